Context: an optimization exercise on an open-source flow, tuned for small area, a short achievable clock period and few clock cycles. The choices shown serve that exercise and are no tape-out recipe. RTL that was checked went through simulation tests only; none was proved equivalent to the original. Runs are listed by start time; runs that overlapped did not see each other's results, and the first one shown may already differ from the original design. The series may have gaps, and a smaller design here may also do less where the tests do not look. Only the layout flow was run in runs 5 to 8, 11, 16, 20 and 23; the RTL was not checked for function there.

$ cat run.sh
#!/bin/bash
# synth_recipe.tcl (not shown) runs the flow's synth.tcl, then flattens the netlist and writes it again
# the make line also repeats each setting of config.mk as NAME=value (left out here)
make -C /OpenROAD-flow-scripts/flow DESIGN_CONFIG=/design/flow/config.mk WORK_HOME=/design/flow/orfs CLKGATE_MAP_FILE= SYNTH_SCRIPT=/design/flow/synth_recipe.tcl finish
$ cat config.mk
export PLATFORM = sky130hd
export DESIGN_NAME = rsu_radix
export DESIGN_NICKNAME = rsu_radix
export VERILOG_FILES = /design/flow/design.v
export SDC_FILE = /design/flow/constraint.sdc
export NUM_CORES = 4
export LEC_CHECK = 0
export CAP_MARGIN = 20
export CORE_MARGIN = 2
export CORE_UTILIZATION = 40
export SLEW_MARGIN = 20
$ cat constraint.sdc
create_clock -name core_clock -period 8.0 [get_ports {clk}]
set_input_delay 1.6000 -clock core_clock [delete_from_list [all_inputs] [get_ports {clk}]]
set_output_delay 1.6000 -clock core_clock [all_outputs]
set_load 0.01 [all_outputs]
$ cat design.v
module rsu_radix (
    input  wire        clk,
    input  wire        rst,         
    input  wire        start,
    input  wire [7:0]  cmd,         
    input  wire [15:0] len,         
    input  wire [63:0] val,         
    output wire        ready,
    input  wire        in_valid,
    input  wire [7:0]  in_data,
    output wire        in_ready,
    output wire        out_valid,
    output wire [7:0]  out_data,
    input  wire        out_ready,
    output reg         done,
    output reg  [2:0]  err,
    output reg  [15:0] out_len,
    output reg  [63:0] res          
);
    localparam [4:0] OP_BIN_ENC     = 5'h01,
                     OP_BIN_DEC     = 5'h02,
                     OP_BIN_ENC_INT = 5'h03,
                     OP_BIN_DEC_INT = 5'h04,
                     OP_HEX_ENC     = 5'h05,
                     OP_HEX_DEC     = 5'h06,
                     OP_HEX_ENC_INT = 5'h07,
                     OP_HEX_DEC_INT = 5'h08,
                     OP_B64_ENC     = 5'h09,
                     OP_B64_DEC     = 5'h0A;
    localparam [2:0] ERR_OK        = 3'd0,
                     ERR_INVALID   = 3'd1,
                     ERR_ILLEGAL   = 3'd4,
                     ERR_BAD_LEN   = 3'd5;
    localparam [15:0] IBUF_SIZE = 16'd4096;
    localparam [2:0] S_IDLE   = 3'd0,
                     S_FETCH  = 3'd1,    
                     S_EMIT   = 3'd2,    
                     S_EMIT1  = 3'd3,    
                     S_TAIL   = 3'd4,    
                     S_FINISH = 3'd5;    
    reg [2:0]  state;
    reg [4:0]  op;
    reg        delim;
    reg [1:0]  wsel;         
    reg [63:0] ival;         
    reg [63:0] racc;         
    reg [3:0]  nbytes;       
    reg [15:0] remaining;    
    reg        first;        
    reg [23:0] cur;          
    reg [1:0]  nacc;         
    reg        pfx;          
    reg [3:0]  idx;          
    reg [3:0]  nemit;        
    reg [1:0]  pad;          
    reg [7:0]  acc;          
    reg [2:0]  dcnt;         
    reg [5:0]  last6;        
    reg        eq_seen;      
    reg [1:0]  qcnt;         
    reg        bad;          
    reg [7:0]  obyte;        
    reg [15:0] outcnt;
    reg [2:0]  res_err;
    wire [4:0] cmd_op    = cmd[4:0];
    wire       cmd_delim = cmd[5];
    reg        cmd_legal;
    always @(*) begin
        case (cmd_op)
            OP_BIN_ENC, OP_HEX_ENC:             cmd_legal = (cmd[7:6] == 2'b00);
            OP_BIN_ENC_INT, OP_HEX_ENC_INT:     cmd_legal = 1'b1;
            OP_BIN_DEC_INT, OP_HEX_DEC_INT:     cmd_legal = (cmd[5] == 1'b0);
            OP_BIN_DEC, OP_HEX_DEC,
            OP_B64_ENC, OP_B64_DEC:             cmd_legal = (cmd[7:5] == 3'b000);
            default:                            cmd_legal = 1'b0;
        endcase
    end
    wire cmd_int_enc = (cmd_op == OP_BIN_ENC_INT) || (cmd_op == OP_HEX_ENC_INT);
    reg [63:0] val_aligned;
    always @(*) begin
        case (cmd[7:6])
            2'd0:    val_aligned = {val[7:0],  56'd0};
            2'd1:    val_aligned = {val[15:0], 48'd0};
            2'd2:    val_aligned = {val[31:0], 32'd0};
            default: val_aligned = val;
        endcase
    end
    wire bin_enc = (op == OP_BIN_ENC) || (op == OP_BIN_ENC_INT);
    wire hex_enc = (op == OP_HEX_ENC) || (op == OP_HEX_ENC_INT);
    wire int_enc = (op == OP_BIN_ENC_INT) || (op == OP_HEX_ENC_INT);
    wire bin_dec = (op == OP_BIN_DEC) || (op == OP_BIN_DEC_INT);
    wire hex_dec = (op == OP_HEX_DEC) || (op == OP_HEX_DEC_INT);
    wire int_dec = (op == OP_BIN_DEC_INT) || (op == OP_HEX_DEC_INT);
    wire [3:0] wbytes = 4'd1 << wsel;
    wire [7:0] c = in_data;
    wire [7:0] src = int_enc ? ival[63:56] : in_data;    
    wire is_space = (c == 8'h20);
    wire is_bin   = (c == 8'h30) || (c == 8'h31);
    reg        hex_ok;
    reg  [3:0] hex_val;
    always @(*) begin
        hex_ok  = 1'b1;
        hex_val = 4'd0;
        if (c >= 8'h30 && c <= 8'h39)      hex_val = c[3:0];
        else if (c >= 8'h41 && c <= 8'h46) hex_val = c[3:0] + 4'd9;
        else if (c >= 8'h61 && c <= 8'h66) hex_val = c[3:0] + 4'd9;
        else                               hex_ok  = 1'b0;
    end
    reg        b64_ok;
    reg  [5:0] b64_val;
    always @(*) begin
        b64_ok  = 1'b1;
        b64_val = 6'd0;
        if (c >= 8'h41 && c <= 8'h5A)      b64_val = c - 8'h41;
        else if (c >= 8'h61 && c <= 8'h7A) b64_val = c - 8'h61 + 8'd26;
        else if (c >= 8'h30 && c <= 8'h39) b64_val = c - 8'h30 + 8'd52;
        else if (c == 8'h2B)               b64_val = 6'd62;
        else if (c == 8'h2F)               b64_val = 6'd63;
        else                               b64_ok  = 1'b0;
    end
    wire is_eq = (c == 8'h3D);
    wire [3:0] k = idx - {3'd0, pfx};    
    reg  [3:0] nib;
    reg  [5:0] sext;
    reg  [7:0] enc_char;
    always @(*) begin
        nib  = (k == 4'd0) ? cur[7:4] : cur[3:0];
        case (k[1:0])
            2'd0:    sext = cur[23:18];
            2'd1:    sext = cur[17:12];
            2'd2:    sext = cur[11:6];
            default: sext = cur[5:0];
        endcase
        enc_char = 8'h20;
        if (pfx && idx == 4'd0) begin
            enc_char = 8'h20;
        end else begin
            case (1'b1)
                bin_enc: enc_char = cur[3'd7 - k[2:0]] ? 8'h31 : 8'h30;
                hex_enc: enc_char = (nib < 4'd10) ? (8'h30 + {4'd0, nib})
                                                  : (8'h41 + {4'd0, nib} - 8'd10);
                default: begin
                    if ((k == 4'd3 && pad != 2'd0) || (k == 4'd2 && pad == 2'd2))
                        enc_char = 8'h3D;
                    else if (sext < 6'd26) enc_char = 8'h41 + {2'd0, sext};
                    else if (sext < 6'd52) enc_char = 8'h61 + {2'd0, sext} - 8'd26;
                    else if (sext < 6'd62) enc_char = 8'h30 + {2'd0, sext} - 8'd52;
                    else if (sext == 6'd62) enc_char = 8'h2B;
                    else                   enc_char = 8'h2F;
                end
            endcase
        end
    end
    assign ready     = (state == S_IDLE);
    assign in_ready  = (state == S_FETCH) && (remaining != 16'd0) && !int_enc;
    assign out_valid = (state == S_EMIT) || (state == S_EMIT1);
    assign out_data  = (state == S_EMIT1) ? obyte : enc_char;
    always @(posedge clk) begin
        if (rst) begin
            state   <= S_IDLE;
            done    <= 1'b0;
            err     <= ERR_OK;
            out_len <= 16'd0;
            res     <= 64'd0;
        end else begin
            done <= 1'b0;
            case (state)
                S_IDLE: begin
                    if (start) begin
                        op        <= cmd_op;
                        delim     <= cmd_delim;
                        wsel      <= cmd[7:6];
                        ival      <= val_aligned;
                        racc      <= 64'd0;
                        nbytes    <= 4'd0;
                        remaining <= cmd_int_enc ? ({15'd0, 1'b1} << cmd[7:6]) : len;
                        first     <= 1'b1;
                        nacc      <= 2'd0;
                        pad       <= 2'd0;
                        dcnt      <= 3'd0;
                        eq_seen   <= 1'b0;
                        qcnt      <= 2'd0;
                        bad       <= 1'b0;
                        outcnt    <= 16'd0;
                        if (!cmd_legal) begin
                            res_err <= ERR_ILLEGAL;
                            state   <= S_FINISH;
                        end else if (len > IBUF_SIZE && !cmd_int_enc) begin
                            res_err <= ERR_BAD_LEN;
                            state   <= S_FINISH;
                        end else begin
                            res_err <= ERR_OK;
                            state   <= S_FETCH;
                        end
                    end
                end
                S_FETCH: begin
                    if (remaining == 16'd0) begin
                        state <= S_TAIL;
                    end else if (int_enc || in_valid) begin
                        remaining <= remaining - 16'd1;
                        if (bin_enc || hex_enc) begin
                            cur[7:0] <= src;
                            ival     <= {ival[55:0], 8'd0};
                            pfx      <= delim && !first;
                            first    <= 1'b0;
                            idx      <= 4'd0;
                            if (bin_enc)
                                nemit <= (delim && !first) ? 4'd9 : 4'd8;
                            else
                                nemit <= (delim && !first) ? 4'd3 : 4'd2;
                            state    <= S_EMIT;
                        end else if (op == OP_B64_ENC) begin
                            cur <= {cur[15:0], c};
                            pfx <= 1'b0;
                            idx <= 4'd0;
                            if (nacc == 2'd2) begin
                                nacc  <= 2'd0;
                                nemit <= 4'd4;
                                state <= S_EMIT;
                            end else begin
                                nacc  <= nacc + 2'd1;
                            end
                        end else if (bin_dec) begin
                            if (is_bin) begin
                                acc  <= {acc[6:0], c[0]};
                                dcnt <= dcnt + 3'd1;
                                if (dcnt == 3'd7) begin
                                    obyte <= {acc[6:0], c[0]};
                                    if (int_dec) begin
                                        racc <= {racc[55:0], acc[6:0], c[0]};
                                        if (nbytes != 4'd15) nbytes <= nbytes + 4'd1;
                                    end else if (!bad) begin
                                        state <= S_EMIT1;
                                    end
                                end
                            end else if (!is_space) begin
                                bad <= 1'b1;
                            end
                        end else if (hex_dec) begin
                            if (hex_ok) begin
                                acc  <= {acc[3:0], hex_val};
                                dcnt <= {2'b00, ~dcnt[0]};
                                if (dcnt[0]) begin
                                    obyte <= {acc[3:0], hex_val};
                                    if (int_dec) begin
                                        racc <= {racc[55:0], acc[3:0], hex_val};
                                        if (nbytes != 4'd15) nbytes <= nbytes + 4'd1;
                                    end else if (!bad) begin
                                        state <= S_EMIT1;
                                    end
                                end
                            end else if (!is_space) begin
                                bad <= 1'b1;
                            end
                        end else begin  
                            if (is_eq) begin
                                eq_seen <= 1'b1;
                                if (qcnt != 2'd3) qcnt <= qcnt + 2'd1;
                            end else if (b64_ok && !eq_seen) begin
                                last6 <= b64_val;
                                dcnt  <= {1'b0, dcnt[1:0] + 2'd1};
                                case (dcnt[1:0])
                                    2'd0: ;
                                    2'd1: obyte <= {last6, b64_val[5:4]};
                                    2'd2: obyte <= {last6[3:0], b64_val[5:2]};
                                    default: obyte <= {last6[1:0], b64_val};
                                endcase
                                if (dcnt[1:0] != 2'd0 && !bad) state <= S_EMIT1;
                            end else begin
                                bad <= 1'b1;
                            end
                        end
                    end
                end
                S_EMIT: begin
                    if (out_ready) begin
                        idx    <= idx + 4'd1;
                        outcnt <= outcnt + 16'd1;
                        if (idx == nemit - 4'd1)
                            state <= (pad != 2'd0) ? S_FINISH : S_FETCH;
                    end
                end
                S_EMIT1: begin
                    if (out_ready) begin
                        outcnt <= outcnt + 16'd1;
                        state  <= S_FETCH;
                    end
                end
                S_TAIL: begin
                    state <= S_FINISH;
                    case (op)
                        OP_B64_ENC: begin
                            if (nacc != 2'd0) begin
                                cur   <= (nacc == 2'd1) ? {cur[7:0], 16'd0}
                                                        : {cur[15:0], 8'd0};
                                pad   <= (nacc == 2'd1) ? 2'd2 : 2'd1;
                                pfx   <= 1'b0;
                                idx   <= 4'd0;
                                nemit <= 4'd4;
                                state <= S_EMIT;
                            end
                        end
                        OP_BIN_DEC: if (bad || dcnt != 3'd0)   res_err <= ERR_INVALID;
                        OP_HEX_DEC: if (bad || dcnt[0])        res_err <= ERR_INVALID;
                        OP_BIN_DEC_INT, OP_HEX_DEC_INT: begin
                            if (bad || (bin_dec && dcnt != 3'd0) || (hex_dec && dcnt[0])
                                    || nbytes != wbytes)
                                res_err <= ERR_INVALID;
                            else
                                res <= racc;
                        end
                        OP_B64_DEC: begin
                            if (bad || dcnt[1:0] == 2'd1)
                                res_err <= ERR_INVALID;
                            else if (qcnt != 2'd0 && qcnt != (2'd0 - dcnt[1:0]))
                                res_err <= ERR_INVALID;
                        end
                        default: ;
                    endcase
                end
                default: begin  
                    done    <= 1'b1;
                    err     <= res_err;
                    out_len <= (res_err == ERR_OK) ? outcnt : 16'd0;
                    state   <= S_IDLE;
                end
            endcase
        end
    end
endmodule
==> impl_metrics.ini, run 1 <==
[run_status]
status = complete, no violations

[final_layout]
fill_cells = 3653
drive_gt1_share_pct = 7.74
multiInputGateArea_sq_mm = 0.00689
layout.nets = 1888
regArea_sq_mm = 0.00893
syn2layout_area_growth_pct = 22.0

[yosys]
synth_async_sr_flop_share_pct = 0
syn_area_per_cell_sq_um = 10.2
synthesis.nets = 1742
synth-edff-count = 240
ys_warn_count = 1
ys_seq_area_share_pct = 54.6
ys_types = 78
synth_ff_type = edfxtp_1
netlist_area_sq_mm = 0.0164
ys_seq_elements = 326
synthCells = 1607

[critical_path]
cp.arrival_ns = 4.54
path_max_fanout = 13
path_class = flop to output port
reg2regPathDepth = 8
critPathCaptureType = output port
critPathRequiredTime_ns = 6.40
start_kind = flop
reg2reg_slack_ns = 4.18

[timing]
slew_viol_final = 0
maxSlewHeadroom_pct = 36.5
finalCritPeriodShare_pct = 76.8
worst_pin_slew_ns = 0.953
fmax_mhz = 163
period_minus_slack_ns = 6.14
rsz0062_at_grt = false
fin_tns_setup_ns = 0
setup_viol = 0
hold_viol = 0
clock_skew_ns = 0.0263

[clock_tree]
clk-insertion-delay-late_ns = 0.56
cts_resized = 0
root_buffer = clkbuf_16
hold_buffers = 0
clock_path_buffers = 3
htree_num_levels = 2
cts_tree = built
clk_pin_slew_ns = 0.06
clock-sinks = 326
post_cts_buffers = 0
cts_inserted_buffers = 38

[die]
core_area_sq_mm = 0.0406
die_w_um = 206
num_rows = 74
dieHeight_um = 206
initial_core_util_pct = 40.3
io_pins = 196
dieArea_sq_mm = 0.0425

[min_path]
hold_path.class = flop to flop
holdPathStages = 2

[route]
via_count = 12599
ant_nets = 0
first_iter_violations = 1052
routedWlPerCell_um = 18.1
vias_per_cell = 5.44
dr.pass1.iters = 5
wl_um = 42000
drc = 0

[place]
gp_congestion = 0.907
io_buffers = 194
hpwl_um = 28800

[grt]
grt_antenna_before_repair = 2
grt_max_degree = 89
grt_pass1_vias = 11869
grt_first_pass_wirelength_um = 65300
track_usage_pct = 19.5
grt_remaining_overflow = 0

[flow_run]
maxCapViolCount = 0
## critical path, cell delays in order (launching register included)
cell and delay, ns:
edfxtp_1 0.42, inv_1 0.09, ha_1 0.20, ha_1 0.61
mux4_2 0.42, inv_1 0.09, ha_1 0.25, o41ai_2 0.63
o21ai_1 0.14, and3b_1 0.20, o41ai_1 0.33, clkdlybuf4s50_1 0.60
## cells by family (layout without fill, tap and decap cells)
| family | Yosys count | after routing | share of synthesized area [%] |
|---|---|---|---|
| other | 1 | 3 | 0.0229 |
| AO/OA/AOI/OAI | 306 | 306 | 12.2 |
| AND/OR/NAND/NOR | 686 | 686 | 19.5 |
| adder cells (fa/ha/maj) | 34 | 34 | 2.60 |
| XOR/XNOR | 49 | 49 | 2.62 |
| multiplexers | 59 | 59 | 4.85 |
| flip-flops | 326 | 326 | 54.6 |
| buffers and inverters | 146 | 322 | 3.58 |
## path summary, 6_finish.rpt
check                       startpoint                     end
hold / removal    res[63]$_SDFFE_PP0P_    res[63]$_SDFFE_PP0P_
setup / recovery  idx[0]$_SDFFCE_PN0P_             out_data[3]
setup reg to reg       op[3]$_DFFE_PP_  racc[59]$_SDFFCE_PN0P_
hold reg to reg   res[63]$_SDFFE_PP0P_    res[63]$_SDFFE_PP0P_
## synth_stat cells (all sizes together), types with 27 or more instances
cell | n | area share [%]
nand2 | 304 | 7.0
edfxtp | 240 | 44
nor2 | 125 | 2.9
a21oi | 116 | 3.6
dfxtp | 86 | 11
clkbuf | 81 | 1.9
and2 | 68 | 2.6
o21ai | 54 | 1.7
nand3 | 53 | 1.6
inv | 40 | 0.92
nor3 | 37 | 1.1
ha | 34 | 2.6
xnor2 | 31 | 1.7
a22o | 27 | 1.4
## final cells by class
class,count,share of cell area [%]
Tap cell,532,3.34
Sequential cell,326,44.8
Inverter,40,0.765
Clock inverter,24,1.02
Antenna cell,2,0.0251
Multi-Input combinational cell,1135,34.6
Clock buffer,46,5.13
Timing Repair Buffer,212,10.4
## placed cells by master, fill, tap and decap left out, types with 25 or more instances in the layout
master	instances
nand3_1	52
nand2_1	304
inv_1	37
and2_1	67
a221oi_1	25
clkbuf_16	40
a21oi_1	115
ha_1	34
xnor2_1	31
a22o_1	27
nor2_1	123
edfxtp_1	240
clkdlybuf4s50_1	193
dfxtp_1	86
nor3_1	35
o21ai_0	46
## registers in the layout (all words and copies together), names as in the netlist, 2 cells and up
| register | flops |
|---|---|
| ival | 64 |
| racc | 64 |
| res | 64 |
| cur | 24 |
| out_len | 16 |
| outcnt | 16 |
| remaining | 16 |
| obyte | 8 |
| acc | 7 |
| last6 | 6 |
| op | 5 |
| idx | 4 |
| nbytes | 4 |
| nemit | 4 |
| dcnt | 3 |
| state | 3 |
| err | 2 |
| nacc | 2 |
| pad | 2 |
| qcnt | 2 |
| res_err | 2 |
| wsel | 2 |
## metal layers
layer | part of all wire (%) | track usage, %
met5 | 0 | 0
met4 | 2.2 | 6.22
met3 | 6.7 | 3.74
met2 | 45 | 30.1
met1 | 46 | 27.7
## metrics by stage
step | utilization (%) | hold slack, ns | instance area [sq um] | instances | setup slack, ns
6_report | 49.2 | 0.447 | 19900 | 2317 | 1.86
5_1_grt | 49.2 | 0.468 | 19900 | 2316 | 1.44
4_1_cts | 49.1 | 0.451 | 19900 | 2315 | 1.81
3_5_place_dp | 46.1 | 0.445 | 18700 | 2245 | 2.41
3_3_place_gp | 46.1 | 0.439 | 18700 | 2244 | 2.41
2_1_floorplan | - | 0.476 | 16400 | 1607 | 0.0905
Testbench counts, summed over its fixed seeds: cycles 37,476.
Power of run 1 is not shown: the default activity estimate is doubtful for this run.
==> inputs of run 2 (changes only) <==
==> design.v (replaced) <==
module rsu_radix (
    input  wire        clk,
    input  wire        rst,         
    input  wire        start,
    input  wire [7:0]  cmd,         
    input  wire [15:0] len,         
    input  wire [63:0] val,         
    output wire        ready,
    input  wire        in_valid,
    input  wire [7:0]  in_data,
    output wire        in_ready,
    output wire        out_valid,
    output wire [7:0]  out_data,
    input  wire        out_ready,
    output reg         done,
    output wire [2:0]  err,
    output wire [15:0] out_len,
    output reg  [63:0] res          
);
    localparam [4:0] OP_BIN_ENC     = 5'h01,
                     OP_BIN_DEC     = 5'h02,
                     OP_BIN_ENC_INT = 5'h03,
                     OP_BIN_DEC_INT = 5'h04,
                     OP_HEX_ENC     = 5'h05,
                     OP_HEX_DEC     = 5'h06,
                     OP_HEX_ENC_INT = 5'h07,
                     OP_HEX_DEC_INT = 5'h08,
                     OP_B64_ENC     = 5'h09,
                     OP_B64_DEC     = 5'h0A;
    wire [4:0] cmd_op = cmd[4:0];
    reg        cmd_legal;
    always @(*) begin
        case (cmd_op)
            OP_BIN_ENC, OP_HEX_ENC:             cmd_legal = (cmd[7:6] == 2'b00);
            OP_BIN_ENC_INT, OP_HEX_ENC_INT:     cmd_legal = 1'b1;
            OP_BIN_DEC_INT, OP_HEX_DEC_INT:     cmd_legal = (cmd[5] == 1'b0);
            OP_BIN_DEC, OP_HEX_DEC,
            OP_B64_ENC, OP_B64_DEC:             cmd_legal = (cmd[7:5] == 3'b000);
            default:                            cmd_legal = 1'b0;
        endcase
    end
    wire cmd_int_enc = (cmd_op == OP_BIN_ENC_INT) || (cmd_op == OP_HEX_ENC_INT);
    wire cmd_badlen  = (len > 16'd4096) && !cmd_int_enc;
    wire cmd_bin = (cmd_op == OP_BIN_ENC) || (cmd_op == OP_BIN_DEC) ||
                   (cmd_op == OP_BIN_ENC_INT) || (cmd_op == OP_BIN_DEC_INT);
    wire cmd_hex = (cmd_op == OP_HEX_ENC) || (cmd_op == OP_HEX_DEC) ||
                   (cmd_op == OP_HEX_ENC_INT) || (cmd_op == OP_HEX_DEC_INT);
    wire cmd_dec = (cmd_op == OP_BIN_DEC) || (cmd_op == OP_HEX_DEC) ||
                   (cmd_op == OP_BIN_DEC_INT) || (cmd_op == OP_HEX_DEC_INT) ||
                   (cmd_op == OP_B64_DEC);
    wire cmd_int = (cmd_op == OP_BIN_ENC_INT) || (cmd_op == OP_HEX_ENC_INT) ||
                   (cmd_op == OP_BIN_DEC_INT) || (cmd_op == OP_HEX_DEC_INT);
    reg        idle;         
    reg        m_bin, m_hex, m_b64, m_dec, m_int, m_delim;
    reg [1:0]  wsel;
    reg [12:0] rem;          
    reg [7:0]  ib;           
    reg        ib_v;
    reg [63:0] sh;           
    reg [11:0] bbuf;         
    reg [3:0]  bcnt;         
    reg        first;        
    reg [7:0]  acc;          
    reg [2:0]  dc;           
    reg        bad;          
    reg        eqs;          
    reg [1:0]  qc;           
    reg [15:0] outcnt;       
    reg [2:0]  err_r;
    reg        olz;          
    reg        ov, sv;       
    reg [7:0]  od, sd;
    wire rem0   = (rem == 13'd0);
    wire remgt1 = |rem[12:1];
    wire run    = !idle;
    wire cango  = run && !sv;           
    wire enc    = !m_dec;
    reg  [7:0] wbyte;                   
    always @(*) begin
        case (wsel)
            2'd0:    wbyte = sh[7:0];
            2'd1:    wbyte = sh[15:8];
            2'd2:    wbyte = sh[31:24];
            default: wbyte = sh[63:56];
        endcase
    end
    wire [7:0] ebyte = m_int ? wbyte : ib;
    wire       eavail = m_int ? !rem0 : ib_v;
    wire       need  = m_bin ? (bcnt == 4'd0) :
                       m_hex ? (bcnt[3:2] == 2'b00) :
                               (bcnt < 4'd6);
    wire       ins   = cango && enc && need && eavail;
    wire [11:0] bnew = {ebyte, 4'd0} >> bcnt[2:1] >> bcnt[2:1];    
    wire [11:0] beff = ins ? (bbuf | bnew) : bbuf;
    wire [3:0]  neff = ins ? (bcnt + 4'd8) : bcnt;
    wire        e_sp   = ins && m_delim && !first;
    wire        e_bits = m_bin ? (neff != 4'd0) :
                         m_hex ? (neff[3:2] != 2'b00) :
                                 (neff >= 4'd6);
    wire        e_fl   = m_b64 && rem0 && (bcnt != 4'd0);           
    wire        e_pad  = m_b64 && rem0 && (bcnt == 4'd0) && (outcnt[1:0] != 2'd0);
    wire        e_push = cango && enc && (e_sp || e_bits || e_fl || e_pad);
    wire [3:0] hnib = beff[11:8];
    wire [5:0] sext = beff[11:6];
    reg  [7:0] echar;
    always @(*) begin
        if (e_sp)
            echar = 8'h20;
        else if (m_bin)
            echar = {7'b0011000, beff[11]};
        else if (m_hex)
            echar = (hnib < 4'd10) ? {4'h3, hnib} : ({4'h0, hnib} + 8'h37);
        else if (e_pad)
            echar = 8'h3D;
        else if (sext < 6'd26)
            echar = {2'b00, sext} + 8'h41;
        else if (sext < 6'd52)
            echar = {2'b00, sext} + 8'h47;
        else if (sext < 6'd62)
            echar = {2'b00, sext} - 8'd4;
        else if (sext == 6'd62)
            echar = 8'h2B;
        else
            echar = 8'h2F;
    end
    wire [3:0] esz = m_bin ? 4'd1 : m_hex ? 4'd4 : 4'd6;
    wire [7:0] c = ib;
    wire is_space = (c == 8'h20);
    wire is_bin   = (c[7:1] == 7'b0011000);
    wire is_digit = (c[7:4] == 4'h3) && (c[3:0] <= 4'h9);
    wire is_af    = (c[7:6] == 2'b01) && (c[4:3] == 2'b00) && (c[2:0] != 3'd0) && (c[2:0] != 3'd7);
    wire hex_ok   = is_digit || is_af;
    wire [3:0] hex_val = is_digit ? c[3:0] : (c[3:0] + 4'd9);
    reg        b64_ok;
    reg  [5:0] b64_val;
    always @(*) begin
        b64_ok  = 1'b1;
        b64_val = 6'd0;
        if (c >= 8'h41 && c <= 8'h5A)      b64_val = c[5:0] - 6'd1;         
        else if (c >= 8'h61 && c <= 8'h7A) b64_val = c[5:0] - 6'd7;         
        else if (is_digit)                 b64_val = {2'b11, c[3:0]} + 6'd4;  
        else if (c == 8'h2B)               b64_val = 6'd62;
        else if (c == 8'h2F)               b64_val = 6'd63;
        else                               b64_ok  = 1'b0;
    end
    wire is_eq = (c == 8'h3D);
    wire dcons = cango && m_dec && ib_v;            
    reg        d_byte;                              
    reg  [7:0] dbyte;
    always @(*) begin
        d_byte = 1'b0;
        dbyte  = 8'd0;
        if (m_bin) begin
            d_byte = is_bin && (dc == 3'd7);
            dbyte  = {acc[6:0], c[0]};
        end else if (m_hex) begin
            d_byte = hex_ok && dc[0];
            dbyte  = {acc[3:0], hex_val};
        end else begin
            d_byte = b64_ok && !eqs && (dc[1:0] != 2'd0);
            case (dc[1:0])
                2'd1:    dbyte = {acc[5:0], b64_val[5:4]};
                2'd2:    dbyte = {acc[3:0], b64_val[5:2]};
                default: dbyte = {acc[1:0], b64_val};
            endcase
        end
    end
    wire d_push = dcons && d_byte && !m_int;        
    wire d_int  = dcons && d_byte && m_int;         
    wire       push  = e_push || d_push;
    wire [7:0] pdata = m_dec ? dbyte : echar;
    assign out_valid = ov;
    assign out_data  = od;
    assign ready     = idle;
    wire consume = enc ? ins : dcons;
    assign in_ready = idle || (run && !(m_int && !m_dec) &&
                               (ib_v ? (remgt1 && consume) : !rem0));
    wire take = in_valid && in_ready;
    wire fin_clear = rem0 && (m_dec || ((bcnt == 4'd0) && (!m_b64 || outcnt[1:0] == 2'd0)));
    wire fin = run && fin_clear && !sv && (!ov || out_ready);
    wire [3:0] wbytes = 4'd1 << wsel;
    reg        inval;
    always @(*) begin
        if (m_bin)      inval = bad || (dc != 3'd0);
        else if (m_hex) inval = bad || dc[0];
        else            inval = bad || (dc[1:0] == 2'd1) ||
                                (qc != 2'd0 && qc != (2'd0 - dc[1:0]));
        if (m_int) inval = inval || (outcnt != {12'd0, wbytes});
    end
    wire [63:0] wmask = {{32{wsel == 2'd3}}, {16{wsel[1]}}, {8{wsel != 2'd0}}, 8'hFF};
    assign err     = err_r;
    assign out_len = olz ? 16'd0 : outcnt;
    always @(posedge clk) begin
        if (rst) begin
            idle <= 1'b1;
            done <= 1'b0;
            res  <= 64'd0;
            ov   <= 1'b0;
            sv   <= 1'b0;
        end else begin
            done <= 1'b0;
            if (idle) begin
                if (start) begin
                    if (!cmd_legal || cmd_badlen) begin
                        done  <= 1'b1;
                        err_r <= cmd_legal ? 3'd5 : 3'd4;
                        olz   <= 1'b1;
                    end else begin
                        idle  <= 1'b0;
                    end
                end
            end else if (fin) begin
                idle  <= 1'b1;
                done  <= 1'b1;
                err_r <= (m_dec && inval) ? 3'd1 : 3'd0;
                olz   <= (m_dec && (inval || m_int));
                if (m_dec && m_int && !inval)
                    res <= sh & wmask;
            end
            if (sv) begin
                if (out_ready) begin
                    od <= sd;
                    sv <= 1'b0;
                end
            end else if (push) begin
                if (!ov || out_ready) begin
                    od <= pdata;
                    ov <= 1'b1;
                end else begin
                    sd <= pdata;
                    sv <= 1'b1;
                end
            end else if (out_ready) begin
                ov <= 1'b0;
            end
        end
        if (idle) begin
            m_bin   <= cmd_bin;
            m_hex   <= cmd_hex;
            m_b64   <= !cmd_bin && !cmd_hex;
            m_dec   <= cmd_dec;
            m_int   <= cmd_int;
            m_delim <= cmd[5];
            wsel    <= cmd[7:6];
            rem     <= cmd_int_enc ? ({9'd0, 4'd1 << cmd[7:6]}) : len[12:0];
            sh      <= val;
            bbuf    <= 12'd0;
            bcnt    <= 4'd0;
            first   <= 1'b1;
            dc      <= 3'd0;
            bad     <= 1'b0;
            eqs     <= 1'b0;
            qc      <= 2'd0;
            outcnt  <= 16'd0;
            ib      <= in_data;
            ib_v    <= start && in_valid;
        end else begin
            if (take) begin
                ib   <= in_data;
                ib_v <= 1'b1;
            end else if (consume) begin
                ib_v <= 1'b0;
            end
            if (consume)
                rem <= rem - 13'd1;
            if (push || d_int)
                outcnt <= outcnt + 16'd1;
            if (ins) begin
                first <= 1'b0;
                if (m_int) sh <= {sh[55:0], 8'd0};
            end
            if (cango && enc) begin
                if (e_sp) begin
                    bbuf <= beff;
                    bcnt <= neff;
                end else if (e_bits) begin
                    bbuf <= beff << esz;
                    bcnt <= neff - esz;
                end else if (e_fl) begin
                    bbuf <= 12'd0;
                    bcnt <= 4'd0;
                end
            end
            if (dcons) begin
                if (m_bin) begin
                    if (is_bin) begin
                        acc <= {acc[6:0], c[0]};
                        dc  <= dc + 3'd1;
                    end else if (!is_space) begin
                        bad <= 1'b1;
                    end
                end else if (m_hex) begin
                    if (hex_ok) begin
                        acc <= {acc[3:0], hex_val};
                        dc  <= {2'b00, ~dc[0]};
                    end else if (!is_space) begin
                        bad <= 1'b1;
                    end
                end else begin
                    if (is_eq) begin
                        eqs <= 1'b1;
                        if (qc != 2'd3) qc <= qc + 2'd1;
                    end else if (b64_ok && !eqs) begin
                        acc <= {2'b00, b64_val};
                        dc  <= {1'b0, dc[1:0] + 2'd1};
                    end else begin
                        bad <= 1'b1;
                    end
                end
                if (d_int)
                    sh <= {sh[55:0], dbyte};
            end
        end
    end
endmodule
==> run 2 against run 1 <==
  * Worst hold slack improved by 0.0038 ns
  * Routed wire length is 4.8% lower
  * Die area shrank 22%
  * Sequential share of layout area fell by 12 points
  * Core utilization increased by 0.56 points
  * Area after synthesis is 22% lower
  * Global-route usage rose by 3.9 points
==> impl_metrics.ini, run 2 <==
[run_status]
status = complete, no violations

[final_layout]
syn2layout_area_growth_pct = 23.1
fin_cells = 2029
top_regs = res: 64 flops, sh: 64 flops, outcnt: 16 flops
regArea_sq_mm = 0.00513
fill_cells = 2995
final_common_cell = nand2_1
drive_gt1_share_pct = 7.50
multiInputGateArea_sq_mm = 0.00695
layout.nets = 1738
final_cell_mix = nand2_1, clkdlybuf4s50_1, dfxtp_1, a21oi_1, o21ai_0

[yosys]
netlist_area_sq_mm = 0.0127
synthTopCellsByArea = dfxtp_1, edfxtp_1, nand2_1
synth-edff-count = 56
ys_seq_elements = 228
synth_ff_type = dfxtp_1
synth_top_area_share_pct = 27.2
yosys-top-cells-count = nand2_1, dfxtp_1, a21oi_1
synthesis.nets = 1611
syn_area_per_cell_sq_um = 8.57
synth_area_leader_cell = dfxtp_1
synth_most_common_cell = nand2_1
synthCells = 1479
ys_warn_count = 1
ys_types = 96
ys_seq_area_share_pct = 40.4
synth_async_sr_flop_share_pct = 0

[die]
io_pins = 196
num_rows = 65
dieArea_sq_mm = 0.0331
core_area_sq_mm = 0.0314
dieHeight_um = 182
die_w_um = 182
initial_core_util_pct = 40.4

[min_path]
hold_start = res[35]$_SDFFE_PP0P_
hold_path.class = flop to flop

[clock_tree]
hold_buffers = 0
root_buffer = clkbuf_16
cts_inserted_buffers = 26
cts_resized = 0
htree_num_levels = 1
clock-sinks = 228
clk-insertion-delay-late_ns = 0.55
cts_tree = built
clk_pin_slew_ns = 0.07
post_cts_buffers = 0
clock_path_buffers = 3

[route]
wl_um = 40000
vias_per_cell = 5.75
routedWlPerCell_um = 19.7
ant_nets = 0
dr.pass1.iters = 6
via_count = 11660
drc = 0
first_iter_violations = 1032

[place]
dp_cells = 1980
hpwl_um = 28600
io_buffers = 194
gp_congestion = 0.918

[timing]
rsz0062_at_grt = false
finalCritPeriodShare_pct = 59.8
setup_viol = 0
worst_hold_slack_ns = 0.451
maxSlewHeadroom_pct = 35.7
clock_skew_ns = 0.0312
fmax_mhz = 209
period_minus_slack_ns = 4.79
fin_tns_setup_ns = 0
hold_viol = 0
slew_viol_final = 0
worst_pin_slew_ns = 0.963

[critical_path]
start_kind = flop
path_max_fanout = 26
critPathRequiredTime_ns = 6.40
startpoint = bcnt[1]$_SDFFE_PP0P_
path_class = flop to output port
reg2reg_slack_ns = 3.42
crit_chain = o21ai_0, a21o_1, a21o_1, nand3_1, o21ai_0, a21oi_1, inv_1, clkdlybuf4s50_1
critPathCaptureType = output port
r2r_start = bcnt[1]$_SDFFE_PP0P_
crit_path_top_delay_cell = dfxtp_1
cp.arrival_ns = 3.19
slowest_delay_ns = 0.95

[grt]
grt_first_pass_wirelength_um = 62500
grt_antenna_before_repair = 4
track_usage_pct = 23.5
grt_remaining_overflow = 0
grt_pass1_vias = 10754
grt_max_degree = 128

[flow_run]
maxCapViolCount = 0
run 2: cell types whose count changed in the layout (fill, tap and decap cells not counted), sizes merged, moves of 12 or more:
cell    before  now
nand3       53   92
edfxtp     240   56
nand2      304  212
a22o        27    3
and2        68   11
nor2       125   89
a221oi      25    9
xnor2       31   19
mux2i       23   72
dfxtp       86  172
o21ai       54  124
run 2: worst paths after layout:
path	depth (start not counted)	endpoint
setup / recovery	8	in_ready
setup reg to reg	13	od[3]$_DFFE_PP_
hold / removal	2	res[35]$_SDFFE_PP0P_
hold reg to reg	2	res[35]$_SDFFE_PP0P_
run 2: metrics by stage:
stage                     cell area (sq um)  utilization [%]  setup slack, ns
after floorplan                       12700                -             4.54
after global placement                14800             47.0             3.60
after detailed placement              14800             47.0             3.51
after CTS                             15600             49.7             3.18
after global routing                  15600             49.7             2.92
final                                 15600             49.7             3.21
run 2: cell type report:
| cell class | count | share of cell area, % |
|---|---|---|
| Antenna cell | 1 | 0.0160 |
| Tap cell | 402 | 3.22 |
| Multi-Input combinational cell | 1106 | 44.5 |
| Clock inverter | 8 | 0.393 |
| Timing Repair Buffer | 208 | 13.1 |
| Sequential cell | 228 | 32.9 |
| Inverter | 36 | 0.866 |
| Clock buffer | 40 | 5.03 |
run 2: logic make-up (layout without fill, tap and decap cells):
family,count (synthesis),after routing,share of synthesized area (%)
mux,96,96,8.32
fa+ha+maj,31,31,3.12
flops,228,228,40.4
buf+inv,145,292,4.97
simple gates,558,558,21.3
other cells,1,2,0.0296
compound gates,394,394,20.0
xor+xnor,26,26,1.80
run 2: routing by layer:
layer | part of all wire [%] | track usage (%) | up-vias
li1 | - | - | 5619
met1 | 46 | 33.8 | 5557
met2 | 45 | 37.4 | 425
met3 | 6.7 | 3.77 | 53
met4 | 1.6 | 4.77 | 6
met5 | 0.093 | 0 | -
run 2: worst max-delay path, delay by kind of cell (launching register included):
| family | cells | cell delay (ns) |
|---|---|---|
| simple gates | 1 | 0.06 |
| buf+inv | 2 | 0.55 |
| compound gates | 5 | 1.07 |
| flops | 1 | 0.95 |
Testbench counts for the RTL of run 2, summed over its fixed seeds: cycles 29,962.
Power of run 2 is not shown: the default activity estimate is doubtful for this run.
==> inputs of run 3 (changes only) <==
==> flow/run.sh (new file) <==
#!/bin/bash
# Standard ORFS layout (standard synthesis unchanged), with the port buffers
# made of the smallest plain buffer instead of the default choice.
set -euo pipefail
bash standard.sh BUFFER_PORTS_ARGS="-buffer_cell sky130_fd_sc_hd__buf_1" finish > orfs_flow.log 2>&1
==> standard.sh (new file) <==
#!/bin/bash
# synth_recipe.tcl (not shown) runs the flow's synth.tcl, then flattens the netlist and writes it again
# the make line also repeats each setting of config.mk as NAME=value (left out here)
make -C /OpenROAD-flow-scripts/flow DESIGN_CONFIG=/design/flow/config.mk WORK_HOME=/design/flow/orfs CLKGATE_MAP_FILE= SYNTH_SCRIPT=/design/flow/synth_recipe.tcl "${@:-finish}"
removed: run.sh
==> run 3 against run 2 <==
  * Clock skew shrank 0.019 ns
  * Via count fell by 0.38%
  * Core utilization down 3.9 points
  * Non-clock buffer count unchanged
  * Die area is the same
  * Global-route usage is 0.82 points lower
  * Sequential share of layout area rose by 2.8 points
  * Critical path type is now flop to flop
==> impl_metrics.ini, run 3 <==
[run_status]
status = complete, no violations

[min_path]
hold_start = res[51]$_SDFFE_PP0P_
hold_end = res[51]$_SDFFE_PP0P_
hold_path.class = flop to flop
holdPathStages = 2

[route]
routedWlPerCell_um = 19.2
ant_nets = 0
first_iter_violations = 974
wl_um = 38900
drc = 0
via_count = 11616
dr.pass1.iters = 5
vias_per_cell = 5.73

[yosys]
synth_top_area_share_pct = 27.2
synthTopCellsByArea = dfxtp_1, edfxtp_1, nand2_1
netlist_area_sq_mm = 0.0127
ys_warn_count = 1
synth-edff-count = 56
ys_seq_area_share_pct = 40.4
syn_area_per_cell_sq_um = 8.57
synthesis.nets = 1611
synth_async_sr_flop_share_pct = 0
synth_most_common_cell = nand2_1
synthCells = 1479
ys_types = 96
ys_seq_elements = 228
synth_ff_type = dfxtp_1
yosys-top-cells-count = nand2_1, dfxtp_1, a21oi_1
synth_area_leader_cell = dfxtp_1

[critical_path]
r2r_start = bcnt[1]$_SDFFE_PP0P_
path_max_fanout = 26
crit_chain = o21ai_0, a21o_1, and3_1, a31oi_4, inv_1, ha_1, or2_2, o211ai_2, xor2_1, nand3_1, a32o_1, mux2_4
slowest_delay_ns = 0.97
crit_path_top_delay_cell = dfxtp_1
reg2reg_slack_ns = 3.39
cp.arrival_ns = 4.90
critPathRequiredTime_ns = 8.29
start_kind = flop
path_class = flop to flop
startpoint = bcnt[1]$_SDFFE_PP0P_
r2r-end = od[1]$_DFFE_PP_
reg2regPathDepth = 12
critPathCaptureType = flop

[clock_tree]
cts_inserted_buffers = 26
cts_tree = built
root_buffer = clkbuf_16
post_cts_buffers = 0
clk-insertion-delay-late_ns = 0.54
clk_pin_slew_ns = 0.06
cts_resized = 0
hold_buffers = 0
htree_num_levels = 1
clock-sinks = 228
clock_path_buffers = 3

[final_layout]
syn2layout_area_growth_pct = 13.4
fill_cells = 3136
diodes = 0
final_common_cell = nand2_1
top_regs = res: 64 flops, sh: 64 flops, outcnt: 16 flops
layout.nets = 1738
fin_cells = 2027
drive_gt1_share_pct = 7.26
final_cell_mix = nand2_1, buf_1, dfxtp_1, a21oi_1, o21ai_0

[timing]
finalCritPeriodShare_pct = 57.6
fin_tns_setup_ns = 0
fmax_mhz = 217
clock_skew_ns = 0.0118
maxSlewHeadroom_pct = 27.0
slew_viol_final = 0
worst_hold_slack_ns = 0.448
worst_pin_slew_ns = 1.10
rsz0062_at_grt = false
period_minus_slack_ns = 4.61
setup_viol = 0
hold_viol = 0

[die]
die_w_um = 182
num_rows = 65
dieHeight_um = 182
initial_core_util_pct = 40.4
core_area_sq_mm = 0.0314
dieArea_sq_mm = 0.0331
io_pins = 196

[grt]
grt_pass1_vias = 10774
grt_max_degree = 84
grt_remaining_overflow = 0
track_usage_pct = 22.7
grt_first_pass_wirelength_um = 60600
grt_antenna_before_repair = 0

[place]
hpwl_um = 27500
gp_congestion = 0.916
dp_cells = 1980
io_buffers = 194

[flow_run]
maxCapViolCount = 0
## run 3: cell types whose count changed in the layout (fill, tap and decap cells not counted), sizes merged
cell | before | now
buf | 15 | 207
clkinvlp | 1 | 0
diode | 1 | 0
inv | 37 | 36
clkdlybuf4s50 | 193 | 0
clkbuf | 40 | 42
## run 3: kinds of logic after synthesis
kind of cell,synth area share [%]
and+or+nand+nor,21.3
AOI/OAI and AO/OA,20.0
DFF,40.4
buffers and inverters,4.97
muxes,8.32
adders and majority gates,3.12
xor gates and xnor gates,1.80
other,0.0296
## run 3: cell type report
type                    instances  area [sq um]  share of cell area [%]
clock buffers                  41           790                    5.49
clock inverters                 6          41.3                   0.287
inverters                      36           135                   0.940
multi-input cells            1106          6950                    48.3
flip-flops and latches        228          5130                    35.7
well taps                     402           503                    3.50
repair buffers                208           835                    5.80
## run 3: critical path, delay by kind of cell, from the launching register on
family	cells	cell delay [ns]
flip-flops	1	0.97
adder cells (fa/ha/maj)	1	0.35
AO/OA/AOI/OAI	5	1.53
multiplexers	1	0.26
XOR/XNOR	1	0.18
AND/OR/NAND/NOR	3	0.86
buffers and inverters	1	0.18
## run 3: how the worst max path moves through the flow
stage                       to
5_1_grt        od[1]$_DFFE_PP_
3_3_place_gp   od[2]$_DFFE_PP_
6_report       od[1]$_DFFE_PP_
4_1_cts        od[1]$_DFFE_PP_
2_1_floorplan  od[1]$_DFFE_PP_
3_5_place_dp   od[1]$_DFFE_PP_
## run 3: layer usage
| layer | share of wire [%] | GRT usage, % | vias to the layer above |
|---|---|---|---|
| li1 | - | - | 5624 |
| met1 | 46 | 32.0 | 5548 |
| met2 | 45 | 35.8 | 384 |
| met3 | 6.7 | 4.55 | 60 |
| met4 | 1.9 | 5.13 | 0 |
| met5 | 0 | 0 | - |
## run 3: metrics by stage
stage / setup WS (ns) / instance area, sq um / utilization, %
after global placement: 3.58 / 13500 / 43.1
final: 3.39 / 14400 / 45.8
after detailed placement: 3.50 / 13500 / 43.1
after CTS: 3.47 / 14400 / 45.8
after global routing: 3.08 / 14400 / 45.8
after floorplan: 4.54 / 12700 / -
Power of run 3 is not shown: the default activity estimate is doubtful for this run.
==> inputs of run 4 (changes only) <==
--- a/config.mk
+++ b/config.mk
@@ -8,4 +8,5 @@
 export CAP_MARGIN = 20
 export CORE_MARGIN = 2
 export CORE_UTILIZATION = 40
+export SETUP_SLACK_MARGIN = 4.0
 export SLEW_MARGIN = 20
==> run 4 against run 3 <==
  * Final area is 2.0% higher
  * Sequential cell count stayed put
  * Final cell count is 1.1% higher
  * Global-route usage is 0.23 points higher
  * Non-clock buffer count is 22 higher
  * Critical path depth stayed put
  * First-iteration DRC count is 2.1% higher
  * Area after synthesis stayed put
  * Maximum frequency is 16% higher
  * Routed wire length is 1.1% higher
  * Die area stayed put
==> impl_metrics.ini, run 4 <==
[run_status]
status = complete, no violations

[clock_tree]
clk-insertion-delay-late_ns = 0.54
clk_pin_slew_ns = 0.06
cts_tree = built
htree_num_levels = 1
clock_path_buffers = 3
hold_buffers = 0
clock-sinks = 228
cts_inserted_buffers = 26
root_buffer = clkbuf_16

[critical_path]
path_class = flop to flop
path_max_fanout = 15
crit_buf_inv = 1
critPathRequiredTime_ns = 8.29
critPathCaptureType = flop
critPathTopFamily = compound AO/OA/AOI/OAI gates
crit_path_top_delay_cell = edfxtp_1
start_kind = flop
cp.arrival_ns = 4.25
crit_chain = and2b_2, a221oi_2, mux2i_1, a31oi_4, inv_2, ha_1, or2_2, o211ai_2, xor2_1, nand3_1, a32o_1, mux2_4
slowest_delay_ns = 0.63

[yosys]
synth_area_leader_cell = dfxtp_1
synth.area.mux_share_pct = 8.32
netlist_area_sq_mm = 0.0127
ys_seq_elements = 228
synthTopCellsByArea = dfxtp_1, edfxtp_1, nand2_1
synth_async_sr_flop_share_pct = 0
syn_area_per_cell_sq_um = 8.57
synth_compound_area_share_pct = 20.0
yosys-top-cells-count = nand2_1, dfxtp_1, a21oi_1
synthesis.nets = 1611
synth_xor_area_share_pct = 1.80
ys_types = 96
ys_seq_area_share_pct = 40.4
yosys.area_share.adder_pct = 3.12
synth_ff_type = dfxtp_1
ys_warn_count = 1
synth-edff-count = 56
synth-simple-area-share_pct = 21.3
synth_top_area_share_pct = 27.2
synth_comb_area_leader = simple AND/OR/NAND/NOR gates
synth_most_common_cell = nand2_1
synthCells = 1479

[timing]
fin_tns_setup_ns = 0
finalCritPeriodShare_pct = 49.5
setup_viol = 0
rsz0062_at_grt = true
clock_skew_ns = 0.0125
fmax_mhz = 252
slew_viol_final = 0
hold_viol = 0
maxSlewHeadroom_pct = 42.0
period_minus_slack_ns = 3.96
worst_pin_slew_ns = 0.849

[die]
num_rows = 65
dieArea_sq_mm = 0.0331
io_pins = 196
dieHeight_um = 182
die_w_um = 182
initial_core_util_pct = 40.4
core_area_sq_mm = 0.0314

[route]
dr.pass1.iters = 7
routedWlPerCell_um = 19.2
ant_nets = 0
first_iter_violations = 994
wl_um = 39300
drc = 0
vias_per_cell = 5.70
via_count = 11670

[flow_run]
maxCapViolCount = 0

[final_layout]
multiInputGateArea_sq_mm = 0.00699
syn2layout_area_growth_pct = 15.6
top_regs = res: 64 flops, sh: 64 flops, outcnt: 16 flops
layout.nets = 1760
regArea_sq_mm = 0.00513
diodes = 0
final_common_cell = nand2_1
fill_cells = 3134
drive_gt1_share_pct = 9.17
stdcell_area_sq_mm = 0.0147
fin_cells = 2049
final_cell_mix = nand2_1, buf_1, dfxtp_1, a21oi_1, o21ai_0

[grt]
grt_antenna_before_repair = 0
grt_max_degree = 84
track_usage_pct = 22.9
grt_pass1_vias = 10859
grt_first_pass_wirelength_um = 61200
grt_remaining_overflow = 0

[place]
dp_cells = 1980
gp_congestion = 0.916
io_buffers = 194
hpwl_um = 27500
place_area_sq_mm = 0.0135

[min_path]
hold_path.class = flop to flop
==> run 4: cell counts after synthesis <==
Identical to the previous run, type by type.
==> run 4: routing by layer <==
| metal | global-route usage (%) | vias up | part of all wire (%) |
|---|---|---|---|
| met2 | 36.3 | 403 | 46 |
| met5 | 0 | - | 0 |
| met3 | 4.49 | 55 | 6.8 |
| met1 | 32.3 | 5546 | 46 |
| met4 | 5.26 | 0 | 1.8 |
| li1 | - | 5666 | - |
==> run 4: cell families after synthesis <==
family	Yosys count
simple gates	558
compound gates	394
flops	228
buf+inv	145
mux	96
fa+ha+maj	31
xor+xnor	26
other cells	1
==> run 4: final cells by class <==
| cell class | instances | share of cell area, % |
|---|---|---|
| multi-input combinational | 1106 | 47.7 |
| tap | 402 | 3.43 |
| sequential | 228 | 35.0 |
| clock buffer | 41 | 5.38 |
| clock inverter | 6 | 0.282 |
| inverter | 36 | 0.922 |
| timing repair buffer | 230 | 7.30 |
==> run 4: through the flow <==
stage	hold WS (ns)	utilization, %	worst slack (ns)
CTS	0.450	46.2	3.95
global route	0.463	46.7	3.94
global placement	0.436	43.1	3.58
floorplan	0.427	-	4.54
detailed placement	0.443	43.1	3.50
finish	0.448	46.7	4.04
==> run 4: path summary, 6_finish.rpt <==
kind                                            from  cells past startpoint                    to  slack, ns
worst max register to register       m_int$_DFFE_PP_                     12       od[1]$_DFFE_PP_       4.04
worst min register to register  res[51]$_SDFFE_PP0P_                      2  res[51]$_SDFFE_PP0P_       0.45
worst min-delay path            res[51]$_SDFFE_PP0P_                      2  res[51]$_SDFFE_PP0P_       0.45
worst max-delay path                 m_int$_DFFE_PP_                     12       od[1]$_DFFE_PP_       4.04
==> run 4: what timing repair did <==
action	in CTS	in global routing
setup buffers	9	13
endpoints found under the setup margin	83	29
pin swaps	1	7
gates resized for setup	8	14
==> run 4: worst register-to-register path, delay by kind of cell, from the launching register on <==
kind                     cells  cell delay (ns)
AO/OA/AOI/OAI                4             1.18
XOR/XNOR                     1             0.18
adder cells (fa/ha/maj)      1             0.31
buffers and inverters        1             0.11
flip-flops                   1             0.63
multiplexers                 2             0.50
AND/OR/NAND/NOR              3             0.79
Power of run 4 is not shown: the default activity estimate is doubtful for this run.
==> inputs of run 5 (changes only) <==
--- a/design.v
+++ b/design.v
@@ -54,12 +54,14 @@
     reg        m_bin, m_hex, m_b64, m_dec, m_int, m_delim;
     reg [1:0]  wsel;
     reg [12:0] rem;          
+    reg        t0;           
     reg [7:0]  ib;           
     reg        ib_v;
     reg [63:0] sh;           
     reg [11:0] bbuf;         
     reg [3:0]  bcnt;         
     reg        first;        
+    reg        sp;           
     reg [7:0]  acc;          
     reg [2:0]  dc;           
     reg        bad;          
@@ -70,8 +72,8 @@
     reg        olz;          
     reg        ov, sv;       
     reg [7:0]  od, sd;
-    wire rem0   = (rem == 13'd0);
-    wire remgt1 = |rem[12:1];
+    wire remhi  = |rem[12:1];
+    wire more   = remhi || (rem[0] && !t0);    
     wire run    = !idle;
     wire cango  = run && !sv;           
     wire enc    = !m_dec;
@@ -84,30 +86,39 @@
             default: wbyte = sh[63:56];
         endcase
     end
-    wire [7:0] ebyte = m_int ? wbyte : ib;
-    wire       eavail = m_int ? !rem0 : ib_v;
-    wire       need  = m_bin ? (bcnt == 4'd0) :
-                       m_hex ? (bcnt[3:2] == 2'b00) :
-                               (bcnt < 4'd6);
-    wire       ins   = cango && enc && need && eavail;
-    wire [11:0] bnew = {ebyte, 4'd0} >> bcnt[2:1] >> bcnt[2:1];    
-    wire [11:0] beff = ins ? (bbuf | bnew) : bbuf;
-    wire [3:0]  neff = ins ? (bcnt + 4'd8) : bcnt;
-    wire        e_sp   = ins && m_delim && !first;
-    wire        e_bits = m_bin ? (neff != 4'd0) :
-                         m_hex ? (neff[3:2] != 2'b00) :
-                                 (neff >= 4'd6);
-    wire        e_fl   = m_b64 && rem0 && (bcnt != 4'd0);           
-    wire        e_pad  = m_b64 && rem0 && (bcnt == 4'd0) && (outcnt[1:0] != 2'd0);
-    wire        e_push = cango && enc && (e_sp || e_bits || e_fl || e_pad);
-    wire [3:0] hnib = beff[11:8];
-    wire [5:0] sext = beff[11:6];
+    reg  [7:0] vbyte;                   
+    always @(*) begin
+        case (cmd[7:6])
+            2'd0:    vbyte = val[7:0];
+            2'd1:    vbyte = val[15:8];
+            2'd2:    vbyte = val[31:24];
+            default: vbyte = val[63:56];
+        endcase
+    end
+    wire       have  = m_bin ? (bcnt != 4'd0) :
+                       m_hex ? (bcnt[3:2] != 2'b00) :
+                               (bcnt >= 4'd6);
+    wire       e_bits = have && !sp;
+    wire       e_fl   = m_b64 && !more && !have && (bcnt != 4'd0);    
+    wire       e_pad  = m_b64 && !more && (bcnt == 4'd0) && (outcnt[1:0] != 2'd0);
+    wire       e_push = cango && enc && (sp || have || e_fl || e_pad);
+    wire       want  = cango && enc && more &&
+                       (sp ? 1'b0 :
+                        have ? (m_bin ? (bcnt == 4'd1) : m_hex ? (bcnt == 4'd4) : (bcnt != 4'd12))
+                             : 1'b1);
+    wire [3:0] esz   = m_bin ? 4'd1 : m_hex ? 4'd4 : 4'd6;
+    wire [3:0] rbits = e_bits ? (bcnt - esz) : (e_fl ? 4'd0 : bcnt);    
+    wire [11:0] bkeep = e_bits ? (bbuf << esz) : (e_fl ? 12'd0 : bbuf);
+    wire [7:0] ebyte = m_int ? wbyte : in_data;
+    wire [11:0] bnew  = {ebyte, 4'd0} >> rbits[2:1] >> rbits[2:1];     
+    wire [3:0] hnib = bbuf[11:8];
+    wire [5:0] sext = bbuf[11:6];
     reg  [7:0] echar;
     always @(*) begin
-        if (e_sp)
+        if (sp)
             echar = 8'h20;
         else if (m_bin)
-            echar = {7'b0011000, beff[11]};
+            echar = {7'b0011000, bbuf[11]};
         else if (m_hex)
             echar = (hnib < 4'd10) ? {4'h3, hnib} : ({4'h0, hnib} + 8'h37);
         else if (e_pad)
@@ -123,7 +134,6 @@
         else
             echar = 8'h2F;
     end
-    wire [3:0] esz = m_bin ? 4'd1 : m_hex ? 4'd4 : 4'd6;
     wire [7:0] c = ib;
     wire is_space = (c == 8'h20);
     wire is_bin   = (c[7:1] == 7'b0011000);
@@ -172,11 +182,12 @@
     assign out_valid = ov;
     assign out_data  = od;
     assign ready     = idle;
-    wire consume = enc ? ins : dcons;
-    assign in_ready = idle || (run && !(m_int && !m_dec) &&
-                               (ib_v ? (remgt1 && consume) : !rem0));
+    assign in_ready = idle || (run && more && !(m_int && !m_dec) &&
+                               (m_dec ? (!ib_v || !sv) : want));
     wire take = in_valid && in_ready;
-    wire fin_clear = rem0 && (m_dec || ((bcnt == 4'd0) && (!m_b64 || outcnt[1:0] == 2'd0)));
+    wire ins  = m_dec ? 1'b0 : m_int ? want : take;    
+    wire used = (m_int && !m_dec) ? ins : take;                
+    wire fin_clear = !more && (m_dec ? !ib_v : ((bcnt == 4'd0) && !sp && (!m_b64 || outcnt[1:0] == 2'd0)));
     wire fin = run && fin_clear && !sv && (!ov || out_ready);
     wire [3:0] wbytes = 4'd1 << wsel;
     reg        inval;
@@ -243,10 +254,12 @@
             m_delim <= cmd[5];
             wsel    <= cmd[7:6];
             rem     <= cmd_int_enc ? ({9'd0, 4'd1 << cmd[7:6]}) : len[12:0];
-            sh      <= val;
-            bbuf    <= 12'd0;
-            bcnt    <= 4'd0;
-            first   <= 1'b1;
+            t0      <= cmd_int_enc || in_valid;
+            sh      <= {val[55:0], 8'd0};
+            bbuf    <= {(cmd_int_enc ? vbyte : in_data) & {8{cmd_int_enc || in_valid}}, 4'd0};
+            bcnt    <= (cmd_int_enc || in_valid) ? 4'd8 : 4'd0;
+            first   <= !(cmd_int_enc || in_valid);
+            sp      <= 1'b0;
             dc      <= 3'd0;
             bad     <= 1'b0;
             eqs     <= 1'b0;
@@ -255,30 +268,28 @@
             ib      <= in_data;
             ib_v    <= start && in_valid;
         end else begin
-            if (take) begin
-                ib   <= in_data;
-                ib_v <= 1'b1;
-            end else if (consume) begin
-                ib_v <= 1'b0;
-            end
-            if (consume)
+            if (used)
                 rem <= rem - 13'd1;
             if (push || d_int)
                 outcnt <= outcnt + 16'd1;
-            if (ins) begin
-                first <= 1'b0;
-                if (m_int) sh <= {sh[55:0], 8'd0};
-            end
             if (cango && enc) begin
-                if (e_sp) begin
-                    bbuf <= beff;
-                    bcnt <= neff;
-                end else if (e_bits) begin
-                    bbuf <= beff << esz;
-                    bcnt <= neff - esz;
-                end else if (e_fl) begin
-                    bbuf <= 12'd0;
-                    bcnt <= 4'd0;
+                bbuf <= ins ? (bkeep | bnew) : bkeep;
+                bcnt <= ins ? (rbits + 4'd8) : rbits;
+                if (ins) begin
+                    first <= 1'b0;
+                    sp    <= m_delim && !first;
+                end else if (sp) begin
+                    sp    <= 1'b0;
+                end
+                if (ins && m_int)
+                    sh <= {sh[55:0], 8'd0};
+            end
+            if (m_dec) begin
+                if (take) begin
+                    ib   <= in_data;
+                    ib_v <= 1'b1;
+                end else if (dcons) begin
+                    ib_v <= 1'b0;
                 end
             end
             if (dcons) begin
--- a/config.mk
+++ b/config.mk
@@ -8,5 +8,5 @@
 export CAP_MARGIN = 20
 export CORE_MARGIN = 2
 export CORE_UTILIZATION = 40
-export SETUP_SLACK_MARGIN = 4.0
+export SETUP_SLACK_MARGIN = 4.5
 export SLEW_MARGIN = 20
==> run 5 against run 4 <==
  * Largest cell class unchanged
  * First-iteration DRC count is 19% higher
  * Critical path type is now flop to output port
  * Area after synthesis rose by 2.1%
  * Final area grew 4.2%
  * Sequential share of layout area decreased by 0.27 points
  * Via count rose by 8.2%
  * Worst hold slack better by 0.0011 ns
  * Non-clock buffer count rose by 22
  * Global-route usage rose by 2.9 points
  * Die area is 2.0% higher
==> impl_metrics.ini, run 5 <==
[route]
first_iter_violations = 1180
drc = 0
ant_nets = 0
via_count = 12626
vias_per_cell = 6.21
dr.pass1.iters = 7
routedWlPerCell_um = 22.0
wl_um = 44800

[critical_path]
critPathRequiredTime_ns = 6.40
reg2reg_slack_ns = 4.57
reg2regPathDepth = 10
critPathCaptureType = output port
crit_path_top_delay_cell = edfxtp_1
slowest_delay_ns = 0.43
cp.arrival_ns = 1.98
r2r-end = sv$_SDFF_PP0_
critPathTopFamily = compound AO/OA/AOI/OAI gates
r2r_start = ib[2]$_DFFE_PP_
start_kind = flop
path_class = flop to output port
cp.depth = 7
crit_chain = buf_12, a21oi_2, o21bai_1, a21oi_2, a21oi_2, o21ai_2, buf_2
startpoint = m_bin$_DFFE_PP_
critPathCapture = in_ready
crit_top_cell = a21oi_2
crit_buf_inv = 2
path_max_fanout = 5

[yosys]
synthCells = 1453
synth_ff_type = dfxtp_1
ys_types = 78
synth_area_leader_cell = dfxtp_1
synth_async_sr_flop_share_pct = 0
synth-edff-count = 70
ys_seq_area_share_pct = 41.0
synthTopCellsByArea = dfxtp_1, edfxtp_1, nand2_1
ys_seq_elements = 230
ys_warn_count = 1
netlist_area_sq_mm = 0.0129
synth_top_area_share_pct = 24.7
syn_area_per_cell_sq_um = 8.91
synthesis.nets = 1584
yosys-top-cells-count = dfxtp_1, nand2_1, nand3_1

[place]
gp_congestion = 0.959
hpwl_um = 30600
io_buffers = 194

[final_layout]
syn2layout_area_growth_pct = 18.0
final_common_cell = buf_1
layout.nets = 1745
fill_cells = 3065
drive_gt1_share_pct = 9.99
top_regs = res: 64 flops, sh: 64 flops, outcnt: 16 flops
final_cell_mix = buf_1, dfxtp_1, nand2_1, nand3_1

[timing]
maxSlewHeadroom_pct = 33.5
fin_tns_setup_ns = 0
rsz0062_at_grt = true
period_minus_slack_ns = 3.58
worst_pin_slew_ns = 0.998
setup_viol = 0
clock_skew_ns = 0.0252
hold_viol = 0
fmax_mhz = 280
finalCritPeriodShare_pct = 44.7
slew_viol_final = 0

[grt]
grt_first_pass_wirelength_um = 69100
grt_max_degree = 87
grt_pass1_vias = 11893
grt_antenna_before_repair = 1
track_usage_pct = 25.8
grt_remaining_overflow = 0

[die]
core_area_sq_mm = 0.0317
num_rows = 65
die_w_um = 184
dieArea_sq_mm = 0.0338
dieHeight_um = 184
io_pins = 196
initial_core_util_pct = 40.8

[clock_tree]
clock_path_buffers = 3
cts_inserted_buffers = 26
clk_pin_slew_ns = 0.06
clock-sinks = 230
clk-insertion-delay-late_ns = 0.57
cts_tree = built
root_buffer = clkbuf_16
hold_buffers = 0
htree_num_levels = 1

[min_path]
hold_path.class = flop to flop

[run_status]
status = complete, no violations

[flow_run]
maxCapViolCount = 0
run 5: cell types whose count changed after synthesis, sizes merged, moves of 24 or more:
cell and change:
nand2 -52, mux2i -41, o21ai -38, a21oi -37, nand3b +37, and4 +26
nor2 -26, a2bb2oi +25, a31oi +24
run 5: cells by family (layout without fill, tap and decap cells):
logic type / Yosys count / in the layout / share of synthesized area (%)
buf+inv: 169 / 347 / 5.30
xor+xnor: 22 / 22 / 1.49
compound gates: 413 / 413 / 21.7
fa+ha+maj: 30 / 30 / 2.96
mux: 52 / 52 / 5.62
flops: 230 / 230 / 41.0
other cells: 1 / 2 / 0.0290
simple gates: 536 / 536 / 21.9
run 5: area by class of cell:
class / instances / area [sq um] / area share (%)
clock buffers: 36 / 771 / 5.04
flip-flops and latches: 230 / 5310 / 34.7
diodes: 1 / 2.50 / 0.0164
repair buffers: 252 / 1310 / 8.57
multi-input cells: 1054 / 7110 / 46.5
clock inverters: 9 / 81.3 / 0.532
inverters: 50 / 191 / 1.25
well taps: 402 / 503 / 3.29
run 5: worst min path at each step:
stage	startpoint	to	cells past startpoint
5_1_grt	res[18]$_SDFFE_PP0P_	res[18]$_SDFFE_PP0P_	2
6_report	res[4]$_SDFFE_PP0P_	res[4]$_SDFFE_PP0P_	2
4_1_cts	res[4]$_SDFFE_PP0P_	res[4]$_SDFFE_PP0P_	2
3_5_place_dp	res[4]$_SDFFE_PP0P_	res[4]$_SDFFE_PP0P_	2
3_3_place_gp	res[4]$_SDFFE_PP0P_	res[4]$_SDFFE_PP0P_	2
2_1_floorplan	bad$_SDFFE_PP0P_	bad$_SDFFE_PP0P_	2
run 5: per-layer routing:
metal / vias to the layer above / routed length (um) / track usage [%]
met5: - / 0 / 0
met4: 0 / 1900 / 10.6
met3: 114 / 3340 / 4.02
met2: 614 / 20600 / 41.0
met1: 6095 / 19000 / 34.9
li1: 5803 / - / -
run 5: what timing repair did:
action                                  CTS  global route
setup buffers                            21            12
pin swaps                                 8             5
resized for setup                        34            13
endpoints found under the setup margin  177           114
gates cloned                              3             0
run 5: through the flow:
stage	utilization (%)	cells	worst slack (ns)	area [sq um]	hold slack [ns]
after global routing	48.2	2034	4.35	15300	0.463
after CTS	47.7	2021	4.40	15100	0.450
final	48.2	2034	4.42	15300	0.449
after detailed placement	43.7	1952	3.14	13900	0.442
after floorplan	-	1453	4.50	12900	0.437
after global placement	43.7	1952	3.30	13900	0.441
run 5: worst min-delay path, stage by stage (launching register included):
cell,delay (ns)
dfxtp_1,0.31
nand2_1,0.05
a21oi_1,0.05
Power of run 5 is not shown: the default activity estimate is doubtful for this run.
==> inputs of run 6 (changes only) <==
--- a/config.mk
+++ b/config.mk
@@ -8,5 +8,5 @@
 export CAP_MARGIN = 20
 export CORE_MARGIN = 2
 export CORE_UTILIZATION = 40
-export SETUP_SLACK_MARGIN = 4.5
+export SETUP_SLACK_MARGIN = 5.0
 export SLEW_MARGIN = 20
==> run 6 against run 5 <==
  * Still clean
  * Critical endpoint unchanged
  * Die area unchanged
  * Area after synthesis did not move
  * Register-to-register slack better by 0.05 ns
  * Final area increased by 18%
  * Sequential cell count is the same
  * Via count increased by 8.3%
  * Synthesized cell count did not move
  * Highest routed layer unchanged
  * Clock-buffer cell count unchanged
  * Final cell count rose by 4.9%
==> impl_metrics.ini, run 6 <==
[run_status]
status = complete, no violations

[critical_path]
reg2reg_slack_ns = 4.62
path_max_fanout = 2
cp.arrival_ns = 2.06
critPathCaptureType = output port
r2r-end = sh[13]$_DFF_P_
critPathRequiredTime_ns = 6.40
r2r_start = ib[4]$_DFFE_PP_
reg2regPathDepth = 10
start_kind = flop
path_class = flop to output port

[yosys]
synth_top_area_share_pct = 24.7
syn_area_per_cell_sq_um = 8.91
synth_async_sr_flop_share_pct = 0
synth_area_leader_cell = dfxtp_1
synthesis.nets = 1584
yosys-top-cells-count = dfxtp_1, nand2_1, nand3_1
ys_types = 78
ys_seq_area_share_pct = 41.0
ys_seq_elements = 230
synth-edff-count = 70
synthTopCellsByArea = dfxtp_1, edfxtp_1, nand2_1
netlist_area_sq_mm = 0.0129
ys_warn_count = 1
synth_ff_type = dfxtp_1
synthCells = 1453

[final_layout]
top_regs = res: 64 flops, sh: 64 flops, outcnt: 16 flops
final_cell_mix = buf_1, dfxtp_1, nand2_1, nand3_1, buf_4
final_util_pct = 57.0
layout.nets = 1840
syn2layout_area_growth_pct = 39.6
final_common_cell = buf_1
multiInputGateArea_sq_mm = 0.00834
drive_gt1_share_pct = 24.1
fill_cells = 2718
regArea_sq_mm = 0.00531

[grt]
grt_pass1_vias = 12557
grt_first_pass_wirelength_um = 73800
grt_remaining_overflow = 0
grt_antenna_before_repair = 1
grt_max_degree = 78
track_usage_pct = 27.8

[place]
io_buffers = 194
gp_congestion = 0.979
hpwl_um = 30400

[timing]
fmax_mhz = 274
fin_tns_setup_ns = 0
period_minus_slack_ns = 3.66
hold_viol = 0
setup_viol = 0
slew_viol_final = 0
finalCritPeriodShare_pct = 45.7
maxSlewHeadroom_pct = 31.9
worst_pin_slew_ns = 1.02
rsz0062_at_grt = true
clock_skew_ns = 0.0223

[die]
dieHeight_um = 184
core_area_sq_mm = 0.0317
initial_core_util_pct = 40.8
die_w_um = 184
io_pins = 196
dieArea_sq_mm = 0.0338
num_rows = 65

[min_path]
hold_start = res[2]$_SDFFE_PP0P_
hold_path.class = flop to flop
holdPathStages = 2
hold_end = res[2]$_SDFFE_PP0P_

[clock_tree]
cts_inserted_buffers = 27
clk_pin_slew_ns = 0.06
cts_tree = built
clk-insertion-delay-late_ns = 0.56
hold_buffers = 0
root_buffer = clkbuf_16
clock_path_buffers = 3
htree_num_levels = 1
clock-sinks = 230

[route]
wl_um = 53700
drc = 0
wl_met1_um = 20800
first_iter_violations = 1517
dr.pass1.iters = 7
via_count = 13678
routedWlPerCell_um = 25.1
ant_nets = 0
dr_wl_met2_um = 24800
vias_per_cell = 6.41
top_layer = met4
wl_met3_um = 5130

[flow_run]
maxCapViolCount = 0
## run 6: cell counts after synthesis
No cell type changed its count.
## run 6: per-layer routing
metal	vias to the layer above	track usage, %
met2	851	45.1
met1	6611	36.3
met3	182	5.27
met4	0	12.0
met5	-	0
li1	6034	-
## run 6: critical path, cell delays in order, from the launching register on
cell      delay, ns
edfxtp_1       0.45
buf_12         0.17
nor2_4         0.11
buf_6          0.11
o31ai_4        0.06
a21oi_2        0.21
a21oi_2        0.08
o21ai_2        0.16
buf_2          0.16
## run 6: cell families after synthesis
family	synth area share, %
other cells	0.0290
buf+inv	5.30
xor+xnor	1.49
simple gates	21.9
compound gates	21.7
fa+ha+maj	2.96
flops	41.0
mux	5.62
## run 6: how the worst max path moves through the flow
stage / cells after the start / end / from / slack [ns]
2_1_floorplan: 7 / idle$_SDFF_PP1_ / cmd[0] / 4.93
3_5_place_dp: 10 / sh[61]$_DFF_P_ / ib[2]$_DFFE_PP_ / 3.37
3_3_place_gp: 10 / sh[57]$_DFF_P_ / ib[2]$_DFFE_PP_ / 3.53
5_1_grt: 8 / in_ready / m_hex$_DFFE_PP_ / 4.30
6_report: 8 / in_ready / m_hex$_DFFE_PP_ / 4.34
4_1_cts: 8 / in_ready / m_hex$_DFFE_PP_ / 4.35
## run 6: stage by stage
stage | std cells | worst slack (ns) | hold slack (ns) | area (sq um)
floorplan | 1453 | 4.93 | 0.437 | 13000
global placement | 1950 | 3.53 | 0.441 | 13900
detailed placement | 1950 | 3.37 | 0.444 | 13900
CTS | 2076 | 4.35 | 0.452 | 16200
global route | 2133 | 4.30 | 0.470 | 18100
finish | 2134 | 4.34 | 0.451 | 18100
## run 6: cell type report
cell class	instances	share of cell area (%)
inverter	50	1.12
antenna	2	0.0277
multi-input combinational	1057	46.1
clock buffer	36	4.28
tap	402	2.78
sequential	230	29.4
clock inverter	14	0.886
timing repair buffer	343	15.4
## run 6: what timing repair did
action / in CTS / in global routing
gates cloned: 14 / 24
setup buffers: 62 / 32
pin swaps: 24 / 78
setup endpoints to repair: 221 / 223
gates resized for setup: 102 / 252
Power of run 6 is not shown: the default activity estimate is doubtful for this run.
==> inputs of run 7 (changes only) <==
--- a/design.v
+++ b/design.v
@@ -86,15 +86,6 @@
             default: wbyte = sh[63:56];
         endcase
     end
-    reg  [7:0] vbyte;                   
-    always @(*) begin
-        case (cmd[7:6])
-            2'd0:    vbyte = val[7:0];
-            2'd1:    vbyte = val[15:8];
-            2'd2:    vbyte = val[31:24];
-            default: vbyte = val[63:56];
-        endcase
-    end
     wire       have  = m_bin ? (bcnt != 4'd0) :
                        m_hex ? (bcnt[3:2] != 2'b00) :
                                (bcnt >= 4'd6);
@@ -254,11 +245,11 @@
             m_delim <= cmd[5];
             wsel    <= cmd[7:6];
             rem     <= cmd_int_enc ? ({9'd0, 4'd1 << cmd[7:6]}) : len[12:0];
-            t0      <= cmd_int_enc || in_valid;
-            sh      <= {val[55:0], 8'd0};
-            bbuf    <= {(cmd_int_enc ? vbyte : in_data) & {8{cmd_int_enc || in_valid}}, 4'd0};
-            bcnt    <= (cmd_int_enc || in_valid) ? 4'd8 : 4'd0;
-            first   <= !(cmd_int_enc || in_valid);
+            t0      <= !cmd_int_enc && in_valid;
+            sh      <= val;
+            bbuf    <= {in_data & {8{!cmd_int_enc && in_valid}}, 4'd0};
+            bcnt    <= (!cmd_int_enc && in_valid) ? 4'd8 : 4'd0;
+            first   <= !(!cmd_int_enc && in_valid);
             sp      <= 1'b0;
             dc      <= 3'd0;
             bad     <= 1'b0;
--- a/config.mk
+++ b/config.mk
@@ -8,5 +8,6 @@
 export CAP_MARGIN = 20
 export CORE_MARGIN = 2
 export CORE_UTILIZATION = 40
-export SETUP_SLACK_MARGIN = 5.0
+export CTS_BUF_LIST = sky130_fd_sc_hd__clkbuf_4 sky130_fd_sc_hd__clkbuf_8
+export SETUP_SLACK_MARGIN = 4.5
 export SLEW_MARGIN = 20
==> run 7 against run 6 <==
  * Still clean on timing, DRC and antenna
  * Setup slack got worse by 0.16 ns
  * Worst hold slack improved by 0.0042 ns
  * Global-route usage decreased by 4.8 points
  * Clock-buffer cell count increased by 30
  * Final area decreased by 16%
  * Clock skew decreased by 0.0017 ns
  * Area after synthesis increased by 0.66%
  * Sequential cell count unchanged
  * Critical path depth unchanged
  * Via count decreased by 12%
  * Maximum frequency decreased by 4.3%
  * Critical path type unchanged
==> impl_metrics.ini, run 7 <==
[run_status]
status = complete, no violations

[place]
hpwl_um = 28000
io_buffers = 194
gp_congestion = 0.903

[route]
dr.pass1.iters = 5
wl_um = 40900
vias_per_cell = 5.78
drc = 0
via_count = 12075
ant_nets = 0
first_iter_violations = 1050
routedWlPerCell_um = 19.5

[timing]
worst_pin_slew_ns = 1.07
clock_skew_ns = 0.0206
period_minus_slack_ns = 3.82
setup_viol = 0
finalCritPeriodShare_pct = 47.7
fin_tns_setup_ns = 0
rsz0062_at_grt = true
maxSlewHeadroom_pct = 28.9
fmax_mhz = 262
hold_viol = 0
slew_viol_final = 0

[clock_tree]
htree_num_levels = 2
clk_pin_slew_ns = 0.06
cts_tree = built
root_buffer = clkbuf_8
cts_inserted_buffers = 40
clock-sinks = 230
clock_path_buffers = 3
clk-insertion-delay-late_ns = 0.55

[grt]
grt_pass1_vias = 11177
grt_antenna_before_repair = 0
track_usage_pct = 23.1
grt_max_degree = 99
grt_remaining_overflow = 0
grt_first_pass_wirelength_um = 62200

[final_layout]
drive_gt1_share_pct = 10.4
diodes = 0
top_regs = res: 64 flops, sh: 64 flops, outcnt: 16 flops
final_common_cell = buf_1
layout.nets = 1748
fill_cells = 3184
syn2layout_area_growth_pct = 16.7
final_cell_mix = buf_1, dfxtp_1, nand2_1, nor2_1, a21oi_1

[yosys]
yosys-top-cells-count = dfxtp_1, nand2_1, nor2_1
ys_seq_elements = 230
ys_warn_count = 1
synth_compound_area_share_pct = 21.5
synthesis.nets = 1583
synth_async_sr_flop_share_pct = 0
synth.area.mux_share_pct = 8.03
netlist_area_sq_mm = 0.0130
ys_types = 85
synth_area_leader_cell = dfxtp_1
synth-edff-count = 70
synth_xor_area_share_pct = 1.34
synth_comb_area_leader = compound AO/OA/AOI/OAI gates
synthTopCellsByArea = dfxtp_1, edfxtp_1, mux2i_1
synth_most_common_cell = dfxtp_1
synth_top_area_share_pct = 24.6
synth_ff_type = dfxtp_1
synth-simple-area-share_pct = 19.7
syn_area_per_cell_sq_um = 8.97
yosys.area_share.adder_pct = 2.94
ys_seq_area_share_pct = 40.7
synthCells = 1452

[die]
die_w_um = 184
dieArea_sq_mm = 0.0340
core_area_sq_mm = 0.0323
initial_core_util_pct = 40.3
io_pins = 196
dieHeight_um = 184
num_rows = 66

[critical_path]
slowest_delay_ns = 0.43
crit_buf_inv = 3
critPathCaptureType = output port
r2r_start = ib[1]$_DFFE_PP_
critPathTopFamily = compound AO/OA/AOI/OAI gates
cp.arrival_ns = 2.22
crit_path_top_delay_cell = edfxtp_1
path_max_fanout = 6
critPathRequiredTime_ns = 6.40
startpoint = m_bin$_DFFE_PP_
path_class = flop to output port
start_kind = flop
crit_chain = buf_12, nor2_4, clkinvlp_4, o2bb2ai_4, o21ai_2, a221oi_2, or2_4, buf_6

[flow_run]
maxCapViolCount = 0

[min_path]
hold_start = res[13]$_SDFFE_PP0P_
hold_path.class = flop to flop
[run 7: changes by cell type after synthesis, sizes merged, moves of 22 or more]
| cell | change |
|---|---|
| a2bb2oi | +23 |
| clkbuf | -22 |
| and3 | +23 |
| a21oi | +33 |
| mux2i | +51 |
| nand3b | -39 |
| nand3 | -70 |
| a31oi | -31 |
| nor2 | +68 |
| and4 | -27 |
[run 7: final timing paths]
check	endpoint	slack [ns]	cells past startpoint
worst max register to register	dc[1]$_SDFFE_PP0P_	4.70	9
worst min register to register	res[13]$_SDFFE_PP0P_	0.46	2
worst max-delay path	in_ready	4.18	8
worst min-delay path	res[13]$_SDFFE_PP0P_	0.46	2
[run 7: routing by layer]
metal	track usage (%)	wire length [um]	vias to the layer above
met4	7.97	1290	0
met5	0	0	-
met3	4.25	2700	77
li1	-	-	5704
met2	35.1	18000	456
met1	32.7	18800	5838
[run 7: worst reg2reg max path: stages, from the launching register on]
cell and delay (ns):
edfxtp_1 0.55, inv_1 0.16, ha_1 0.26, nor2b_1 0.18, o21ai_2 0.31, nand3_1 0.26, and3_4 0.34, or4b_1 0.67
or3_1 0.38, a21oi_1 0.15
[run 7: cells by family (layout without fill, tap and decap cells)]
group,after synthesis,after routing
DFF,230,230
buffers and inverters,157,352
other,1,1
xor gates and xnor gates,20,20
AOI/OAI and AO/OA,413,414
muxes,94,94
and+or+nand+nor,507,507
adders and majority gates,30,30
[run 7: area by class of cell]
type                            instances  area, sq um  area share [%]
Clock inverter                          7          100           0.658
Clock buffer                           66          827            5.44
Inverter                               50          191            1.26
Timing Repair Buffer                  229         1110            7.31
Tap cell                              442          553            3.64
Sequential cell                       230         5310            34.9
Multi-Input combinational cell       1066         7120            46.8
[run 7: per-stage QoR]
stage,utilization (%),setup slack (ns),area (sq um),cells,hold WS (ns)
5_1_grt,47.1,4.10,15200,2090,0.483
3_5_place_dp,42.9,3.30,13900,1991,0.446
2_1_floorplan,-,4.78,13000,1452,0.444
4_1_cts,46.6,4.17,15000,2080,0.455
3_3_place_gp,42.9,3.32,13900,1991,0.440
6_report,47.1,4.18,15200,2090,0.455
[run 7: repair_timing]
action	CTS	global route
pin swaps	7	5
endpoints found under the setup margin	155	123
endpoints found under the hold margin	0	0
gates resized for setup	23	18
setup buffers	14	8
hold buffers	0	0
cloned	2	2
Power of run 7 is not shown: the default activity estimate is doubtful for this run.
==> inputs of run 8 (changes only) <==
--- a/config.mk
+++ b/config.mk
@@ -7,7 +7,7 @@
 export LEC_CHECK = 0
 export CAP_MARGIN = 20
 export CORE_MARGIN = 2
-export CORE_UTILIZATION = 40
-export CTS_BUF_LIST = sky130_fd_sc_hd__clkbuf_4 sky130_fd_sc_hd__clkbuf_8
+export CORE_UTILIZATION = 60
+export CTS_BUF_LIST = sky130_fd_sc_hd__clkbuf_2 sky130_fd_sc_hd__clkbuf_4
 export SETUP_SLACK_MARGIN = 4.5
 export SLEW_MARGIN = 20
==> run 8 against run 7 <==
  * Worst hold slack got worse by 0.0020 ns
  * Register-to-register slack got worse by 0.06 ns
  * Final cell count decreased by 5.9%
  * Global-route usage increased by 11 points
  * Die area decreased by 33%
  * Largest cell class unchanged
==> impl_metrics.ini, run 8 <==
[run_status]
status = complete, no violations

[timing]
maxSlewHeadroom_pct = 36.8
period_minus_slack_ns = 3.86
rsz0062_at_grt = true
fin_tns_setup_ns = 0
worst_pin_slew_ns = 0.948
finalCritPeriodShare_pct = 48.2
clock_skew_ns = 0.0337
slew_viol_final = 0
setup_viol = 0
fmax_mhz = 259
hold_viol = 0

[yosys]
synth_top_area_share_pct = 24.6
synth_area_leader_cell = dfxtp_1
synthCells = 1452
syn_area_per_cell_sq_um = 8.97
ys_types = 85
netlist_area_sq_mm = 0.0130
synthTopCellsByArea = dfxtp_1, edfxtp_1, mux2i_1
synth_xor_area_share_pct = 1.34
synth_async_sr_flop_share_pct = 0
ys_seq_area_share_pct = 40.7
synth-simple-area-share_pct = 19.7
synth-edff-count = 70
synth_compound_area_share_pct = 21.5
yosys-top-cells-count = dfxtp_1, nand2_1, nor2_1
yosys.area_share.adder_pct = 2.94
synth_most_common_cell = dfxtp_1
synth.area.mux_share_pct = 8.03
synth_comb_area_leader = compound AO/OA/AOI/OAI gates
ys_seq_elements = 230
synth_ff_type = dfxtp_1
ys_warn_count = 1
synthesis.nets = 1583

[die]
num_rows = 53
dieHeight_um = 151
initial_core_util_pct = 61.6
dieArea_sq_mm = 0.0229
io_pins = 196
die_w_um = 151
core_area_sq_mm = 0.0212

[clock_tree]
clk_pin_slew_ns = 0.07
hold_buffers = 0
clock_path_buffers = 3
clock-sinks = 230
root_buffer = clkbuf_4
cts_inserted_buffers = 58
cts_tree = built
clk-insertion-delay-late_ns = 0.72
htree_num_levels = 2

[place]
gp_congestion = 0.958
io_buffers = 194
hpwl_um = 26200

[final_layout]
final_common_cell = buf_1
drive_gt1_share_pct = 11.8
layout.nets = 1777
final_cell_mix = buf_1, dfxtp_1, nand2_1, nor2_1, a21oi_1
fill_cells = 1748
top_regs = res: 64 flops, sh: 64 flops, outcnt: 16 flops
syn2layout_area_growth_pct = 14.4

[min_path]
hold_end = res[15]$_SDFFE_PP0P_
hold_path.class = flop to flop
hold_start = res[15]$_SDFFE_PP0P_
holdPathStages = 2

[critical_path]
path_max_fanout = 5
reg2regPathDepth = 9
r2r_start = ib[2]$_DFFE_PP_
path_class = flop to output port
slowest_delay_ns = 0.48
reg2reg_slack_ns = 4.64
critPathRequiredTime_ns = 6.40
start_kind = flop
crit_chain = buf_4, o21ai_4, o2bb2ai_4, o21ai_2, a221oi_2, or2_4, buf_6
cp.arrival_ns = 2.26
r2r-end = sd[0]$_DFFE_PP_
critPathCaptureType = output port
crit_path_top_delay_cell = edfxtp_1

[grt]
grt_antenna_before_repair = 1
use_met2_pct = 50.8
grt_max_degree = 73
grt_use_met3_pct = 5.69
grt_busiest_layer = met2
grt_remaining_overflow = 0
grt_pass1_vias = 11228
grt_util_met1_pct = 47.6
grt_first_pass_wirelength_um = 60600
track_usage_pct = 33.7

[flow_run]
maxCapViolCount = 0

[route]
vias_per_cell = 6.30
drc = 0
via_count = 12397
ant_nets = 0
wl_um = 39400
routedWlPerCell_um = 20.0
dr.pass1.iters = 6
first_iter_violations = 1095
[run 8: cell families (layout without fill, tap and decap cells)]
logic type / count (synthesis) / after routing
flops: 230 / 230
mux: 94 / 94
xor+xnor: 20 / 20
compound gates: 413 / 413
other cells: 1 / 2
simple gates: 507 / 507
buf+inv: 157 / 396
fa+ha+maj: 30 / 30
[run 8: routing by layer]
layer  routed length, um  vias up
li1                    -     5800
met1               17000     5847
met2               17500      639
met3                3290      111
met4                1610        0
met5                   0        -
[run 8: worst max path at each step]
stage                          startpoint                   end
finish              bcnt[0]$_SDFFCE_PP0P_              in_ready
global route              m_bin$_DFFE_PP_              in_ready
CTS                 bcnt[0]$_SDFFCE_PP0P_              in_ready
detailed placement              out_ready  res[11]$_SDFFE_PP0P_
global placement                out_ready  res[11]$_SDFFE_PP0P_
floorplan                       out_ready   res[3]$_SDFFE_PP0P_
[run 8: critical path, delay by kind of cell (launching register included)]
family                 cells  cell delay, ns
AND/OR/NAND/NOR            1            0.18
flip-flops                 1            0.48
AO/OA/AOI/OAI              4            0.60
buffers and inverters      2            0.29
[run 8: what timing repair did]
action                                  4_1_cts  5_1_grt
endpoints found under the hold margin         0        0
gates cloned                                  2        0
endpoints found under the setup margin       74      184
resized for setup                            33       10
setup buffers                                19       12
pin swaps                                     7        7
[run 8: metrics by stage]
step	hold slack [ns]	cells	setup slack (ns)	instance area, sq um	util (%)
after floorplan	0.444	1452	4.78	13000	-
after global placement	0.438	1828	4.07	13700	64.6
after detailed placement	0.446	1828	3.99	13700	64.6
after CTS	0.455	1954	4.14	14800	69.9
after global routing	0.471	1967	4.07	14900	70.5
final	0.453	1967	4.14	14900	70.5
[run 8: cell type report]
type | instances | area, sq um | area share, %
multi-input cells | 1065 | 7110 | 47.7
flip-flops and latches | 230 | 5310 | 35.6
clock buffers | 86 | 646 | 4.33
repair buffers | 241 | 1200 | 8.02
clock inverters | 19 | 111 | 0.747
inverters | 50 | 190 | 1.28
well taps | 275 | 344 | 2.31
diodes | 1 | 2.50 | 0.0168
Power of run 8 is not shown: the default activity estimate is doubtful for this run.
==> inputs of run 9 (changes only) <==
==> design.v (replaced) <==
module rsu_radix (
    input  wire        clk,
    input  wire        rst,         
    input  wire        start,
    input  wire [7:0]  cmd,         
    input  wire [15:0] len,         
    input  wire [63:0] val,         
    output wire        ready,
    input  wire        in_valid,
    input  wire [7:0]  in_data,
    output wire        in_ready,
    output wire        out_valid,
    output wire [7:0]  out_data,
    input  wire        out_ready,
    output reg         done,
    output wire [2:0]  err,
    output wire [15:0] out_len,
    output reg  [63:0] res          
);
    localparam [4:0] OP_BIN_ENC     = 5'h01,
                     OP_BIN_DEC     = 5'h02,
                     OP_BIN_ENC_INT = 5'h03,
                     OP_BIN_DEC_INT = 5'h04,
                     OP_HEX_ENC     = 5'h05,
                     OP_HEX_DEC     = 5'h06,
                     OP_HEX_ENC_INT = 5'h07,
                     OP_HEX_DEC_INT = 5'h08,
                     OP_B64_ENC     = 5'h09,
                     OP_B64_DEC     = 5'h0A;
    wire [4:0] cmd_op = cmd[4:0];
    reg        cmd_legal;
    always @(*) begin
        case (cmd_op)
            OP_BIN_ENC, OP_HEX_ENC:             cmd_legal = (cmd[7:6] == 2'b00);
            OP_BIN_ENC_INT, OP_HEX_ENC_INT:     cmd_legal = 1'b1;
            OP_BIN_DEC_INT, OP_HEX_DEC_INT:     cmd_legal = (cmd[5] == 1'b0);
            OP_BIN_DEC, OP_HEX_DEC,
            OP_B64_ENC, OP_B64_DEC:             cmd_legal = (cmd[7:5] == 3'b000);
            default:                            cmd_legal = 1'b0;
        endcase
    end
    wire cmd_int_enc = (cmd_op == OP_BIN_ENC_INT) || (cmd_op == OP_HEX_ENC_INT);
    wire cmd_badlen  = (len > 16'd4096) && !cmd_int_enc;
    wire cmd_bin = (cmd_op == OP_BIN_ENC) || (cmd_op == OP_BIN_DEC) ||
                   (cmd_op == OP_BIN_ENC_INT) || (cmd_op == OP_BIN_DEC_INT);
    wire cmd_hex = (cmd_op == OP_HEX_ENC) || (cmd_op == OP_HEX_DEC) ||
                   (cmd_op == OP_HEX_ENC_INT) || (cmd_op == OP_HEX_DEC_INT);
    wire cmd_dec = (cmd_op == OP_BIN_DEC) || (cmd_op == OP_HEX_DEC) ||
                   (cmd_op == OP_BIN_DEC_INT) || (cmd_op == OP_HEX_DEC_INT) ||
                   (cmd_op == OP_B64_DEC);
    wire cmd_int = (cmd_op == OP_BIN_ENC_INT) || (cmd_op == OP_HEX_ENC_INT) ||
                   (cmd_op == OP_BIN_DEC_INT) || (cmd_op == OP_HEX_DEC_INT);
    wire accept  = start && cmd_legal && !cmd_badlen;
    reg        idle;         
    reg        ir;           
    reg        m_bin, m_hex, m_b64, m_dec, m_int, m_delim;
    reg [1:0]  wsel;
    reg [12:0] rem;          
    reg        t0;           
    reg        more;         
    reg [7:0]  ib;           
    reg        ib_v;
    reg [63:0] sh;           
    reg [11:0] bbuf;         
    reg [3:0]  bcnt;         
    reg        first;        
    reg        sp;           
    reg [6:0]  acc;          
    reg [2:0]  dc;           
    reg        bad;          
    reg        eqs;          
    reg [1:0]  qc;           
    reg [15:0] outcnt;       
    reg [2:0]  err_r;
    reg        olz;          
    reg        ov, sv;       
    reg [7:0]  od, sd;
    wire run   = !idle;
    wire cango = run && !sv;            
    wire enc   = !m_dec;
    wire ienc  = m_int && !m_dec;       
    wire [7:0] c = in_data;
    wire is_space = (c == 8'h20);
    wire is_bin   = (c[7:1] == 7'b0011000);
    wire is_digit = (c[7:4] == 4'h3) && (c[3:0] <= 4'h9);
    wire is_af    = (c[7:6] == 2'b01) && (c[4:3] == 2'b00) && (c[2:0] != 3'd0) && (c[2:0] != 3'd7);
    wire hex_ok   = is_digit || is_af;
    wire [3:0] hex_val = is_digit ? c[3:0] : (c[3:0] + 4'd9);
    reg        b64_ok;
    reg  [5:0] b64_val;
    always @(*) begin
        b64_ok  = 1'b1;
        b64_val = 6'd0;
        if (c >= 8'h41 && c <= 8'h5A)      b64_val = c[5:0] - 6'd1;           
        else if (c >= 8'h61 && c <= 8'h7A) b64_val = c[5:0] - 6'd7;           
        else if (is_digit)                 b64_val = {2'b11, c[3:0]} + 6'd4;  
        else if (c == 8'h2B)               b64_val = 6'd62;
        else if (c == 8'h2F)               b64_val = 6'd63;
        else                               b64_ok  = 1'b0;
    end
    wire is_eq = (c == 8'h3D);
    wire k_bin = idle ? cmd_bin : m_bin;
    wire k_hex = idle ? cmd_hex : m_hex;
    reg  [7:0] cls;
    always @(*) begin
        if (k_bin)      cls = {is_bin, is_space, 5'd0, c[0]};
        else if (k_hex) cls = {hex_ok, is_space, 2'd0, hex_val};
        else            cls = {b64_ok, is_eq, b64_val};
    end
    wire       i_ok = ib[7];
    wire       i_se = ib[6];        
    wire [5:0] i_v  = ib[5:0];
    wire dcons = cango && m_dec && ib_v;            
    reg        d_byte;                              
    reg  [7:0] dbyte;
    always @(*) begin
        if (m_bin) begin
            d_byte = i_ok && (dc == 3'd7);
            dbyte  = {acc[6:0], i_v[0]};
        end else if (m_hex) begin
            d_byte = i_ok && dc[0];
            dbyte  = {acc[3:0], i_v[3:0]};
        end else begin
            d_byte = i_ok && !i_se && !eqs && (dc[1:0] != 2'd0);
            case (dc[1:0])
                2'd1:    dbyte = {acc[5:0], i_v[5:4]};
                2'd2:    dbyte = {acc[3:0], i_v[5:2]};
                default: dbyte = {acc[1:0], i_v};
            endcase
        end
    end
    wire d_push = dcons && d_byte && !m_int;        
    wire d_int  = dcons && d_byte && m_int;         
    reg  [7:0] wbyte;                   
    always @(*) begin
        case (wsel)
            2'd0:    wbyte = sh[7:0];
            2'd1:    wbyte = sh[15:8];
            2'd2:    wbyte = sh[31:24];
            default: wbyte = sh[63:56];
        endcase
    end
    wire have  = m_bin ? (bcnt != 4'd0) : m_hex ? (bcnt[3:2] != 2'b00) : (bcnt >= 4'd6);
    wire full  = m_bin ? (bcnt[3:1] != 3'd0) : m_hex ? bcnt[3] : (bcnt == 4'd12);
    wire e_bits = have && !sp;
    wire e_fl   = m_b64 && !more && !have && (bcnt != 4'd0);    
    wire e_pad  = m_b64 && !more && (bcnt == 4'd0) && (outcnt[1:0] != 2'd0);
    wire e_push = cango && enc && (sp || have || e_fl || e_pad);
    wire want  = cango && enc && more && !sp && !(have && full);
    wire take  = in_valid && ir;
    wire ins   = enc && (m_int ? want : take);
    wire used  = ienc ? ins : take;
    wire [3:0] esz   = m_bin ? 4'd1 : m_hex ? 4'd4 : 4'd6;
    wire [3:0] rbits = e_bits ? (bcnt - esz) : (e_fl ? 4'd0 : bcnt);    
    wire [11:0] bkeep = e_bits ? (bbuf << esz) : (e_fl ? 12'd0 : bbuf);
    wire [7:0] ebyte = m_int ? wbyte : in_data;
    wire [11:0] bnew = {ebyte, 4'd0} >> rbits[2:1] >> rbits[2:1];      
    wire [3:0] hnib = bbuf[11:8];
    wire [5:0] sext = bbuf[11:6];
    reg  [7:0] echar;
    always @(*) begin
        if (sp)
            echar = 8'h20;
        else if (m_bin)
            echar = {7'b0011000, bbuf[11]};
        else if (m_hex)
            echar = (hnib < 4'd10) ? {4'h3, hnib} : ({4'h0, hnib} + 8'h37);
        else if (e_pad)
            echar = 8'h3D;
        else if (sext < 6'd26)
            echar = {2'b00, sext} + 8'h41;
        else if (sext < 6'd52)
            echar = {2'b00, sext} + 8'h47;
        else if (sext < 6'd62)
            echar = {2'b00, sext} - 8'd4;
        else if (sext == 6'd62)
            echar = 8'h2B;
        else
            echar = 8'h2F;
    end
    wire       push  = e_push || d_push;
    wire [7:0] pdata = m_dec ? dbyte : echar;
    assign out_valid = ov;
    assign out_data  = od;
    assign ready     = idle;
    assign in_ready  = ir;
    wire fin_clear = !more && (m_dec ? !ib_v : ((bcnt == 4'd0) && !sp && (!m_b64 || outcnt[1:0] == 2'd0)));
    wire fin = run && fin_clear && !sv && (!ov || out_ready);
    wire [3:0] wbytes = 4'd1 << wsel;
    reg        inval;
    always @(*) begin
        if (m_bin)      inval = bad || (dc != 3'd0);
        else if (m_hex) inval = bad || dc[0];
        else            inval = bad || (dc[1:0] == 2'd1) ||
                                (qc != 2'd0 && qc != (2'd0 - dc[1:0]));
        if (m_int) inval = inval || (outcnt != {12'd0, wbytes});
    end
    wire [63:0] wmask = {{32{wsel == 2'd3}}, {16{wsel[1]}}, {8{wsel != 2'd0}}, 8'hFF};
    assign err     = err_r;
    assign out_len = olz ? 16'd0 : outcnt;
    wire last1  = (rem[12:2] == 11'd0) && (t0 ? (rem[1:0] == 2'd2) : (rem[1:0] == 2'd1));
    wire more_n = more && !(used && last1);
    wire ib_v_n = take || (ib_v && !dcons);
    wire sv_n   = sv ? !out_ready : (push && ov && !out_ready);
    wire [3:0] bcnt_n = (cango && enc) ? (ins ? (rbits + 4'd8) : rbits) : bcnt;
    wire sp_n   = (cango && enc) ? (ins ? (m_delim && !first) : 1'b0) : sp;
    wire have_n = m_bin ? (bcnt_n != 4'd0) : m_hex ? (bcnt_n[3:2] != 2'b00) : (bcnt_n >= 4'd6);
    wire full_n = m_bin ? (bcnt_n[3:1] != 3'd0) : m_hex ? bcnt_n[3] : (bcnt_n == 4'd12);
    wire ir_run = !ienc && more_n &&
                  (m_dec ? (!ib_v_n || !sv_n) : (!sv_n && !sp_n && !(have_n && full_n)));
    wire more0  = (len[12:1] != 12'd0) || (len[0] && !in_valid);
    wire ir_acc = !cmd_int_enc && more0 && (cmd_dec || !in_valid || (!cmd_bin && !cmd_hex));
    always @(posedge clk)
        if (rst)
            res <= 64'd0;
        else if (fin && m_dec && m_int && !inval)
            res <= sh & wmask;
    always @(posedge clk) begin
        if (rst) begin
            idle <= 1'b1;
            ir   <= 1'b1;
            done <= 1'b0;
            ov   <= 1'b0;
            sv   <= 1'b0;
        end else begin
            done <= 1'b0;
            if (idle) begin
                ir <= accept ? ir_acc : 1'b1;
                if (start) begin
                    if (!cmd_legal || cmd_badlen) begin
                        done  <= 1'b1;
                        err_r <= cmd_legal ? 3'd5 : 3'd4;
                        olz   <= 1'b1;
                    end else begin
                        idle  <= 1'b0;
                    end
                end
            end else if (fin) begin
                idle  <= 1'b1;
                ir    <= 1'b1;
                done  <= 1'b1;
                err_r <= (m_dec && inval) ? 3'd1 : 3'd0;
                olz   <= (m_dec && (inval || m_int));
            end else begin
                ir    <= ir_run;
            end
            sv <= sv_n;
            if (sv) begin
                if (out_ready)
                    od <= sd;
            end else if (push) begin
                if (!ov || out_ready) begin
                    od <= pdata;
                    ov <= 1'b1;
                end else begin
                    sd <= pdata;
                end
            end else if (out_ready) begin
                ov <= 1'b0;
            end
        end
        if (idle) begin
            m_bin   <= cmd_bin;
            m_hex   <= cmd_hex;
            m_b64   <= !cmd_bin && !cmd_hex;
            m_dec   <= cmd_dec;
            m_int   <= cmd_int;
            m_delim <= cmd[5];
            wsel    <= cmd[7:6];
            rem     <= cmd_int_enc ? ({9'd0, 4'd1 << cmd[7:6]}) : len[12:0];
            t0      <= !cmd_int_enc && in_valid;
            more    <= cmd_int_enc || more0;
            sh      <= val;
            bbuf    <= {in_data & {8{!cmd_int_enc && in_valid}}, 4'd0};
            bcnt    <= (!cmd_int_enc && in_valid) ? 4'd8 : 4'd0;
            first   <= !(!cmd_int_enc && in_valid);
            sp      <= 1'b0;
            dc      <= 3'd0;
            bad     <= 1'b0;
            eqs     <= 1'b0;
            qc      <= 2'd0;
            outcnt  <= 16'd0;
            ib      <= cls;
            ib_v    <= start && in_valid;
        end else begin
            more <= more_n;
            if (used)
                rem <= rem - 13'd1;
            if (push || d_int)
                outcnt <= outcnt + 16'd1;
            bcnt <= bcnt_n;
            sp   <= sp_n;
            if (cango && enc) begin
                bbuf <= ins ? (bkeep | bnew) : bkeep;
                if (ins)
                    first <= 1'b0;
            end
            if (ins && m_int)
                sh <= {sh[55:0], 8'd0};
            ib_v <= ib_v_n;
            if (take)
                ib <= cls;
            if (dcons) begin
                if (m_bin) begin
                    if (i_ok) begin
                        acc <= {acc[5:0], i_v[0]};
                        dc  <= dc + 3'd1;
                    end else if (!i_se) begin
                        bad <= 1'b1;
                    end
                end else if (m_hex) begin
                    if (i_ok) begin
                        acc[3:0] <= i_v[3:0];
                        dc       <= {2'b00, ~dc[0]};
                    end else if (!i_se) begin
                        bad <= 1'b1;
                    end
                end else begin
                    if (i_se) begin
                        eqs <= 1'b1;
                        if (qc != 2'd3) qc <= qc + 2'd1;
                    end else if (i_ok && !eqs) begin
                        acc[5:0] <= i_v;
                        dc       <= {1'b0, dc[1:0] + 2'd1};
                    end else begin
                        bad <= 1'b1;
                    end
                end
                if (d_int)
                    sh <= {sh[55:0], dbyte};
            end
        end
    end
endmodule
--- a/config.mk
+++ b/config.mk
@@ -7,7 +7,6 @@
 export LEC_CHECK = 0
 export CAP_MARGIN = 20
 export CORE_MARGIN = 2
-export CORE_UTILIZATION = 60
-export CTS_BUF_LIST = sky130_fd_sc_hd__clkbuf_2 sky130_fd_sc_hd__clkbuf_4
-export SETUP_SLACK_MARGIN = 4.5
+export CORE_UTILIZATION = 40
+export SETUP_SLACK_MARGIN = 4.8
 export SLEW_MARGIN = 20
==> run 9 against run 8 <==
  * Final cell count increased by 3.5%
  * Clock skew decreased by 0.012 ns
  * Sequential share of layout area decreased by 0.43 points
  * Register-to-register slack improved by 0.32 ns
  * Via count decreased by 5.7%
  * Routed wire length increased by 2.9%
  * Clock-buffer cell count decreased by 49
  * Critical path type is now input port to flop
  * Highest routed layer unchanged
==> impl_metrics.ini, run 9 <==
[clock_tree]
clk-insertion-delay-late_ns = 0.55
clk_pin_slew_ns = 0.06
clock-sinks = 232
root_buffer = clkbuf_16
hold_buffers = 0
cts_inserted_buffers = 26
cts_tree = built
htree_num_levels = 1
clock_path_buffers = 3

[place]
gp_congestion = 0.905
hpwl_um = 28700
io_buffers = 194
dp_cells = 1973

[grt]
grt_first_pass_wirelength_um = 62000
track_usage_pct = 23.3
grt_antenna_before_repair = 2
grt_pass1_vias = 10816
grt_remaining_overflow = 0
grt_max_degree = 96

[min_path]
hold_path.class = flop to flop
hold_end = bad$_SDFFE_PP0P_
hold_start = bad$_SDFFE_PP0P_
holdPathStages = 2

[yosys]
synthesis.nets = 1600
ys_seq_area_share_pct = 41.1
synth_top_area_share_pct = 26.4
synthTopCellsByArea = dfxtp_1, edfxtp_1, mux2i_1
ys_types = 86
yosys-top-cells-count = dfxtp_1, nand2_1, a21oi_1
synthCells = 1469
synth_area_leader_cell = dfxtp_1
synth_most_common_cell = dfxtp_1
synth-edff-count = 63
synth_ff_type = dfxtp_1
ys_warn_count = 1
synth_async_sr_flop_share_pct = 0
syn_area_per_cell_sq_um = 8.74
netlist_area_sq_mm = 0.0128
ys_seq_elements = 232

[timing]
fmax_mhz = 316
hold_viol = 0
clock_skew_ns = 0.0212
slew_viol_final = 0
setup_viol = 0
period_minus_slack_ns = 3.17
rsz0062_at_grt = true
worst_pin_slew_ns = 0.819
maxSlewHeadroom_pct = 45.4
worst_hold_slack_ns = 0.467
finalCritPeriodShare_pct = 39.6
fin_tns_setup_ns = 0

[critical_path]
critPathCaptureType = flop
critPathRequiredTime_ns = 8.41
r2r-end = sh[59]$_DFF_P_
start_kind = input port
cp.arrival_ns = 3.58
reg2reg_slack_ns = 4.96
path_class = input port to flop
reg2regPathDepth = 8
r2r_start = sv$_SDFF_PP0_
path_max_fanout = 8

[final_layout]
top_regs = res: 64 flops, sh: 64 flops, outcnt: 16 flops
drive_gt1_share_pct = 9.01
final_cell_mix = buf_1, dfxtp_1, nand2_1, a21oi_1, nand3_1
regArea_sq_mm = 0.00528
fill_cells = 3051
syn2layout_area_growth_pct = 16.9
layout.nets = 1742
fin_cells = 2035
final_common_cell = buf_1
multiInputGateArea_sq_mm = 0.00715

[route]
via_count = 11689
wl_um = 40500
drc = 0
first_iter_violations = 1215
ant_nets = 0
dr.pass1.iters = 5
vias_per_cell = 5.74
routedWlPerCell_um = 19.9

[die]
io_pins = 196
core_area_sq_mm = 0.0316
num_rows = 65
dieArea_sq_mm = 0.0335
die_w_um = 183
dieHeight_um = 183
initial_core_util_pct = 40.7

[run_status]
status = complete, no violations

[flow_run]
maxCapViolCount = 0
[run 9: final cells by class]
type / instances / share of cell area (%)
clock inverter: 11 / 1.08
multi-input combinational: 1090 / 47.6
sequential: 232 / 35.2
antenna: 2 / 0.0334
inverter: 43 / 1.17
timing repair buffer: 218 / 6.46
clock buffer: 37 / 5.09
tap: 402 / 3.35
[run 9: metal layers]
metal  global-route usage [%]  routed length (um)  vias to the layer above
li1                         -                   -                     5603
met1                     33.5               18600                     5539
met2                     35.5               17600                      471
met3                     4.15                3020                       76
met4                     7.46                1260                        0
met5                        0                   0                        -
[run 9: logic make-up after synthesis]
family | after synthesis | synth area share (%)
flip-flops | 232 | 41.1
other | 1 | 0.0292
AND/OR/NAND/NOR | 525 | 20.7
adder cells (fa/ha/maj) | 30 | 2.98
multiplexers | 99 | 8.63
buffers and inverters | 148 | 5.05
XOR/XNOR | 35 | 2.39
AO/OA/AOI/OAI | 399 | 19.1
[run 9: through the flow]
step / setup slack, ns / util (%) / area [sq um]
global placement: 3.27 / 43.7 / 13800
CTS: 4.74 / 47.1 / 14900
finish: 4.83 / 47.5 / 15000
global route: 4.71 / 47.5 / 15000
floorplan: 4.64 / - / 13000
detailed placement: 3.32 / 43.7 / 13800
[run 9: how the worst max path moves through the flow]
stage                           from             endpoint  slack [ns]  cells after the start
after detailed placement  in_data[2]  ib[2]$_SDFFCE_PP0P_        3.32                      9
final                       in_valid        ir$_SDFF_PP1_        4.83                      7
after global placement    in_data[2]  ib[3]$_SDFFCE_PP0P_        3.27                      9
after CTS                 in_data[5]  ib[2]$_SDFFCE_PP0P_        4.74                      7
after floorplan           in_data[2]  ib[3]$_SDFFCE_PP0P_        4.64                     10
after global routing          cmd[1]        ir$_SDFF_PP1_        4.71                      8
[run 9: critical path, cell delays in order]
cell and delay, ns:
buf_1 0.35, nand2_1 0.22, a21oi_1 0.30, nor2_1 0.13, o311ai_1 0.66, o21bai_1 0.22
o21ai_1 0.08
[run 9: what timing repair did]
item                                    in CTS  in global routing
setup buffers                                8                  2
endpoints found under the setup margin     126                 81
pin swaps                                    0                  3
resized for setup                           21                 26
endpoints found under the hold margin        0                  0
gates cloned                                 1                  1
Testbench counts for the RTL of run 9, summed over its fixed seeds: cycles 30,049.
Power of run 9 is not shown: the default activity estimate is doubtful for this run.
==> inputs of run 10 (changes only) <==
--- a/config.mk
+++ b/config.mk
@@ -8,5 +8,5 @@
 export CAP_MARGIN = 20
 export CORE_MARGIN = 2
 export CORE_UTILIZATION = 40
-export SETUP_SLACK_MARGIN = 4.8
+export SETUP_SLACK_MARGIN = 4.5
 export SLEW_MARGIN = 20
==> run 10 against run 9 <==
  * Largest cell class unchanged
  * Sequential cell count did not move
  * Via count decreased by 3.7%
  * Setup slack worse by 0.13 ns
  * Routed wire length fell by 5.6%
  * Non-clock buffer count is 10 lower
  * Final area decreased by 2.3%
  * First-iteration DRC count down 36%
  * Core utilization is 1.1 points lower
  * Critical endpoint is now ib[3]$_SDFFCE_PP0P_
==> impl_metrics.ini, run 10 <==
[clock_tree]
clk-insertion-delay-late_ns = 0.56
cts_tree = built
htree_num_levels = 1
cts_inserted_buffers = 27
hold_buffers = 0
clock_path_buffers = 3
root_buffer = clkbuf_16
clock-sinks = 232
clk_pin_slew_ns = 0.06

[die]
initial_core_util_pct = 40.7
core_area_sq_mm = 0.0316
dieArea_sq_mm = 0.0335
io_pins = 196
die_w_um = 183
num_rows = 65
dieHeight_um = 183

[yosys]
synthesis.nets = 1600
synth_ff_type = dfxtp_1
synth-edff-count = 63
netlist_area_sq_mm = 0.0128
yosys-top-cells-count = dfxtp_1, nand2_1, a21oi_1
synth_top_area_share_pct = 26.4
syn_area_per_cell_sq_um = 8.74
ys_seq_area_share_pct = 41.1
synth_async_sr_flop_share_pct = 0
ys_seq_elements = 232
synth_most_common_cell = dfxtp_1
ys_types = 86
synthCells = 1469
synthTopCellsByArea = dfxtp_1, edfxtp_1, mux2i_1
synth_area_leader_cell = dfxtp_1
ys_warn_count = 1

[critical_path]
critPathTopFamily = compound AO/OA/AOI/OAI gates
crit_chain = buf_2, inv_1, ha_1, a21oi_1, a31oi_2, and3_1, a21o_1, a221oi_1, o211ai_1, o211a_1
crit_path_top_delay_cell = a221oi_1
path_max_fanout = 10
slowest_delay_ns = 0.27
start_kind = input port
cp.arrival_ns = 3.59
r2r-end = ir$_SDFF_PP1_
crit_buf_inv = 2
cp.depth = 10
critPathCaptureType = flop
path_class = input port to flop
reg2reg_slack_ns = 4.78
critPathRequiredTime_ns = 8.30
reg2regPathDepth = 8
r2r_start = idle$_SDFF_PP1_

[final_layout]
syn2layout_area_growth_pct = 14.2
top_regs = res: 64 flops, sh: 64 flops, outcnt: 16 flops
drive_gt1_share_pct = 6.35
final_common_cell = buf_1
fill_cells = 3168
layout.nets = 1732
final_cell_mix = buf_1, dfxtp_1, nand2_1, a21oi_1, nand3_1
stdcell_area_sq_mm = 0.0147

[grt]
grt_first_pass_wirelength_um = 59800
track_usage_pct = 22.3
grt_antenna_before_repair = 1
grt_remaining_overflow = 0
grt_pass1_vias = 10527
grt_max_degree = 121

[min_path]
hold_path.class = flop to flop
holdPathStages = 2
hold_start = res[9]$_SDFFE_PP0P_
hold_end = res[9]$_SDFFE_PP0P_

[timing]
worst_pin_slew_ns = 0.952
slew_viol_final = 0
finalCritPeriodShare_pct = 41.2
fmax_mhz = 304
finalWorstSetupSlack_ns = 4.71
hold_viol = 0
period_minus_slack_ns = 3.29
fin_tns_setup_ns = 0
maxSlewHeadroom_pct = 36.6
rsz0062_at_grt = true
setup_viol = 0
clock_skew_ns = 0.0144

[route]
wl_um = 38200
first_iter_violations = 780
via_count = 11261
dr.pass1.iters = 5
ant_nets = 0
drc = 0
vias_per_cell = 5.56
routedWlPerCell_um = 18.9

[place]
hpwl_um = 27300
place_area_sq_mm = 0.0137
gp_congestion = 0.912
dpl_worst_slack_ns = 3.36
io_buffers = 194

[flow_run]
maxCapViolCount = 0

[run_status]
status = complete, no violations
[run 10: changes by cell type in the layout (fill, tap and decap cells not counted), sizes merged]
cell,change
nor4b,-1
inv,+4
diode,-1
clkinvlp,-4
clkbuf,+4
clkinv,-2
bufinv,-2
buf,-9
[run 10: how the worst max path moves through the flow]
stage | startpoint | end | slack, ns
floorplan | in_data[2] | ib[3]$_SDFFCE_PP0P_ | 4.51
global placement | in_data[2] | ib[2]$_SDFFCE_PP0P_ | 3.33
detailed placement | in_data[0] | ib[2]$_SDFFCE_PP0P_ | 3.36
CTS | in_data[0] | ib[2]$_SDFFCE_PP0P_ | 4.47
global route | cmd[0] | ib[0]$_DFFE_PP_ | 4.45
finish | in_data[3] | ib[3]$_SDFFCE_PP0P_ | 4.71
[run 10: final cells by class]
cell class / count / area (sq um) / area share, %
well taps: 402 / 503 / 3.43
clock buffers: 42 / 816 / 5.56
multi-input cells: 1089 / 6960 / 47.5
flip-flops and latches: 232 / 5280 / 36.0
clock inverters: 7 / 76.3 / 0.521
inverters: 43 / 165 / 1.13
repair buffers: 208 / 856 / 5.84
diodes: 1 / 2.50 / 0.0171
[run 10: tightest hold or removal path, delay by kind of cell, from the launching register on]
kind,cells,cell delay [ns]
AO/OA/AOI/OAI,1,0.05
AND/OR/NAND/NOR,1,0.06
flip-flops,1,0.30
[run 10: layer usage]
layer  routed length (um)  up-vias  GRT usage [%]
li1                     -     5572              -
met1                17700     5283           31.3
met2                17300      352           35.9
met3                 2300       52           3.61
met4                  864        2           5.66
met5                   13        -              0
[run 10: logic make-up after synthesis]
logic type	count (synthesis)	share of synthesized area [%]
simple gates	525	20.7
compound gates	399	19.1
flops	232	41.1
buf+inv	148	5.05
mux	99	8.63
xor+xnor	35	2.39
fa+ha+maj	30	2.98
other cells	1	0.0292
[run 10: metrics by stage]
stage	hold WS, ns	utilization (%)	cells
floorplan	0.427	-	1469
global placement	0.448	43.4	1971
detailed placement	0.456	43.4	1971
CTS	0.469	46.2	2020
global route	0.491	46.5	2023
finish	0.465	46.5	2024
[run 10: what timing repair did]
| action | in CTS | in global routing |
|---|---|---|
| gates resized for setup | 4 | 12 |
| cloned | 0 | 0 |
| setup buffers | 0 | 3 |
| setup endpoints to repair | 23 | 132 |
Power of run 10 is not shown: the default activity estimate is doubtful for this run.
==> inputs of run 11 (changes only) <==
--- a/design.v
+++ b/design.v
@@ -204,16 +204,25 @@
     wire sv_n   = sv ? !out_ready : (push && ov && !out_ready);
     wire [3:0] bcnt_n = (cango && enc) ? (ins ? (rbits + 4'd8) : rbits) : bcnt;
     wire sp_n   = (cango && enc) ? (ins ? (m_delim && !first) : 1'b0) : sp;
-    wire have_n = m_bin ? (bcnt_n != 4'd0) : m_hex ? (bcnt_n[3:2] != 2'b00) : (bcnt_n >= 4'd6);
-    wire full_n = m_bin ? (bcnt_n[3:1] != 3'd0) : m_hex ? bcnt_n[3] : (bcnt_n == 4'd12);
-    wire ir_run = !ienc && more_n &&
-                  (m_dec ? (!ib_v_n || !sv_n) : (!sv_n && !sp_n && !(have_n && full_n)));
+    wire [3:0] bc0 = cango ? rbits : bcnt;                
+    wire [3:0] bc1 = rbits + 4'd8;                        
+    wire sp0    = cango ? 1'b0 : sp;
+    wire sp1    = m_delim && !first;
+    wire have0  = m_bin ? (bc0 != 4'd0) : m_hex ? (bc0[3:2] != 2'b00) : (bc0 >= 4'd6);
+    wire full0  = m_bin ? (bc0[3:1] != 3'd0) : m_hex ? bc0[3] : (bc0 == 4'd12);
+    wire have1  = m_bin ? (bc1 != 4'd0) : m_hex ? (bc1[3:2] != 2'b00) : (bc1 >= 4'd6);
+    wire full1  = m_bin ? (bc1[3:1] != 3'd0) : m_hex ? bc1[3] : (bc1 == 4'd12);
+    wire ew0    = !sp0 && !(have0 && full0);
+    wire ew1    = !sp1 && !(have1 && full1);
+    wire ins_s  = !m_int && take;                         
+    wire ewant  = !sv_n && (ins_s ? ew1 : (m_int && ins) ? ew1 : ew0);
+    wire ir_run = !ienc && more_n && (m_dec ? (!ib_v_n || !sv_n) : ewant);
     wire more0  = (len[12:1] != 12'd0) || (len[0] && !in_valid);
     wire ir_acc = !cmd_int_enc && more0 && (cmd_dec || !in_valid || (!cmd_bin && !cmd_hex));
     always @(posedge clk)
         if (rst)
             res <= 64'd0;
-        else if (fin && m_dec && m_int && !inval)
+        else if (run && fin_clear && m_dec && m_int && !inval)    
             res <= sh & wmask;
     always @(posedge clk) begin
         if (rst) begin
--- a/config.mk
+++ b/config.mk
@@ -8,5 +8,5 @@
 export CAP_MARGIN = 20
 export CORE_MARGIN = 2
 export CORE_UTILIZATION = 40
-export SETUP_SLACK_MARGIN = 4.5
+export SETUP_SLACK_MARGIN = 4.8
 export SLEW_MARGIN = 20
==> run 11 against run 10 <==
  * Still clean on timing, DRC and antenna
  * Setup slack improved by 0.14 ns
  * Clock-buffer cell count decreased by 7
  * Register-to-register slack improved by 0.26 ns
  * Non-clock buffer count increased by 22
  * Area after synthesis decreased by 1.4%
  * First-iteration DRC count increased by 16%
  * Critical path type unchanged
==> impl_metrics.ini, run 11 <==
[run_status]
status = complete, no violations

[die]
die_w_um = 182
core_area_sq_mm = 0.0314
dieArea_sq_mm = 0.0331
dieHeight_um = 182
num_rows = 65
initial_core_util_pct = 40.3
io_pins = 196

[yosys]
synth_async_sr_flop_share_pct = 0
synthesis.nets = 1597
synthCells = 1466
synth_most_common_cell = nand2_1
ys_seq_elements = 232
ys_seq_area_share_pct = 42.0
ys_types = 80
synth_ff_type = dfxtp_1
synth_top_area_share_pct = 26.1
yosys-top-cells-count = nand2_1, o21ai_0, dfxtp_1
synth_area_leader_cell = dfxtp_1
ys_warn_count = 1
syn_area_per_cell_sq_um = 8.63
synthTopCellsByArea = dfxtp_1, edfxtp_1, mux2i_1
synth-edff-count = 67
netlist_area_sq_mm = 0.0127

[timing]
period_minus_slack_ns = 3.15
maxSlewHeadroom_pct = 26.0
rsz0062_at_grt = true
clock_skew_ns = 0.0129
fmax_mhz = 317
finalCritPeriodShare_pct = 39.4
fin_tns_setup_ns = 0
slew_viol_final = 0
setup_viol = 0
worst_pin_slew_ns = 1.11
hold_viol = 0

[critical_path]
critPathTopFamily = compound AO/OA/AOI/OAI gates
slowest_delay_ns = 0.38
critPathCaptureType = flop
reg2regPathDepth = 8
path_max_fanout = 7
r2r_start = bbuf[8]$_DFFE_PP_
cp.arrival_ns = 3.54
crit_chain = buf_1, buf_6, inv_8, ha_4, nand2b_4, a31o_4, a311oi_4, buf_4, a211oi_1, a221o_1, a211oi_2
r2r-end = od[4]$_DFFE_PP_
start_kind = input port
critPathRequiredTime_ns = 8.39
crit_buf_inv = 4
path_class = input port to flop
crit_path_top_delay_cell = a311oi_4
reg2reg_slack_ns = 5.04

[final_layout]
drive_gt1_share_pct = 9.29
top_regs = res: 64 flops, sh: 64 flops, outcnt: 16 flops
fill_cells = 3098
final_cell_mix = nand2_1, buf_1, o21ai_0, dfxtp_1, nand3_1
final_common_cell = nand2_1
syn2layout_area_growth_pct = 18.6
layout.nets = 1756
diodes = 0
final_util_pct = 47.8

[min_path]
hold_start = res[62]$_SDFFE_PP0P_
hold_path.class = flop to flop
holdPathStages = 2
hold_end = res[62]$_SDFFE_PP0P_

[place]
io_buffers = 194
hpwl_um = 27700
gp_congestion = 0.868

[route]
routedWlPerCell_um = 19.0
first_iter_violations = 903
drc = 0
via_count = 11425
wl_um = 39000
ant_nets = 0
vias_per_cell = 5.58
dr.pass1.iters = 5

[clock_tree]
clk-insertion-delay-late_ns = 0.55
cts_tree = built
root_buffer = clkbuf_16
hold_buffers = 0
clock_path_buffers = 3
clk_pin_slew_ns = 0.06
clock-sinks = 232
cts_inserted_buffers = 28
htree_num_levels = 1

[grt]
grt_max_degree = 118
grt_pass1_vias = 11088
track_usage_pct = 22.9
grt_first_pass_wirelength_um = 61200
grt_remaining_overflow = 0
grt_antenna_before_repair = 0

[flow_run]
maxCapViolCount = 0
-- run 11: stage by stage --
| step | std cells | hold WS (ns) | instance area [sq um] | setup WS (ns) |
|---|---|---|---|---|
| floorplan | 1466 | 0.427 | 12800 | 4.58 |
| global placement | 1974 | 0.443 | 13700 | 3.43 |
| detailed placement | 1974 | 0.452 | 13700 | 3.41 |
| CTS | 2033 | 0.464 | 14800 | 4.82 |
| global route | 2049 | 0.480 | 15000 | 4.76 |
| finish | 2049 | 0.459 | 15000 | 4.85 |
-- run 11: how the worst max path moves through the flow --
stage / slack [ns] / start / cells after the start / endpoint
floorplan: 4.58 / in_data[0] / 10 / ib[3]$_SDFFCE_PP0P_
global placement: 3.43 / in_data[2] / 10 / ib[2]$_SDFFCE_PP0P_
detailed placement: 3.41 / in_data[2] / 10 / ib[2]$_SDFFCE_PP0P_
CTS: 4.82 / idle$_SDFF_PP1_ / 2 / ready
global route: 4.76 / in_data[0] / 11 / ib[3]$_SDFFCE_PP0P_
finish: 4.85 / in_data[0] / 11 / ib[2]$_SDFFCE_PP0P_
-- run 11: tightest hold or removal path: cells and delay by family, from the launching register on --
| kind | cells | cell delay (ns) |
|---|---|---|
| AOI/OAI and AO/OA | 1 | 0.06 |
| DFF | 1 | 0.31 |
| and+or+nand+nor | 1 | 0.05 |
-- run 11: repair_timing --
action                     CTS  global route
gates cloned                 0             1
resized for setup           21            24
setup buffers                7            15
pin swaps                    2             8
setup endpoints to repair   69           155
-- run 11: area by class of cell --
| type | count | area [sq um] | share of cell area (%) |
|---|---|---|---|
| clock buffer | 35 | 767 | 5.11 |
| multi-input combinational | 1092 | 6980 | 46.5 |
| sequential | 232 | 5320 | 35.4 |
| clock inverter | 17 | 170 | 1.13 |
| tap | 402 | 503 | 3.35 |
| inverter | 41 | 175 | 1.17 |
| timing repair buffer | 230 | 1100 | 7.30 |
-- run 11: kinds of logic (layout without fill, tap and decap cells) --
| logic type | count (synthesis) | in the layout | synth area share (%) |
|---|---|---|---|
| buffers and inverters | 142 | 323 | 4.54 |
| muxes | 107 | 107 | 9.45 |
| xor gates and xnor gates | 34 | 34 | 2.35 |
| other | 1 | 1 | 0.0296 |
| and+or+nand+nor | 540 | 540 | 20.2 |
| AOI/OAI and AO/OA | 380 | 380 | 18.4 |
| DFF | 232 | 232 | 42.0 |
| adders and majority gates | 30 | 30 | 3.02 |
-- run 11: layer usage --
metal | up-vias | track usage (%) | share of wire [%]
li1 | 5627 | - | -
met1 | 5401 | 30.2 | 44
met2 | 343 | 38.8 | 47
met3 | 54 | 4.69 | 6.4
met4 | 0 | 5.39 | 2.3
met5 | - | 0 | 0
Power of run 11 is not shown: the default activity estimate is doubtful for this run.
==> inputs of run 12 (changes only) <==
--- a/design.v
+++ b/design.v
@@ -205,17 +205,12 @@
     wire [3:0] bcnt_n = (cango && enc) ? (ins ? (rbits + 4'd8) : rbits) : bcnt;
     wire sp_n   = (cango && enc) ? (ins ? (m_delim && !first) : 1'b0) : sp;
     wire [3:0] bc0 = cango ? rbits : bcnt;                
-    wire [3:0] bc1 = rbits + 4'd8;                        
     wire sp0    = cango ? 1'b0 : sp;
-    wire sp1    = m_delim && !first;
     wire have0  = m_bin ? (bc0 != 4'd0) : m_hex ? (bc0[3:2] != 2'b00) : (bc0 >= 4'd6);
     wire full0  = m_bin ? (bc0[3:1] != 3'd0) : m_hex ? bc0[3] : (bc0 == 4'd12);
-    wire have1  = m_bin ? (bc1 != 4'd0) : m_hex ? (bc1[3:2] != 2'b00) : (bc1 >= 4'd6);
-    wire full1  = m_bin ? (bc1[3:1] != 3'd0) : m_hex ? bc1[3] : (bc1 == 4'd12);
     wire ew0    = !sp0 && !(have0 && full0);
-    wire ew1    = !sp1 && !(have1 && full1);
-    wire ins_s  = !m_int && take;                         
-    wire ewant  = !sv_n && (ins_s ? ew1 : (m_int && ins) ? ew1 : ew0);
+    wire ew1    = m_b64 && !rbits[2];
+    wire ewant  = !sv_n && (take ? ew1 : ew0);
     wire ir_run = !ienc && more_n && (m_dec ? (!ib_v_n || !sv_n) : ewant);
     wire more0  = (len[12:1] != 12'd0) || (len[0] && !in_valid);
     wire ir_acc = !cmd_int_enc && more0 && (cmd_dec || !in_valid || (!cmd_bin && !cmd_hex));
@@ -304,8 +299,10 @@
                 if (ins)
                     first <= 1'b0;
             end
-            if (ins && m_int)
+            if (ienc && want)
                 sh <= {sh[55:0], 8'd0};
+            if (m_int && m_dec && ib_v && d_byte)
+                sh <= {sh[55:0], dbyte};
             ib_v <= ib_v_n;
             if (take)
                 ib <= cls;
@@ -335,8 +332,6 @@
                         bad <= 1'b1;
                     end
                 end
-                if (d_int)
-                    sh <= {sh[55:0], dbyte};
             end
         end
     end
--- a/config.mk
+++ b/config.mk
@@ -8,5 +8,5 @@
 export CAP_MARGIN = 20
 export CORE_MARGIN = 2
 export CORE_UTILIZATION = 40
-export SETUP_SLACK_MARGIN = 4.8
+export SETUP_SLACK_MARGIN = 5.0
 export SLEW_MARGIN = 20
==> run 12 against run 11 <==
  * Die area up 5.1%
  * Final cell count down 2.0%
  * Clock-buffer cell count up 3
  * Register-to-register slack about the same
  * Routed wire length up 4.9%
  * Critical path type is now flop to output port
  * Sequential share of layout area up 2.3 points
  * First-iteration DRC count up 19%
  * Clock skew up 0.0021 ns
  * Critical path depth down 8
  * Via count up 0.71%
  * Still clean
  * Critical endpoint is now out_len[9]
  * Non-clock buffer count down 6
==> impl_metrics.ini, run 12 <==
[grt]
track_usage_pct = 22.5
grt_max_degree = 65
grt_first_pass_wirelength_um = 63000
grt_pass1_vias = 10810
grt_antenna_before_repair = 3
grt_remaining_overflow = 0

[clock_tree]
clk_pin_slew_ns = 0.06
root_buffer = clkbuf_16
cts_tree = built
clock_path_buffers = 3
clk-insertion-delay-late_ns = 0.56
clock-sinks = 232
cts_inserted_buffers = 27
htree_num_levels = 1

[place]
hpwl_um = 28400
gp_congestion = 0.884
io_buffers = 194

[yosys]
ys_seq_area_share_pct = 44.7
synth_area_leader_cell = edfxtp_1
syn_area_per_cell_sq_um = 9.54
ys_warn_count = 1
ys_seq_elements = 232
synth_async_sr_flop_share_pct = 0
ys_types = 92
synth-edff-count = 131
synth_top_area_share_pct = 29.5
synth_most_common_cell = o21ai_0
synth_ff_type = edfxtp_1
yosys-top-cells-count = o21ai_0, edfxtp_1, nand2_1
synthesis.nets = 1527
synthTopCellsByArea = edfxtp_1, dfxtp_1, o21ai_0
synthCells = 1396
netlist_area_sq_mm = 0.0133

[route]
dr.pass1.iters = 6
drc = 0
via_count = 11506
first_iter_violations = 1073
ant_nets = 0
wl_um = 40900
routedWlPerCell_um = 20.4
vias_per_cell = 5.73

[critical_path]
start_kind = flop
r2r_start = bcnt[0]$_SDFFCE_PP0P_
crit_chain = buf_6, nor2b_1, buf_2
cp.arrival_ns = 1.38
path_class = flop to output port
critPathRequiredTime_ns = 6.40
startpoint = olz$_SDFFCE_PP1P_
path_max_fanout = 8
reg2regPathDepth = 10
reg2reg_slack_ns = 5.05
critPathCaptureType = output port
slowest_delay_ns = 0.43
r2r-end = bbuf[11]$_DFFE_PP_
crit_path_top_delay_cell = edfxtp_1

[min_path]
holdPathStages = 2
hold_path.class = flop to flop
hold_start = res[22]$_SDFFE_PP0P_
hold_end = res[22]$_SDFFE_PP0P_

[timing]
hold_viol = 0
finalCritPeriodShare_pct = 37.3
maxSlewHeadroom_pct = 30.0
slew_viol_final = 0
fin_tns_setup_ns = 0
period_minus_slack_ns = 2.98
worst_hold_slack_ns = 0.476
setup_viol = 0
worst_pin_slew_ns = 1.04
clock_skew_ns = 0.0149
fmax_mhz = 336
rsz0062_at_grt = true

[run_status]
status = complete, no violations

[final_layout]
drive_gt1_share_pct = 15.2
fill_cells = 3164
final_cell_mix = o21ai_0, buf_1, edfxtp_1, nand2_1, dfxtp_1
layout.nets = 1677
syn2layout_area_growth_pct = 18.5
diodes = 0
top_regs = res: 64 flops, sh: 64 flops, outcnt: 16 flops

[die]
dieHeight_um = 187
num_rows = 66
core_area_sq_mm = 0.0327
initial_core_util_pct = 40.7
io_pins = 196
die_w_um = 187
dieArea_sq_mm = 0.0348

[flow_run]
maxCapViolCount = 0
## run 12: cell count changes after synthesis, moves of 6 or more
cell	change
nand2_1	-76
dfxtp_1	-64
edfxtp_1	+64
mux2i_1	-60
nand3_1	-60
mux2_2	+54
nor2b_1	+47
nor2_1	-24
nand2b_1	-19
nand4_1	+14
a22o_1	+12
o21ai_1	+10
a211o_1	+6
## run 12: final cells by class
cell class | count | area (sq um) | share of cell area [%]
Tap cell | 442 | 553 | 3.50
Timing Repair Buffer | 224 | 1070 | 6.77
Clock inverter | 12 | 163 | 1.03
Clock buffer | 38 | 811 | 5.14
Inverter | 43 | 186 | 1.18
Multi-Input combinational cell | 1018 | 7040 | 44.6
Sequential cell | 232 | 5960 | 37.8
## run 12: cell families (layout without fill, tap and decap cells)
| group | count (synthesis) | count (layout) | synth area share, % |
|---|---|---|---|
| AND/OR/NAND/NOR | 431 | 431 | 16.8 |
| adder cells (fa/ha/maj) | 30 | 30 | 2.87 |
| XOR/XNOR | 34 | 34 | 2.24 |
| other | 1 | 1 | 0.0281 |
| multiplexers | 100 | 100 | 8.87 |
| flip-flops | 232 | 232 | 44.7 |
| AO/OA/AOI/OAI | 421 | 422 | 20.0 |
| buffers and inverters | 147 | 317 | 4.43 |
## run 12: what timing repair did
item                       4_1_cts  5_1_grt
hold buffers                     0        0
pin swaps                        4        3
setup endpoints to repair      139      183
setup buffers                    8        5
resized for setup               26       67
cloned                           1        2
## run 12: critical path: cells and delay by family, from the launching register on
family | cells | cell delay (ns)
flip-flops | 1 | 0.43
buffers and inverters | 2 | 0.29
AND/OR/NAND/NOR | 1 | 0.10
## run 12: per-layer routing
layer	global-route usage, %	vias up	part of all wire [%]
li1	-	5480	-
met1	32.8	5540	46
met2	34.4	418	45
met4	6.96	2	2.8
met3	3.29	66	6.3
met5	0	-	0.032
## run 12: worst max path at each step
| stage | to | slack, ns |
|---|---|---|
| after CTS | ib[0]$_DFFE_PP_ | 4.97 |
| final | out_len[9] | 5.02 |
| after floorplan | ib[0]$_DFFE_PP_ | 4.85 |
| after detailed placement | ib[2]$_SDFFCE_PP0P_ | 3.85 |
| after global placement | ib[0]$_DFFE_PP_ | 3.91 |
| after global routing | ib[0]$_DFFE_PP_ | 4.91 |
## run 12: stage by stage
stage,instance area [sq um],util (%),std cells,worst slack [ns]
3_5_place_dp,14400,44.1,1943,3.85
5_1_grt,15800,48.3,2009,4.91
3_3_place_gp,14400,44.1,1943,3.91
2_1_floorplan,13500,-,1396,4.85
4_1_cts,15600,47.6,2002,4.97
6_report,15800,48.3,2009,5.02
Testbench counts for the RTL of run 12, summed over its fixed seeds: cycles 30,049.
Power of run 12 is not shown: the default activity estimate is doubtful for this run.
==> inputs of run 13 (changes only) <==
--- a/config.mk
+++ b/config.mk
@@ -8,5 +8,7 @@
 export CAP_MARGIN = 20
 export CORE_MARGIN = 2
 export CORE_UTILIZATION = 40
+export CTS_CLUSTER_DIAMETER = 60
+export CTS_CLUSTER_SIZE = 20
 export SETUP_SLACK_MARGIN = 5.0
 export SLEW_MARGIN = 20
==> run 13 against run 12 <==
  * Still clean on timing, DRC and antenna
  * Sequential share of layout area down 0.30 points
  * Die area stayed put
  * Sequential cell count unchanged
  * Routed wire length is essentially flat
  * Final area rose by 0.86%
  * Synthesized cell count did not move
  * Via count rose by 0.29%
  * Critical endpoint unchanged
  * Highest routed layer is now met4
==> impl_metrics.ini, run 13 <==
[yosys]
ys_types = 92
synth_area_leader_cell = edfxtp_1
synth_most_common_cell = o21ai_0
synth-edff-count = 131
ys_seq_area_share_pct = 44.7
synthCells = 1396
yosys-top-cells-count = o21ai_0, edfxtp_1, nand2_1
ys_seq_elements = 232
synth_top_area_share_pct = 29.5
ys_warn_count = 1
syn_area_per_cell_sq_um = 9.54
synth_ff_type = edfxtp_1
netlist_area_sq_mm = 0.0133
synthesis.nets = 1527
synthTopCellsByArea = edfxtp_1, dfxtp_1, o21ai_0
synth_async_sr_flop_share_pct = 0

[clock_tree]
cts_inserted_buffers = 25
root_buffer = clkbuf_16
hold_buffers = 0
htree_num_levels = 1
cts_tree = built
clk_pin_slew_ns = 0.08
clock_path_buffers = 3
clock-sinks = 232
clk-insertion-delay-late_ns = 0.56

[grt]
track_usage_pct = 22.5
use_met2_pct = 34.7
grt_busiest_layer = met2
grt_pass1_vias = 10781
grt_antenna_before_repair = 2
grt_max_degree = 65
grt_use_met3_pct = 3.10
grt_remaining_overflow = 0
grt_first_pass_wirelength_um = 63000
grt_util_met1_pct = 33.1

[die]
die_w_um = 187
io_pins = 196
initial_core_util_pct = 40.7
num_rows = 66
dieArea_sq_mm = 0.0348
core_area_sq_mm = 0.0327
dieHeight_um = 187

[route]
first_iter_violations = 1046
drc = 0
routedWlPerCell_um = 20.3
dr.pass1.iters = 7
wl_um = 41000
vias_per_cell = 5.71
via_count = 11539
ant_nets = 0

[place]
io_buffers = 194
gp_congestion = 0.884
hpwl_um = 28400
dpl_worst_slack_ns = 3.85

[timing]
slew_viol_final = 0
maxSlewHeadroom_pct = 30.3
hold_viol = 0
finalWorstSetupSlack_ns = 5.03
fmax_mhz = 337
rsz0062_at_grt = true
finalCritPeriodShare_pct = 37.1
fin_tns_setup_ns = 0
period_minus_slack_ns = 2.97
clock_skew_ns = 0.0415
worst_pin_slew_ns = 1.04
setup_viol = 0

[critical_path]
path_class = flop to output port
cp.arrival_ns = 1.37
critPathRequiredTime_ns = 6.40
critPathCaptureType = output port
start_kind = flop
path_max_fanout = 8

[min_path]
hold_path.class = flop to flop

[final_layout]
regArea_sq_mm = 0.00597
layout.nets = 1691
top_regs = res: 64 flops, sh: 64 flops, outcnt: 16 flops
fill_cells = 3124
syn2layout_area_growth_pct = 19.5
final_cell_mix = o21ai_0, buf_1, edfxtp_1, nand2_1, dfxtp_1
multiInputGateArea_sq_mm = 0.00704
drive_gt1_share_pct = 16.3

[run_status]
status = complete, no violations

[flow_run]
maxCapViolCount = 0
## run 13: through the flow
step                hold WS (ns)  utilization, %  instances  instance area, sq um
CTS                        0.482            47.6       1997                 15600
global route               0.506            48.7       2021                 15900
global placement           0.462            44.1       1943                 14400
finish                     0.479            48.7       2022                 15900
detailed placement         0.469            44.1       1943                 14400
floorplan                  0.427               -       1396                 13500
## run 13: repair_timing
action,4_1_cts,5_1_grt
gates cloned,1,3
pin swaps,4,10
gates resized for setup,28,70
hold endpoints to repair,0,0
setup buffers,7,21
endpoints found under the setup margin,139,184
## run 13: metal layers
metal / routed length (um) / share of wire, %
met1: 19300 / 47
met2: 18500 / 45
met5: 0 / 0
met3: 2280 / 5.6
met4: 856 / 2.1
## run 13: final cells by class
cell class	instances	area share, %
Clock inverter	19	1.86
Multi-Input combinational cell	1018	44.2
Tap cell	442	3.47
Clock buffer	27	4.11
Sequential cell	232	37.5
Inverter	43	1.17
Timing Repair Buffer	240	7.66
Antenna cell	1	0.0157
## run 13: worst max-delay path: stages, from the launching register on
cell and delay (ns):
edfxtp_1 0.43, buf_6 0.17, nor2b_1 0.11, buf_2 0.14
## run 13: cells by family (layout without fill, tap and decap cells)
| group | after synthesis | count (layout) | synth area share, % |
|---|---|---|---|
| compound gates | 421 | 422 | 20.0 |
| xor+xnor | 34 | 34 | 2.24 |
| fa+ha+maj | 30 | 30 | 2.87 |
| buf+inv | 147 | 329 | 4.43 |
| flops | 232 | 232 | 44.7 |
| mux | 100 | 100 | 8.87 |
| other cells | 1 | 2 | 0.0281 |
| simple gates | 431 | 431 | 16.8 |
## run 13: path summary, 6_finish.rpt
check        cells after the start              endpoint  slack [ns]                  from
max reg2reg                     10     bbuf[9]$_DFFE_PP_        5.10         m_hex$_DFF_P_
min reg2reg                      2  res[31]$_SDFFE_PP0P_        0.48  res[31]$_SDFFE_PP0P_
max                              3            out_len[9]        5.03     olz$_SDFFCE_PP1P_
min                              2  res[31]$_SDFFE_PP0P_        0.48  res[31]$_SDFFE_PP0P_
Power of run 13 is not shown: the default activity estimate is doubtful for this run.
==> inputs of run 14 (changes only) <==
--- a/design.v
+++ b/design.v
@@ -72,7 +72,6 @@
     reg [1:0]  qc;           
     reg [15:0] outcnt;       
     reg [2:0]  err_r;
-    reg        olz;          
     reg        ov, sv;       
     reg [7:0]  od, sd;
     wire run   = !idle;
@@ -197,7 +196,7 @@
     end
     wire [63:0] wmask = {{32{wsel == 2'd3}}, {16{wsel[1]}}, {8{wsel != 2'd0}}, 8'hFF};
     assign err     = err_r;
-    assign out_len = olz ? 16'd0 : outcnt;
+    assign out_len = outcnt;            
     wire last1  = (rem[12:2] == 11'd0) && (t0 ? (rem[1:0] == 2'd2) : (rem[1:0] == 2'd1));
     wire more_n = more && !(used && last1);
     wire ib_v_n = take || (ib_v && !dcons);
@@ -234,7 +233,6 @@
                     if (!cmd_legal || cmd_badlen) begin
                         done  <= 1'b1;
                         err_r <= cmd_legal ? 3'd5 : 3'd4;
-                        olz   <= 1'b1;
                     end else begin
                         idle  <= 1'b0;
                     end
@@ -244,7 +242,6 @@
                 ir    <= 1'b1;
                 done  <= 1'b1;
                 err_r <= (m_dec && inval) ? 3'd1 : 3'd0;
-                olz   <= (m_dec && (inval || m_int));
             end else begin
                 ir    <= ir_run;
             end
@@ -290,7 +287,9 @@
             more <= more_n;
             if (used)
                 rem <= rem - 13'd1;
-            if (push || d_int)
+            if (fin && m_dec && (inval || m_int))
+                outcnt <= 16'd0;
+            else if (push || d_int)
                 outcnt <= outcnt + 16'd1;
             bcnt <= bcnt_n;
             sp   <= sp_n;
--- a/config.mk
+++ b/config.mk
@@ -8,7 +8,5 @@
 export CAP_MARGIN = 20
 export CORE_MARGIN = 2
 export CORE_UTILIZATION = 40
-export CTS_CLUSTER_DIAMETER = 60
-export CTS_CLUSTER_SIZE = 20
 export SETUP_SLACK_MARGIN = 5.0
 export SLEW_MARGIN = 20
==> run 14 against run 13 <==
  * First-iteration DRC count shrank 37%
  * Still clean
  * Critical path depth increased by 1
  * Core utilization is 0.38 points lower
  * Register-to-register slack got worse by 0.06 ns
  * Via count down 5.7%
  * Clock skew decreased by 0.026 ns
  * Setup slack better by 0.0032 ns
  * Critical path type is now flop to flop
  * Clock-buffer cell count is 12 higher
  * Final area down 3.8%
  * Worst hold slack got worse by 0.029 ns
  * Routed wire length fell by 6.2%
==> impl_metrics.ini, run 14 <==
[grt]
grt_pass1_vias = 10249
grt_remaining_overflow = 0
grt_antenna_before_repair = 4
track_usage_pct = 22.0
grt_first_pass_wirelength_um = 58800
grt_max_degree = 81

[timing]
finalCritPeriodShare_pct = 37.0
setup_viol = 0
maxSlewHeadroom_pct = 38.2
clock_skew_ns = 0.0156
period_minus_slack_ns = 2.96
fin_tns_setup_ns = 0
fmax_mhz = 337
slew_viol_final = 0
hold_viol = 0
worst_pin_slew_ns = 0.927
rsz0062_at_grt = true
worst_hold_slack_ns = 0.450

[yosys]
synth_most_common_cell = nand2_1
synthTopCellsByArea = edfxtp_1, dfxtp_1, mux2_2
synth_async_sr_flop_share_pct = 0
synth_ff_type = edfxtp_1
yosys-top-cells-count = nand2_1, edfxtp_1, dfxtp_1
synth_top_area_share_pct = 30.1
syn_area_per_cell_sq_um = 9.95
ys_seq_area_share_pct = 45.7
synthCells = 1302
ys_warn_count = 1
netlist_area_sq_mm = 0.0130
ys_seq_elements = 231
synth-edff-count = 130
synth_area_leader_cell = edfxtp_1
ys_types = 83
synthesis.nets = 1433

[min_path]
hold_path.class = flop to flop
hold_end = res[26]$_SDFFE_PP0P_
hold_start = res[26]$_SDFFE_PP0P_
holdPathStages = 2

[clock_tree]
clock_path_buffers = 3
clk_pin_slew_ns = 0.06
cts_inserted_buffers = 26
hold_buffers = 0
clock-sinks = 231
cts_tree = built
clk-insertion-delay-late_ns = 0.53
root_buffer = clkbuf_16
htree_num_levels = 1

[final_layout]
fill_cells = 3044
final_common_cell = buf_1
layout.nets = 1596
final_cell_mix = buf_1, nand2_1, edfxtp_1, dfxtp_1, nand3_1
stdcell_area_sq_mm = 0.0153
fin_cells = 1888
syn2layout_area_growth_pct = 18.3
top_regs = res: 64 flops, sh: 64 flops, outcnt: 16 flops
drive_gt1_share_pct = 18.1

[place]
place_area_sq_mm = 0.0140
gp_congestion = 0.884
io_buffers = 194
dp_cells = 1819
hpwl_um = 26500

[critical_path]
cp.depth = 4
path_class = flop to flop
crit_chain = or4b_2, or4b_4, nand3b_2, nand2_1
critPathTopFamily = simple AND/OR/NAND/NOR gates
path_max_fanout = 32
reg2regPathDepth = 4
r2r-end = res[58]$_SDFFE_PP0P_
reg2reg_slack_ns = 5.04
critPathCaptureType = flop
slowest_delay_ns = 0.95
critPathRequiredTime_ns = 8.42
crit_buf_inv = 0
start_kind = flop
r2r_start = m_int$_DFFE_PP_
cp.arrival_ns = 3.39
crit_path_top_delay_cell = edfxtp_1

[route]
ant_nets = 0
first_iter_violations = 657
drc = 0
via_count = 10878
routedWlPerCell_um = 20.4
wl_um = 38400
dr.pass1.iters = 5
vias_per_cell = 5.76

[flow_run]
maxCapViolCount = 0

[die]
die_w_um = 184
io_pins = 196
initial_core_util_pct = 40.9
dieArea_sq_mm = 0.0339
dieHeight_um = 184
num_rows = 65
core_area_sq_mm = 0.0317

[run_status]
status = complete, no violations
## run 14: changes by cell type after synthesis, sizes merged, moves of 8 or more
cell    before  now
clkbuf      75   63
nand2      126  147
nand3       34   90
nand3b       7   46
nand4       24    7
nor2b       68   10
o21ai      185   59
xnor2       19   30
xor2        15    7
## run 14: worst register-to-register path: stages (launching register included)
cell,delay [ns]
edfxtp_1,0.95
or4b_2,0.82
or4b_4,0.84
nand3b_2,0.18
nand2_1,0.06
## run 14: cell families after synthesis
group / Yosys count / synth area share [%]
simple gates: 482 / 20.2
compound gates: 290 / 15.0
flops: 231 / 45.7
buf+inv: 128 / 4.25
mux: 103 / 9.40
xor+xnor: 37 / 2.50
fa+ha+maj: 30 / 2.95
other cells: 1 / 0.0289
## run 14: metrics by stage
| stage | worst slack, ns | util, % |
|---|---|---|
| final | 5.04 | 48.3 |
| after detailed placement | 3.75 | 44.2 |
| after global routing | 4.92 | 48.3 |
| after global placement | 3.75 | 44.2 |
| after floorplan | 4.78 | - |
| after CTS | 4.99 | 47.6 |
## run 14: final cells by class
cell class	instances	area, sq um	area share [%]
Tap cell	402	503	3.28
Multi-Input combinational cell	945	6840	44.6
Timing Repair Buffer	224	1060	6.90
Sequential cell	231	5930	38.7
Clock buffer	39	761	4.96
Clock inverter	9	85.1	0.555
Antenna cell	1	2.50	0.0163
Inverter	37	154	1.00
## run 14: routing by layer
| layer | up-vias | part of all wire (%) | global-route usage, % |
|---|---|---|---|
| met5 | - | 0.12 | 0 |
| met4 | 8 | 2.3 | 5.73 |
| met3 | 61 | 7.5 | 4.20 |
| met2 | 383 | 47 | 35.8 |
| met1 | 5252 | 43 | 30.0 |
| li1 | 5174 | - | - |
## run 14: repair_timing
action / 4_1_cts / 5_1_grt
setup buffers: 8 / 10
gates cloned: 1 / 1
pin swaps: 3 / 8
setup endpoints to repair: 172 / 182
resized for setup: 36 / 32
## run 14: worst max path at each step
stage	from	endpoint	slack (ns)
6_report	m_int$_DFFE_PP_	res[58]$_SDFFE_PP0P_	5.04
3_5_place_dp	in_data[2]	ib[3]$_SDFFCE_PP0P_	3.75
4_1_cts	dc[0]$_SDFFE_PP0P_	res[17]$_SDFFE_PP0P_	4.99
3_3_place_gp	in_data[2]	ib[3]$_SDFFCE_PP0P_	3.75
5_1_grt	idle$_SDFF_PP1_	res[29]$_SDFFE_PP0P_	4.92
2_1_floorplan	in_data[2]	ib[3]$_SDFFCE_PP0P_	4.78
Testbench counts for the RTL of run 14, summed over its fixed seeds: cycles 30,049.
Power of run 14 is not shown: the default activity estimate is doubtful for this run.
==> inputs of run 15 (changes only) <==
--- a/config.mk
+++ b/config.mk
@@ -7,6 +7,7 @@
 export LEC_CHECK = 0
 export CAP_MARGIN = 20
 export CORE_MARGIN = 2
-export CORE_UTILIZATION = 40
+export CORE_UTILIZATION = 60
+export PLACE_DENSITY = 0.75
 export SETUP_SLACK_MARGIN = 5.0
 export SLEW_MARGIN = 20
==> run 15 against run 14 <==
  * Still clean
  * First-iteration DRC count is 75% higher
  * Routed wire length is 3.1% lower
  * Core utilization is 23 points higher
  * Critical endpoint is now ib[2]$_SDFFCE_PP0P_
  * Largest cell class unchanged
  * Highest routed layer is now met4
==> impl_metrics.ini, run 15 <==
[timing]
fmax_mhz = 340
finalCritPeriodShare_pct = 36.7
maxSlewHeadroom_pct = 42.4
clock_skew_ns = 0.0200
hold_viol = 0
rsz0062_at_grt = true
fin_tns_setup_ns = 0
period_minus_slack_ns = 2.94
worst_pin_slew_ns = 0.863
setup_viol = 0
slew_viol_final = 0

[critical_path]
start_kind = input port
critPathRequiredTime_ns = 8.28
path_max_fanout = 11
reg2reg_slack_ns = 5.11
critPathCaptureType = flop
critPathTopFamily = compound AO/OA/AOI/OAI gates
crit_chain = buf_2, inv_4, ha_4, a21oi_2, a31oi_2, o211a_4, a211oi_1, a221oi_1, o211a_1
crit_buf_inv = 2
crit_path_top_delay_cell = buf_2
reg2regPathDepth = 7
cp.depth = 9
cp.arrival_ns = 3.22
slowest_delay_ns = 0.26
path_class = input port to flop

[grt]
grt_antenna_before_repair = 0
grt_first_pass_wirelength_um = 56300
grt_pass1_vias = 10171
track_usage_pct = 31.6
grt_remaining_overflow = 0
grt_max_degree = 75

[final_layout]
final_cell_mix = buf_1, nand2_1, edfxtp_1, dfxtp_1, nand3_1
multiInputGateArea_sq_mm = 0.00686
layout.nets = 1591
top_regs = res: 64 flops, sh: 64 flops, outcnt: 16 flops
drive_gt1_share_pct = 18.4
final_common_cell = buf_1
syn2layout_area_growth_pct = 16.8
diodes = 0
regArea_sq_mm = 0.00593
fill_cells = 1610

[yosys]
synthCells = 1302
synth_most_common_cell = nand2_1
ys_types = 83
ys_seq_area_share_pct = 45.7
synth_area_leader_cell = edfxtp_1
synth_async_sr_flop_share_pct = 0
synthesis.nets = 1433
yosys-top-cells-count = nand2_1, edfxtp_1, dfxtp_1
syn_area_per_cell_sq_um = 9.95
synth_top_area_share_pct = 30.1
ys_warn_count = 1
netlist_area_sq_mm = 0.0130
ys_seq_elements = 231
synthTopCellsByArea = edfxtp_1, dfxtp_1, mux2_2
synth-edff-count = 130
synth_ff_type = edfxtp_1

[die]
core_area_sq_mm = 0.0211
dieArea_sq_mm = 0.0228
die_w_um = 151
initial_core_util_pct = 61.5
num_rows = 53
io_pins = 196
dieHeight_um = 151

[place]
gp_congestion = 0.915
io_buffers = 194
hpwl_um = 24900

[clock_tree]
cts_tree = built
hold_buffers = 0
htree_num_levels = 1
clock_path_buffers = 3
clk-insertion-delay-late_ns = 0.54
clk_pin_slew_ns = 0.06
cts_inserted_buffers = 26
clock-sinks = 231
root_buffer = clkbuf_16

[route]
vias_per_cell = 6.40
wl_met3_um = 3490
drc = 0
wl_met1_um = 15400
first_iter_violations = 1153
routedWlPerCell_um = 21.2
dr_wl_met2_um = 17100
ant_nets = 0
top_layer = met4
dr.pass1.iters = 5
via_count = 11227
wl_um = 37200

[run_status]
status = complete, no violations

[min_path]
hold_path.class = flop to flop
holdPathStages = 2

[flow_run]
maxCapViolCount = 0
-- run 15: cell families after synthesis --
kind of cell | Yosys count | share of synthesized area [%]
fa+ha+maj | 30 | 2.95
buf+inv | 128 | 4.25
simple gates | 482 | 20.2
compound gates | 290 | 15.0
other cells | 1 | 0.0289
xor+xnor | 37 | 2.50
mux | 103 | 9.40
flops | 231 | 45.7
-- run 15: layout make-up --
type	instances	share of cell area (%)
clock inverter	13	0.727
tap	275	2.27
inverter	37	1.02
clock buffer	35	4.86
sequential	231	39.2
multi-input combinational	946	45.3
timing repair buffer	218	6.69
-- run 15: through the flow --
| step | utilization (%) | std cells | hold slack (ns) | worst slack (ns) | area (sq um) |
|---|---|---|---|---|---|
| final | 71.8 | 1755 | 0.449 | 5.06 | 15100 |
| after global routing | 71.8 | 1755 | 0.470 | 4.92 | 15100 |
| after CTS | 70.8 | 1749 | 0.453 | 5.00 | 14900 |
| after detailed placement | 65.7 | 1691 | 0.445 | 3.84 | 13900 |
| after global placement | 65.7 | 1691 | 0.437 | 3.76 | 13900 |
| after floorplan | - | 1302 | 0.427 | 4.78 | 13100 |
-- run 15: timing repair --
action,CTS,global route
hold endpoints to repair,0,0
gates resized for setup,31,35
pin swaps,2,5
setup buffers,8,5
gates cloned,2,1
setup endpoints to repair,180,185
-- run 15: path summary, 6_finish.rpt --
path,start,to
setup reg to reg,idle$_SDFF_PP1_,res[4]$_SDFFE_PP0P_
setup / recovery,in_data[3],ib[2]$_SDFFCE_PP0P_
hold reg to reg,res[23]$_SDFFE_PP0P_,res[23]$_SDFFE_PP0P_
hold / removal,res[23]$_SDFFE_PP0P_,res[23]$_SDFFE_PP0P_
-- run 15: worst min-delay path, delay by kind of cell, from the launching register on --
kind / cells / cell delay, ns
and+or+nand+nor: 1 / 0.05
AOI/OAI and AO/OA: 1 / 0.05
DFF: 1 / 0.31
-- run 15: routing by layer --
layer | vias to the layer above | track usage, %
met5 | - | 0
met4 | 0 | 10.1
met3 | 83 | 5.54
met2 | 579 | 50.2
met1 | 5387 | 44.2
li1 | 5178 | -
Power of run 15 is not shown: the default activity estimate is doubtful for this run.
==> inputs of run 16 (changes only) <==
--- a/design.v
+++ b/design.v
@@ -78,7 +78,7 @@
     wire cango = run && !sv;            
     wire enc   = !m_dec;
     wire ienc  = m_int && !m_dec;       
-    wire [7:0] c = in_data;
+    wire [7:0] c = ib;                  
     wire is_space = (c == 8'h20);
     wire is_bin   = (c[7:1] == 7'b0011000);
     wire is_digit = (c[7:4] == 4'h3) && (c[3:0] <= 4'h9);
@@ -98,17 +98,15 @@
         else                               b64_ok  = 1'b0;
     end
     wire is_eq = (c == 8'h3D);
-    wire k_bin = idle ? cmd_bin : m_bin;
-    wire k_hex = idle ? cmd_hex : m_hex;
     reg  [7:0] cls;
     always @(*) begin
-        if (k_bin)      cls = {is_bin, is_space, 5'd0, c[0]};
-        else if (k_hex) cls = {hex_ok, is_space, 2'd0, hex_val};
+        if (m_bin)      cls = {is_bin, is_space, 5'd0, c[0]};
+        else if (m_hex) cls = {hex_ok, is_space, 2'd0, hex_val};
         else            cls = {b64_ok, is_eq, b64_val};
     end
-    wire       i_ok = ib[7];
-    wire       i_se = ib[6];        
-    wire [5:0] i_v  = ib[5:0];
+    wire       i_ok = cls[7];
+    wire       i_se = cls[6];       
+    wire [5:0] i_v  = cls[5:0];
     wire dcons = cango && m_dec && ib_v;            
     reg        d_byte;                              
     reg  [7:0] dbyte;
@@ -281,7 +279,7 @@
             eqs     <= 1'b0;
             qc      <= 2'd0;
             outcnt  <= 16'd0;
-            ib      <= cls;
+            ib      <= in_data;
             ib_v    <= start && in_valid;
         end else begin
             more <= more_n;
@@ -304,7 +302,7 @@
                 sh <= {sh[55:0], dbyte};
             ib_v <= ib_v_n;
             if (take)
-                ib <= cls;
+                ib <= in_data;
             if (dcons) begin
                 if (m_bin) begin
                     if (i_ok) begin
==> run 16 against run 15 <==
  * Final area grew 3.2%
  * Sequential cell count is the same
  * Critical path depth grew 2
  * Final cell count grew 3.5%
  * Critical endpoint is now od[2]$_DFFE_PP_
==> impl_metrics.ini, run 16 <==
[run_status]
status = complete, no violations

[yosys]
synthCells = 1343
ys_warn_count = 1
synth_top_area_share_pct = 30.1
synthTopCellsByArea = edfxtp_1, dfxtp_1, mux2_2
synth_ff_type = edfxtp_1
synth_async_sr_flop_share_pct = 0
netlist_area_sq_mm = 0.0132
synth-edff-count = 132
synthesis.nets = 1474
ys_seq_area_share_pct = 45.1
synth_area_leader_cell = edfxtp_1
synth_most_common_cell = edfxtp_1
ys_seq_elements = 231
syn_area_per_cell_sq_um = 9.81
ys_types = 96
yosys-top-cells-count = edfxtp_1, a21oi_1, nand2_1

[clock_tree]
clk-insertion-delay-late_ns = 0.55
root_buffer = clkbuf_16
clock-sinks = 231
cts_tree = built
htree_num_levels = 1
clk_pin_slew_ns = 0.06
hold_buffers = 0
clock_path_buffers = 3
cts_inserted_buffers = 26

[route]
via_count = 12025
drc = 0
wl_um = 41900
routedWlPerCell_um = 23.1
ant_nets = 0
first_iter_violations = 1106
dr.pass1.iters = 9
vias_per_cell = 6.62

[final_layout]
stdcell_area_sq_mm = 0.0156
final_cell_mix = buf_1, edfxtp_1, a21oi_1, nand2_1, dfxtp_1
final_util_pct = 72.1
final_common_cell = buf_1
syn2layout_area_growth_pct = 18.7
fill_cells = 1630
top_regs = res: 64 flops, sh: 64 flops, outcnt: 16 flops
diodes = 0
drive_gt1_share_pct = 15.8
layout.nets = 1647

[place]
place_area_sq_mm = 0.0139
hpwl_um = 26900
gp_congestion = 1.07
io_buffers = 194

[critical_path]
start_kind = flop
cp.arrival_ns = 3.26
critPathCaptureType = flop
critPathRequiredTime_ns = 8.30
path_class = flop to flop
path_max_fanout = 8

[timing]
hold_viol = 0
maxSlewHeadroom_pct = 36.5
finalCritPeriodShare_pct = 37.0
period_minus_slack_ns = 2.96
setup_viol = 0
fmax_mhz = 338
fin_tns_setup_ns = 0
slew_viol_final = 0
worst_pin_slew_ns = 0.948
clock_skew_ns = 0.0246
rsz0062_at_grt = false

[grt]
grt_max_degree = 76
grt_first_pass_wirelength_um = 64800
grt_antenna_before_repair = 0
grt_remaining_overflow = 0
grt_pass1_vias = 11435
track_usage_pct = 34.7

[min_path]
hold_path.class = flop to flop

[die]
num_rows = 54
core_area_sq_mm = 0.0217
initial_core_util_pct = 60.7
dieHeight_um = 152
io_pins = 196
dieArea_sq_mm = 0.0231
die_w_um = 152

[flow_run]
maxCapViolCount = 0
==> run 16: cell types whose count changed after synthesis, moves of 12 or more <==
cell      delta
nand3_1     -30
a21oi_1     +37
xnor2_1     -17
o211ai_1    +12
nand2_1     -42
nand3b_2    -40
nand2b_1    +49
nand4_1     +38
==> run 16: worst max-delay path, cell delays in order (launching register included) <==
cell and delay [ns]:
edfxtp_1 0.44, buf_4 0.18, buf_4 0.15, ha_1 0.19, nand2_1 0.11, a31o_2 0.21
nor3_2 0.07, or4b_4 0.63, and2_4 0.21, a21oi_4 0.25, a211oi_4 0.11, buf_12 0.16
==> run 16: path summary, 6_finish.rpt <==
check | from | end | slack (ns) | cells after the start
hold / removal | res[44]$_SDFFE_PP0P_ | res[44]$_SDFFE_PP0P_ | 0.47 | 2
setup / recovery | ib[1]$_DFFE_PP_ | od[2]$_DFFE_PP_ | 5.04 | 11
setup reg to reg | ib[1]$_DFFE_PP_ | od[2]$_DFFE_PP_ | 5.04 | 11
hold reg to reg | res[44]$_SDFFE_PP0P_ | res[44]$_SDFFE_PP0P_ | 0.47 | 2
==> run 16: cell families after synthesis <==
kind of cell	after synthesis	synth area share, %
compound gates	349	17.9
other cells	1	0.0285
mux	103	9.20
simple gates	463	18.7
flops	231	45.1
buf+inv	146	4.76
fa+ha+maj	30	2.91
xor+xnor	20	1.33
==> run 16: per-stage QoR <==
| step | hold WS (ns) | setup WS (ns) | instances |
|---|---|---|---|
| 6_report | 0.465 | 5.04 | 1816 |
| 5_1_grt | 0.489 | 4.97 | 1816 |
| 4_1_cts | 0.470 | 4.98 | 1799 |
| 3_5_place_dp | 0.456 | 4.04 | 1725 |
| 3_3_place_gp | 0.453 | 4.12 | 1725 |
| 2_1_floorplan | 0.446 | 4.99 | 1343 |
==> run 16: what timing repair did <==
action,CTS,global route
cloned,7,1
setup buffers,19,16
resized for setup,44,46
endpoints found under the setup margin,228,196
pin swaps,7,7
==> run 16: area by class of cell <==
class                           instances  area [sq um]  area share (%)
Multi-Input combinational cell        972          7040            45.0
Timing Repair Buffer                  239          1210            7.74
Inverter                               46           189            1.21
Tap cell                              280           350            2.24
Clock buffer                           35           746            4.77
Sequential cell                       231          5950            38.1
Clock inverter                         13           149           0.952
==> run 16: metal layers <==
layer / wire (um) / track usage (%) / vias up
li1: - / - / 5434
met1: 16300 / 45.6 / 5799
met2: 19600 / 56.6 / 671
met3: 4100 / 8.05 / 121
met4: 1790 / 12.6 / 0
met5: 0 / 0 / -
Power of run 16 is not shown: the default activity estimate is doubtful for this run.
==> inputs of run 17 (changes only) <==
--- a/design.v
+++ b/design.v
@@ -78,7 +78,7 @@
     wire cango = run && !sv;            
     wire enc   = !m_dec;
     wire ienc  = m_int && !m_dec;       
-    wire [7:0] c = ib;                  
+    wire [7:0] c = in_data;
     wire is_space = (c == 8'h20);
     wire is_bin   = (c[7:1] == 7'b0011000);
     wire is_digit = (c[7:4] == 4'h3) && (c[3:0] <= 4'h9);
@@ -98,15 +98,17 @@
         else                               b64_ok  = 1'b0;
     end
     wire is_eq = (c == 8'h3D);
+    wire k_bin = idle ? cmd_bin : m_bin;
+    wire k_hex = idle ? cmd_hex : m_hex;
     reg  [7:0] cls;
     always @(*) begin
-        if (m_bin)      cls = {is_bin, is_space, 5'd0, c[0]};
-        else if (m_hex) cls = {hex_ok, is_space, 2'd0, hex_val};
+        if (k_bin)      cls = {is_bin, is_space, 5'd0, c[0]};
+        else if (k_hex) cls = {hex_ok, is_space, 2'd0, hex_val};
         else            cls = {b64_ok, is_eq, b64_val};
     end
-    wire       i_ok = cls[7];
-    wire       i_se = cls[6];       
-    wire [5:0] i_v  = cls[5:0];
+    wire       i_ok = ib[7];
+    wire       i_se = ib[6];        
+    wire [5:0] i_v  = ib[5:0];
     wire dcons = cango && m_dec && ib_v;            
     reg        d_byte;                              
     reg  [7:0] dbyte;
@@ -279,7 +281,7 @@
             eqs     <= 1'b0;
             qc      <= 2'd0;
             outcnt  <= 16'd0;
-            ib      <= in_data;
+            ib      <= cls;
             ib_v    <= start && in_valid;
         end else begin
             more <= more_n;
@@ -302,7 +304,7 @@
                 sh <= {sh[55:0], dbyte};
             ib_v <= ib_v_n;
             if (take)
-                ib <= in_data;
+                ib <= cls;
             if (dcons) begin
                 if (m_bin) begin
                     if (i_ok) begin
--- a/config.mk
+++ b/config.mk
@@ -5,9 +5,10 @@
 export SDC_FILE = /design/flow/constraint.sdc
 export NUM_CORES = 4
 export LEC_CHECK = 0
+export ABC_AREA = 1
 export CAP_MARGIN = 20
 export CORE_MARGIN = 2
-export CORE_UTILIZATION = 60
-export PLACE_DENSITY = 0.75
+export CORE_UTILIZATION = 50
+export PLACE_DENSITY = 0.7
 export SETUP_SLACK_MARGIN = 5.0
 export SLEW_MARGIN = 20
==> run 17 against run 16 <==
  * Synthesized cell count is 23% higher
  * Sequential share of layout area grew 1.4 points
  * Still clean on timing, DRC and antenna
  * Die area rose by 16%
  * Clock skew is 0.016 ns lower
  * Critical path depth is 10 lower
  * Critical endpoint is now ready
  * Largest cell class unchanged
  * Final cell count rose by 20%
==> impl_metrics.ini, run 17 <==
[critical_path]
start_kind = flop
r2r_start = m_bin$_DFF_P_
path_max_fanout = 24
crit_buf_inv = 1
reg2reg_slack_ns = 5.19
r2r-end = ir$_SDFF_PP1_
crit_chain = buf_1
critPathRequiredTime_ns = 6.40
critPathTopFamily = flip-flops
crit_path_top_delay_cell = dfxtp_4
path_class = flop to output port
reg2regPathDepth = 20
cp.arrival_ns = 1.31
critPathCaptureType = output port
slowest_delay_ns = 0.59

[yosys]
ys_seq_area_share_pct = 46.2
synthTopCellsByArea = edfxtp_1, dfxtp_1, nand2_1
ys_warn_count = 1
synth_top_area_share_pct = 30.4
netlist_area_sq_mm = 0.0128
yosys-top-cells-count = nand2_1, inv_1, o21ai_0
synth_area_leader_cell = edfxtp_1
synth_most_common_cell = nand2_1
synth-edff-count = 130
synth_async_sr_flop_share_pct = 0
syn_area_per_cell_sq_um = 7.74
ys_seq_elements = 231
ys_types = 57
synth_ff_type = edfxtp_1
synthCells = 1658
synthesis.nets = 1789

[clock_tree]
cts_tree = built
clock-sinks = 231
clock_path_buffers = 3
clk_pin_slew_ns = 0.06
htree_num_levels = 1
cts_inserted_buffers = 25
clk-insertion-delay-late_ns = 0.53
hold_buffers = 0
root_buffer = clkbuf_16

[grt]
grt_max_degree = 65
grt_pass1_vias = 11322
grt_first_pass_wirelength_um = 60500
grt_antenna_before_repair = 0
grt_remaining_overflow = 0
track_usage_pct = 28.6

[min_path]
hold_end = res[41]$_SDFFE_PP0P_
hold_path.class = flop to flop
hold_start = res[41]$_SDFFE_PP0P_
holdPathStages = 2

[place]
gp_congestion = 0.947
hpwl_um = 28600
place_area_sq_mm = 0.0138
io_buffers = 194

[die]
dieArea_sq_mm = 0.0270
num_rows = 58
dieHeight_um = 164
initial_core_util_pct = 51.0
die_w_um = 164
io_pins = 196
core_area_sq_mm = 0.0252

[final_layout]
stdcell_area_sq_mm = 0.0150
regArea_sq_mm = 0.00593
multiInputGateArea_sq_mm = 0.00613
syn2layout_area_growth_pct = 17.0
layout.nets = 1967
final_common_cell = nand2_1
top_regs = res: 64 flops, sh: 64 flops, outcnt: 16 flops
drive_gt1_share_pct = 8.25
diodes = 0
final_cell_mix = nand2_1, buf_1, inv_1, edfxtp_1
fill_cells = 2358

[timing]
rsz0062_at_grt = true
maxSlewHeadroom_pct = 40.1
period_minus_slack_ns = 2.91
clock_skew_ns = 0.00901
finalCritPeriodShare_pct = 36.4
fin_tns_setup_ns = 0
slew_viol_final = 0
hold_viol = 0
worst_hold_slack_ns = 0.467
worst_pin_slew_ns = 0.894
setup_viol = 0
fmax_mhz = 343

[route]
via_count = 12602
vias_per_cell = 5.77
wl_um = 40600
routedWlPerCell_um = 18.6
first_iter_violations = 1426
dr.pass1.iters = 6
ant_nets = 0
drc = 0

[flow_run]
maxCapViolCount = 0

[run_status]
status = complete, no violations
run 17: changes by cell type after synthesis, moves of 16 or more:
cell / before / now
nand3_1: 60 / 126
o22ai_1: 2 / 28
clkbuf_1: 71 / 43
inv_1: 43 / 153
mux2i_1: 31 / 1
nand2b_1: 64 / 0
mux2_2: 64 / 0
o21ai_0: 52 / 131
nand4_1: 45 / 19
or4_1: 16 / 0
nor2_1: 73 / 96
nand2_1: 105 / 473
run 17: kinds of logic after synthesis:
logic type,share of synthesized area [%]
AO/OA/AOI/OAI,15.5
XOR/XNOR,1.71
adder cells (fa/ha/maj),2.98
buffers and inverters,7.42
flip-flops,46.2
multiplexers,0.0780
other,0.0292
AND/OR/NAND/NOR,26.1
run 17: worst max-delay path by stage:
stage / cells past startpoint / endpoint / startpoint
after floorplan: 12 / ib[3]$_SDFFCE_PP0P_ / in_data[2]
after global placement: 12 / res[33]$_SDFFE_PP0P_ / wsel[1]$_DFFE_PP_
after detailed placement: 12 / res[11]$_SDFFE_PP0P_ / wsel[1]$_DFFE_PP_
after CTS: 14 / res[24]$_SDFFE_PP0P_ / dc[0]$_SDFFE_PP0P_
after global routing: 12 / ib[0]$_DFFE_PP_ / cmd[4]
final: 1 / ready / idle$_SDFF_PP1_
run 17: layout make-up:
class | count | share of cell area (%)
repair inverters | 1 | 0.0333
repair buffers | 218 | 6.72
clock buffers | 29 | 4.61
clock inverters | 16 | 1.00
multi-input cells | 1191 | 40.8
well taps | 330 | 2.75
flip-flops and latches | 231 | 39.5
inverters | 168 | 4.57
run 17: stage by stage:
step | utilization, % | cells | setup WS [ns]
2_1_floorplan | - | 1658 | 4.91
3_3_place_gp | 54.7 | 2121 | 3.98
3_5_place_dp | 54.7 | 2121 | 3.76
4_1_cts | 58.6 | 2172 | 5.02
5_1_grt | 59.6 | 2184 | 4.97
6_report | 59.6 | 2184 | 5.09
run 17: per-layer routing:
layer	global-route usage, %	wire length, um	vias to the layer above	share of wire, %
met2	43.4	18000	677	44
li1	-	-	6007	-
met3	3.94	4050	115	10
met1	41.7	16800	5803	41
met5	0	0	-	0
met4	10.6	1680	0	4.1
run 17: what timing repair did:
| action | 4_1_cts | 5_1_grt |
|---|---|---|
| endpoints found under the setup margin | 175 | 82 |
| setup buffers | 5 | 9 |
| pin swaps | 1 | 4 |
| gates resized for setup | 27 | 40 |
| gates cloned | 1 | 3 |
Testbench counts for the RTL of run 17, summed over its fixed seeds: cycles 30,049.
Power of run 17 is not shown: the default activity estimate is doubtful for this run.
==> inputs of run 18 (changes only) <==
--- a/config.mk
+++ b/config.mk
@@ -8,7 +8,7 @@
 export ABC_AREA = 1
 export CAP_MARGIN = 20
 export CORE_MARGIN = 2
-export CORE_UTILIZATION = 50
-export PLACE_DENSITY = 0.7
-export SETUP_SLACK_MARGIN = 5.0
+export CORE_UTILIZATION = 60
+export PLACE_DENSITY = 0.75
+export SETUP_SLACK_MARGIN = 4.9
 export SLEW_MARGIN = 20
==> run 18 against run 17 <==
  * Highest routed layer unchanged
  * Die area is 16% lower
  * Synthesized cell count stayed put
  * Sequential cell count stayed put
  * Global-route usage is 5.7 points higher
  * Critical endpoint is now ib[3]$_SDFFCE_PP0P_
  * Maximum frequency is 3.1% lower
  * Critical path type is now input port to flop
==> impl_metrics.ini, run 18 <==
[run_status]
status = complete, no violations

[final_layout]
stdcell_area_sq_mm = 0.0149
drive_gt1_share_pct = 7.29
syn2layout_area_growth_pct = 16.0
top_regs = res: 64 flops, sh: 64 flops, outcnt: 16 flops
fin_cells = 2127
fill_cells = 1755
diodes = 0
regArea_sq_mm = 0.00593
final_cell_mix = nand2_1, buf_1, inv_1, o21ai_0, edfxtp_1
layout.nets = 1965
final_common_cell = nand2_1
final_util_pct = 70.8
multiInputGateArea_sq_mm = 0.00607

[critical_path]
critPathCaptureType = flop
path_max_fanout = 8
critPathRequiredTime_ns = 8.28
path_class = input port to flop
start_kind = input port
cp.arrival_ns = 3.28

[route]
first_iter_violations = 1415
ant_nets = 0
drc = 0
wl_um = 39800
routedWlPerCell_um = 18.7
dr.pass1.iters = 6
via_count = 12683
vias_per_cell = 5.96

[die]
dieHeight_um = 150
io_pins = 196
num_rows = 53
dieArea_sq_mm = 0.0226
initial_core_util_pct = 61.0
core_area_sq_mm = 0.0210
die_w_um = 150

[yosys]
ys_types = 57
synth_async_sr_flop_share_pct = 0
ys_warn_count = 1
synth_area_leader_cell = edfxtp_1
synthTopCellsByArea = edfxtp_1, dfxtp_1, nand2_1
netlist_area_sq_mm = 0.0128
ys_seq_area_share_pct = 46.2
synthesis.nets = 1789
synthCells = 1658
synth-edff-count = 130
synth_top_area_share_pct = 30.4
synth_most_common_cell = nand2_1
ys_seq_elements = 231
yosys-top-cells-count = nand2_1, inv_1, o21ai_0
synth_ff_type = edfxtp_1
syn_area_per_cell_sq_um = 7.74

[clock_tree]
root_buffer = clkbuf_16
clock-sinks = 231
clk_pin_slew_ns = 0.06
clock_path_buffers = 3
htree_num_levels = 1
cts_inserted_buffers = 25
clk-insertion-delay-late_ns = 0.53
cts_tree = built

[grt]
grt_remaining_overflow = 0
grt_antenna_before_repair = 0
grt_max_degree = 67
track_usage_pct = 34.3
grt_first_pass_wirelength_um = 61000
grt_pass1_vias = 11492

[timing]
finalCritPeriodShare_pct = 37.6
slew_viol_final = 0
clock_skew_ns = 0.0131
fin_tns_setup_ns = 0
rsz0062_at_grt = true
maxSlewHeadroom_pct = 48.6
setup_viol = 0
hold_viol = 0
fmax_mhz = 333
worst_pin_slew_ns = 0.770
period_minus_slack_ns = 3.01

[flow_run]
maxCapViolCount = 0

[place]
dp_cells = 2064
place_area_sq_mm = 0.0137
io_buffers = 194
hpwl_um = 27600
gp_congestion = 0.950

[min_path]
hold_path.class = flop to flop
[run 18: cell counts after synthesis]
No cell type changed its count.
[run 18: final cells by class]
type | count | area share [%]
clock inverter | 10 | 1.08
multi-input combinational | 1189 | 40.8
timing repair buffer | 218 | 6.88
timing repair inverter | 1 | 0.0336
tap | 275 | 2.31
inverter | 168 | 4.41
sequential | 231 | 39.8
clock buffer | 35 | 4.66
[run 18: critical path, cell delays in order]
cell and delay (ns):
buf_2 0.17, inv_1 0.17, ha_2 0.25, o21ai_2 0.10, nor4_2 0.30, o22ai_1 0.12
nand2_1 0.17, inv_2 0.09, nand2_1 0.06, a31oi_1 0.06, a21oi_1 0.13, nor2_1 0.05
[run 18: through the flow]
stage	setup slack [ns]	hold slack [ns]
floorplan	4.87	0.426
global placement	4.05	0.455
detailed placement	3.87	0.460
CTS	4.92	0.469
global route	4.82	0.490
finish	4.99	0.468
[run 18: repair_timing]
item	CTS	global route
pin swaps	1	2
setup buffers	3	12
endpoints found under the setup margin	173	171
hold buffers	0	0
resized for setup	17	24
gates cloned	2	1
[run 18: worst paths after layout]
path,from,end,slack (ns),cells past startpoint
setup / recovery,in_data[1],ib[3]$_SDFFCE_PP0P_,4.99,12
hold / removal,res[19]$_SDFFE_PP0P_,res[19]$_SDFFE_PP0P_,0.47,2
setup reg to reg,bbuf[8]$_DFFE_PP_,od[2]$_DFFE_PP_,5.09,12
hold reg to reg,res[19]$_SDFFE_PP0P_,res[19]$_SDFFE_PP0P_,0.47,2
[run 18: cells by family after synthesis]
kind of cell	synth area share [%]
AO/OA/AOI/OAI	15.5
XOR/XNOR	1.71
adder cells (fa/ha/maj)	2.98
buffers and inverters	7.42
flip-flops	46.2
multiplexers	0.0780
other	0.0292
AND/OR/NAND/NOR	26.1
[run 18: per-layer routing]
metal	track usage [%]	vias to the layer above	wire length (um)
met1	49.0	5812	16400
met4	12.7	0	1440
met3	5.30	113	3950
met5	0	-	0
li1	-	5999	-
met2	53.0	759	18000
Power of run 18 is not shown: the default activity estimate is doubtful for this run.
==> inputs of run 19 (changes only) <==
--- a/config.mk
+++ b/config.mk
@@ -10,5 +10,5 @@
 export CORE_MARGIN = 2
 export CORE_UTILIZATION = 60
 export PLACE_DENSITY = 0.75
-export SETUP_SLACK_MARGIN = 4.9
+export SETUP_SLACK_MARGIN = 5.0
 export SLEW_MARGIN = 20
==> run 19 against run 18 <==
  * Critical path depth shrank 11
  * Area after synthesis is the same
  * Die area is the same
  * Register-to-register slack gained 0.08 ns
  * First-iteration DRC count shrank 1.2%
  * Sequential share of layout area shrank 0.17 points
==> impl_metrics.ini, run 19 <==
[final_layout]
multiInputGateArea_sq_mm = 0.00609
syn2layout_area_growth_pct = 16.5
layout.nets = 1966
diodes = 0
regArea_sq_mm = 0.00593
top_regs = res: 64 flops, sh: 64 flops, outcnt: 16 flops
fill_cells = 1744
final_cell_mix = nand2_1, buf_1, inv_1, edfxtp_1, o21ai_0
drive_gt1_share_pct = 8.09
final_common_cell = nand2_1

[yosys]
synth-edff-count = 130
synthTopCellsByArea = edfxtp_1, dfxtp_1, nand2_1
synthesis.nets = 1789
synthCells = 1658
synth_most_common_cell = nand2_1
synth_async_sr_flop_share_pct = 0
ys_seq_elements = 231
ys_seq_area_share_pct = 46.2
ys_warn_count = 1
synth_ff_type = edfxtp_1
ys_types = 57
yosys-top-cells-count = nand2_1, inv_1, o21ai_0
synth_top_area_share_pct = 30.4
synth_area_leader_cell = edfxtp_1
netlist_area_sq_mm = 0.0128
syn_area_per_cell_sq_um = 7.74

[timing]
hold_viol = 0
finalCritPeriodShare_pct = 36.3
slew_viol_final = 0
setup_viol = 0
fmax_mhz = 344
fin_tns_setup_ns = 0
worst_pin_slew_ns = 0.857
period_minus_slack_ns = 2.91
clock_skew_ns = 0.0221
maxSlewHeadroom_pct = 42.6
rsz0062_at_grt = true

[flow_run]
maxCapViolCount = 0

[place]
hpwl_um = 27600
io_buffers = 194
gp_congestion = 0.955

[clock_tree]
cts_inserted_buffers = 26
clock_path_buffers = 3
clock-sinks = 231
cts_tree = built
hold_buffers = 0
root_buffer = clkbuf_16
htree_num_levels = 1
clk_pin_slew_ns = 0.06
clk-insertion-delay-late_ns = 0.56

[route]
first_iter_violations = 1398
wl_um = 40300
dr.pass1.iters = 6
vias_per_cell = 6.05
via_count = 12880
ant_nets = 0
routedWlPerCell_um = 18.9
drc = 0

[grt]
grt_util_met1_pct = 48.9
use_met2_pct = 54.1
grt_busiest_layer = met2
grt_use_met3_pct = 6.12
grt_pass1_vias = 11775
grt_remaining_overflow = 0
track_usage_pct = 34.8
grt_first_pass_wirelength_um = 62000
grt_max_degree = 65
grt_antenna_before_repair = 0

[critical_path]
path_max_fanout = 15
crit_path_top_delay_cell = dfxtp_4
critPathRequiredTime_ns = 6.40
slowest_delay_ns = 0.57
critPathTopFamily = flip-flops
cp.arrival_ns = 1.31
start_kind = flop
critPathCaptureType = output port
path_class = flop to output port
crit_chain = buf_1
crit_buf_inv = 1

[die]
num_rows = 53
initial_core_util_pct = 61.0
dieArea_sq_mm = 0.0226
die_w_um = 150
dieHeight_um = 150
core_area_sq_mm = 0.0210
io_pins = 196

[run_status]
status = complete, no violations

[min_path]
hold_path.class = flop to flop
[run 19: cell counts after synthesis]
Identical to the previous run, type by type.
[run 19: layer usage]
metal | vias to the layer above | wire, um
met5 | - | 0
met4 | 0 | 1500
met3 | 114 | 4290
met2 | 770 | 17900
met1 | 6002 | 16600
li1 | 5994 | -
[run 19: metrics by stage]
step / cells / hold slack, ns / util, % / setup slack, ns / instance area (sq um)
floorplan: 1658 / 0.426 / - / 4.91 / 12900
global placement: 2064 / 0.434 / 65.1 / 4.04 / 13700
detailed placement: 2064 / 0.445 / 65.1 / 3.96 / 13700
CTS: 2120 / 0.465 / 70.4 / 5.01 / 14800
global route: 2130 / 0.477 / 71.1 / 4.93 / 15000
finish: 2130 / 0.469 / 71.1 / 5.09 / 15000
[run 19: path summary, 6_finish.rpt]
kind / cells past startpoint / end / from / slack, ns
worst max-delay path: 1 / ready / idle$_SDFF_PP1_ / 5.09
worst min-delay path: 2 / res[9]$_SDFFE_PP0P_ / res[9]$_SDFFE_PP0P_ / 0.47
worst max register to register: 12 / bbuf[7]$_DFFE_PP_ / wsel[1]$_DFFE_PP_ / 5.17
worst min register to register: 2 / res[9]$_SDFFE_PP0P_ / res[9]$_SDFFE_PP0P_ / 0.47
[run 19: repair_timing]
item	CTS	global route
resized for setup	24	28
setup buffers	6	9
setup endpoints to repair	172	164
pin swaps	1	0
cloned	2	1
[run 19: kinds of logic (layout without fill, tap and decap cells)]
| logic type | after synthesis | after routing | share of synthesized area, % |
|---|---|---|---|
| other | 1 | 1 | 0.0292 |
| adder cells (fa/ha/maj) | 30 | 30 | 2.98 |
| XOR/XNOR | 25 | 25 | 1.71 |
| AND/OR/NAND/NOR | 780 | 780 | 26.1 |
| multiplexers | 1 | 1 | 0.0780 |
| flip-flops | 231 | 231 | 46.2 |
| AO/OA/AOI/OAI | 352 | 352 | 15.5 |
| buffers and inverters | 238 | 435 | 7.42 |
[run 19: final cells by class]
class / instances / area share (%)
clock buffers: 29 / 4.56
clock inverters: 19 / 1.56
inverters: 168 / 4.49
multi-input cells: 1189 / 40.7
flip-flops and latches: 231 / 39.7
well taps: 275 / 2.30
repair buffers: 217 / 6.62
repair inverters: 2 / 0.0670
Power of run 19 is not shown: the default activity estimate is doubtful for this run.
==> inputs of run 20 (changes only) <==
--- a/design.v
+++ b/design.v
@@ -63,10 +63,10 @@
     reg [63:0] sh;           
     reg [11:0] bbuf;         
     reg [3:0]  bcnt;         
+    wire [6:0] acc = bbuf[6:0];    
+    wire [2:0] dc  = bcnt[2:0];    
     reg        first;        
     reg        sp;           
-    reg [6:0]  acc;          
-    reg [2:0]  dc;           
     reg        bad;          
     reg        eqs;          
     reg [1:0]  qc;           
@@ -276,7 +276,6 @@
             bcnt    <= (!cmd_int_enc && in_valid) ? 4'd8 : 4'd0;
             first   <= !(!cmd_int_enc && in_valid);
             sp      <= 1'b0;
-            dc      <= 3'd0;
             bad     <= 1'b0;
             eqs     <= 1'b0;
             qc      <= 2'd0;
@@ -308,15 +307,15 @@
             if (dcons) begin
                 if (m_bin) begin
                     if (i_ok) begin
-                        acc <= {acc[5:0], i_v[0]};
-                        dc  <= dc + 3'd1;
+                        bbuf[6:0] <= {acc[5:0], i_v[0]};
+                        bcnt[2:0] <= dc + 3'd1;
                     end else if (!i_se) begin
                         bad <= 1'b1;
                     end
                 end else if (m_hex) begin
                     if (i_ok) begin
-                        acc[3:0] <= i_v[3:0];
-                        dc       <= {2'b00, ~dc[0]};
+                        bbuf[3:0] <= i_v[3:0];
+                        bcnt[2:0] <= {2'b00, ~dc[0]};
                     end else if (!i_se) begin
                         bad <= 1'b1;
                     end
@@ -325,8 +324,8 @@
                         eqs <= 1'b1;
                         if (qc != 2'd3) qc <= qc + 2'd1;
                     end else if (i_ok && !eqs) begin
-                        acc[5:0] <= i_v;
-                        dc       <= {1'b0, dc[1:0] + 2'd1};
+                        bbuf[5:0] <= i_v;
+                        bcnt[2:0] <= {1'b0, dc[1:0] + 2'd1};
                     end else begin
                         bad <= 1'b1;
                     end
==> run 20 against run 19 <==
  * First-iteration DRC count is 2.2% higher
  * Synthesized cell count is 1.3% higher
  * Setup slack worse by 0.063 ns
  * Still clean on timing, DRC and antenna
  * Die area hardly changed
  * Worst hold slack worse by 0.0012 ns
  * Maximum frequency is 2.1% lower
  * Critical path depth is 9 higher
  * Sequential share of layout area is 2.1 points lower
  * Register-to-register slack worse by 0.13 ns
  * Core utilization is 0.17 points lower
  * Largest cell class unchanged
  * Global-route usage is 0.86 points higher
==> impl_metrics.ini, run 20 <==
[yosys]
yosys-top-cells-count = nand2_1, inv_1, nand3_1
synth_top_area_share_pct = 27.4
synth_most_common_cell = nand2_1
synthesis.nets = 1811
synth-edff-count = 117
ys_warn_count = 1
synthTopCellsByArea = edfxtp_1, dfxtp_1, nand2_1
ys_seq_elements = 221
synth_ff_type = edfxtp_1
synth_async_sr_flop_share_pct = 0
synth_area_leader_cell = edfxtp_1
ys_types = 62
ys_seq_area_share_pct = 43.6
netlist_area_sq_mm = 0.0128
syn_area_per_cell_sq_um = 7.64
synthCells = 1680

[grt]
grt_max_degree = 65
grt_first_pass_wirelength_um = 63000
track_usage_pct = 35.6
grt_pass1_vias = 11746
grt_antenna_before_repair = 0
grt_remaining_overflow = 0

[place]
place_area_sq_mm = 0.0136
hpwl_um = 28800
gp_congestion = 1.04
dpl_worst_slack_ns = 3.95
io_buffers = 194

[critical_path]
crit_chain = clkbuf_4, inv_6, ha_4, a21oi_2, nor2_1, o32ai_2, nand2_2, buf_4, o211ai_1, a21oi_1
cp.arrival_ns = 3.24
critPathCaptureType = flop
reg2reg_slack_ns = 5.04
r2r-end = bbuf[8]$_DFFE_PP_
crit_path_top_delay_cell = o32ai_2
critPathRequiredTime_ns = 8.27
path_max_fanout = 11
path_class = input port to flop
slowest_delay_ns = 0.30
start_kind = input port
reg2regPathDepth = 12
r2r_start = wsel[1]$_DFFE_PP_

[min_path]
holdPathStages = 2
hold_start = res[44]$_SDFFE_PP0P_
hold_end = res[44]$_SDFFE_PP0P_
hold_path.class = flop to flop

[route]
first_iter_violations = 1429
routedWlPerCell_um = 19.6
drc = 0
via_count = 12983
ant_nets = 0
dr.pass1.iters = 6
wl_um = 42000
vias_per_cell = 6.04

[timing]
rsz0062_at_grt = true
worst_pin_slew_ns = 0.848
finalCritPeriodShare_pct = 37.1
maxSlewHeadroom_pct = 43.5
finalWorstSetupSlack_ns = 5.03
slew_viol_final = 0
fmax_mhz = 337
period_minus_slack_ns = 2.97
clock_skew_ns = 0.0178
hold_viol = 0
fin_tns_setup_ns = 0
setup_viol = 0

[final_layout]
final_common_cell = nand2_1
drive_gt1_share_pct = 9.39
diodes = 0
fill_cells = 1735
layout.nets = 1989
final_cell_mix = nand2_1, buf_1, nand3_1, inv_1, a21oi_1
top_regs = res: 64 flops, sh: 64 flops, outcnt: 16 flops
syn2layout_area_growth_pct = 16.3
stdcell_area_sq_mm = 0.0149

[clock_tree]
cts_tree = built
clock-sinks = 221
clk-insertion-delay-late_ns = 0.53
clock_path_buffers = 3
cts_inserted_buffers = 23
htree_num_levels = 1
clk_pin_slew_ns = 0.06
root_buffer = clkbuf_16
hold_buffers = 0

[run_status]
status = complete, no violations

[die]
die_w_um = 150
dieHeight_um = 150
dieArea_sq_mm = 0.0226
num_rows = 53
io_pins = 196
initial_core_util_pct = 61.0
core_area_sq_mm = 0.0210

[flow_run]
maxCapViolCount = 0
run 20: cell count changes in the layout (fill, tap and decap cells not counted), moves of 13 or more:
cell / before / now
o21ai_0: 128 / 110
nand3_1: 126 / 141
nor2_1: 94 / 80
edfxtp_1: 130 / 117
nand2_1: 470 / 486
a21oi_1: 120 / 134
o22ai_1: 28 / 13
run 20: layout make-up:
class	instances	area [sq um]	area share (%)
clock buffer	33	676	4.53
clock inverter	9	153	1.02
inverter	165	678	4.55
multi-input combinational	1222	6380	42.8
sequential	221	5610	37.6
tap	275	344	2.31
timing repair buffer	221	1040	6.99
timing repair inverter	4	35.0	0.235
run 20: critical path, delay by kind of cell:
family | cells | cell delay, ns
simple gates | 2 | 0.25
compound gates | 4 | 0.71
buf+inv | 3 | 0.48
fa+ha+maj | 1 | 0.18
run 20: stage by stage:
step	instances	hold slack (ns)	utilization (%)
after detailed placement	2082	0.455	64.9
after global routing	2150	0.488	71.0
after floorplan	1680	0.435	-
final	2150	0.467	71.0
after CTS	2138	0.466	69.9
after global placement	2081	0.452	64.7
run 20: how the worst max path moves through the flow:
stage,end,startpoint,slack (ns),depth (start not counted)
detailed placement,ib[0]$_DFFE_PP_,in_data[3],3.95,11
global placement,res[43]$_SDFFE_PP0P_,wsel[1]$_DFFE_PP_,3.84,10
finish,ib[3]$_SDFFCE_PP0P_,in_data[2],5.03,10
floorplan,ib[0]$_DFFE_PP_,in_data[3],4.92,10
CTS,ib[0]$_DFFE_PP_,in_data[6],5.00,10
global route,ib[7]$_DFFE_PP_,in_data[3],4.96,11
run 20: logic make-up after synthesis:
logic type	share of synthesized area [%]
XOR/XNOR	1.16
AND/OR/NAND/NOR	27.8
buffers and inverters	8.14
adder cells (fa/ha/maj)	2.98
AO/OA/AOI/OAI	16.3
flip-flops	43.6
other	0.0292
run 20: timing repair:
action | 4_1_cts | 5_1_grt
endpoints found under the setup margin | 174 | 189
endpoints found under the hold margin | 0 | 0
pin swaps | 3 | 2
setup buffers | 12 | 9
gates resized for setup | 27 | 36
gates cloned | 2 | 3
run 20: per-layer routing:
layer	vias up	track usage (%)	wire length, um
li1	6066	-	-
met1	6001	48.6	16800
met2	784	55.3	19100
met3	132	7.64	4340
met4	0	14.5	1750
met5	-	0	0
Power of run 20 is not shown: the default activity estimate is doubtful for this run.
==> inputs of run 21 (changes only) <==
--- a/design.v
+++ b/design.v
@@ -63,10 +63,10 @@
     reg [63:0] sh;           
     reg [11:0] bbuf;         
     reg [3:0]  bcnt;         
-    wire [6:0] acc = bbuf[6:0];    
-    wire [2:0] dc  = bcnt[2:0];    
     reg        first;        
     reg        sp;           
+    reg [6:0]  acc;          
+    reg [2:0]  dc;           
     reg        bad;          
     reg        eqs;          
     reg [1:0]  qc;           
@@ -276,6 +276,7 @@
             bcnt    <= (!cmd_int_enc && in_valid) ? 4'd8 : 4'd0;
             first   <= !(!cmd_int_enc && in_valid);
             sp      <= 1'b0;
+            dc      <= 3'd0;
             bad     <= 1'b0;
             eqs     <= 1'b0;
             qc      <= 2'd0;
@@ -307,15 +308,15 @@
             if (dcons) begin
                 if (m_bin) begin
                     if (i_ok) begin
-                        bbuf[6:0] <= {acc[5:0], i_v[0]};
-                        bcnt[2:0] <= dc + 3'd1;
+                        acc <= {acc[5:0], i_v[0]};
+                        dc  <= dc + 3'd1;
                     end else if (!i_se) begin
                         bad <= 1'b1;
                     end
                 end else if (m_hex) begin
                     if (i_ok) begin
-                        bbuf[3:0] <= i_v[3:0];
-                        bcnt[2:0] <= {2'b00, ~dc[0]};
+                        acc[3:0] <= i_v[3:0];
+                        dc       <= {2'b00, ~dc[0]};
                     end else if (!i_se) begin
                         bad <= 1'b1;
                     end
@@ -324,8 +325,8 @@
                         eqs <= 1'b1;
                         if (qc != 2'd3) qc <= qc + 2'd1;
                     end else if (i_ok && !eqs) begin
-                        bbuf[5:0] <= i_v;
-                        bcnt[2:0] <= {1'b0, dc[1:0] + 2'd1};
+                        acc[5:0] <= i_v;
+                        dc       <= {1'b0, dc[1:0] + 2'd1};
                     end else begin
                         bad <= 1'b1;
                     end
==> flow/run.sh (replaced) <==
#!/bin/bash
# Standard ORFS layout (standard synthesis unchanged), with the port buffers
# made of the smallest plain buffer, and timing repair aimed 5.2 ns below the
# clock period.
set -euo pipefail
bash standard.sh BUFFER_PORTS_ARGS="-buffer_cell sky130_fd_sc_hd__buf_1" SETUP_SLACK_MARGIN=5.2 finish > orfs_flow.log 2>&1
--- a/config.mk
+++ b/config.mk
@@ -10,5 +10,4 @@
 export CORE_MARGIN = 2
 export CORE_UTILIZATION = 60
 export PLACE_DENSITY = 0.75
-export SETUP_SLACK_MARGIN = 5.0
 export SLEW_MARGIN = 20
==> run 21 against run 20 <==
  * Worst hold slack about the same
  * Clock-buffer cell count up 7
  * Die area about the same
  * Area after synthesis is essentially flat
  * Non-clock buffer count increased by 33
  * Critical path depth down 8
  * Maximum frequency up 6.7%
==> impl_metrics.ini, run 21 <==
[run_status]
status = complete, no violations

[final_layout]
fill_cells = 1673
syn2layout_area_growth_pct = 20.5
top_regs = res: 64 flops, sh: 64 flops, outcnt: 16 flops
regArea_sq_mm = 0.00594
drive_gt1_share_pct = 11.7
diodes = 0
fin_cells = 2166
final_common_cell = nand2_1
final_cell_mix = nand2_1, buf_1, inv_1, edfxtp_1, o21ai_0
layout.nets = 2003
multiInputGateArea_sq_mm = 0.00627

[min_path]
hold_start = res[14]$_SDFFE_PP0P_
hold_end = res[14]$_SDFFE_PP0P_
holdPathStages = 2
hold_path.class = flop to flop

[timing]
finalCritPeriodShare_pct = 34.8
rsz0062_at_grt = true
fmax_mhz = 359
maxSlewHeadroom_pct = 45.9
clock_skew_ns = 0.0270
fin_tns_setup_ns = 0
worst_pin_slew_ns = 0.811
slew_viol_final = 0
period_minus_slack_ns = 2.78
setup_viol = 0
hold_viol = 0

[route]
vias_per_cell = 6.01
routedWlPerCell_um = 19.1
ant_nets = 0
dr.pass1.iters = 6
via_count = 13028
first_iter_violations = 1478
drc = 0
wl_um = 41400

[grt]
grt_first_pass_wirelength_um = 61500
grt_busiest_layer = met2
grt_max_degree = 65
grt_remaining_overflow = 0
grt_util_met1_pct = 49.5
use_met2_pct = 54.2
grt_pass1_vias = 11571
grt_use_met3_pct = 6.00
grt_antenna_before_repair = 0
track_usage_pct = 34.6

[critical_path]
reg2reg_slack_ns = 5.31
r2r-end = res[55]$_SDFFE_PP0P_
crit_path_top_delay_cell = dfxtp_4
crit_buf_inv = 2
critPathCaptureType = output port
critPathRequiredTime_ns = 6.40
reg2regPathDepth = 14
crit_chain = buf_16, buf_2
r2r_start = dc[0]$_SDFFE_PP0P_
start_kind = flop
critPathTopFamily = flip-flops
path_max_fanout = 11
path_class = flop to output port
slowest_delay_ns = 0.39
cp.arrival_ns = 1.18

[yosys]
ys_seq_elements = 231
synth-edff-count = 130
synthCells = 1658
netlist_area_sq_mm = 0.0128
synth_async_sr_flop_share_pct = 0
syn_area_per_cell_sq_um = 7.74
synth_area_leader_cell = edfxtp_1
ys_types = 57
yosys-top-cells-count = nand2_1, inv_1, o21ai_0
synthTopCellsByArea = edfxtp_1, dfxtp_1, nand2_1
ys_seq_area_share_pct = 46.2
synth_most_common_cell = nand2_1
synth_ff_type = edfxtp_1
ys_warn_count = 1
synth_top_area_share_pct = 30.4
synthesis.nets = 1789

[die]
dieArea_sq_mm = 0.0226
io_pins = 196
die_w_um = 150
dieHeight_um = 150
num_rows = 53
initial_core_util_pct = 61.0
core_area_sq_mm = 0.0210

[clock_tree]
clk_pin_slew_ns = 0.06
htree_num_levels = 1
clock_path_buffers = 3
cts_tree = built
clock-sinks = 231
cts_inserted_buffers = 25
clk-insertion-delay-late_ns = 0.53
root_buffer = clkbuf_16
hold_buffers = 0

[flow_run]
maxCapViolCount = 0

[place]
io_buffers = 194
dp_cells = 2064
gp_congestion = 0.978
hpwl_um = 27400
-- run 21: cell types whose count changed after synthesis, moves of 15 or more --
cell / delta
nand3_1: -16
o22ai_1: +15
a21oi_1: -16
nand2_1: -17
o21ai_0: +18
-- run 21: timing repair --
action / 4_1_cts / 5_1_grt
setup buffers: 12 / 35
pin swaps: 5 / 14
gates resized for setup: 46 / 72
setup endpoints to repair: 196 / 160
cloned: 5 / 4
-- run 21: tightest hold or removal path, cell delays in order (launching register included) --
cell	delay (ns)
dfxtp_1	0.31
nand2_1	0.06
a21oi_1	0.05
-- run 21: layer usage --
metal,wire length (um),part of all wire (%)
met1,16900,41
met2,19000,46
met3,4200,10
met4,1300,3.1
met5,0,0
-- run 21: kinds of logic (layout without fill, tap and decap cells) --
family          after synthesis  count (layout)  synth area share, %
compound gates              352             352                 15.5
flops                       231             231                 46.2
xor+xnor                     25              25                 1.71
buf+inv                     238             469                 7.42
other cells                   1               1               0.0292
fa+ha+maj                    30              30                 2.98
simple gates                780             782                 26.1
mux                           1               1               0.0780
-- run 21: area by class of cell --
class	count	area share, %
clock buffers	40	4.80
clock inverters	6	0.227
inverters	168	4.44
multi-input cells	1191	40.6
flip-flops and latches	231	38.4
well taps	275	2.23
repair buffers	254	9.28
repair inverters	1	0.0324
-- run 21: how the worst max path moves through the flow --
| stage | start | endpoint | cells past startpoint |
|---|---|---|---|
| floorplan | in_data[2] | ib[3]$_SDFFCE_PP0P_ | 12 |
| global placement | wsel[1]$_DFFE_PP_ | res[18]$_SDFFE_PP0P_ | 12 |
| detailed placement | wsel[1]$_DFFE_PP_ | res[42]$_SDFFE_PP0P_ | 12 |
| CTS | idle$_SDFF_PP1_ | ready | 2 |
| global route | m_bin$_DFF_P_ | bbuf[4]$_DFFE_PP_ | 15 |
| finish | idle$_SDFF_PP1_ | ready | 2 |
-- run 21: per-stage QoR --
stage / utilization, % / worst slack [ns] / area [sq um] / hold WS [ns]
6_report: 73.5 / 5.22 / 15500 / 0.468
5_1_grt: 73.5 / 5.09 / 15500 / 0.490
4_1_cts: 70.9 / 5.18 / 14900 / 0.470
3_5_place_dp: 65.3 / 3.98 / 13700 / 0.459
3_3_place_gp: 65.3 / 4.18 / 13700 / 0.456
2_1_floorplan: - / 4.91 / 12900 / 0.426
Testbench counts for the RTL of run 21, summed over its fixed seeds: cycles 30,049.
Power of run 21 is not shown: the default activity estimate is doubtful for this run.
==> inputs of run 22 (changes only) <==
==> flow/run.sh (replaced) <==
#!/bin/bash
# Standard ORFS layout (standard synthesis unchanged), with the port buffers
# made of the smallest plain buffer, and timing repair aimed 5.35 ns below the
# clock period.
set -euo pipefail
bash standard.sh BUFFER_PORTS_ARGS="-buffer_cell sky130_fd_sc_hd__buf_1" SETUP_SLACK_MARGIN=5.35 finish > orfs_flow.log 2>&1
==> run 22 against run 21 <==
  * Still clean on timing, DRC and antenna
  * Worst hold slack got worse by 0.015 ns
  * Area after synthesis stayed put
  * Critical endpoint is now ir$_SDFF_PP1_
  * Final area increased by 9.7%
  * Synthesized cell count did not move
  * Largest cell class unchanged
  * Non-clock buffer count up 56
  * Routed wire length is 9.3% higher
  * Critical path depth grew 17
  * Via count grew 5.0%
  * Global-route usage rose by 1.5 points
  * Maximum frequency is 0.28% higher
  * Setup slack improved by 0.0078 ns
  * Clock skew is 0.010 ns lower
==> impl_metrics.ini, run 22 <==
[final_layout]
syn2layout_area_growth_pct = 32.2
stdcell_area_sq_mm = 0.0170
drive_gt1_share_pct = 26.5
multiInputGateArea_sq_mm = 0.00670
final_cell_mix = nand2_1, edfxtp_1, inv_1, a21oi_1, o21ai_0
diodes = 0
final_common_cell = nand2_1
top_regs = res: 64 flops, sh: 64 flops, outcnt: 16 flops
regArea_sq_mm = 0.00603
fin_cells = 2224
fill_cells = 1420
layout.nets = 2060

[yosys]
ys_types = 57
synth_ff_type = edfxtp_1
synth_comb_area_leader = simple AND/OR/NAND/NOR gates
synth_most_common_cell = nand2_1
netlist_area_sq_mm = 0.0128
synth_compound_area_share_pct = 15.5
ys_seq_elements = 231
synthTopCellsByArea = edfxtp_1, dfxtp_1, nand2_1
synth_top_area_share_pct = 30.4
synth_async_sr_flop_share_pct = 0
synth-simple-area-share_pct = 26.1
syn_area_per_cell_sq_um = 7.74
synth_area_leader_cell = edfxtp_1
yosys.area_share.adder_pct = 2.98
synthesis.nets = 1789
synth.area.mux_share_pct = 0.0780
ys_warn_count = 1
ys_seq_area_share_pct = 46.2
synth-edff-count = 130
yosys-top-cells-count = nand2_1, inv_1, o21ai_0
synthCells = 1658
synth_xor_area_share_pct = 1.71

[critical_path]
cp.depth = 19
slowest_delay_ns = 0.36
critPathRequiredTime_ns = 8.42
crit_buf_inv = 3
crit_chain = buf_12, nor2_4, clkinv_4, buf_12, ha_1, nand2_1, nor2_1, a211oi_1, nand2_1, xor2_2, nand2_1, o21ai_0, nand2_1, nand2_1, nand2_1, nand2_1, nand2_1, nand2_1, nand2_1
path_class = flop to flop
cp.arrival_ns = 3.20
path_max_fanout = 4
start_kind = flop
critPathTopFamily = simple AND/OR/NAND/NOR gates
reg2reg_slack_ns = 5.23
critPathCaptureType = flop
crit_path_top_delay_cell = dfxtp_4
reg2regPathDepth = 19
crit_top_cell = nand2_1

[timing]
rsz0062_at_grt = true
clock_skew_ns = 0.0168
slew_viol_final = 0
finalCritPeriodShare_pct = 34.7
hold_viol = 0
setup_viol = 0
period_minus_slack_ns = 2.77
fmax_mhz = 360
fin_tns_setup_ns = 0
maxSlewHeadroom_pct = 55.6
worst_pin_slew_ns = 0.663

[clock_tree]
clk-insertion-delay-late_ns = 0.55
clk_pin_slew_ns = 0.06
htree_num_levels = 1
cts_inserted_buffers = 26
root_buffer = clkbuf_16
clock_path_buffers = 3
cts_tree = built
clock-sinks = 231

[grt]
grt_remaining_overflow = 0
grt_antenna_before_repair = 0
grt_pass1_vias = 11942
track_usage_pct = 36.1
grt_first_pass_wirelength_um = 64000
grt_max_degree = 74

[route]
vias_per_cell = 6.15
drc = 0
wl_met3_um = 5390
wl_um = 45300
ant_nets = 0
routedWlPerCell_um = 20.4
first_iter_violations = 1524
dr.pass1.iters = 6
top_layer = met4
wl_met1_um = 17100
via_count = 13680
dr_wl_met2_um = 20800

[die]
dieArea_sq_mm = 0.0226
dieHeight_um = 150
initial_core_util_pct = 61.0
core_area_sq_mm = 0.0210
io_pins = 196
die_w_um = 150
num_rows = 53

[place]
place_area_sq_mm = 0.0138
dp_cells = 2064
io_buffers = 194
hpwl_um = 27200
gp_congestion = 0.981

[min_path]
holdPathStages = 0
hold_path.class = flop to flop

[run_status]
status = complete, no violations

[flow_run]
maxCapViolCount = 0
[run 22: cell count changes in the layout (fill, tap and decap cells not counted), moves of 19 or more]
cell / change
clkbuf_2: +19
nand3_1: -25
buf_1: -95
dfxtp_2: +37
nand3_2: +22
buf_4: +43
nand2_1: -24
dfxtp_1: -49
buf_2: +63
[run 22: cell type report]
type                       count  share of cell area (%)
multi-input combinational   1190                    39.5
clock inverter                11                   0.834
inverter                     168                    4.26
timing repair buffer         310                    13.3
sequential                   231                    35.6
timing repair inverter         2                  0.0811
tap                          275                    2.03
clock buffer                  37                    4.43
[run 22: through the flow]
| stage | util [%] | setup slack [ns] | hold WS (ns) |
|---|---|---|---|
| floorplan | - | 4.91 | 0.426 |
| global placement | 65.5 | 4.00 | 0.436 |
| detailed placement | 65.5 | 3.81 | 0.438 |
| CTS | 74.9 | 5.24 | 0.452 |
| global route | 80.7 | 5.15 | 0.469 |
| finish | 80.7 | 5.23 | 0.452 |
[run 22: logic make-up after synthesis]
family,after synthesis
multiplexers,1
AO/OA/AOI/OAI,352
flip-flops,231
AND/OR/NAND/NOR,780
XOR/XNOR,25
adder cells (fa/ha/maj),30
buffers and inverters,238
other,1
[run 22: worst paths after layout]
path | from | endpoint
worst max-delay path | m_bin$_DFF_P_ | ir$_SDFF_PP1_
worst min-delay path | ib[0]$_DFFE_PP_ | acc[0]$_DFFE_PP_
worst max register to register | m_bin$_DFF_P_ | ir$_SDFF_PP1_
worst min register to register | ib[0]$_DFFE_PP_ | acc[0]$_DFFE_PP_
[run 22: per-layer routing]
layer,up-vias,track usage (%)
li1,6191,-
met1,6277,50.5
met2,1026,57.5
met3,186,6.12
met4,0,11.6
met5,-,0
[run 22: timing repair]
item | CTS | global route
hold buffers | 0 | 0
setup endpoints to repair | 280 | 241
setup buffers | 47 | 53
gates cloned | 9 | 3
pin swaps | 14 | 53
gates resized for setup | 192 | 240
Power of run 22 is not shown: the default activity estimate is doubtful for this run.
==> inputs of run 23 (changes only) <==
--- a/design.v
+++ b/design.v
@@ -63,10 +63,10 @@
     reg [63:0] sh;           
     reg [11:0] bbuf;         
     reg [3:0]  bcnt;         
+    wire [6:0] acc = bbuf[6:0];    
+    wire [2:0] dc  = bcnt[2:0];    
     reg        first;        
     reg        sp;           
-    reg [6:0]  acc;          
-    reg [2:0]  dc;           
     reg        bad;          
     reg        eqs;          
     reg [1:0]  qc;           
@@ -276,7 +276,6 @@
             bcnt    <= (!cmd_int_enc && in_valid) ? 4'd8 : 4'd0;
             first   <= !(!cmd_int_enc && in_valid);
             sp      <= 1'b0;
-            dc      <= 3'd0;
             bad     <= 1'b0;
             eqs     <= 1'b0;
             qc      <= 2'd0;
@@ -308,15 +307,15 @@
             if (dcons) begin
                 if (m_bin) begin
                     if (i_ok) begin
-                        acc <= {acc[5:0], i_v[0]};
-                        dc  <= dc + 3'd1;
+                        bbuf[6:0] <= {acc[5:0], i_v[0]};
+                        bcnt[2:0] <= dc + 3'd1;
                     end else if (!i_se) begin
                         bad <= 1'b1;
                     end
                 end else if (m_hex) begin
                     if (i_ok) begin
-                        acc[3:0] <= i_v[3:0];
-                        dc       <= {2'b00, ~dc[0]};
+                        bbuf[3:0] <= i_v[3:0];
+                        bcnt[2:0] <= {2'b00, ~dc[0]};
                     end else if (!i_se) begin
                         bad <= 1'b1;
                     end
@@ -325,8 +324,8 @@
                         eqs <= 1'b1;
                         if (qc != 2'd3) qc <= qc + 2'd1;
                     end else if (i_ok && !eqs) begin
-                        acc[5:0] <= i_v;
-                        dc       <= {1'b0, dc[1:0] + 2'd1};
+                        bbuf[5:0] <= i_v;
+                        bcnt[2:0] <= {1'b0, dc[1:0] + 2'd1};
                     end else begin
                         bad <= 1'b1;
                     end
==> flow/run.sh (replaced) <==
#!/bin/bash
# Standard ORFS layout (standard synthesis unchanged), with the port buffers
# made of the smallest plain buffer, and timing repair aimed 5.2 ns below the
# clock period.
set -euo pipefail
bash standard.sh BUFFER_PORTS_ARGS="-buffer_cell sky130_fd_sc_hd__buf_1" SETUP_SLACK_MARGIN=5.2 finish > orfs_flow.log 2>&1
==> run 23 against run 22 <==
  * Still clean on timing, DRC and antenna
  * Final cell count shrank 1.3%
  * Sequential share of layout area up 0.90 points
  * Register-to-register slack better by 0.02 ns
  * Global-route usage fell by 0.16 points
  * Final area shrank 9.2%
  * Non-clock buffer count is 48 lower
  * Critical path type is now flop to output port
  * Critical endpoint is now out_valid
  * Largest cell class unchanged
==> impl_metrics.ini, run 23 <==
[yosys]
synth-edff-count = 117
synth.area.mux_share_pct = 0
yosys.area_share.adder_pct = 2.98
ys_types = 62
synth_most_common_cell = nand2_1
synth_comb_area_leader = simple AND/OR/NAND/NOR gates
ys_seq_area_share_pct = 43.6
ys_seq_elements = 221
yosys-top-cells-count = nand2_1, inv_1, nand3_1
synth_xor_area_share_pct = 1.16
synth_top_area_share_pct = 27.4
synth_ff_type = edfxtp_1
synthTopCellsByArea = edfxtp_1, dfxtp_1, nand2_1
synth-simple-area-share_pct = 27.8
syn_area_per_cell_sq_um = 7.64
ys_warn_count = 1
synth_compound_area_share_pct = 16.3
synth_async_sr_flop_share_pct = 0
synthCells = 1680
synth_area_leader_cell = edfxtp_1
synthesis.nets = 1811
netlist_area_sq_mm = 0.0128

[final_layout]
diodes = 0
top_regs = res: 64 flops, sh: 64 flops, outcnt: 16 flops
layout.nets = 2033
final_cell_mix = nand2_1, buf_1, nand3_1, inv_1, a21oi_1
drive_gt1_share_pct = 12.5
final_common_cell = nand2_1
fin_cells = 2195
syn2layout_area_growth_pct = 20.0

[critical_path]
crit_path_top_delay_cell = dfxtp_1
critPathCaptureType = output port
crit_chain = buf_1
path_class = flop to output port
slowest_delay_ns = 0.40
path_max_fanout = 4
start_kind = flop
crit_buf_inv = 1
r2r_start = m_bin$_DFF_P_
critPathRequiredTime_ns = 6.40
cp.arrival_ns = 1.16
startpoint = ov$_SDFFE_PP0P_
critPathTopFamily = flip-flops

[route]
ant_nets = 0
via_count = 13404
routedWlPerCell_um = 19.7
vias_per_cell = 6.11
dr.pass1.iters = 6
first_iter_violations = 1570
drc = 0
wl_um = 43100

[die]
initial_core_util_pct = 61.0
core_area_sq_mm = 0.0210
dieArea_sq_mm = 0.0226
dieHeight_um = 150
io_pins = 196
num_rows = 53
die_w_um = 150

[min_path]
hold_start = res[45]$_SDFFE_PP0P_
hold_path.class = flop to flop

[clock_tree]
cts_inserted_buffers = 24
clk_pin_slew_ns = 0.06
hold_buffers = 0
clock_path_buffers = 3
clock-sinks = 221
clk-insertion-delay-late_ns = 0.53
htree_num_levels = 1
root_buffer = clkbuf_16
cts_tree = built

[timing]
maxSlewHeadroom_pct = 55.3
clock_skew_ns = 0.0200
finalCritPeriodShare_pct = 34.5
period_minus_slack_ns = 2.76
hold_viol = 0
rsz0062_at_grt = true
slew_viol_final = 0
fin_tns_setup_ns = 0
worst_pin_slew_ns = 0.666
setup_viol = 0
fmax_mhz = 362

[grt]
grt_antenna_before_repair = 1
grt_max_degree = 71
grt_pass1_vias = 11900
grt_first_pass_wirelength_um = 63800
grt_remaining_overflow = 0
track_usage_pct = 36.0

[place]
hpwl_um = 28500
io_buffers = 194
dp_cells = 2081
gp_congestion = 0.981

[flow_run]
maxCapViolCount = 0

[run_status]
status = complete, no violations
-- run 23: cell count changes after synthesis, moves of 11 or more --
| cell | before | now |
|---|---|---|
| nor2_1 | 96 | 85 |
| edfxtp_1 | 130 | 117 |
| o21ai_1 | 2 | 14 |
| a21oi_1 | 120 | 136 |
| o22ai_1 | 28 | 13 |
| nand3_1 | 126 | 142 |
| buf_6 | 2 | 15 |
| nand2_1 | 473 | 490 |
| o21ai_0 | 131 | 113 |
-- run 23: logic make-up after synthesis --
kind of cell,Yosys count
flops,221
simple gates,813
xor+xnor,17
other cells,1
buf+inv,238
fa+ha+maj,30
compound gates,360
-- run 23: stage by stage --
stage	hold WS, ns	utilization, %	worst slack, ns	area, sq um
global placement	0.451	64.8	4.14	13600
global route	0.479	73.2	5.15	15400
CTS	0.463	70.6	5.19	14800
detailed placement	0.454	64.8	4.13	13600
finish	0.461	73.2	5.24	15400
floorplan	0.435	-	4.92	13000
-- run 23: final cells by class --
type,instances,area (sq um)
Multi-Input combinational cell,1225,6510
Fill cell,1661,5630
Sequential cell,221,5610
Timing Repair Buffer,262,1440
Clock buffer,38,713
Inverter,165,684
Tap cell,275,344
Clock inverter,6,66.3
Timing Repair inverter,3,26.3
-- run 23: final timing paths --
path                                             end  slack, ns  cells past startpoint
worst max register to register     bbuf[8]$_DFFE_PP_       5.25                     15
worst min-delay path            res[45]$_SDFFE_PP0P_       0.46                      2
worst max-delay path                       out_valid       5.24                      1
worst min register to register  res[45]$_SDFFE_PP0P_       0.46                      2
-- run 23: routing by layer --
layer | vias to the layer above | GRT usage, % | routed length [um]
li1 | 6162 | - | -
met1 | 6172 | 49.3 | 16900
met2 | 903 | 57.0 | 19400
met3 | 167 | 6.48 | 4810
met4 | 0 | 13.6 | 2060
met5 | - | 0 | 0
-- run 23: repair_timing --
item	CTS	global route
setup endpoints to repair	202	131
setup buffers	22	38
pin swaps	5	17
resized for setup	46	61
gates cloned	7	3
Power of run 23 is not shown: the default activity estimate is doubtful for this run.
==> inputs of run 24 (changes only) <==
--- a/design.v
+++ b/design.v
@@ -63,10 +63,10 @@
     reg [63:0] sh;           
     reg [11:0] bbuf;         
     reg [3:0]  bcnt;         
-    wire [6:0] acc = bbuf[6:0];    
-    wire [2:0] dc  = bcnt[2:0];    
     reg        first;        
     reg        sp;           
+    reg [6:0]  acc;          
+    reg [2:0]  dc;           
     reg        bad;          
     reg        eqs;          
     reg [1:0]  qc;           
@@ -276,6 +276,7 @@
             bcnt    <= (!cmd_int_enc && in_valid) ? 4'd8 : 4'd0;
             first   <= !(!cmd_int_enc && in_valid);
             sp      <= 1'b0;
+            dc      <= 3'd0;
             bad     <= 1'b0;
             eqs     <= 1'b0;
             qc      <= 2'd0;
@@ -307,15 +308,15 @@
             if (dcons) begin
                 if (m_bin) begin
                     if (i_ok) begin
-                        bbuf[6:0] <= {acc[5:0], i_v[0]};
-                        bcnt[2:0] <= dc + 3'd1;
+                        acc <= {acc[5:0], i_v[0]};
+                        dc  <= dc + 3'd1;
                     end else if (!i_se) begin
                         bad <= 1'b1;
                     end
                 end else if (m_hex) begin
                     if (i_ok) begin
-                        bbuf[3:0] <= i_v[3:0];
-                        bcnt[2:0] <= {2'b00, ~dc[0]};
+                        acc[3:0] <= i_v[3:0];
+                        dc       <= {2'b00, ~dc[0]};
                     end else if (!i_se) begin
                         bad <= 1'b1;
                     end
@@ -324,8 +325,8 @@
                         eqs <= 1'b1;
                         if (qc != 2'd3) qc <= qc + 2'd1;
                     end else if (i_ok && !eqs) begin
-                        bbuf[5:0] <= i_v;
-                        bcnt[2:0] <= {1'b0, dc[1:0] + 2'd1};
+                        acc[5:0] <= i_v;
+                        dc       <= {1'b0, dc[1:0] + 2'd1};
                     end else begin
                         bad <= 1'b1;
                     end
==> flow/run.sh (replaced) <==
#!/bin/bash
# Standard ORFS layout (standard synthesis unchanged), with the port buffers
# made of the smallest plain buffer, and timing repair aimed 5.25 ns below the
# clock period.
set -euo pipefail
bash standard.sh BUFFER_PORTS_ARGS="-buffer_cell sky130_fd_sc_hd__buf_1" SETUP_SLACK_MARGIN=5.25 finish > orfs_flow.log 2>&1
==> run 24 against run 23 <==
  * Still clean on timing, DRC and antenna
  * Setup slack worse by 0.060 ns
  * Global-route usage up 0.075 points
  * Synthesized cell count shrank 1.3%
  * Critical path depth rose by 1
  * Clock skew is 0.0035 ns lower
  * Worst hold slack improved by 0.0056 ns
  * Die area barely moved
  * Register-to-register slack worse by 0.06 ns
  * Sequential share of layout area up 1.9 points
  * Critical endpoint is now ready
  * Highest routed layer unchanged
==> impl_metrics.ini, run 24 <==
[run_status]
status = complete, no violations

[yosys]
yosys.area_share.adder_pct = 2.98
synth_top_area_share_pct = 30.4
synth-edff-count = 130
ys_seq_area_share_pct = 46.2
synth_async_sr_flop_share_pct = 0
synthTopCellsByArea = edfxtp_1, dfxtp_1, nand2_1
synth-simple-area-share_pct = 26.1
syn_area_per_cell_sq_um = 7.74
synth_area_leader_cell = edfxtp_1
netlist_area_sq_mm = 0.0128
ys_seq_elements = 231
ys_types = 57
synthesis.nets = 1789
synthCells = 1658
synth_compound_area_share_pct = 15.5
synth_comb_area_leader = simple AND/OR/NAND/NOR gates
ys_warn_count = 1
synth_xor_area_share_pct = 1.71
yosys-top-cells-count = nand2_1, inv_1, o21ai_0
synth_most_common_cell = nand2_1
synth.area.mux_share_pct = 0.0780
synth_ff_type = edfxtp_1

[min_path]
holdPathStages = 2
hold_start = res[20]$_SDFFE_PP0P_
hold_path.class = flop to flop
hold_end = res[20]$_SDFFE_PP0P_

[critical_path]
start_kind = flop
path_max_fanout = 4
critPathCaptureType = output port
reg2regPathDepth = 14
path_class = flop to output port
startpoint = idle$_SDFF_PP1_
r2r-end = res[30]$_SDFFE_PP0P_
critPathRequiredTime_ns = 6.40
cp.arrival_ns = 1.22
reg2reg_slack_ns = 5.19
r2r_start = dc[0]$_SDFFE_PP0P_

[die]
dieArea_sq_mm = 0.0226
core_area_sq_mm = 0.0210
dieHeight_um = 150
io_pins = 196
die_w_um = 150
initial_core_util_pct = 61.0
num_rows = 53

[grt]
grt_use_met3_pct = 6.79
grt_max_degree = 75
grt_busiest_layer = met2
grt_pass1_vias = 11736
grt_first_pass_wirelength_um = 63500
grt_remaining_overflow = 0
use_met2_pct = 54.8
grt_antenna_before_repair = 0
grt_util_met1_pct = 52.3
track_usage_pct = 36.1

[timing]
setup_viol = 0
maxSlewHeadroom_pct = 42.0
clock_skew_ns = 0.0165
worst_pin_slew_ns = 0.870
fmax_mhz = 354
finalCritPeriodShare_pct = 35.3
period_minus_slack_ns = 2.82
rsz0062_at_grt = true
slew_viol_final = 0
hold_viol = 0
finalWorstSetupSlack_ns = 5.18
fin_tns_setup_ns = 0
worst_hold_slack_ns = 0.467

[place]
dpl_worst_slack_ns = 3.88
io_buffers = 194
gp_congestion = 0.981
place_area_sq_mm = 0.0137
hpwl_um = 27300

[route]
wl_um = 42400
dr.pass1.iters = 7
drc = 0
via_count = 13100
ant_nets = 0
routedWlPerCell_um = 19.6
first_iter_violations = 1617
vias_per_cell = 6.06

[final_layout]
syn2layout_area_growth_pct = 20.8
stdcell_area_sq_mm = 0.0155
top_regs = res: 64 flops, sh: 64 flops, outcnt: 16 flops
drive_gt1_share_pct = 12.1
fill_cells = 1647
diodes = 0
final_common_cell = nand2_1
regArea_sq_mm = 0.00595
layout.nets = 1996
final_cell_mix = nand2_1, buf_1, edfxtp_1, inv_1, nand3_1
multiInputGateArea_sq_mm = 0.00624

[clock_tree]
htree_num_levels = 1
clk_pin_slew_ns = 0.06
clk-insertion-delay-late_ns = 0.55
clock_path_buffers = 3
clock-sinks = 231
cts_inserted_buffers = 26
root_buffer = clkbuf_16
hold_buffers = 0
cts_tree = built

[flow_run]
maxCapViolCount = 0
==> run 24: metrics by stage <==
step                      std cells  utilization, %
after floorplan                1658               -
after global placement         2063            65.3
after detailed placement       2063            65.3
after CTS                      2137            71.8
after global routing           2160            73.8
final                          2160            73.8
==> run 24: timing repair <==
action	CTS	global route
setup buffers	19	19
pin swaps	3	13
gates resized for setup	57	71
setup endpoints to repair	236	188
gates cloned	7	4
==> run 24: layout make-up <==
| cell class | instances | area share, % |
|---|---|---|
| tap | 275 | 2.22 |
| sequential | 231 | 38.4 |
| clock buffer | 33 | 4.49 |
| clock inverter | 15 | 0.896 |
| timing repair buffer | 246 | 9.19 |
| timing repair inverter | 2 | 0.0807 |
| multi-input combinational | 1190 | 40.3 |
| inverter | 168 | 4.47 |
==> run 24: how the worst max path moves through the flow <==
stage	cells past startpoint	end	slack (ns)
2_1_floorplan	12	ib[3]$_SDFFCE_PP0P_	4.91
3_3_place_gp	12	res[34]$_SDFFE_PP0P_	4.03
3_5_place_dp	12	res[38]$_SDFFE_PP0P_	3.88
4_1_cts	2	ready	5.18
5_1_grt	14	res[30]$_SDFFE_PP0P_	5.09
6_report	2	ready	5.18
==> run 24: cell families (layout without fill, tap and decap cells) <==
| kind of cell | Yosys count | in the layout |
|---|---|---|
| muxes | 1 | 1 |
| AOI/OAI and AO/OA | 352 | 352 |
| other | 1 | 1 |
| and+or+nand+nor | 780 | 781 |
| DFF | 231 | 231 |
| xor gates and xnor gates | 25 | 25 |
| buffers and inverters | 238 | 464 |
| adders and majority gates | 30 | 30 |
==> run 24: routing by layer <==
metal / vias to the layer above / share of wire, %
met5: - / 0
met2: 861 / 44
met4: 0 / 3.4
met3: 133 / 11
li1: 6078 / -
met1: 6028 / 41
==> run 24: critical path, cell delays in order (launching register included) <==
cell	delay (ns)
dfxtp_4	0.42
buf_16	0.14
buf_6	0.10
Testbench counts for the RTL of run 24, summed over its fixed seeds: cycles 30,049.
Power of run 24 is not shown: the default activity estimate is doubtful for this run.
==> inputs of run 25 (changes only) <==
==> flow/run.sh (replaced) <==
#!/bin/bash
# Standard ORFS layout (standard synthesis unchanged), with the port buffers
# made of the smallest plain buffer, and timing repair aimed 5.15 ns below the
# clock period.
set -euo pipefail
bash standard.sh BUFFER_PORTS_ARGS="-buffer_cell sky130_fd_sc_hd__buf_1" SETUP_SLACK_MARGIN=5.15 finish > orfs_flow.log 2>&1
==> run 25 against run 24 <==
  * Still clean on timing, DRC and antenna
  * Clock-buffer cell count down 1
  * Final area shrank 1.8%
  * Area after synthesis did not move
  * Sequential share of layout area increased by 0.58 points
  * Sequential cell count stayed put
  * Core utilization fell by 1.3 points
  * Routed wire length is 3.4% lower
  * First-iteration DRC count grew 0.80%
  * Global-route usage shrank 0.75 points
  * Setup slack worse by 0.016 ns
  * Worst hold slack got worse by 0.0045 ns
  * Register-to-register slack about the same
  * Largest cell class unchanged
==> impl_metrics.ini, run 25 <==
[die]
dieHeight_um = 150
num_rows = 53
die_w_um = 150
io_pins = 196
dieArea_sq_mm = 0.0226
core_area_sq_mm = 0.0210
initial_core_util_pct = 61.0

[critical_path]
critPathRequiredTime_ns = 6.40
path_class = flop to output port
cp.arrival_ns = 1.24
start_kind = flop
path_max_fanout = 10
critPathCapture = ready
reg2reg_slack_ns = 5.19
r2r_start = m_dec$_DFFE_PP_
reg2regPathDepth = 6
startpoint = idle$_SDFF_PP1_
r2r-end = sd[7]$_DFFE_PP_
critPathCaptureType = output port

[route]
routedWlPerCell_um = 19.1
first_iter_violations = 1630
wl_um = 40900
vias_per_cell = 6.02
via_count = 12904
ant_nets = 0
dr.pass1.iters = 6
drc = 0

[clock_tree]
htree_num_levels = 1
hold_buffers = 0
clk_pin_slew_ns = 0.06
clk-insertion-delay-late_ns = 0.55
clock-sinks = 231
cts_inserted_buffers = 25
cts_tree = built
clock_path_buffers = 3
root_buffer = clkbuf_16

[grt]
grt_pass1_vias = 11541
grt_remaining_overflow = 0
grt_max_degree = 75
grt_first_pass_wirelength_um = 62500
track_usage_pct = 35.3
grt_antenna_before_repair = 0

[timing]
finalWorstSetupSlack_ns = 5.16
rsz0062_at_grt = true
worst_pin_slew_ns = 0.836
hold_viol = 0
slew_viol_final = 0
fin_tns_setup_ns = 0
maxSlewHeadroom_pct = 44.2
period_minus_slack_ns = 2.84
clock_skew_ns = 0.00987
finalCritPeriodShare_pct = 35.5
fmax_mhz = 352
worst_hold_slack_ns = 0.462
setup_viol = 0

[place]
gp_congestion = 0.990
dpl_worst_slack_ns = 3.85
io_buffers = 194
hpwl_um = 27300

[final_layout]
diodes = 0
final_util_pct = 72.4
final_cell_mix = nand2_1, buf_1, inv_1, edfxtp_1, o21ai_0
layout.nets = 1981
top_regs = res: 64 flops, sh: 64 flops, outcnt: 16 flops
syn2layout_area_growth_pct = 18.7
final_common_cell = nand2_1
drive_gt1_share_pct = 9.36

[yosys]
ys_types = 57
ys_seq_elements = 231
synthTopCellsByArea = edfxtp_1, dfxtp_1, nand2_1
ys_seq_area_share_pct = 46.2
synth_async_sr_flop_share_pct = 0
netlist_area_sq_mm = 0.0128
synth_area_leader_cell = edfxtp_1
synthesis.nets = 1789
ys_warn_count = 1
syn_area_per_cell_sq_um = 7.74
synth_ff_type = edfxtp_1
synth_top_area_share_pct = 30.4
synthCells = 1658
synth-edff-count = 130
yosys-top-cells-count = nand2_1, inv_1, o21ai_0
synth_most_common_cell = nand2_1

[run_status]
status = complete, no violations

[flow_run]
maxCapViolCount = 0

[min_path]
hold_path.class = flop to flop
## run 25: critical path: stages, from the launching register on
cell and delay (ns):
dfxtp_4 0.39, buf_16 0.16, buf_2 0.14
## run 25: cell families after synthesis
family | count (synthesis) | synth area share (%)
AOI/OAI and AO/OA | 352 | 15.5
xor gates and xnor gates | 25 | 1.71
adders and majority gates | 30 | 2.98
buffers and inverters | 238 | 7.42
DFF | 231 | 46.2
muxes | 1 | 0.0780
other | 1 | 0.0292
and+or+nand+nor | 780 | 26.1
## run 25: worst min-delay path by stage
stage,cells past startpoint,from,end
5_1_grt,0,ib[0]$_DFFE_PP_,acc[0]$_DFFE_PP_
4_1_cts,0,ib[0]$_DFFE_PP_,acc[0]$_DFFE_PP_
3_5_place_dp,0,ib[0]$_DFFE_PP_,acc[0]$_DFFE_PP_
2_1_floorplan,0,ib[0]$_DFFE_PP_,acc[0]$_DFFE_PP_
6_report,0,ib[0]$_DFFE_PP_,acc[0]$_DFFE_PP_
3_3_place_gp,0,ib[0]$_DFFE_PP_,acc[0]$_DFFE_PP_
## run 25: layout make-up
class / instances / area (sq um)
clock inverters: 14 / 105
clock buffers: 32 / 682
repair inverters: 2 / 12.5
multi-input cells: 1190 / 6190
flip-flops and latches: 231 / 5930
inverters: 168 / 686
fillers: 1689 / 5790
repair buffers: 232 / 1270
well taps: 275 / 344
## run 25: stage by stage
stage,cell area (sq um),instances
2_1_floorplan,12900,1658
3_3_place_gp,13700,2065
3_5_place_dp,13700,2065
4_1_cts,14900,2126
5_1_grt,15200,2144
6_report,15200,2144
## run 25: layer usage
layer  part of all wire (%)  track usage [%]  vias up
li1                       -                -     6031
met2                     45             53.6      820
met5                      0                0        -
met3                     11             6.21      126
met1                     41             51.7     5927
met4                    3.2             10.7        0
## run 25: timing repair
action                     in CTS  in global routing
gates resized for setup        49                 45
setup endpoints to repair     196                159
setup buffers                   8                 16
cloned                          7                  2
pin swaps                       1                  7
Power of run 25 is not shown: the default activity estimate is doubtful for this run.

separate check: timing with driven ports:
Ports are ideal in the flow. The routed layouts listed here were re-timed in OpenROAD.
Step 1, drivers: a clkbuf_16 drives clk and a buf_2 each remaining input, both assumed.
Step 2 adds t to the input delays and takes it off the output delays; t is the mean of the earliest and latest rising clock arrival at the registers after step 1. Input paths then give back, and output paths get back, about the clock's delay inside the block.
Three values: ideal, step 1, step 2; two values: the first two.
| run | shift t [ns] | setup slack, ns | worst hold slack (ns) |
|---|---|---|---|
| run 1 | 0.600 | 1.856 / 1.801 / 2.401 | 0.447 / 0.447 / 0.447 |
| run 2 | 0.585 | 3.213 / 3.159 / 3.418 | 0.451 / 0.451 / 0.451 |
| run 3 | 0.587 | 3.391 / 3.391 / 3.391 | 0.448 / 0.448 / 0.448 |
| run 4 | 0.589 | 4.039 / 4.007 / 4.039 | 0.448 / 0.448 / 0.448 |
| run 5 | 0.609 | 4.424 / 4.373 / 4.043 | 0.449 / 0.449 / 0.449 |
| run 6 | 0.601 | 4.344 / 4.290 / 4.399 | 0.451 / 0.451 / 0.451 |
| run 7 | 0.593 | 4.181 / 4.129 / 4.092 | 0.455 / 0.455 / 0.455 |
| run 8 | 0.746 | 4.141 / 4.095 / 4.115 | 0.453 / 0.453 / 0.453 |
| run 9 | 0.585 | 4.833 / 4.855 / 4.269 | 0.467 / 0.467 / 0.467 |
| run 10 | 0.602 | 4.706 / 4.734 / 4.132 | 0.465 / 0.465 / 0.465 |
| run 11 | 0.595 | 4.849 / 4.838 / 4.282 | 0.459 / 0.459 / 0.459 |
| run 12 | 0.599 | 5.020 / 4.972 / 4.486 | 0.476 / 0.476 / 0.476 |
| run 13 | 0.582 | 5.034 / 4.986 / 4.483 | 0.479 / 0.479 / 0.479 |
| run 14 | 0.579 | 5.037 / 4.996 / 4.456 | 0.450 / 0.450 / 0.450 |
| run 15 | 0.573 | 5.062 / 5.037 / 4.515 | 0.449 / 0.449 / 0.449 |
| run 16 | 0.593 | 5.038 / 4.999 / 4.521 | 0.465 / 0.465 / 0.465 |
| run 17 | 0.572 | 5.087 / 5.038 / 4.539 | 0.467 / 0.467 / 0.467 |
| run 18 | 0.569 | 4.995 / 5.011 / 4.455 | 0.468 / 0.468 / 0.468 |
| run 19 | 0.596 | 5.094 / 5.046 / 4.541 | 0.469 / 0.469 / 0.469 |
| run 20 | 0.571 | 5.030 / 5.044 / 4.487 | 0.467 / 0.467 / 0.467 |
| run 21 | 0.566 | 5.218 / 5.169 / 4.741 | 0.468 / 0.468 / 0.468 |
| run 22 | 0.589 | 5.226 / 5.195 / 4.682 | 0.452 / 0.452 / 0.452 |
| run 23 | 0.570 | 5.238 / 5.191 / 4.699 | 0.461 / 0.461 / 0.461 |
| run 24 | 0.596 | 5.178 / 5.127 / 4.685 | 0.467 / 0.467 / 0.467 |
| run 25 | 0.590 | 5.162 / 5.113 / 4.661 | 0.462 / 0.462 / 0.462 |
After both steps setup and hold are still met in every run listed. The setup slack of run 14, which loses most, moves by -0.041 ns with the drivers and by -0.581 ns with both steps.
